From an optimization exercise on the open Yosys and OpenROAD flow, aimed at small area; shortcuts taken in it are not production practice.
Where RTL was checked, it was by simulation tests only, not by an equivalence proof against the original.
Order is by start time. A run may have started before the one above it ended, and the first run may already hold edits.
Some runs may be left out. An edit can pass the tests and still lose a function that they never use.
Only the layout flow was run in runs 3, 6 and 7; the RTL was not checked for function there.
Power and IR drop assume default switching activity.

**config.mk**
```make
export PLATFORM = sky130hd
export DESIGN_NAME = s6afb
export DESIGN_NICKNAME = s6afb
export VERILOG_FILES = /design/flow/design.v
export SDC_FILE = /design/flow/constraint.sdc
export NUM_CORES = 4
export LEC_CHECK = 0
export CAP_MARGIN = 20
export CORE_MARGIN = 2
export CORE_UTILIZATION = 40
export SLEW_MARGIN = 20
```
**constraint.sdc**
```tcl
create_clock -name core_clock -period 10.0 [get_ports {clk}]
set_input_delay 2.0000 -clock core_clock [delete_from_list [all_inputs] [get_ports {clk}]]
set_output_delay 2.0000 -clock core_clock [all_outputs]
set_load 0.01 [all_outputs]
```
**design.v**
```verilog
module s6afb_rx (
    input  wire        clk,
    input  wire        init,         
    input  wire        rx_take,      
    input  wire [7:0]  rx_data,
    input  wire [31:0] tick,
    input  wire        wd_restart,   
    output reg  [15:0] acc_x,
    output reg  [15:0] acc_y,
    output reg  [15:0] acc_z,
    output reg  [15:0] gyro_x,
    output reg  [15:0] gyro_y,
    output reg  [15:0] gyro_z,
    output reg  [15:0] angle_x,
    output reg  [15:0] angle_y,
    output reg  [15:0] angle_z,
    output reg  [15:0] mag_x,
    output reg  [15:0] mag_y,
    output reg  [15:0] mag_z,
    output reg  [15:0] temp,
    output reg  [15:0] volt,
    output reg  [15:0] version,
    output reg  [31:0] last_frame_ts,
    output reg  [31:0] angle_period,
    output reg  [87:0] echo           
);
    localparam [7:0] SYNC       = 8'h55;
    localparam [7:0] TYPE_ACC   = 8'h51;
    localparam [7:0] TYPE_GYRO  = 8'h52;
    localparam [7:0] TYPE_ANGLE = 8'h53;
    localparam [7:0] TYPE_MAG   = 8'h54;
    localparam [7:0] TYPE_ECHO  = 8'h5F;
    reg [7:0]  rx_buf [0:10];
    reg [3:0]  rx_cursor;
    reg [31:0] angle_ts;
    integer i;
    reg [7:0] sum;
    always @(*) begin
        sum = 8'd0;
        for (i = 0; i < 10; i = i + 1)
            sum = sum + rx_buf[i];
    end
    wire discard     = (rx_cursor == 4'd0) && (rx_data != SYNC);
    wire last_byte   = (rx_cursor == 4'd10);
    wire frame_valid = rx_take && last_byte && (sum == rx_data);
    wire [15:0] f0 = {rx_buf[3], rx_buf[2]};
    wire [15:0] f1 = {rx_buf[5], rx_buf[4]};
    wire [15:0] f2 = {rx_buf[7], rx_buf[6]};
    wire [15:0] f3 = {rx_buf[9], rx_buf[8]};
    always @(posedge clk) begin
        if (init) begin
            for (i = 0; i < 11; i = i + 1)
                rx_buf[i] <= 8'd0;
            rx_cursor     <= 4'd0;
            angle_ts      <= 32'd0;
            acc_x         <= 16'd0;
            acc_y         <= 16'd0;
            acc_z         <= 16'd0;
            gyro_x        <= 16'd0;
            gyro_y        <= 16'd0;
            gyro_z        <= 16'd0;
            angle_x       <= 16'd0;
            angle_y       <= 16'd0;
            angle_z       <= 16'd0;
            mag_x         <= 16'd0;
            mag_y         <= 16'd0;
            mag_z         <= 16'd0;
            temp          <= 16'd0;
            volt          <= 16'd0;
            version       <= 16'd0;
            last_frame_ts <= 32'd0;
            angle_period  <= 32'd0;
            echo          <= 88'd0;
        end else begin
            if (wd_restart)
                rx_cursor <= 4'd0;
            if (rx_take && !discard) begin
                for (i = 0; i < 11; i = i + 1)
                    if (rx_cursor == i)
                        rx_buf[i] <= rx_data;
                if (last_byte)
                    rx_cursor <= 4'd0;
                else
                    rx_cursor <= rx_cursor + 4'd1;
            end
            if (frame_valid) begin
                last_frame_ts <= tick;
                case (rx_buf[1])
                    TYPE_ACC: begin
                        acc_x <= f0;
                        acc_y <= f1;
                        acc_z <= f2;
                        temp  <= f3;
                    end
                    TYPE_GYRO: begin
                        gyro_x <= f0;
                        gyro_y <= f1;
                        gyro_z <= f2;
                        volt   <= f3;
                    end
                    TYPE_ANGLE: begin
                        angle_x      <= f0;
                        angle_y      <= f1;
                        angle_z      <= f2;
                        version      <= f3;
                        angle_period <= tick - angle_ts;
                        angle_ts     <= tick;
                    end
                    TYPE_MAG: begin
                        mag_x <= f0;
                        mag_y <= f1;
                        mag_z <= f2;
                        temp  <= f3;
                    end
                    TYPE_ECHO: begin
                        echo <= {rx_buf[0], rx_buf[1], rx_buf[2], rx_buf[3],
                                 rx_buf[4], rx_buf[5], rx_buf[6], rx_buf[7],
                                 rx_buf[8], rx_buf[9], rx_data};
                    end
                    default: ;
                endcase
            end
        end
    end
endmodule
module s6afb_tx (
    input  wire        clk,
    input  wire        init,
    input  wire        issue_stb,
    input  wire [7:0]  issue_reg,
    input  wire [15:0] issue_val,
    input  wire        drive_stb,
    input  wire [31:0] tick,
    output reg         issue_busy,   
    output reg         tx_stb,       
    output reg  [39:0] tx_data       
);
    localparam [1:0] IDLE           = 2'd0;
    localparam [1:0] UNLOCK_PENDING = 2'd1;
    localparam [1:0] UNLOCK_SENT    = 2'd2;
    localparam [1:0] COMMAND_SENT   = 2'd3;
    localparam [39:0] UNLOCK_FRAME = 40'hFF_AA_69_88_B5;
    localparam [31:0] T_GAP        = 32'd10;
    reg [7:0]  cmd_frame [0:4];
    reg [1:0]  tx_progress;
    reg [31:0] tx_ts;
    wire [31:0] elapsed  = tick - tx_ts;
    wire        gap_done = (elapsed >= T_GAP);
    integer i;
    always @(posedge clk) begin
        if (init) begin
            for (i = 0; i < 5; i = i + 1)
                cmd_frame[i] <= 8'd0;
            tx_progress <= IDLE;
            tx_ts       <= 32'd0;
            issue_busy  <= 1'b0;
            tx_stb      <= 1'b0;
            tx_data     <= 40'd0;
        end else begin
            issue_busy <= 1'b0;
            tx_stb     <= 1'b0;
            if (issue_stb) begin
                if (tx_progress != IDLE) begin
                    issue_busy <= 1'b1;
                end else begin
                    cmd_frame[0] <= 8'hFF;
                    cmd_frame[1] <= 8'hAA;
                    cmd_frame[2] <= issue_reg;
                    cmd_frame[3] <= issue_val[7:0];
                    cmd_frame[4] <= issue_val[15:8];
                    tx_progress  <= UNLOCK_PENDING;
                end
            end
            if (drive_stb) begin
                case (tx_progress)
                    IDLE: ;
                    UNLOCK_PENDING: begin
                        tx_stb      <= 1'b1;
                        tx_data     <= UNLOCK_FRAME;
                        tx_ts       <= tick;
                        tx_progress <= UNLOCK_SENT;
                    end
                    UNLOCK_SENT: begin
                        if (gap_done) begin
                            tx_stb      <= 1'b1;
                            tx_data     <= {cmd_frame[0], cmd_frame[1], cmd_frame[2],
                                            cmd_frame[3], cmd_frame[4]};
                            tx_ts       <= tick;
                            tx_progress <= COMMAND_SENT;
                        end
                    end
                    COMMAND_SENT: begin
                        if (gap_done)
                            tx_progress <= IDLE;
                    end
                endcase
            end
        end
    end
endmodule
module s6afb_wd (
    input  wire        clk,
    input  wire        init,
    input  wire        wd_stb,
    input  wire [31:0] tick,
    input  wire [31:0] last_frame_ts,
    output wire        restart
);
    localparam [31:0] T_STALE   = 32'd100;
    localparam [31:0] T_RESTART = 32'd100;
    reg [31:0] wd_restart_ts;
    wire [31:0] since_frame   = tick - last_frame_ts;
    wire [31:0] since_restart = tick - wd_restart_ts;
    assign restart = wd_stb && (since_frame > T_STALE) && (since_restart >= T_RESTART);
    always @(posedge clk) begin
        if (init)
            wd_restart_ts <= 32'd0;
        else if (restart)
            wd_restart_ts <= tick;
    end
endmodule
module s6afb (
    input  wire        clk,
    input  wire [31:0] tick,
    input  wire        init_stb,
    input  wire [3:0]  init_tag,
    input  wire        rx_stb,
    input  wire [3:0]  rx_tag,
    input  wire [7:0]  rx_data,
    input  wire        issue_stb,
    input  wire [7:0]  issue_reg,
    input  wire [15:0] issue_val,
    input  wire        drive_stb,
    input  wire        wd_stb,
    output wire        issue_busy,
    output reg         rx_arm,
    output wire        tx_stb,
    output wire [39:0] tx_data,
    output wire [15:0] acc_x,
    output wire [15:0] acc_y,
    output wire [15:0] acc_z,
    output wire [15:0] gyro_x,
    output wire [15:0] gyro_y,
    output wire [15:0] gyro_z,
    output wire [15:0] angle_x,
    output wire [15:0] angle_y,
    output wire [15:0] angle_z,
    output wire [15:0] mag_x,
    output wire [15:0] mag_y,
    output wire [15:0] mag_z,
    output wire [15:0] temp,
    output wire [15:0] volt,
    output wire [15:0] version,
    output wire [31:0] last_frame_ts,
    output wire [31:0] angle_period,
    output wire [87:0] echo
);
    reg  [3:0] cfg_tag;
    wire       rx_take = rx_stb && (rx_tag == cfg_tag);
    wire       wd_restart;
    always @(posedge clk) begin
        if (init_stb)
            cfg_tag <= init_tag;
        rx_arm <= init_stb || rx_take || wd_restart;
    end
    s6afb_rx u_rx (
        .clk           (clk),
        .init          (init_stb),
        .rx_take       (rx_take),
        .rx_data       (rx_data),
        .tick          (tick),
        .wd_restart    (wd_restart),
        .acc_x         (acc_x),
        .acc_y         (acc_y),
        .acc_z         (acc_z),
        .gyro_x        (gyro_x),
        .gyro_y        (gyro_y),
        .gyro_z        (gyro_z),
        .angle_x       (angle_x),
        .angle_y       (angle_y),
        .angle_z       (angle_z),
        .mag_x         (mag_x),
        .mag_y         (mag_y),
        .mag_z         (mag_z),
        .temp          (temp),
        .volt          (volt),
        .version       (version),
        .last_frame_ts (last_frame_ts),
        .angle_period  (angle_period),
        .echo          (echo)
    );
    s6afb_tx u_tx (
        .clk        (clk),
        .init       (init_stb),
        .issue_stb  (issue_stb),
        .issue_reg  (issue_reg),
        .issue_val  (issue_val),
        .drive_stb  (drive_stb),
        .tick       (tick),
        .issue_busy (issue_busy),
        .tx_stb     (tx_stb),
        .tx_data    (tx_data)
    );
    s6afb_wd u_wd (
        .clk           (clk),
        .init          (init_stb),
        .wd_stb        (wd_stb),
        .tick          (tick),
        .last_frame_ts (last_frame_ts),
        .restart       (wd_restart)
    );
endmodule
```
**run.sh**
```bash
#!/bin/bash
# synth_recipe.tcl (not shown) runs the flow's synth.tcl, then flattens the netlist and writes it again
# the make line also repeats each setting of config.mk as NAME=value (left out here)
make -C /OpenROAD-flow-scripts/flow DESIGN_CONFIG=/design/flow/config.mk WORK_HOME=/design/flow/orfs CLKGATE_MAP_FILE= SYNTH_SCRIPT=/design/flow/synth_recipe.tcl finish
```
==> summary.md, run 1 <==
The final hold violation count came out at 0. The clock slew seen by the registers of the worst setup and hold paths was 60 ps. The capturing point of the worst reg2reg path was u_rx.mag_y[11]. The clock skew after layout came out at 30.06 ps. Detailed routing inserted a total of 28,690 vias. The startpoint identified for the worst register-to-register timing path is u_rx.rx_buf[2][1].

In this run, post-CTS hold repair placed 0 buffers. The endpoint of the worst setup timing path is u_rx.mag_y[11]. Of all cell types, the one taking the most synthesized area is sky130_fd_sc_hd__dfxtp_1. Dividing the detail-routed wire length by the instance count gives 20.23 µm. The tools report the DRC violation total after the first TritonRoute iteration as 2,155. The power after layout came out at 5.974 mW. The smallest hold slack was 448.3 ps; the maximum buffer depth of the clock tree was 3. In this run the count of I/O pins placed on the die edge is 513. STA classifies the critical path startpoint as a register. By instance count, the cell type seen most on the critical path is sky130_fd_sc_hd__fa_1. Summed over all layers, the routed wires come to 110,200 µm. The arrival time of data at the critical path endpoint is 7550 ps, and the global-route wire length before repair is 165,900 µm.

Kind of critical path: reg -> reg. The largest net degree at the start of global routing came out at 165. For the cell area after synthesis, the log shows 31,600 µm². Setup total negative slack on the finished layout was measured at 0 ps. The number of violations of the max-capacitance limit came out at 0.

The flow ran to the end and the layout has no timing, DRC or antenna violations. For the CTS buffer count, the log shows 73. The number of pins with negative max-slew slack in the final report came out at 0. The placed instances occupy a cell area of 37,520 µm².

The tools report the critical path data required time as 10,560 ps. The worst min-delay path class is reg -> reg. The primary flip-flop cell chosen by synthesis mapping was sky130_fd_sc_hd__dfxtp_1. For this run, the detailed router's first-pass iteration total came to 5. Yosys printed 6 warnings. The finished layout holds 5,447 standard cells, fillers aside. In this run the register-to-register setup slack is 3010 ps. In this run, post-CTS repair resized a total of 0 instances. Cell area power density: 149.2 nW/µm².

TritonCTS built the clock tree. The layout cell share with drive strength beyond 1 came out at 4.890%. The share of the Yosys chip area taken by registers is 40.10%. Traced cell by cell, the critical path runs through fa_1, inv_1, fa_1, fa_1, fa_1, inv_1, fa_1, inv_1, fa_1, xor2_1, nand4_1, nor3_1, nand3b_1, nor3_2, buf_4, and4b_2, buf_4, nand2_1, a21oi_1.

From left edge to right edge, the die measures 285.1 µm. The initial utilization of the core area, before any placement, comes to 40.19%. The remaining design rule violation count is 0, and the number of global-route vias before repair is 26,850. The highest attainable clock frequency is 143.0 MHz. Global routing finished with a remaining overflow of 0. Yosys attributes the largest share of cell area to sky130_fd_sc_hd__dfxtp_1 (40%), sky130_fd_sc_hd__nand2_1 (10%), sky130_fd_sc_hd__a21oi_1 (8.4%). Die extent in y: 285.1 µm. The library cell contributing the largest single delay on the critical path was sky130_fd_sc_hd__and4b_2. Setup violations remaining at the end of the flow were counted as 0. Using the TritonRoute via totals, the vias-per-cell ratio works out to 5.268.

The detailed placement HPWL was 77,420 µm; the remaining antenna violation count was 0. Count of flip-flops with a built-in enable after synthesis: 4. The tools report the startpoint of the most critical hold path as u_tx.cmd_frame[2][3]. For the worst flop-to-flop path, the logic depth is 19. The area added between synthesis and finish is 26.71%, and the remaining max-slew budget at the tightest pin is 27.62%.

Yosys mapped the design onto 96 distinct sky130hd cell types. Tracing the worst setup path back leads to its startpoint at u_rx.rx_buf[2][1]. The library cell used most frequently in the layout, excluding fill and tap cells, is sky130_fd_sc_hd__nand2_1. In the layout the commonest cells are sky130_fd_sc_hd__nand2_1 (883), sky130_fd_sc_hd__dfxtp_1 (627), sky130_fd_sc_hd__a21oi_1 (533), sky130_fd_sc_hd__clkdlybuf4s50_1 (507), sky130_fd_sc_hd__nor2_1 (237). The fraction of post-synthesis cell area in the top cell type by area is 39.72%, and the average size of a mapped cell is 8.042 µm². The floorplan has 103 rows.

Category of the worst setup path capture point: a register. Of all nets on the critical path, the largest fanout is 35. The source-to-sink clock delay at the later pin of the worst-skew pair is 640 ps, and the number of instances in the synthesized netlist is 3,929. CTS placed an instance of sky130_fd_sc_hd__clkbuf_16 at the clock tree root. The maximum ir drop on the vdd rail came out at 116.0 µV.

The die covers 81,260 µm². The global-route usage over all layers is 26.11%, and the synthesized flop and latch total is 631. The total core area is 78,610 µm².

For the leakage power figure, the log shows 14.46 nW. The final clock period utilization by the worst path was 69.95%. The routed design could run at a clock period as short as 6995 ps. The run gives 4,611 as the final net count. The clock drives 631 sinks. The diode insertion count for antenna repair was 0; the slew at the pin with the worst max-slew slack was 1086 ps. The congestion estimate from routability-driven global placement came to 0.9583. Post-CTS timing repair inserted 0 buffers for setup. H-tree depth reported by CTS: 3.

For this run, asynchronously set or reset flops after synthesis account for 0%. Setup repair after global routing left no endpoint under its margin. The number of buffers inserted by port buffering is 508, and the critical path's largest stage delay is 850 ps.

The initial antenna violation count is 0, and the summed area of non-filler cells in the final layout is 40,040 µm². The tools report the placed cell count as 5,314.
-- power by group --
group / internal, mW / total [mW] / switching (mW)
combinational: 0.254 / 0.646 / 0.391
clock: 1.62 / 2.77 / 1.15
sequential: 2.54 / 2.56 / 0.0149
total: 4.42 / 5.97 / 1.55
-- synth_stat cells (all sizes together), types with 40 or more instances --
cell type / number
nand2b: 112
xnor2: 72
fa: 54
clkbuf: 185
ha: 140
inv: 235
nor3: 40
nor2: 238
dfxtp: 627
a21oi: 535
buf: 53
nand3: 52
o21ai: 98
nand2: 883
mux2i: 169
-- worst min-delay path by stage --
stage / slack, ps / cells after the start / end
after global placement: 440 / 2 / u_rx.echo[26]
after floorplan: 430 / 2 / u_rx.angle_ts[10]
final: 450 / 2 / u_tx.cmd_frame[2][3]
after detailed placement: 440 / 2 / u_rx.angle_y[0]
after global routing: 460 / 2 / u_rx.volt[15]
after CTS: 450 / 2 / u_rx.angle_y[0]
-- cell type report --
cell class                      instances  area, µm²
Fill cell                            7589      38580
Multi-Input combinational cell       2828      17090
Sequential cell                       631      12670
Timing Repair Buffer                  570       5555
Clock buffer                          109       2122
Tap cell                             1050       1314
Inverter                              235      882.1
Clock inverter                         24      397.9
-- stage by stage --
stage,worst slack (ps),util (%)
6_report,3005,50.93
5_1_grt,2612,50.93
4_1_cts,2971,50.93
2_1_floorplan,4225,-
3_5_place_dp,2437,47.72
3_3_place_gp,2472,47.72
-- metal layers --
| metal | vias up | routed length [µm] | GRT usage, % | part of all wire, % |
|---|---|---|---|---|
| li1 | 14000 | - | - | - |
| met5 | - | 0 | 0 | 0 |
| met2 | 899 | 51060 | 42.97 | 46 |
| met1 | 13630 | 48420 | 34.90 | 44 |
| met3 | 164 | 7344 | 4.704 | 6.7 |
| met4 | 0 | 3366 | 7.736 | 3.1 |
-- critical path: cells and delay by family, from the launching register on --
family / cells / cell delay (ps)
adders and majority gates: 6 / 2970
AOI/OAI and AO/OA: 1 / 150
and+or+nand+nor: 6 / 1680
DFF: 1 / 670
buffers and inverters: 5 / 1230
xor gates and xnor gates: 1 / 190
-- sequential cells by signal, indices dropped and copies added, names as in the netlist, 25 cells and up --
signal              flops
u_rx.echo              88
u_wd.wd_restart_ts     32
u_rx.last_frame_ts     32
u_tx.cmd_frame         25
u_tx.tx_data           25
u_tx.tx_ts             32
u_rx.rx_buf            80
u_rx.angle_period      32
u_rx.angle_ts          32
-- logic make-up (layout without fill, tap and decap cells) --
family	after synthesis	after routing	synth area share, %
compound gates	876	876	16.25
xor+xnor	90	90	2.495
fa+ha+maj	194	194	8.965
buf+inv	473	938	5.999
flops	631	631	40.10
mux	173	173	5.496
other cells	1	4	0.01187
simple gates	1491	1491	20.67
==> run 2: changes to the inputs <==
==> design.v (replaced) <==
module s6afb_rx (
    input  wire        clk,
    input  wire        init,         
    input  wire        rx_take,      
    input  wire [7:0]  rx_data,
    input  wire [31:0] tick,
    input  wire [31:0] tick_z,       
    input  wire        wd_restart,   
    output reg  [15:0] acc_x,
    output reg  [15:0] acc_y,
    output reg  [15:0] acc_z,
    output reg  [15:0] gyro_x,
    output reg  [15:0] gyro_y,
    output reg  [15:0] gyro_z,
    output reg  [15:0] angle_x,
    output reg  [15:0] angle_y,
    output reg  [15:0] angle_z,
    output reg  [15:0] mag_x,
    output reg  [15:0] mag_y,
    output reg  [15:0] mag_z,
    output reg  [15:0] temp,
    output reg  [15:0] volt,
    output reg  [15:0] version,
    output reg  [31:0] last_frame_ts,
    output reg  [31:0] angle_period,
    output wire [87:0] echo           
);
    localparam [7:0] SYNC       = 8'h55;
    localparam [7:0] TYPE_ACC   = 8'h51;
    localparam [7:0] TYPE_GYRO  = 8'h52;
    localparam [7:0] TYPE_ANGLE = 8'h53;
    localparam [7:0] TYPE_MAG   = 8'h54;
    localparam [7:0] TYPE_ECHO  = 8'h5F;
    localparam [2:0] T_OTHER = 3'd0;
    localparam [2:0] T_ACC   = 3'd1;
    localparam [2:0] T_GYRO  = 3'd2;
    localparam [2:0] T_ANGLE = 3'd3;
    localparam [2:0] T_MAG   = 3'd4;
    localparam [2:0] T_ECHO  = 3'd5;
    reg [63:0] hist;         
    reg [7:0]  sum;          
    reg [2:0]  ftype;        
    reg [3:0]  rx_cursor;
    reg [31:0] angle_ts;
    reg        echo_seen;    
    reg [71:0] echo_data;    
    wire first       = (rx_cursor == 4'd0);
    wire discard     = first && (rx_data != SYNC);
    wire last_byte   = (rx_cursor == 4'd10);
    wire frame_valid = rx_take && last_byte && (sum == rx_data);
    reg [2:0] code;
    always @(*) begin
        case (rx_data)
            TYPE_ACC:   code = T_ACC;
            TYPE_GYRO:  code = T_GYRO;
            TYPE_ANGLE: code = T_ANGLE;
            TYPE_MAG:   code = T_MAG;
            TYPE_ECHO:  code = T_ECHO;
            default:    code = T_OTHER;
        endcase
    end
    wire [63:0] hist_z = init ? 64'd0 : hist;
    wire [7:0]  data_z = init ? 8'd0 : rx_data;
    wire [15:0] f0 = {hist_z[55:48], hist_z[63:56]};
    wire [15:0] f1 = {hist_z[39:32], hist_z[47:40]};
    wire [15:0] f2 = {hist_z[23:16], hist_z[31:24]};
    wire [15:0] f3 = {hist_z[7:0],   hist_z[15:8]};
    wire ld_acc   = init || (frame_valid && ftype == T_ACC);
    wire ld_gyro  = init || (frame_valid && ftype == T_GYRO);
    wire ld_angle = init || (frame_valid && ftype == T_ANGLE);
    wire ld_mag   = init || (frame_valid && ftype == T_MAG);
    wire ld_echo  = init || (frame_valid && ftype == T_ECHO);
    wire ld_ts    = init || frame_valid;
    wire [31:0] period = tick - angle_ts;
    always @(posedge clk) begin
        if (rx_take) begin
            hist <= {hist[55:0], rx_data};
            sum  <= (first ? 8'd0 : sum) + rx_data;
        end
        if (rx_take && rx_cursor == 4'd1)
            ftype <= code;
        if (init || wd_restart)
            rx_cursor <= 4'd0;
        else if (rx_take && !discard)
            rx_cursor <= last_byte ? 4'd0 : rx_cursor + 4'd1;
        if (ld_ts)
            last_frame_ts <= tick_z;
        if (ld_acc) begin
            acc_x <= f0;
            acc_y <= f1;
            acc_z <= f2;
        end
        if (ld_acc || ld_mag)
            temp <= f3;
        if (ld_gyro) begin
            gyro_x <= f0;
            gyro_y <= f1;
            gyro_z <= f2;
            volt   <= f3;
        end
        if (ld_angle) begin
            angle_x      <= f0;
            angle_y      <= f1;
            angle_z      <= f2;
            version      <= f3;
            angle_period <= init ? 32'd0 : period;
            angle_ts     <= tick_z;
        end
        if (ld_mag) begin
            mag_x <= f0;
            mag_y <= f1;
            mag_z <= f2;
        end
        if (ld_echo) begin
            echo_seen <= !init;
            echo_data <= {hist_z, data_z};
        end
    end
    assign echo = {1'b0, echo_seen, 1'b0, echo_seen, 1'b0, echo_seen, 1'b0, echo_seen,
                   1'b0, echo_seen, 1'b0, echo_seen, echo_seen, echo_seen, echo_seen, echo_seen,
                   echo_data};
endmodule
module s6afb_tx (
    input  wire        clk,
    input  wire        init,
    input  wire        issue_stb,
    input  wire [7:0]  issue_reg,
    input  wire [15:0] issue_val,
    input  wire        drive_stb,
    input  wire [31:0] tick,
    output reg         issue_busy,   
    output reg         tx_stb,       
    output wire [39:0] tx_data       
);
    localparam [1:0] IDLE           = 2'd0;
    localparam [1:0] UNLOCK_PENDING = 2'd1;
    localparam [1:0] UNLOCK_SENT    = 2'd2;
    localparam [1:0] COMMAND_SENT   = 2'd3;
    localparam [23:0] UNLOCK_TAIL = 24'h69_88_B5;
    localparam [31:0] T_GAP       = 32'd10;
    reg [23:0] cmd;
    reg [1:0]  tx_progress;
    reg [31:0] tx_ts;
    wire [31:0] elapsed  = tick - tx_ts;
    wire        gap_done = (elapsed >= T_GAP);
    wire        idle     = (tx_progress == IDLE);
    wire        send     = drive_stb && (tx_progress == UNLOCK_PENDING ||
                                         (tx_progress == UNLOCK_SENT && gap_done));
    always @(posedge clk) begin
        issue_busy <= issue_stb && !idle;
        tx_stb     <= send;
        if (issue_stb && idle)
            cmd <= {issue_reg, issue_val[7:0], issue_val[15:8]};
        if (send)
            tx_ts <= tick;
        if (init)
            tx_progress <= IDLE;
        else if (issue_stb && idle)
            tx_progress <= UNLOCK_PENDING;
        else if (drive_stb) begin
            case (tx_progress)
                IDLE: ;
                UNLOCK_PENDING: tx_progress <= UNLOCK_SENT;
                UNLOCK_SENT:    if (gap_done) tx_progress <= COMMAND_SENT;
                COMMAND_SENT:   if (gap_done) tx_progress <= IDLE;
            endcase
        end
    end
    assign tx_data = {16'hFF_AA, tx_progress[0] ? cmd : UNLOCK_TAIL};
endmodule
module s6afb_wd (
    input  wire        clk,
    input  wire        init,
    input  wire        wd_stb,
    input  wire [31:0] tick,
    input  wire [31:0] tick_z,       
    input  wire [31:0] last_frame_ts,
    output wire        restart
);
    localparam [31:0] T_STALE   = 32'd100;
    localparam [31:0] T_RESTART = 32'd100;
    reg [31:0] wd_restart_ts;
    wire [31:0] since_frame   = tick - last_frame_ts;
    wire [31:0] since_restart = tick - wd_restart_ts;
    assign restart = wd_stb && (since_frame > T_STALE) && (since_restart >= T_RESTART);
    always @(posedge clk) begin
        if (init || restart)
            wd_restart_ts <= tick_z;
    end
endmodule
module s6afb (
    input  wire        clk,
    input  wire [31:0] tick,
    input  wire        init_stb,
    input  wire [3:0]  init_tag,
    input  wire        rx_stb,
    input  wire [3:0]  rx_tag,
    input  wire [7:0]  rx_data,
    input  wire        issue_stb,
    input  wire [7:0]  issue_reg,
    input  wire [15:0] issue_val,
    input  wire        drive_stb,
    input  wire        wd_stb,
    output wire        issue_busy,
    output reg         rx_arm,
    output wire        tx_stb,
    output wire [39:0] tx_data,
    output wire [15:0] acc_x,
    output wire [15:0] acc_y,
    output wire [15:0] acc_z,
    output wire [15:0] gyro_x,
    output wire [15:0] gyro_y,
    output wire [15:0] gyro_z,
    output wire [15:0] angle_x,
    output wire [15:0] angle_y,
    output wire [15:0] angle_z,
    output wire [15:0] mag_x,
    output wire [15:0] mag_y,
    output wire [15:0] mag_z,
    output wire [15:0] temp,
    output wire [15:0] volt,
    output wire [15:0] version,
    output wire [31:0] last_frame_ts,
    output wire [31:0] angle_period,
    output wire [87:0] echo
);
    reg  [3:0] cfg_tag;
    wire       rx_take = rx_stb && (rx_tag == cfg_tag);
    wire       wd_restart;
    wire [31:0] tick_z = init_stb ? 32'd0 : tick;
    always @(posedge clk) begin
        if (init_stb)
            cfg_tag <= init_tag;
        rx_arm <= init_stb || rx_take || wd_restart;
    end
    s6afb_rx u_rx (
        .clk           (clk),
        .init          (init_stb),
        .rx_take       (rx_take),
        .rx_data       (rx_data),
        .tick          (tick),
        .tick_z        (tick_z),
        .wd_restart    (wd_restart),
        .acc_x         (acc_x),
        .acc_y         (acc_y),
        .acc_z         (acc_z),
        .gyro_x        (gyro_x),
        .gyro_y        (gyro_y),
        .gyro_z        (gyro_z),
        .angle_x       (angle_x),
        .angle_y       (angle_y),
        .angle_z       (angle_z),
        .mag_x         (mag_x),
        .mag_y         (mag_y),
        .mag_z         (mag_z),
        .temp          (temp),
        .volt          (volt),
        .version       (version),
        .last_frame_ts (last_frame_ts),
        .angle_period  (angle_period),
        .echo          (echo)
    );
    s6afb_tx u_tx (
        .clk        (clk),
        .init       (init_stb),
        .issue_stb  (issue_stb),
        .issue_reg  (issue_reg),
        .issue_val  (issue_val),
        .drive_stb  (drive_stb),
        .tick       (tick),
        .issue_busy (issue_busy),
        .tx_stb     (tx_stb),
        .tx_data    (tx_data)
    );
    s6afb_wd u_wd (
        .clk           (clk),
        .init          (init_stb),
        .wd_stb        (wd_stb),
        .tick          (tick),
        .tick_z        (tick_z),
        .last_frame_ts (last_frame_ts),
        .restart       (wd_restart)
    );
endmodule
==> run 2 against run 1 <==
Net effect: first-iteration DRC count is 15% lower; die area fell by 13%; non-clock buffer count fell by 62; clock skew up 3.4 ps; critical path type is now in -> reg; register-to-register slack better by 2500 ps; worst hold slack lost 7.0 ps; largest power group is now sequential cells.
==> summary.md, run 2 <==
The largest registers in the layout are u_rx.echo_data (72), u_rx.hist (64). The number of instances in the synthesized netlist is 2,089 (-47%), and the number of pins with negative max-slew slack in the final report is 0 (unchanged). The library cell used most frequently in the layout, excluding fill and tap cells, is sky130_fd_sc_hd__edfxtp_1.

The arrival time of data at the critical path endpoint was 6290 ps (-1260 ps); the slew at the pin with the worst max-slew slack was 1034 ps (-51.23 ps). The count of placed standard cells in the final layout, fillers left out came out at 3,516 (-35%). The async set-reset flop share out of synthesis was 0% (unchanged).

Register with the highest flop count: u_rx.echo_data. For the largest net degree at the start of global routing, the log shows 73 (-56%). In the layout the commonest cells are sky130_fd_sc_hd__edfxtp_1 (576), sky130_fd_sc_hd__clkdlybuf4s50_1 (489), sky130_fd_sc_hd__inv_1 (166), sky130_fd_sc_hd__ha_1 (137), sky130_fd_sc_hd__nor2b_1 (133). TritonCTS built the clock tree. The maximum buffer depth of the clock tree was 3 (unchanged).

For this run, the leading register cell type out of synthesis is sky130_fd_sc_hd__edfxtp_1. The clock slew seen by the registers of the worst setup and hold paths came out at 60 ps (about the same). The routed wire length was 74,190 µm (-33%); the register-to-register path setup slack was 5550 ps (+2540 ps). The logs give 34.8% (-12 points) for the share of total power in the clock network and 33.49 ps (+3.426 ps) for the clock skew after layout. The worst min-delay path class is reg -> reg. The die extent in y came out at 265.7 µm (-6.8%).

Via count: 18,530 (-35%). The tools report the source-to-sink clock delay at the later pin of the worst-skew pair as 640 ps (about the same). The H-tree depth reported by CTS was 2 (-1). By count the netlist is led by sky130_fd_sc_hd__edfxtp_1 (576), sky130_fd_sc_hd__inv_1 (166), sky130_fd_sc_hd__ha_1 (137), sky130_fd_sc_hd__nor2b_1 (134), sky130_fd_sc_hd__a21oi_1 (109).

The minimum clock period after layout works out to 5968 ps (-1026 ps). The setup violation total in the final timing report was 0 (unchanged); the CTS buffer count was 60 (-18%). The count of hold-fix buffers inserted at cts came out at 0 (unchanged). Fraction of post-synthesis cell area in the top cell type by area: 63.12% (+23 points).

The remaining antenna violation count came out at 0 (unchanged). The tools report the category of the worst setup path capture point as a register. The cell at the root of the clock tree was sky130_fd_sc_hd__clkbuf_16. The synthesized flop and latch total is 585 (-7.3%). The average size of a mapped cell came out at 13.12 µm² (+63%).

The biggest fanout along the worst timing path is 33 (-5.7%). The run gives 52.24% (+1.3 points) as the share of the core filled with cells. The top cell type by total area after synthesis was sky130_fd_sc_hd__edfxtp_1. For the remaining design rule violation count, the log shows 0 (unchanged).

The area growth from synthesis to layout is 28.71%. The internal power of the cells came out at 4.688 mW (+6.0%). The global-route wire length before repair is 109,900 µm (-34%). The run finished with no timing, DRC or antenna violations. The startpoint of the worst-slack reg-to-reg timing path was cfg_tag[3].

The number of buffers inserted by port buffering works out to 490 (-3.5%). The switching portion of total power works out to 26.90% (+0.92 points). The flip-flop count of the largest register after layout was 72 (-18%); the remaining max-slew budget at the tightest pin was 31.04% (+3.4 points).

The die span in x came out at 265.7 µm (-6.8%). The starting utilization of the core area was 40.59% (+0.40 points); the total core area was 67,510 µm² (-14%). The run gives 0 (unchanged) as the number of violations of the max-capacitance limit.

The run gives 91 (-5.2%) as the number of library cell types mapped by synthesis. The tools report the smallest hold slack as 441.3 ps (-7.011 ps). Net switching power of the design: 1.725 mW (+11%).

The routed via count divided by cell count works out to 5.269 (about the same). The tools report the total overflow reported by the global router as 0 (unchanged). Setup repair after global routing left no endpoint under its margin.

The detail-routed net length per standard cell is 21.10 µm (+4.3%). For the share of synthesized area occupied by flip-flops and latches, the log shows 63.77% (+24 points). The layout cell share with drive strength beyond 1 was 5.791% (+0.90 points); the summed area of non-filler cells in the final layout was 35,270 µm² (-12%). The number of cells on the worst reg-to-reg path came out at 11 (-8).

The tools report the endpoint of the worst setup timing path as u_tx.tx_ts[3]. Yosys instantiated no cell more often than sky130_fd_sc_hd__edfxtp_1. Initial antenna violation count: 1 (+1). For the critical path data required time, the log shows 10,320 ps (-240 ps). The final weighted congestion in routability-driven placement was 0.8492 (-11%); the final net count was 2,814 (-39%).

The logs give 4 (-2) for the count of warnings emitted by yosys and 0 (unchanged) for the number of resized instances in the post-cts repair step. The worst setup path is launched from a primary input. Smallest setup slack after layout: 4032 ps (+1026 ps). The cell area power density is 181.8 nW/µm² (+22%), and the DRC violation total after the first TritonRoute iteration is 1,839 (-15%). For the post-place instance area, the log shows 33,250 µm² (-11%). The combinational share of power is 19.3% (+8.5 points), and the leakage power figure is 13.27 nW (-8.2%). The kind of critical path was in -> reg. The count of flip-flops with a built-in enable after synthesis was 576 (+572); the final hold violation count was 0 (unchanged).

The maximum ir drop on the vdd rail is 120.0 µV (+3.5%). By area the synthesized netlist is led by sky130_fd_sc_hd__edfxtp_1 (63%), sky130_fd_sc_hd__ha_1 (6.3%), sky130_fd_sc_hd__nor2b_1 (3.1%). The sink count of the clock tree is 585 (-7.3%). The run gives 0 ps (unchanged) as the sum of negative setup slack.

The overall die area was 70,620 µm² (-13%); the number of global-route vias before repair was 18,180 (-32%). The cell area after synthesis is 27,400 µm² (-13%), and the row count is 95 (-7.8%). The final clock period utilization by the worst path was 59.68% (-10 points).

The most critical setup path has its startpoint at tick[8]. For the detailed placement HPWL, the log shows 55,290 µm (-29%). The power after layout is 6.413 mW (+7.3%). The count of buffers added by post-CTS timing repair for setup is 0 (unchanged). The global-route usage over all layers is 20.19% (-5.9 points), and the detailed-router iteration count before antenna repair is 6 (+1). The tools report the highest attainable clock frequency as 167.5 MHz (+17%). In this run the critical register-to-register path is captured at u_rx.echo_data[71]. The placed cell count was 3,404 (-36%); the top-level port count was 513 (unchanged).

The run gives 3173 ps (+736.0 ps) as the minimum setup slack after placement. The register share of total power came out at 45.9% (+3.1 points).
==> run 2: cell types whose count changed after synthesis, sizes merged, moves of 49 or more <==
cell,previous run,this run
a21oi,535,111
clkbuf,185,47
dfxtp,627,9
edfxtp,4,576
fa,54,5
inv,235,166
mux2i,169,7
nand2,883,82
nand2b,112,30
nor2,238,100
nor2b,24,134
==> run 2: area by class of cell <==
| cell class | count | area [µm²] |
|---|---|---|
| fill | 5733 | 32240 |
| tap | 873 | 1092 |
| timing repair buffer | 508 | 5054 |
| sequential | 585 | 17480 |
| clock buffer | 71 | 1543 |
| clock inverter | 39 | 455.4 |
| antenna | 1 | 2.502 |
| inverter | 166 | 623.1 |
| multi-input combinational | 1273 | 9026 |
==> run 2: metal layers <==
metal / vias up / GRT usage (%) / part of all wire, %
li1: 8766 / - / -
met1: 8998 / 26.34 / 43
met2: 657 / 35.64 / 50
met3: 103 / 2.985 / 5.3
met4: 2 / 4.358 / 1.8
met5: - / 0 / 0.022
==> run 2: worst max-delay path, cell delays in order <==
cell and delay, ps:
sky130_fd_sc_hd__clkdlybuf4s50_1 620, sky130_fd_sc_hd__ha_1 510, sky130_fd_sc_hd__and3_1 260, sky130_fd_sc_hd__a221oi_2 430, sky130_fd_sc_hd__o21ai_1 240, sky130_fd_sc_hd__mux2_2 270
sky130_fd_sc_hd__o21ai_1 60, sky130_fd_sc_hd__nor4_1 480, sky130_fd_sc_hd__nand4_1 270, sky130_fd_sc_hd__nor4b_2 330, sky130_fd_sc_hd__nand4_1 260, sky130_fd_sc_hd__a21oi_1 310
sky130_fd_sc_hd__nor2b_4 210
==> run 2: cell families (layout without fill, tap and decap cells) <==
| group | Yosys count | in the layout | share of synthesized area (%) |
|---|---|---|---|
| adder cells (fa/ha/maj) | 142 | 142 | 6.620 |
| multiplexers | 15 | 15 | 0.5844 |
| flip-flops | 585 | 585 | 63.77 |
| buffers and inverters | 251 | 784 | 3.917 |
| AND/OR/NAND/NOR | 556 | 556 | 11.07 |
| other | 2 | 23 | 0.02740 |
| XOR/XNOR | 92 | 92 | 2.940 |
| AO/OA/AOI/OAI | 446 | 446 | 11.07 |
==> run 2: worst min path at each step <==
stage	depth (start not counted)	slack, ps	start	endpoint
floorplan	0	420	u_rx.hist[2]	u_rx.hist[10]
global placement	0	430	u_rx.hist[16]	u_rx.hist[24]
detailed placement	0	430	u_rx.hist[50]	u_rx.hist[58]
CTS	0	430	u_rx.hist[0]	u_rx.hist[8]
global route	0	450	u_rx.hist[51]	u_rx.hist[59]
finish	0	440	u_rx.hist[50]	u_rx.hist[58]
==> run 2: power by group through the flow <==
stage               Combinational [mW]  Sequential (mW)  Clock [mW]
detailed placement                1.23             3.00           0
floorplan                        0.697             3.03           0
CTS                               1.24             2.95        2.29
global route                      1.34             2.96        2.39
finish                            1.24             2.94        2.23
global placement                  1.22             3.00           0
==> run 3: changes to the inputs <==
--- a/design.v
+++ b/design.v
@@ -7,2 +7,4 @@
     input  wire [31:0] tick_z,       
+    input  wire [31:0] ts_diff,      
+    output reg  [31:0] angle_ts,
     input  wire        wd_restart,   
@@ -43,3 +45,2 @@
     reg [3:0]  rx_cursor;
-    reg [31:0] angle_ts;
     reg        echo_seen;    
@@ -73,3 +74,2 @@
     wire ld_ts    = init || frame_valid;
-    wire [31:0] period = tick - angle_ts;
     always @(posedge clk) begin
@@ -105,3 +105,3 @@
             version      <= f3;
-            angle_period <= init ? 32'd0 : period;
+            angle_period <= ts_diff;
             angle_ts     <= tick_z;
@@ -130,2 +130,4 @@
     input  wire [31:0] tick,
+    input  wire [31:0] ts_diff,      
+    output reg  [31:0] tx_ts,
     output reg         issue_busy,   
@@ -139,8 +141,5 @@
     localparam [23:0] UNLOCK_TAIL = 24'h69_88_B5;
-    localparam [31:0] T_GAP       = 32'd10;
     reg [23:0] cmd;
     reg [1:0]  tx_progress;
-    reg [31:0] tx_ts;
-    wire [31:0] elapsed  = tick - tx_ts;
-    wire        gap_done = (elapsed >= T_GAP);
+    wire        gap_done = (|ts_diff[31:4]) || (ts_diff[3] && (ts_diff[2] || ts_diff[1]));
     wire        idle     = (tx_progress == IDLE);
@@ -176,11 +175,15 @@
     input  wire [31:0] tick_z,       
-    input  wire [31:0] last_frame_ts,
+    input  wire [31:0] ts_diff,      
     output wire        restart
 );
-    localparam [31:0] T_STALE   = 32'd100;
-    localparam [31:0] T_RESTART = 32'd100;
-    reg [31:0] wd_restart_ts;
-    wire [31:0] since_frame   = tick - last_frame_ts;
-    wire [31:0] since_restart = tick - wd_restart_ts;
-    assign restart = wd_stb && (since_frame > T_STALE) && (since_restart >= T_RESTART);
+    reg  [31:0] wd_restart_ts;
+    wire [31:0] since_restart;
+    s6afb_sub u_sub (.a(tick), .b(wd_restart_ts), .d(since_restart));
+    wire stale = (|ts_diff[31:7]) ||
+                 (ts_diff[6] && ts_diff[5] &&
+                  (ts_diff[4] || ts_diff[3] || (ts_diff[2] && (ts_diff[1] || ts_diff[0]))));
+    wire rested = (|since_restart[31:7]) ||
+                  (since_restart[6] && since_restart[5] &&
+                   (since_restart[4] || since_restart[3] || since_restart[2]));
+    assign restart = wd_stb && stale && rested;
     always @(posedge clk) begin
@@ -189,2 +192,18 @@
     end
+endmodule
+module s6afb_sub (
+    input  wire [31:0] a,
+    input  wire [31:0] b,
+    output wire [31:0] d
+);
+    wire [31:0] nb = ~b;
+    wire [32:0] c;
+    assign c[0] = 1'b1;
+    genvar i;
+    generate
+        for (i = 0; i < 32; i = i + 1) begin : g_bit
+            assign d[i]   = a[i] ^ nb[i] ^ c[i];
+            assign c[i+1] = (a[i] & nb[i]) | (a[i] & c[i]) | (nb[i] & c[i]);
+        end
+    endgenerate
 endmodule
@@ -230,2 +249,8 @@
     wire [31:0] tick_z = init_stb ? 32'd0 : tick;
+    wire [31:0] tx_ts, angle_ts;
+    wire [31:0] ts_sel = ({32{drive_stb}} & tx_ts) |
+                         ({32{rx_stb}}    & angle_ts) |
+                         ({32{wd_stb}}    & last_frame_ts);
+    wire [31:0] ts_diff;
+    s6afb_sub u_sub (.a(tick_z), .b(ts_sel), .d(ts_diff));
     always @(posedge clk) begin
@@ -242,2 +267,4 @@
         .tick_z        (tick_z),
+        .ts_diff       (ts_diff),
+        .angle_ts      (angle_ts),
         .wd_restart    (wd_restart),
@@ -270,2 +297,4 @@
         .tick       (tick),
+        .ts_diff    (ts_diff),
+        .tx_ts      (tx_ts),
         .issue_busy (issue_busy),
@@ -280,3 +309,3 @@
         .tick_z        (tick_z),
-        .last_frame_ts (last_frame_ts),
+        .ts_diff       (ts_diff),
         .restart       (wd_restart)
==> flow/run.sh (new file) <==
#!/bin/bash
set -euo pipefail
bash standard.sh \
  BUFFER_PORTS_ARGS="-buffer_cell sky130_fd_sc_hd__buf_1" \
  CTS_ARGS="-sink_clustering_enable -repair_clock_nets -dont_use_dummy_load" \
  finish > make_finish.log 2>&1
==> standard.sh (new file) <==
#!/bin/bash
# synth_recipe.tcl (not shown) runs the flow's synth.tcl, then flattens the netlist and writes it again
# the make line also repeats each setting of config.mk as NAME=value (left out here)
make -C /OpenROAD-flow-scripts/flow DESIGN_CONFIG=/design/flow/config.mk WORK_HOME=/design/flow/orfs CLKGATE_MAP_FILE= SYNTH_SCRIPT=/design/flow/synth_recipe.tcl "${@:-finish}"
--- a/config.mk
+++ b/config.mk
@@ -9,3 +9,3 @@
 export CORE_MARGIN = 2
-export CORE_UTILIZATION = 40
+export CORE_UTILIZATION = 60
 export SLEW_MARGIN = 20
removed: run.sh
==> run 3 against run 2 <==
Net effect: now fails the layout checks on setup timing; non-clock buffer count up 65; core utilization is 22 points higher; maximum frequency is 59% lower; wire length down 33%; largest power group unchanged.
==> summary.md, run 3 <==
The cell area after synthesis is 21,500 µm² (-22%). For the global-route wire length before repair, the log shows 73,840 µm (-33%). The run gives 73.79% (+22 points) as the share of the core filled with cells.

The layout checks failed on setup timing. The run gives 37,360 µm² (-47%) as the overall die area. The initial antenna violation count came out at 3 (+2).

The cell area power density came out at 206.6 nW/µm² (+14%). The slowest stage of the critical path is the sky130_fd_sc_hd__fa_2 cell. The run gives 11,760 (-37%) as the via count. The maximum ir drop on the vdd rail was 150.5 µV (+25%); the smallest setup slack after layout was -4680 ps (-8712 ps).

The post-place instance area is 24,370 µm² (-27%). The remaining design rule violation count came out at 0 (unchanged). For the number of library cell types mapped by synthesis, the log shows 53 (-42%).

STA classifies the critical path endpoint as a register. The worst min-delay path class is reg -> reg. The minimum setup slack after placement came out at -5400 ps (-8572 ps).

The number of cells on the worst reg-to-reg path is 46 (+35). The biggest fanout along the worst timing path was 7 (-79%). CTS buffer count: 55 (-8.3%).

The clock slew seen by the registers of the worst setup and hold paths was 60 ps (about the same). The dominant cell by count in the synthesized netlist is sky130_fd_sc_hd__edfxtp_1. The sink count of the clock tree is 585 (unchanged).

The tools report the starting utilization of the core area as 60.73% (+20 points). The leading cell type in the layout, fill and taps excluded was sky130_fd_sc_hd__edfxtp_1. The run gives 0 (unchanged) as the count of hold-fix buffers inserted at cts.

The synthesized flop and latch total came out at 585 (unchanged). The number of pins with negative max-slew slack in the final report is 0 (unchanged). After synthesis, the cell types taking the most area are sky130_fd_sc_hd__edfxtp_1 (80%), sky130_fd_sc_hd__fa_1 (5.6%), sky130_fd_sc_hd__nor2b_1 (2.5%). The H-tree depth reported by CTS is 2 (unchanged), and the detail-routed net length per standard cell is 23.16 µm (+9.8%). The tools report the routed wire length as 49,750 µm (-33%). The average size of a mapped cell came out at 19.59 µm² (+49%).

The number of instances in the synthesized netlist came out at 1,097 (-47%). The run gives 590 ps (-50 ps) as the source-to-sink clock delay at the later pin of the worst-skew pair. The primary flip-flop cell chosen by synthesis mapping is sky130_fd_sc_hd__edfxtp_1.

For the maximum buffer depth of the clock tree, the log shows 3 (unchanged). The count of flip-flops with a built-in enable after synthesis is 576 (unchanged), and the final net count is 1,839 (-35%). The cell depth of the worst hold path is 0 (unchanged). TritonCTS built the clock tree. The async set-reset flop share out of synthesis works out to 0% (unchanged).

The startpoint identified for the worst hold timing path is u_rx.hist[13]. The flip-flop count of the largest register after layout is 72 (unchanged). The detailed placement HPWL came out at 34,130 µm (-38%). The critical path's largest stage delay came out at 600 ps (-20 ps). For the detailed-router iteration count before antenna repair, the log shows 8 (+2). The setup violation total in the final timing report came out at 83 (+83). The final hold violation count is 0 (unchanged). The register-to-register path setup slack is -3590 ps (-9140 ps), and the final clock period utilization by the worst path is 146.8% (+87 points). The top cell types in the final layout, fill and taps aside, are sky130_fd_sc_hd__edfxtp_1 (576), sky130_fd_sc_hd__buf_1 (485), sky130_fd_sc_hd__nor2b_1 (87), sky130_fd_sc_hd__buf_4 (59), sky130_fd_sc_hd__clkbuf_16 (58).

The die span in x came out at 193.3 µm (-27%). Arrival time of data at the critical path endpoint: 14,970 ps (+8680 ps). The flow ran to the end, but the layout failed its checks.

The count of placed standard cells in the final layout, fillers left out is 2,148 (-39%). For the number of global-route vias before repair, the log shows 11,680 (-36%). The logs give 83 (+14%) for the largest net degree at the start of global routing and 1,003 (-45%) for the DRC violation total after the first TritonRoute iteration.

The run gives 69 (-27%) as the row count. By count the netlist is led by sky130_fd_sc_hd__edfxtp_1 (576), sky130_fd_sc_hd__nor2b_1 (87), sky130_fd_sc_hd__inv_1 (65), sky130_fd_sc_hd__fa_1 (60), sky130_fd_sc_hd__nor2_1 (39). The worst hold path terminates at u_rx.hist[21].

Setup repair after global routing could not meet its margin everywhere. The top-level port count came out at 513 (unchanged). The placed cell count was 2,078 (-39%). The routed via count divided by cell count was 5.475 (+3.9%); the number of fill cells was 2,201 (-62%). The tools report the cell at the root of the clock tree as sky130_fd_sc_hd__clkbuf_16.

The worst register-to-register path begins at u_rx.last_frame_ts[0]. The die extent in y works out to 193.3 µm (-27%). The slew at the pin with the worst max-slew slack works out to 1064 ps (+29.83 ps). The critical path data required time was 10,290 ps (-30 ps); the summed area of non-filler cells in the final layout was 26,120 µm² (-26%). The run gives 0 (unchanged) as the total overflow reported by the global router.

By startpoint and endpoint, the worst setup path is classified as in -> reg. sky130_fd_sc_hd__edfxtp_1 takes more of the synthesized area than any other cell. The number of buffers inserted by port buffering is 490 (unchanged), and the global-route usage over all layers is 26.46% (+6.3 points). The share of synthesized area occupied by flip-flops and latches came out at 81.30% (+18 points). The worst register-to-register path ends at u_wd.wd_restart_ts[21]. The final weighted congestion in routability-driven placement is 0.8654 (+1.9%).

In the final layout, the registers with the most flip-flops are u_rx.echo_data (72), u_rx.hist (64). The cell occurring most often along the worst timing path was sky130_fd_sc_hd__fa_2. The highest attainable clock frequency came out at 68.12 MHz (-59%).

The kind of start point of the critical path was a primary input. The fraction of post-synthesis cell area in the top cell type by area is 80.47% (+17 points), and the layout cell share with drive strength beyond 1 is 12.76% (+7.0 points). The clock skew after layout is 40.20 ps (+6.708 ps), and the leakage power figure is 9.157 nW (-31%). Register with the highest flop count: u_rx.echo_data. The area growth from synthesis to layout is 21.51%. The minimum clock period after layout works out to 14,680 ps (+8712 ps).

Remaining antenna violation count: 0 (unchanged). Count of warnings emitted by yosys: 4 (unchanged). The number of violations of the max-capacitance limit is 0 (unchanged).

For the remaining max-slew budget at the tightest pin, the log shows 29.05% (-2.0 points). The run gives 35,400 µm² (-48%) as the total core area.
==> run 3: cell count changes in the layout (fill, tap and decap cells not counted), moves of 42 or more <==
cell                              before  now
sky130_fd_sc_hd__nor2b_1             133   87
sky130_fd_sc_hd__nand2_1              82   13
sky130_fd_sc_hd__ha_1                137   13
sky130_fd_sc_hd__o21ai_0              64    9
sky130_fd_sc_hd__buf_4                17   59
sky130_fd_sc_hd__nor2_1               99   38
sky130_fd_sc_hd__a21oi_1             109    5
sky130_fd_sc_hd__inv_1               166   57
sky130_fd_sc_hd__xnor2_1              56    9
sky130_fd_sc_hd__clkdlybuf4s50_1     489    0
sky130_fd_sc_hd__a21o_1               52    1
sky130_fd_sc_hd__buf_1                 0  485
sky130_fd_sc_hd__fa_2                  0   42
==> run 3: cells by family (layout without fill, tap and decap cells) <==
| group | Yosys count | after routing | share of synthesized area, % |
|---|---|---|---|
| AND/OR/NAND/NOR | 214 | 214 | 5.617 |
| other | 2 | 24 | 0.03494 |
| flip-flops | 585 | 585 | 81.30 |
| XOR/XNOR | 21 | 21 | 0.8556 |
| AO/OA/AOI/OAI | 73 | 73 | 2.864 |
| adder cells (fa/ha/maj) | 75 | 75 | 6.449 |
| buffers and inverters | 125 | 693 | 2.782 |
| multiplexers | 2 | 2 | 0.09314 |
==> run 3: final cells by class <==
class / count / area, µm² / share of cell area, %
repair buffers: 573 / 2726 / 10.44
inverters: 65 / 245.2 / 0.9389
clock buffers: 55 / 1376 / 5.269
diodes: 2 / 5.005 / 0.01916
flip-flops and latches: 585 / 17480 / 66.91
multi-input cells: 407 / 3714 / 14.22
well taps: 461 / 576.8 / 2.208
==> run 3: timing repair <==
item | 4_1_cts | 5_1_grt
endpoints found under the hold margin | 0 | 0
resized for setup | 11 | 28
cloned | 3 | 3
pin swaps | 3 | 6
setup buffers | 3 | 7
endpoints found under the setup margin | 83 | 84
==> run 3: how the worst max path moves through the flow <==
stage / from / endpoint / slack (ps) / cells past startpoint
finish: wd_stb / u_wd.wd_restart_ts[21] / -4680 / 47
global route: wd_stb / u_wd.wd_restart_ts[21] / -5060 / 47
global placement: wd_stb / u_tx.tx_ts[13] / -5200 / 45
CTS: rx_stb / u_wd.wd_restart_ts[21] / -4710 / 46
floorplan: drive_stb / u_wd.wd_restart_ts[0] / -5250 / 44
detailed placement: rx_stb / u_tx.tx_ts[15] / -5400 / 45
==> run 3: where the power goes <==
| part | total, mW | internal (mW) | switching [mW] |
|---|---|---|---|
| Clock | 1.73 | 0.959 | 0.770 |
| Sequential | 2.99 | 2.91 | 0.0757 |
| Combinational | 0.678 | 0.259 | 0.419 |
| Total | 5.40 | 4.13 | 1.26 |
==> run 3: per-layer routing <==
metal / GRT usage [%] / share of wire, %
met5: 0 / 0.026
met4: 9.811 / 3.7
met3: 6.398 / 8.1
met2: 42.98 / 50
met1: 35.37 / 39
==> run 3: per-stage QoR <==
| stage | total power, mW | hold slack [ps] | TNS [ps] |
|---|---|---|---|
| 4_1_cts | 5.396 | 421.9 | -355790 |
| 3_5_place_dp | 3.666 | 425.3 | -412910 |
| 3_3_place_gp | 3.658 | 424.3 | -399920 |
| 6_report | 5.396 | 423.0 | -354270 |
| 2_1_floorplan | 3.371 | 418.0 | -392530 |
| 5_1_grt | 5.596 | 442.4 | -386200 |
==> run 3: critical path: cells and delay by family <==
family | cells | cell delay (ps)
AO/OA/AOI/OAI | 2 | 360
adder cells (fa/ha/maj) | 31 | 11370
buffers and inverters | 11 | 1000
AND/OR/NAND/NOR | 3 | 220
==> run 4: changes to the inputs <==
--- a/design.v
+++ b/design.v
@@ -5,7 +5,7 @@
     input  wire [7:0]  rx_data,
-    input  wire [31:0] tick,
     input  wire [31:0] tick_z,       
-    input  wire [31:0] ts_diff,      
-    output reg  [31:0] angle_ts,
+    input  wire [15:0] d_a,          
+    input  wire        c16_a,        
     input  wire        wd_restart,   
+    output reg  [31:0] angle_ts,
     output reg  [15:0] acc_x,
@@ -26,3 +26,3 @@
     output reg  [31:0] last_frame_ts,
-    output reg  [31:0] angle_period,
+    output wire [31:0] angle_period,
     output wire [87:0] echo           
@@ -41,3 +41,3 @@
     localparam [2:0] T_ECHO  = 3'd5;
-    reg [63:0] hist;         
+    reg [63:0] hist_n;       
     reg [7:0]  sum;          
@@ -47,2 +47,5 @@
     reg [71:0] echo_data;    
+    reg [15:0] period_lo;
+    reg        period_c16;
+    reg [15:0] prev_hi_n;
     wire first       = (rx_cursor == 4'd0);
@@ -62,3 +65,3 @@
     end
-    wire [63:0] hist_z = init ? 64'd0 : hist;
+    wire [63:0] hist_z = ~(hist_n | {64{init}});
     wire [7:0]  data_z = init ? 8'd0 : rx_data;
@@ -76,4 +79,4 @@
         if (rx_take) begin
-            hist <= {hist[55:0], rx_data};
-            sum  <= (first ? 8'd0 : sum) + rx_data;
+            hist_n <= {hist_n[55:0], ~rx_data};
+            sum    <= (first ? 8'd0 : sum) + rx_data;
         end
@@ -101,8 +104,10 @@
         if (ld_angle) begin
-            angle_x      <= f0;
-            angle_y      <= f1;
-            angle_z      <= f2;
-            version      <= f3;
-            angle_period <= ts_diff;
-            angle_ts     <= tick_z;
+            angle_x    <= f0;
+            angle_y    <= f1;
+            angle_z    <= f2;
+            version    <= f3;
+            angle_ts   <= tick_z;
+            period_lo  <= d_a;
+            period_c16 <= c16_a;
+            prev_hi_n  <= ~(angle_ts[31:16] & {16{!init}});
         end
@@ -118,2 +123,6 @@
     end
+    wire [15:0] period_hi;
+    s6afb_ripple #(.N(16)) u_period_hi (
+        .a(angle_ts[31:16]), .b(prev_hi_n), .cin(period_c16), .s(period_hi), .cout());
+    assign angle_period = {period_hi, period_lo};
     assign echo = {1'b0, echo_seen, 1'b0, echo_seen, 1'b0, echo_seen, 1'b0, echo_seen,
@@ -130,3 +139,4 @@
     input  wire [31:0] tick,
-    input  wire [31:0] ts_diff,      
+    input  wire [6:0]  d_b,          
+    input  wire        hi0_b,        
     output reg  [31:0] tx_ts,
@@ -143,6 +153,7 @@
     reg [1:0]  tx_progress;
-    wire        gap_done = (|ts_diff[31:4]) || (ts_diff[3] && (ts_diff[2] || ts_diff[1]));
-    wire        idle     = (tx_progress == IDLE);
-    wire        send     = drive_stb && (tx_progress == UNLOCK_PENDING ||
-                                         (tx_progress == UNLOCK_SENT && gap_done));
+    wire gap_done = !(hi0_b && !(d_b[6] || d_b[5] || d_b[4]) &&
+                      !(d_b[3] && (d_b[2] || d_b[1])));
+    wire idle     = (tx_progress == IDLE);
+    wire send     = drive_stb && (tx_progress == UNLOCK_PENDING ||
+                                  (tx_progress == UNLOCK_SENT && gap_done));
     always @(posedge clk) begin
@@ -173,16 +184,13 @@
     input  wire        wd_stb,
-    input  wire [31:0] tick,
     input  wire [31:0] tick_z,       
-    input  wire [31:0] ts_diff,      
+    input  wire [6:0]  d_a,          
+    input  wire        hi0_a,        
+    input  wire [6:0]  d_b,          
+    input  wire        hi0_b,        
+    output reg  [31:0] wd_restart_ts,
     output wire        restart
 );
-    reg  [31:0] wd_restart_ts;
-    wire [31:0] since_restart;
-    s6afb_sub u_sub (.a(tick), .b(wd_restart_ts), .d(since_restart));
-    wire stale = (|ts_diff[31:7]) ||
-                 (ts_diff[6] && ts_diff[5] &&
-                  (ts_diff[4] || ts_diff[3] || (ts_diff[2] && (ts_diff[1] || ts_diff[0]))));
-    wire rested = (|since_restart[31:7]) ||
-                  (since_restart[6] && since_restart[5] &&
-                   (since_restart[4] || since_restart[3] || since_restart[2]));
+    wire stale  = !(hi0_a && !(d_a[6] && d_a[5] &&
+                               (d_a[4] || d_a[3] || (d_a[2] && (d_a[1] || d_a[0])))));
+    wire rested = !(hi0_b && !(d_b[6] && d_b[5] && (d_b[4] || d_b[3] || d_b[2])));
     assign restart = wd_stb && stale && rested;
@@ -193,17 +201,47 @@
 endmodule
-module s6afb_sub (
-    input  wire [31:0] a,
-    input  wire [31:0] b,
-    output wire [31:0] d
+module s6afb_elapsed #(
+    parameter LO = 7
+) (
+    input  wire [31:0]   now,
+    input  wire [31:0]   nt,
+    output wire [LO-1:0] d,
+    output wire          cout,
+    output wire          hi_zero
+);
+    wire [LO-1:0] s;
+    wire [7:0]    c;
+    s6afb_ripple #(.N(7)) u_lo7 (
+        .a(now[6:0]), .b(nt[6:0]), .cin(1'b1), .s(s[6:0]), .cout(c[7]));
+    generate
+        if (LO > 7) begin : g_more
+            s6afb_ripple #(.N(LO - 7)) u_hi (
+                .a(now[LO-1:7]), .b(nt[LO-1:7]), .cin(c[7]), .s(s[LO-1:7]), .cout(cout));
+        end else begin : g_seven
+            assign cout = c[7];
+        end
+    endgenerate
+    assign d = s;
+    wire [31:7] x   = now[31:7] ^ nt[31:7];
+    wire [31:7] cin = {now[30:7] | nt[30:7], c[7]};
+    assign hi_zero = &(x ~^ cin);
+endmodule
+module s6afb_ripple #(
+    parameter N = 8
+) (
+    input  wire [N-1:0] a,
+    input  wire [N-1:0] b,
+    input  wire         cin,
+    output wire [N-1:0] s,
+    output wire         cout
 );
-    wire [31:0] nb = ~b;
-    wire [32:0] c;
-    assign c[0] = 1'b1;
+    wire [N:0] c;
+    assign c[0] = cin;
     genvar i;
     generate
-        for (i = 0; i < 32; i = i + 1) begin : g_bit
-            assign d[i]   = a[i] ^ nb[i] ^ c[i];
-            assign c[i+1] = (a[i] & nb[i]) | (a[i] & c[i]) | (nb[i] & c[i]);
+        for (i = 0; i < N; i = i + 1) begin : g_bit
+            assign s[i]   = a[i] ^ b[i] ^ c[i];
+            assign c[i+1] = (a[i] & b[i]) | (a[i] & c[i]) | (b[i] & c[i]);
         end
     endgenerate
+    assign cout = c[N];
 endmodule
@@ -249,8 +287,13 @@
     wire [31:0] tick_z = init_stb ? 32'd0 : tick;
-    wire [31:0] tx_ts, angle_ts;
-    wire [31:0] ts_sel = ({32{drive_stb}} & tx_ts) |
-                         ({32{rx_stb}}    & angle_ts) |
-                         ({32{wd_stb}}    & last_frame_ts);
-    wire [31:0] ts_diff;
-    s6afb_sub u_sub (.a(tick_z), .b(ts_sel), .d(ts_diff));
+    wire [31:0] angle_ts, tx_ts, wd_restart_ts;
+    wire [31:0] nt_a = ~(({32{rx_stb}} & angle_ts) | ({32{wd_stb}} & last_frame_ts));
+    wire [15:0] d_a;
+    wire        c16_a, hi0_a;
+    s6afb_elapsed #(.LO(16)) u_ela (
+        .now(tick_z), .nt(nt_a), .d(d_a), .cout(c16_a), .hi_zero(hi0_a));
+    wire [31:0] nt_b = ~(({32{drive_stb}} & tx_ts) | ({32{wd_stb}} & wd_restart_ts));
+    wire [6:0]  d_b;
+    wire        c7_b, hi0_b;
+    s6afb_elapsed #(.LO(7)) u_elb (
+        .now(tick), .nt(nt_b), .d(d_b), .cout(c7_b), .hi_zero(hi0_b));
     always @(posedge clk) begin
@@ -265,7 +308,7 @@
         .rx_data       (rx_data),
-        .tick          (tick),
         .tick_z        (tick_z),
-        .ts_diff       (ts_diff),
-        .angle_ts      (angle_ts),
+        .d_a           (d_a),
+        .c16_a         (c16_a),
         .wd_restart    (wd_restart),
+        .angle_ts      (angle_ts),
         .acc_x         (acc_x),
@@ -297,3 +340,4 @@
         .tick       (tick),
-        .ts_diff    (ts_diff),
+        .d_b        (d_b),
+        .hi0_b      (hi0_b),
         .tx_ts      (tx_ts),
@@ -307,5 +351,8 @@
         .wd_stb        (wd_stb),
-        .tick          (tick),
         .tick_z        (tick_z),
-        .ts_diff       (ts_diff),
+        .d_a           (d_a[6:0]),
+        .hi0_a         (hi0_a),
+        .d_b           (d_b),
+        .hi0_b         (hi0_b),
+        .wd_restart_ts (wd_restart_ts),
         .restart       (wd_restart)
==> run.sh (new file) <==
#!/bin/bash
# synth_recipe.tcl (not shown) runs the flow's synth.tcl, then flattens the netlist and writes it again
# the make line also repeats each setting of config.mk as NAME=value (left out here)
make -C /OpenROAD-flow-scripts/flow DESIGN_CONFIG=/design/flow/config.mk WORK_HOME=/design/flow/orfs CLKGATE_MAP_FILE= SYNTH_SCRIPT=/design/flow/synth_recipe.tcl finish
removed: flow/run.sh
removed: standard.sh
==> run 4 against run 3 <==
Net effect: the run now finishes clean; worst setup slack better by 4900 ps; critical path depth shrank 27; combinational power rose by 19%; largest power group unchanged.
==> summary.md, run 4 <==
The run gives 11.02 nW (+20%) as the leakage power figure. The run gives 3590 ps (+7180 ps) as the register-to-register path setup slack. STA classifies the critical path startpoint as a register.

Counting instances in the post-synthesis netlist gives the leading cell types as sky130_fd_sc_hd__edfxtp_1 (577), sky130_fd_sc_hd__inv_1 (102), sky130_fd_sc_hd__nor2_1 (83), sky130_fd_sc_hd__ha_1 (62), sky130_fd_sc_hd__nand2_1 (55). The sink count of the clock tree came out at 586 (+0.17%). The tools report the minimum setup slack after placement as 163.7 ps (+5563 ps). The run gives 78,710 µm (+6.6%) as the global-route wire length before repair. The leading cell type in the layout, fill and taps excluded is sky130_fd_sc_hd__edfxtp_1.

The combinational share of power was 14.0% (+1.4 points); the clock slew seen by the registers of the worst setup and hold paths was 60 ps (about the same). For the row count, the log shows 70 (+1.4%). Yosys instantiated no cell more often than sky130_fd_sc_hd__edfxtp_1. After synthesis, the cell types taking the most area are sky130_fd_sc_hd__edfxtp_1 (77%), sky130_fd_sc_hd__ha_1 (3.5%), sky130_fd_sc_hd__fa_1 (3.3%).

The count of warnings emitted by yosys is 4 (unchanged). The highest attainable clock frequency is 102.6 MHz (+51%), and the net switching power of the design is 1.365 mW (+7.9%). The detailed placement HPWL is 37,790 µm (+11%), and the routed via count divided by cell count is 5.475 (about the same). The detail-routed net length per standard cell works out to 23.87 µm (+3.1%). The cell area power density was 195.8 nW/µm² (-5.2%).

TritonCTS built the clock tree. For the remaining antenna violation count, the log shows 0 (unchanged). The total overflow reported by the global router was 0 (unchanged); the die extent in y was 197.2 µm (+2.0%).

The register share of total power is 51.9% (-3.5 points). The area growth from synthesis to layout is 31.51%. The tools report the remaining design rule violation count as 0 (unchanged). The tools report the capturing point of the worst reg2reg path as u_rx.period_lo[15]. The critical path goes through inv_1, fa_1, inv_1, fa_1, fa_1, fa_1, fa_2, fa_2, fa_2, fa_1, fa_1, fa_1, fa_1, fa_1, fa_1, fa_2, fa_1, xnor2_1, xnor2_1, clkbuf_2. The worst min-delay path class was reg -> reg.

The DRC violation total after the first TritonRoute iteration is 868 (-13%). The maximum ir drop on the vdd rail was 123.1 µV (-18%); the maximum buffer depth of the clock tree was 3 (unchanged). The worst hold path terminates at u_rx.hist_n[41]. The number of global-route vias before repair was 12,570 (+7.6%); the final weighted congestion in routability-driven placement was 0.8274 (-4.4%). The run gives 7750 ps (-7220 ps) as the arrival time of data at the critical path endpoint. The clock skew after layout is 17.11 ps (-23.08 ps). The final clock period utilization by the worst path is 97.46% (-49 points), and the number of buffers inserted by port buffering is 490 (unchanged).

The slew at the pin with the worst max-slew slack is 1104 ps (+39.22 ps), and the count of buffers added by post-CTS timing repair for setup is 0 (-3). The tree is rooted in a sky130_fd_sc_hd__clkbuf_16. The synthesized flop and latch total is 586 (+0.17%), and the overall die area is 38,880 µm² (+4.1%). Cell occurring most often along the worst timing path: sky130_fd_sc_hd__fa_1. The tools report the detailed-router iteration count before antenna repair as 5 (-3). The fraction of post-synthesis cell area in the top cell type by area works out to 77.38% (-3.1 points).

Number of pins with negative max-slew slack in the final report: 0 (unchanged). The logs give 0 ps (+354,270 ps) for the sum of negative setup slack and 0 (unchanged) for the count of hold-fix buffers inserted at cts. Switching portion of total power: 23.68% (+0.24 points). For this run, the leading register cell type out of synthesis is sky130_fd_sc_hd__edfxtp_1.

Of all cell types, the one taking the most synthesized area is sky130_fd_sc_hd__edfxtp_1. The library cells used most frequently in the layout, excluding fill and tap cells, are sky130_fd_sc_hd__edfxtp_1 (577), sky130_fd_sc_hd__clkdlybuf4s50_1 (486), sky130_fd_sc_hd__inv_1 (102), sky130_fd_sc_hd__nor2_1 (83), sky130_fd_sc_hd__ha_1 (62). The largest net degree at the start of global routing came out at 92 (+11%). The final net count was 1,949 (+6.0%); the average size of a mapped cell was 17.81 µm² (-9.1%).

Async set-reset flop share out of synthesis: 0% (unchanged). For the share of synthesized area occupied by flip-flops and latches, the log shows 78.18% (-3.1 points). The tools report the CTS buffer count as 54 (-1.8%). The layout cell share with drive strength beyond 1 is 6.498% (-6.3 points). u_rx.echo_data holds more flip-flops than any other register.

The final hold violation count was 0 (unchanged); the initial antenna violation count was 2 (-1). For the critical path data required time, the log shows 8000 ps (-2290 ps). The tools report the total core area as 36,700 µm² (+3.7%). The run finished with no timing, DRC or antenna violations. The smallest setup slack after layout was 253.8 ps (+4934 ps); the internal power of the cells was 4.401 mW (+6.5%). For the starting utilization of the core area, the log shows 61.02% (+0.29 points). STA classifies the critical path endpoint as a primary output. The number of cells on the worst reg-to-reg path is 24 (-48%), and the H-tree depth reported by CTS is 2 (unchanged). The critical path's largest stage delay works out to 450 ps (-150 ps).

The cell depth of the worst hold path came out at 0 (unchanged). The kind of critical path is reg -> out. The flip-flop count of the largest register after layout is 72 (unchanged), and the count of flip-flops with a built-in enable after synthesis is 577 (+0.17%). The top-level port count was 513 (unchanged). For the source-to-sink clock delay at the later pin of the worst-skew pair, the log shows 600 ps (about the same). The tools report the share of total power in the clock network as 34.1% (+2.1 points). The biggest fanout along the worst timing path works out to 3 (-4). The tools report the remaining max-slew budget at the tightest pin as 26.43% (-2.6 points).

The startpoint of the most critical hold path is u_rx.hist_n[33]. The tools report the number of library cell types mapped by synthesis as 55 (+3.8%). The via count is 12,520 (+6.4%). The largest registers in the layout are u_rx.echo_data (72), u_rx.hist_n (64). The number of instances in the synthesized netlist was 1,257 (+15%). The cell area after synthesis is 22,390 µm² (+4.2%), and the number of violations of the max-capacitance limit is 0 (unchanged). Setup repair after global routing left no endpoint under its margin.

The setup violation total in the final timing report was 0 (-100%); the routed wire length was 54,580 µm (+9.7%). The die span in x is 197.2 µm (+2.0%), and the minimum clock period after layout is 9746 ps (-4934 ps). The worst register-to-register path begins at u_rx.last_frame_ts[0]. For this design, the slowest cell found on the critical path is sky130_fd_sc_hd__fa_1. The global-route usage over all layers was 27.83% (+1.4 points).
## run 4: cell count changes in the layout (fill, tap and decap cells not counted), moves of 45 or more
cell and delta:
sky130_fd_sc_hd__inv_1 +45, sky130_fd_sc_hd__a22o_1 +54, sky130_fd_sc_hd__ha_1 +49, sky130_fd_sc_hd__clkdlybuf4s50_1 +486, sky130_fd_sc_hd__buf_1 -485, sky130_fd_sc_hd__nor2b_1 -71
sky130_fd_sc_hd__nor2_1 +45
## run 4: power by group through the flow
stage	registers, mW	logic, mW	clock network (mW)
2_1_floorplan	3.06	0.351	0
3_3_place_gp	3.03	0.794	0
3_5_place_dp	3.04	0.811	0
4_1_cts	2.99	0.817	2.00
5_1_grt	3.01	0.868	2.08
6_report	2.99	0.807	1.97
## run 4: area by class of cell
type	instances	area, µm²
sequential	586	17510
fill	2011	7249
timing repair buffer	505	5027
multi-input combinational	518	4225
clock buffer	70	1453
tap	468	585.6
inverter	107	402.9
clock inverter	30	242.7
antenna	2	5.005
## run 4: routing by layer
layer	wire length (µm)	GRT usage, %
met4	1992	11.64
met3	3618	5.105
met2	28400	48.54
met5	0	0
met1	20570	34.52
## run 4: how the worst max path moves through the flow
stage                                 start          endpoint  slack, ps  depth (start not counted)
final                     u_rx.angle_ts[16]  angle_period[31]        250                         20
after global routing      u_rx.angle_ts[16]  angle_period[31]          7                         20
after CTS                 u_rx.angle_ts[16]  angle_period[30]         60                         18
after detailed placement  u_rx.angle_ts[16]  angle_period[31]        160                         20
after global placement    u_rx.angle_ts[16]  angle_period[31]        150                         20
after floorplan           u_rx.angle_ts[16]  angle_period[31]       1100                         19
## run 4: logic make-up (layout without fill, tap and decap cells)
family | Yosys count | after routing | share of synthesized area (%)
DFF | 586 | 586 | 78.18
buffers and inverters | 173 | 712 | 3.448
muxes | 1 | 1 | 0.04470
adders and majority gates | 99 | 99 | 6.772
xor gates and xnor gates | 74 | 74 | 2.894
and+or+nand+nor | 226 | 226 | 5.051
AOI/OAI and AO/OA | 96 | 96 | 3.576
other | 2 | 24 | 0.03354
## run 4: through the flow
stage,instances,hold slack (ps),total power [mW],utilization [%],cell area (µm²)
3_5_place_dp,2183,433.0,3.850,75.52,27710
2_1_floorplan,1277,427.5,3.416,-,22470
5_1_grt,2285,453.8,5.958,80.24,29450
6_report,2286,447.8,5.766,80.25,29450
4_1_cts,2283,446.8,5.806,80.16,29420
3_3_place_gp,2183,431.3,3.826,75.52,27710
## run 4: worst max-delay path: cells and delay by family, from the launching register on
family     cells  cell delay (ps)
fa+ha+maj     15             6100
flops          1              400
xor+xnor       2              330
buf+inv        3              310
## run 4: what timing repair did
action | in CTS | in global routing
gates resized for setup | 5 | 3
setup endpoints to repair | 2 | 2
pin swaps | 1 | 1
==> run 5: changes to the inputs <==
==> flow/run.sh (new file) <==
#!/bin/bash
set -euo pipefail
bash standard.sh \
  BUFFER_PORTS_ARGS="-buffer_cell sky130_fd_sc_hd__buf_1" \
  CTS_ARGS="-sink_clustering_enable -repair_clock_nets -dont_use_dummy_load" \
  finish > make_finish.log 2>&1
==> standard.sh (new file) <==
#!/bin/bash
# synth_recipe.tcl (not shown) runs the flow's synth.tcl, then flattens the netlist and writes it again
# the make line also repeats each setting of config.mk as NAME=value (left out here)
make -C /OpenROAD-flow-scripts/flow DESIGN_CONFIG=/design/flow/config.mk WORK_HOME=/design/flow/orfs CLKGATE_MAP_FILE= SYNTH_SCRIPT=/design/flow/synth_recipe.tcl "${@:-finish}"
--- a/config.mk
+++ b/config.mk
@@ -10,2 +10,3 @@
 export CORE_UTILIZATION = 60
+export CTS_BUF_LIST = sky130_fd_sc_hd__clkbuf_4 sky130_fd_sc_hd__clkbuf_8
 export SLEW_MARGIN = 20
removed: run.sh
==> run 5 against run 4 <==
Net effect: combinational power is 23% lower; die area did not move; sequential cell count unchanged; worst setup slack better by 23 ps; first-iteration DRC count down 8.1%; worst hold slack lost 13 ps; clock skew increased by 46 ps; synthesized cell count unchanged; sequential share of layout area is 7.6 points higher; critical path depth unchanged.
==> summary.md, run 5 <==
The post-place instance area was 24,650 µm² (-11%). The minimum clock period after layout came out at 9723 ps (-23.31 ps). The logs give 0.8016 (-3.1%) for the final weighted congestion in routability-driven placement and 153.3 µV (+25%) for the maximum ir drop on the vdd rail. The path with the worst hold slack has its endpoint at u_rx.hist_n[15]. The primary flip-flop cell chosen by synthesis mapping is sky130_fd_sc_hd__edfxtp_1. The tools report the cell area after synthesis as 22,390 µm² (unchanged). The commonest cells after synthesis are sky130_fd_sc_hd__edfxtp_1 (577), sky130_fd_sc_hd__inv_1 (102), sky130_fd_sc_hd__nor2_1 (83), sky130_fd_sc_hd__ha_1 (62), sky130_fd_sc_hd__nand2_1 (55). The starting utilization of the core area came out at 61.02% (unchanged).

The flow ran to the end and the layout has no timing, DRC or antenna violations. The total overflow reported by the global router was 0 (unchanged). The register share of total power was 55.7% (+3.8 points); the critical path's largest stage delay was 460 ps (about the same). The share of synthesized area occupied by flip-flops and latches was 78.18% (unchanged).

The final clock period utilization by the worst path works out to 97.23% (-0.23 points). Among all cell types in the netlist, the one instantiated most often is sky130_fd_sc_hd__edfxtp_1. The number of instances in the synthesized netlist was 1,257 (unchanged); the number of global-route vias before repair was 12,080 (-3.9%). The tools report the leakage power figure as 9.579 nW (-13%). The capturing point of the worst reg2reg path was u_rx.period_lo[15]. The DRC violation total after the first TritonRoute iteration was 798 (-8.1%).

The register-to-register path setup slack was 3890 ps (+300 ps); the share of the core filled with cells was 71.14% (-9.1 points). The async set-reset flop share out of synthesis works out to 0% (unchanged). The clock skew after layout came out at 62.76 ps (+45.65 ps).

The critical path data required time is 8000 ps (about the same). The H-tree depth reported by CTS is 2 (unchanged), and the largest net degree at the start of global routing is 78 (-15%). Buffering stage count on the worst path with inverters included: 3 (unchanged).

STA classifies the critical path startpoint as a register. Clock tree synthesis selected as its root buffer the cell sky130_fd_sc_hd__clkbuf_16. The largest individual stage delay along the critical path comes from the cell sky130_fd_sc_hd__fa_2.

The synthesized flop and latch total came out at 586 (unchanged). The arrival time of data at the critical path endpoint was 7720 ps (-30 ps). The largest registers in the layout are u_rx.echo_data (72), u_rx.hist_n (64).

The remaining design rule violation count came out at 0 (unchanged). Slew at the pin with the worst max-slew slack: 1129 ps (+25.86 ps). The maximum buffer depth of the clock tree was 3 (unchanged).

The number of buffers inserted by port buffering is 490 (unchanged). TritonCTS built the clock tree. Die span in x: 197.2 µm (unchanged). Routed wire length: 50,720 µm (-7.1%).

The run gives 1,950 (+0.051%) as the final net count. Register with the highest flop count: u_rx.echo_data. The smallest setup slack after layout was 277.1 ps (+23.31 ps); the switching portion of total power was 23.62% (-0.058 points).

The setup violation total in the final timing report is 0 (unchanged), and the share of total power in the clock network is 32.8% (-1.3 points). Counting stages on the worst path, the most repeated cell is sky130_fd_sc_hd__fa_1. The combinational share of power came out at 11.5% (-2.5 points).

Leaving out fill and tap cells, the most frequent cell in the layout is sky130_fd_sc_hd__edfxtp_1. For the summed area of non-filler cells in the final layout, the log shows 26,110 µm² (-11%). The total core area was 36,700 µm² (unchanged); the remaining antenna violation count was 0 (unchanged). After synthesis, the cell types taking the most area are sky130_fd_sc_hd__edfxtp_1 (77%), sky130_fd_sc_hd__ha_1 (3.5%), sky130_fd_sc_hd__fa_1 (3.3%). The signal on the critical path passes through inv_1, fa_1, inv_1, fa_1, fa_1, fa_1, fa_1, fa_2, fa_2, fa_1, fa_1, fa_1, fa_1, fa_1, fa_1, fa_2, fa_2, xnor2_2, xnor2_1, clkbuf_2. The tools report the category of the worst setup path capture point as a primary output. The run gives 2 (unchanged) as the initial antenna violation count. Overall die area: 38,880 µm² (unchanged).

The number of library cell types mapped by synthesis came out at 55 (unchanged). The CTS buffer count was 56 (+3.7%); the row count was 70 (unchanged). The flip-flop count of the largest register after layout is 72 (unchanged), and the number of pins with negative max-slew slack in the final report is 0 (unchanged). The run gives 0 ps (unchanged) as the sum of negative setup slack. The startpoint of the most critical hold path is u_rx.hist_n[7].

The source-to-sink clock delay at the later pin of the worst-skew pair is 600 ps (about the same). The tools report the via count as 12,180 (-2.7%). The count of flip-flops with a built-in enable after synthesis was 577 (unchanged); the count of hold-fix buffers inserted at cts was 0 (unchanged).

The top cell type by total area after synthesis is sky130_fd_sc_hd__edfxtp_1. The setup path with the least slack is of type reg -> out. In the layout the commonest cells are sky130_fd_sc_hd__edfxtp_1 (577), sky130_fd_sc_hd__buf_1 (487), sky130_fd_sc_hd__inv_1 (101), sky130_fd_sc_hd__nor2_1 (83), sky130_fd_sc_hd__ha_1 (62). The tools report the remaining max-slew budget at the tightest pin as 24.71% (-1.7 points). The count of buffers added by post-CTS timing repair for setup was 0 (unchanged); the routed via count divided by cell count was 5.437 (-0.70%). The number of cells on the worst reg-to-reg path was 24 (unchanged). Worst min-delay path class: reg -> reg.

The detailed placement HPWL came out at 35,170 µm (-6.9%). The tools report the highest attainable clock frequency as 102.9 MHz (+0.24%). The worst register-to-register path begins at u_rx.last_frame_ts[0]. The kind of cell with the highest combined delay along the critical path is adder cells.

The die extent in y was 197.2 µm (unchanged). The average size of a mapped cell was 17.81 µm² (unchanged); the detail-routed net length per standard cell was 22.63 µm (-5.2%). The net switching power of the design was 1.267 mW (-7.2%); the detailed-router iteration count before antenna repair was 5 (unchanged). The final hold violation count was 0 (unchanged). The layout cell share with drive strength beyond 1 came out at 5.477% (-1.0 points). The run gives 5.364 mW (-7.0%) as the power after layout. The clock slew seen by the registers of the worst setup and hold paths came out at 60 ps (about the same). The number of violations of the max-capacitance limit was 0 (unchanged).

The minimum setup slack after placement was 539.8 ps (+376.0 ps); the cell depth of the worst hold path was 0 (unchanged). The logs give 73,840 µm (-6.2%) for the global-route wire length before repair and 4.097 mW (-6.9%) for the internal power of the cells. The sink count of the clock tree was 586 (unchanged). The logs give 25.95% (-1.9 points) for the global-route usage over all layers and 513 (unchanged) for the top-level port count. The area growth from synthesis to layout is 16.58%.

Setup repair after global routing left no endpoint under its margin. The fraction of post-synthesis cell area in the top cell type by area is 77.38% (unchanged). The run gives 4 (unchanged) as the count of warnings emitted by yosys.

The biggest fanout along the worst timing path came out at 3 (unchanged). The cell area power density came out at 205.5 nW/µm² (+4.9%).
## run 5: worst max-delay path by stage
| stage | start | end | slack (ps) | cells past startpoint |
|---|---|---|---|---|
| detailed placement | u_rx.angle_ts[16] | angle_period[31] | 540 | 20 |
| floorplan | u_rx.angle_ts[16] | angle_period[31] | 1100 | 19 |
| global route | u_rx.angle_ts[16] | angle_period[31] | 40 | 20 |
| CTS | u_rx.angle_ts[16] | angle_period[31] | 10 | 20 |
| global placement | u_rx.angle_ts[16] | angle_period[31] | 550 | 20 |
| finish | u_rx.angle_ts[16] | angle_period[31] | 280 | 20 |
## run 5: cell families after synthesis
logic type	after synthesis	share of synthesized area, %
buffers and inverters	173	3.448
XOR/XNOR	74	2.894
AO/OA/AOI/OAI	96	3.576
multiplexers	1	0.04470
adder cells (fa/ha/maj)	99	6.772
flip-flops	586	78.18
AND/OR/NAND/NOR	226	5.051
other	2	0.03354
## run 5: metal layers
layer,vias to the layer above,track usage (%),routed length [µm]
met5,-,0,0
met4,0,10.69,1998
met3,96,5.429,3680
met2,522,44.13,25740
met1,6034,32.81,19300
li1,5532,-,-
## run 5: layout make-up
| cell class | count | area, µm² |
|---|---|---|
| diodes | 2 | 5.005 |
| clock buffers | 56 | 1401 |
| fillers | 2446 | 10590 |
| inverters | 107 | 402.9 |
| multi-input cells | 518 | 4233 |
| flip-flops and latches | 586 | 17510 |
| well taps | 468 | 585.6 |
| repair buffers | 504 | 1971 |
## run 5: per-stage QoR
stage	std cells	hold slack [ps]
2_1_floorplan	1277	427.5
3_5_place_dp	2182	434.7
6_report	2241	434.4
4_1_cts	2238	428.5
3_3_place_gp	2182	433.1
5_1_grt	2239	442.6
## run 5: what timing repair did
item	4_1_cts	5_1_grt
pin swaps	1	2
hold endpoints to repair	0	0
endpoints found under the setup margin	1	1
resized for setup	1	5
## run 5: power by group through the flow
stage / combinational [mW] / clock, mW / sequential (mW)
floorplan: 0.351 / 0 / 3.06
global placement: 0.616 / 0 / 3.03
detailed placement: 0.623 / 0 / 3.04
CTS: 0.627 / 1.79 / 2.99
global route: 0.684 / 1.87 / 3.00
finish: 0.618 / 1.76 / 2.99
==> run 6: changes to the inputs <==
--- a/design.v
+++ b/design.v
@@ -6,4 +6,4 @@
     input  wire [31:0] tick_z,       
-    input  wire [15:0] d_a,          
-    input  wire        c16_a,        
+    input  wire [18:0] d_a,          
+    input  wire        c19_a,        
     input  wire        wd_restart,   
@@ -47,5 +47,5 @@
     reg [71:0] echo_data;    
-    reg [15:0] period_lo;
-    reg        period_c16;
-    reg [15:0] prev_hi_n;
+    reg [18:0] period_lo;
+    reg        period_c19;
+    reg [12:0] prev_hi_n;
     wire first       = (rx_cursor == 4'd0);
@@ -110,4 +110,4 @@
             period_lo  <= d_a;
-            period_c16 <= c16_a;
-            prev_hi_n  <= ~(angle_ts[31:16] & {16{!init}});
+            period_c19 <= c19_a;
+            prev_hi_n  <= ~(angle_ts[31:19] & {13{!init}});
         end
@@ -123,5 +123,5 @@
     end
-    wire [15:0] period_hi;
-    s6afb_ripple #(.N(16)) u_period_hi (
-        .a(angle_ts[31:16]), .b(prev_hi_n), .cin(period_c16), .s(period_hi), .cout());
+    wire [12:0] period_hi;
+    s6afb_ripple #(.N(13)) u_period_hi (
+        .a(angle_ts[31:19]), .b(prev_hi_n), .cin(period_c19), .s(period_hi), .cout());
     assign angle_period = {period_hi, period_lo};
@@ -289,6 +289,6 @@
     wire [31:0] nt_a = ~(({32{rx_stb}} & angle_ts) | ({32{wd_stb}} & last_frame_ts));
-    wire [15:0] d_a;
-    wire        c16_a, hi0_a;
-    s6afb_elapsed #(.LO(16)) u_ela (
-        .now(tick_z), .nt(nt_a), .d(d_a), .cout(c16_a), .hi_zero(hi0_a));
+    wire [18:0] d_a;
+    wire        c19_a, hi0_a;
+    s6afb_elapsed #(.LO(19)) u_ela (
+        .now(tick_z), .nt(nt_a), .d(d_a), .cout(c19_a), .hi_zero(hi0_a));
     wire [31:0] nt_b = ~(({32{drive_stb}} & tx_ts) | ({32{wd_stb}} & wd_restart_ts));
@@ -310,3 +310,3 @@
         .d_a           (d_a),
-        .c16_a         (c16_a),
+        .c19_a         (c19_a),
         .wd_restart    (wd_restart),
==> flow/run.sh (replaced) <==
#!/bin/bash
set -euo pipefail
bash standard.sh \
  BUFFER_PORTS_ARGS="-buffer_cell sky130_fd_sc_hd__buf_1" \
  CTS_ARGS="-sink_clustering_enable -repair_clock_nets -dont_use_dummy_load -buf_list sky130_fd_sc_hd__clkbuf_4" \
  finish > make_finish.log 2>&1
--- a/config.mk
+++ b/config.mk
@@ -10,3 +10,2 @@
 export CORE_UTILIZATION = 60
-export CTS_BUF_LIST = sky130_fd_sc_hd__clkbuf_4 sky130_fd_sc_hd__clkbuf_8
 export SLEW_MARGIN = 20
==> run 6 against run 5 <==
Net effect: still clean; clock skew rose by 11 ps; critical path depth grew 8; die area decreased by 0.52%; non-clock buffer count is 4 higher; cell area shrank 1.5%; global-route usage is 1.4 points higher; highest routed layer unchanged.
==> summary.md, run 6 <==
Async set-reset flop share out of synthesis: 0% (unchanged). The detail-routed net length per standard cell is 22.51 µm (-0.54%). By count the netlist is led by sky130_fd_sc_hd__edfxtp_1 (577), sky130_fd_sc_hd__inv_1 (108), sky130_fd_sc_hd__nor2_1 (82), sky130_fd_sc_hd__ha_1 (62), sky130_fd_sc_hd__a22o_1 (54). The fraction of post-synthesis cell area in the top cell type by area works out to 77.79% (+0.42 points).

The biggest fanout along the worst timing path was 2 (-1). Ranked by total cell area, the synthesized netlist is headed by sky130_fd_sc_hd__edfxtp_1 (78%), sky130_fd_sc_hd__ha_1 (3.5%), sky130_fd_sc_hd__fa_1 (3.3%). The logs give 59.7% (+4.0 points) for the register share of total power and 38,680 µm² (-0.52%) for the overall die area. The highest attainable clock frequency was 114.3 MHz (+11%); the net switching power of the design was 1.198 mW (-5.4%).

The switching portion of total power is 24.43% (+0.81 points). The library cells used most frequently in the layout, excluding fill and tap cells, are sky130_fd_sc_hd__edfxtp_1 (577), sky130_fd_sc_hd__buf_1 (488), sky130_fd_sc_hd__clkbuf_4 (147), sky130_fd_sc_hd__inv_1 (107), sky130_fd_sc_hd__nor2_1 (82). The internal power of the cells is 3.706 mW (-9.5%).

The run gives 9390 ps (+1670 ps) as the arrival time of data at the critical path endpoint. The tools report the remaining antenna violation count as 0 (unchanged). The worst hold path belongs to the class reg -> reg. The routed via count divided by cell count came out at 5.402 (-0.64%).

The tools report the share of total power in the clock network as 29.5% (-3.3 points). The flip-flop count of the largest register after layout is 72 (unchanged). The count of buffers added by post-CTS timing repair for setup was 0 (unchanged). The starting utilization of the core area was 60.84% (-0.18 points). For the critical path data required time, the log shows 10,650 ps (+2650 ps).

The logs give 0 (unchanged) for the final hold violation count and 12,600 (+3.4%) for the via count. The top-level port count was 513 (unchanged). The number of global-route vias before repair is 12,960 (+7.3%). The library cell contributing the largest single delay on the critical path was sky130_fd_sc_hd__fa_1. The tools report the global-route wire length before repair as 77,640 µm (+5.1%). The tools report the maximum buffer depth of the clock tree as 3 (unchanged). Clock slew seen by the registers of the worst setup and hold paths: 60 ps (about the same). Capturing point of the worst reg2reg path: u_rx.period_lo[18].

The largest net degree at the start of global routing is 85 (+9.0%). The number of violations of the max-capacitance limit was 0 (unchanged); the average size of a mapped cell was 17.83 µm² (+0.10%). The slew at the pin with the worst max-slew slack came out at 1026 ps (-103.6 ps).

The flow ran to the end and the layout has no timing, DRC or antenna violations. The remaining max-slew budget at the tightest pin is 31.61% (+6.9 points), and the final clock period utilization by the worst path is 87.49% (-9.7 points). The run gives 3 (+1) as the initial antenna violation count.

The H-tree depth reported by CTS was 4 (+2). The worst register-to-register path begins at u_rx.last_frame_ts[0]. The count of warnings emitted by yosys is 4 (unchanged), and the detailed placement HPWL is 36,350 µm (+3.3%). The run gives 70 (unchanged) as the row count. The area added between synthesis and finish came out at 15.47%. The number of fill cells was 2,533 (+3.6%). Total core area: 36,610 µm² (-0.24%). The number of resized instances in the post-cts repair step came out at 0 (-1).

TritonCTS built the clock tree. Sum of negative setup slack: 0 ps (unchanged). Cell at the root of the clock tree: sky130_fd_sc_hd__clkbuf_4. The total overflow reported by the global router is 0 (unchanged), and the CTS buffer count is 146 (+160%). The tools report the smallest setup slack after layout as 1251 ps (+974.4 ps). In the post-synthesis netlist, the cell with the most instances is sky130_fd_sc_hd__edfxtp_1. The die span in x was 196.7 µm (-0.26%); the cell area power density was 190.7 nW/µm² (-7.2%).

The library cell used most frequently in the layout, excluding fill and tap cells, is sky130_fd_sc_hd__edfxtp_1. The run gives 810 ps (+210 ps) as the source-to-sink clock delay at the later pin of the worst-skew pair. The count of flip-flops with a built-in enable after synthesis came out at 577 (unchanged).

The critical path is of the in -> reg type. The final net count was 2,039 (+4.6%); the cell depth of the worst hold path was 0 (unchanged). Setup repair after global routing left no endpoint under its margin. Share of synthesized area occupied by flip-flops and latches: 78.60% (+0.42 points). The largest registers in the layout are u_rx.echo_data (72), u_rx.hist_n (64). More flip-flops sit in one register than any other, and that register is u_rx.echo_data. The biggest area contributor in the post-synthesis netlist is sky130_fd_sc_hd__edfxtp_1. The cell area after synthesis was 22,270 µm² (-0.54%). The number of buffers inserted by port buffering is 490 (unchanged), and the minimum clock period after layout is 8749 ps (-974.4 ps). The layout cell share with drive strength beyond 1 works out to 9.677% (+4.2 points).

The logs give 17,510 µm² (unchanged) for the storage element area and 4125 µm² (-2.5%) for the area taken by multi-input logic gates. The startpoint identified for the worst hold timing path is u_rx.hist_n[31]. The combinational share of power is 10.8% (-0.7 points), and the setup violation total in the final timing report is 0 (unchanged). The number of pins with negative max-slew slack in the final report came out at 0 (unchanged). The tools report the number of instances in the synthesized netlist as 1,249 (-0.64%). The logs give 5 (unchanged) for the detailed-router iteration count before antenna repair and 123.0 µV (-20%) for the maximum ir drop on the vdd rail.

The run gives 52,490 µm (+3.5%) as the routed wire length. The number of cells on the worst reg-to-reg path came out at 27 (+13%). The power after layout is 4.905 mW (-8.6%), and the minimum setup slack after placement is 414.0 ps (-125.8 ps).

Number of library cell types mapped by synthesis: 45 (-18%). The tools report the category of the worst setup path capture point as a register. The sink count of the clock tree came out at 586 (unchanged). Among all flip-flop cells after synthesis, the most frequent one is sky130_fd_sc_hd__edfxtp_1.

The tools report the register-to-register path setup slack as 2530 ps (-1360 ps). The synthesized flop and latch total was 586 (unchanged). The kind of start point of the critical path was a primary input. The critical path's largest stage delay works out to 420 ps (-40 ps). The path with the worst hold slack has its endpoint at u_rx.hist_n[39]. The leakage power figure is 9.518 nW (-0.63%), and the smallest hold slack is 432.2 ps (-2.228 ps). The logs give 0 (unchanged) for the remaining design rule violation count and 0 (unchanged) for the count of hold-fix buffers inserted at cts. The global-route usage over all layers is 27.35% (+1.4 points), and the die extent in y is 196.7 µm (-0.26%).

For the final weighted congestion in routability-driven placement, the log shows 0.8383 (+4.6%). The tools report the clock skew after layout as 74.07 ps (+11.31 ps). The DRC violation total after the first TritonRoute iteration was 846 (+6.0%).

By instance count, the cell type seen most on the critical path is sky130_fd_sc_hd__fa_1.
-- run 6: cell count changes in the layout (fill, tap and decap cells not counted), sizes merged, moves of 3 or more --
cell,change
clkinv,-3
a21oi,+4
nand3,-3
nand2,-5
inv,+5
clkbuf,+89
o21ai,+3
buf,+5
a41o,-5
xor2,-3
xnor2,+3
-- run 6: area by class of cell --
class,instances,area share (%)
antenna,4,0.03892
clock buffer,146,4.262
inverter,109,1.596
multi-input combinational,511,16.04
sequential,586,68.07
tap,468,2.277
timing repair buffer,508,7.711
-- run 6: through the flow --
stage	util, %	instances	cell area, µm²
2_1_floorplan	-	1269	22360
3_3_place_gp	67.21	2182	24610
3_5_place_dp	67.21	2182	24610
4_1_cts	70.21	2328	25700
5_1_grt	70.24	2331	25710
6_report	70.25	2332	25720
-- run 6: power groups by stage --
stage | clock network, mW | registers [mW] | logic, mW
after floorplan | 0 | 3.02 | 0.273
after global placement | 0 | 2.98 | 0.525
after detailed placement | 0 | 2.98 | 0.532
after CTS | 1.49 | 2.93 | 0.536
after global routing | 1.60 | 2.94 | 0.583
final | 1.44 | 2.93 | 0.529
-- run 6: per-layer routing --
metal | GRT usage, % | share of wire [%]
met5 | 0 | 0
met4 | 9.830 | 2.8
met3 | 7.700 | 7.3
met2 | 43.97 | 49
met1 | 36.30 | 41
-- run 6: cells by family after synthesis --
logic type      count (synthesis)  synth area share (%)
xor+xnor                       74                 2.910
simple gates                  213                 4.522
fa+ha+maj                      99                 6.809
other cells                     2               0.03372
compound gates                103                 3.685
buf+inv                       172                 3.438
flops                         586                 78.60
-- run 6: worst max-delay path by stage --
stage | startpoint | to | slack [ps] | cells after the start
after global placement | rx_stb | u_rx.period_lo[18] | 570 | 28
after floorplan | rx_tag[0] | u_rx.gyro_x[0] | 230 | 7
after global routing | rx_stb | u_rx.period_lo[18] | 1070 | 28
final | rx_stb | u_rx.period_lo[18] | 1250 | 28
after detailed placement | rx_stb | u_rx.period_lo[18] | 410 | 28
after CTS | rx_stb | u_rx.period_lo[18] | 1300 | 28
-- run 6: critical path: cells and delay by family --
kind            cells  cell delay [ps]
fa+ha+maj          19             6400
buf+inv             8              760
compound gates      1              210
==> run 7: changes to the inputs <==
==> flow/run.sh (replaced) <==
#!/bin/bash
set -euo pipefail
bash standard.sh \
  BUFFER_PORTS_ARGS="-buffer_cell sky130_fd_sc_hd__buf_1" \
  CTS_ARGS="-sink_clustering_enable -repair_clock_nets -dont_use_dummy_load -buf_list sky130_fd_sc_hd__clkbuf_8" \
  finish > make_finish.log 2>&1
==> run 7 against run 6 <==
Net effect: still clean on timing, DRC and antenna; power is 2.9% higher; maximum frequency down 1.8%; clock-buffer cell count shrank 55; sequential share of layout area shrank 0.40 points; core utilization rose by 0.42 points; cell count down 2.4%; worst setup slack worse by 160 ps; via count decreased by 2.7%; first-iteration DRC count down 3.2%; clock skew shrank 13 ps; critical path type unchanged; highest routed layer unchanged.
==> summary.md, run 7 <==
The flow ran to the end and the layout has no timing, DRC or antenna violations. The detail-routed net length per standard cell came out at 23.03 µm (+2.3%). The critical path data required time is 10,500 ps (-150 ps), and the cell area power density is 195.1 nW/µm² (+2.3%). The cell at the root of the clock tree was sky130_fd_sc_hd__clkbuf_8. The biggest fanout along the worst timing path is 2 (unchanged), and the area added between synthesis and finish is 16.16%. For the placed cell count, the log shows 2,182 (unchanged). The internal power of the cells is 3.846 mW (+3.8%), and the minimum clock period after layout is 8910 ps (+161.1 ps). Among the stages of the critical path, the cell type that occurs most often is sky130_fd_sc_hd__fa_1. The count of buffers added by post-CTS timing repair for setup came out at 0 (unchanged). The worst min-delay path class is reg -> reg. The CTS buffer count is 91 (-38%). The die extent in y was 196.7 µm (unchanged). Number of cells on the worst reg-to-reg path: 27 (unchanged).

The largest registers in the layout are u_rx.echo_data (72), u_rx.hist_n (64). Final net count: 1,984 (-2.7%). The worst setup path is of the in -> reg kind. The synthesized flop and latch total is 586 (unchanged), and the share of the core filled with cells is 70.67% (+0.42 points). The run gives 52,420 µm (-0.13%) as the routed wire length. The library cell used most frequently in the layout, excluding fill and tap cells, is sky130_fd_sc_hd__edfxtp_1.

The run gives 12,260 (-2.7%) as the via count. The number of instances in the synthesized netlist is 1,249 (unchanged), and the remaining design rule violation count is 0 (unchanged). Average size of a mapped cell: 17.83 µm² (unchanged). The final weighted congestion in routability-driven placement came out at 0.8383 (unchanged). The worst setup path is launched from a primary input. Count of flip-flops with a built-in enable after synthesis: 577 (unchanged). The DRC violation total after the first TritonRoute iteration is 819 (-3.2%).

The leakage power figure is 9.501 nW (-0.18%). The count of hold-fix buffers inserted at cts is 0 (unchanged), and the final hold violation count is 0 (unchanged). The logs give 85 (unchanged) for the largest net degree at the start of global routing and 4 (unchanged) for the count of warnings emitted by yosys. Async set-reset flop share out of synthesis: 0% (unchanged). The cell depth of the worst hold path was 0 (unchanged); the remaining max-slew budget at the tightest pin was 31.29% (-0.32 points).

The run gives 0 (unchanged) as the total overflow reported by the global router. The flip-flop count of the largest register after layout is 72 (unchanged), and the slew at the pin with the worst max-slew slack is 1031 ps (+4.848 ps). The tools report the share of synthesized area occupied by flip-flops and latches as 78.60% (unchanged). The run gives 25,870 µm² (+0.60%) as the summed area of non-filler cells in the final layout. The die span in x was 196.7 µm (unchanged); the number of global-route vias before repair was 12,450 (-3.9%).

The top cell type by total area after synthesis is sky130_fd_sc_hd__edfxtp_1. The layout cell share with drive strength beyond 1 works out to 6.925% (-2.8 points). The number of violations of the max-capacitance limit is 0 (unchanged). By count the netlist is led by sky130_fd_sc_hd__edfxtp_1 (577), sky130_fd_sc_hd__inv_1 (108), sky130_fd_sc_hd__nor2_1 (82), sky130_fd_sc_hd__ha_1 (62), sky130_fd_sc_hd__a22o_1 (54). In the layout the commonest cells are sky130_fd_sc_hd__edfxtp_1 (577), sky130_fd_sc_hd__buf_1 (488), sky130_fd_sc_hd__inv_1 (107), sky130_fd_sc_hd__clkbuf_8 (91), sky130_fd_sc_hd__nor2_1 (82). The number of resized instances in the post-cts repair step was 0 (unchanged).

The run gives 0 ps (unchanged) as the sum of negative setup slack. The run gives 1.201 mW (+0.27%) as the net switching power of the design. Register with the highest flop count: u_rx.echo_data. The critical path's largest stage delay is 420 ps (about the same), and the setup violation total in the final timing report is 0 (unchanged). Routed via count divided by cell count: 5.386 (-0.30%). The switching portion of total power works out to 23.81% (-0.63 points).

In the synthesized netlist the dominant register cell turns out to be sky130_fd_sc_hd__edfxtp_1. The tools report the highest attainable clock frequency as 112.2 MHz (-1.8%). Sorting the synthesized cells by area gives the leading types as sky130_fd_sc_hd__edfxtp_1 (78%), sky130_fd_sc_hd__ha_1 (3.5%), sky130_fd_sc_hd__fa_1 (3.3%). The logs give 58.1% (-1.6 points) for the register share of total power and 141.4 µV (+15%) for the maximum ir drop on the vdd rail.

The starting utilization of the core area came out at 60.84% (unchanged). The top-level port count is 513 (unchanged). The global-route usage over all layers was 27.29% (-0.054 points). The combinational share of power is 10.5% (-0.3 points), and the cell area after synthesis is 22,270 µm² (unchanged). The worst setup path is captured at a register. The remaining antenna violation count was 0 (unchanged). The final clock period utilization by the worst path came out at 89.10% (+1.6 points). The number of pins with negative max-slew slack in the final report is 0 (unchanged), and the sink count of the clock tree is 586 (unchanged). Setup repair after global routing left no endpoint under its margin. The run gives 2,485 (-1.9%) as the number of fill cells.

The slowest stage of the critical path is the sky130_fd_sc_hd__fa_1 cell. The number of buffers inserted by port buffering was 490 (unchanged). The smallest setup slack after layout was 1090 ps (-161.0 ps); the row count was 70 (unchanged). The tools report the share of total power in the clock network as 31.4% (+1.9 points). The source-to-sink clock delay at the later pin of the worst-skew pair is 650 ps (-160 ps), and the detailed placement HPWL is 36,350 µm (unchanged). The global-route wire length before repair was 77,090 µm (-0.70%); the clock slew seen by the registers of the worst setup and hold paths was 60 ps (about the same). The count of placed standard cells in the final layout, fillers left out is 2,276 (-2.4%).

The logs give 36,610 µm² (unchanged) for the total core area and 61.30 ps (-12.77 ps) for the clock skew after layout. The run gives 3 (-1) as the H-tree depth reported by CTS. Dominant cell by count in the synthesized netlist: sky130_fd_sc_hd__edfxtp_1. The number of library cell types mapped by synthesis is 45 (unchanged). The run gives 24,610 µm² (unchanged) as the post-place instance area.

The fraction of post-synthesis cell area in the top cell type by area works out to 77.79% (unchanged). The run gives 9410 ps (+20 ps) as the arrival time of data at the critical path endpoint. The logs give 3 (unchanged) for the maximum buffer depth of the clock tree and 5 (unchanged) for the detailed-router iteration count before antenna repair. The overall die area is 38,680 µm² (unchanged). The tools report the initial antenna violation count as 2 (-1). Minimum setup slack after placement: 414.0 ps (unchanged).

TritonCTS built the clock tree.
run 7: changes by cell type in the layout (fill, tap and decap cells not counted):
cell / delta
sky130_fd_sc_hd__clkbuf_8: +91
sky130_fd_sc_hd__diode_2: -1
sky130_fd_sc_hd__clkbuf_4: -146
run 7: worst paths after layout:
kind                    startpoint                  to  slack, ps
hold reg to reg    u_rx.hist_n[31]     u_rx.hist_n[39]        420
hold / removal     u_rx.hist_n[31]     u_rx.hist_n[39]        420
setup / recovery            rx_stb  u_rx.period_lo[18]       1090
setup reg to reg  u_rx.angle_ts[0]  u_rx.period_lo[18]       2550
run 7: metrics by stage:
| step | total power, mW | hold WS [ps] |
|---|---|---|
| floorplan | 3.290 | 427.5 |
| global placement | 3.502 | 430.0 |
| detailed placement | 3.512 | 433.8 |
| CTS | 5.093 | 418.8 |
| global route | 5.243 | 443.8 |
| finish | 5.047 | 422.4 |
run 7: cell type report:
cell class,count,area (µm²),share of cell area [%]
inverters,109,410.4,1.586
well taps,468,585.6,2.263
flip-flops and latches,586,17510,67.67
diodes,3,7.507,0.02902
repair buffers,508,1983,7.666
clock buffers,91,1252,4.841
multi-input cells,511,4125,15.95
run 7: worst max-delay path: cells and delay by family:
| family | cells | cell delay, ps |
|---|---|---|
| AOI/OAI and AO/OA | 1 | 220 |
| buffers and inverters | 8 | 770 |
| adders and majority gates | 19 | 6390 |
run 7: power groups by stage:
stage / logic (mW) / registers (mW) / clock network, mW
final: 0.530 / 2.93 / 1.59
after global routing: 0.583 / 2.94 / 1.72
after CTS: 0.536 / 2.93 / 1.62
after detailed placement: 0.532 / 2.98 / 0
after global placement: 0.525 / 2.98 / 0
after floorplan: 0.273 / 3.02 / 0
run 7: cell families (layout without fill, tap and decap cells):
| family | count (synthesis) | count (layout) | synth area share, % |
|---|---|---|---|
| buffers and inverters | 172 | 708 | 3.438 |
| adder cells (fa/ha/maj) | 99 | 99 | 6.809 |
| flip-flops | 586 | 586 | 78.60 |
| AND/OR/NAND/NOR | 213 | 213 | 4.522 |
| AO/OA/AOI/OAI | 103 | 103 | 3.685 |
| other | 2 | 25 | 0.03372 |
| XOR/XNOR | 74 | 74 | 2.910 |
run 7: per-layer routing:
metal | global-route usage [%] | up-vias | wire length, µm
li1 | - | 5582 | -
met1 | 37.20 | 6108 | 21920
met2 | 43.71 | 479 | 25610
met3 | 6.588 | 89 | 3434
met4 | 9.774 | 0 | 1459
met5 | 0 | - | 0
==> run 8: changes to the inputs <==
--- a/design.v
+++ b/design.v
@@ -204,4 +204,4 @@
 ) (
-    input  wire [31:0]   now,
-    input  wire [31:0]   nt,
+    input  wire [31:0]   nnow,
+    input  wire [31:0]   t,
     output wire [LO-1:0] d,
@@ -211,5 +211,5 @@
     wire [LO-1:0] s;
-    wire [7:0]    c;
+    wire          b7, b_lo;
     s6afb_ripple #(.N(7)) u_lo7 (
-        .a(now[6:0]), .b(nt[6:0]), .cin(1'b1), .s(s[6:0]), .cout(c[7]));
+        .a(nnow[6:0]), .b(t[6:0]), .cin(1'b0), .s(s[6:0]), .cout(b7));
     generate
@@ -217,11 +217,12 @@
             s6afb_ripple #(.N(LO - 7)) u_hi (
-                .a(now[LO-1:7]), .b(nt[LO-1:7]), .cin(c[7]), .s(s[LO-1:7]), .cout(cout));
+                .a(nnow[LO-1:7]), .b(t[LO-1:7]), .cin(b7), .s(s[LO-1:7]), .cout(b_lo));
         end else begin : g_seven
-            assign cout = c[7];
+            assign b_lo = b7;
         end
     endgenerate
-    assign d = s;
-    wire [31:7] x   = now[31:7] ^ nt[31:7];
-    wire [31:7] cin = {now[30:7] | nt[30:7], c[7]};
-    assign hi_zero = &(x ~^ cin);
+    assign d    = ~s;
+    assign cout = ~b_lo;
+    wire [31:7] x = nnow[31:7] ^ t[31:7];
+    wire [31:7] c = {nnow[30:7] & t[30:7], b7};
+    assign hi_zero = &(x ^ c);
 endmodule
@@ -288,3 +289,4 @@
     wire [31:0] angle_ts, tx_ts, wd_restart_ts;
-    wire [31:0] nt_a = ~(({32{rx_stb}} & angle_ts) | ({32{wd_stb}} & last_frame_ts));
+    wire [31:0] t_a = {last_frame_ts[31:19],
+                       ({19{rx_stb}} & angle_ts[18:0]) | ({19{wd_stb}} & last_frame_ts[18:0])};
     wire [18:0] d_a;
@@ -292,4 +294,4 @@
     s6afb_elapsed #(.LO(19)) u_ela (
-        .now(tick_z), .nt(nt_a), .d(d_a), .cout(c19_a), .hi_zero(hi0_a));
-    wire [31:0] nt_b = ~(({32{drive_stb}} & tx_ts) | ({32{wd_stb}} & wd_restart_ts));
+        .nnow(~tick_z), .t(t_a), .d(d_a), .cout(c19_a), .hi_zero(hi0_a));
+    wire [31:0] t_b = ({32{drive_stb}} & tx_ts) | ({32{wd_stb}} & wd_restart_ts);
     wire [6:0]  d_b;
@@ -297,3 +299,3 @@
     s6afb_elapsed #(.LO(7)) u_elb (
-        .now(tick), .nt(nt_b), .d(d_b), .cout(c7_b), .hi_zero(hi0_b));
+        .nnow(~tick_z), .t(t_b), .d(d_b), .cout(c7_b), .hi_zero(hi0_b));
     always @(posedge clk) begin
==> flow/run.sh (replaced) <==
#!/bin/bash
set -euo pipefail
bash standard.sh \
  BUFFER_PORTS_ARGS="-buffer_cell sky130_fd_sc_hd__buf_1" \
  CTS_ARGS="-sink_clustering_enable -repair_clock_nets -dont_use_dummy_load -buf_list sky130_fd_sc_hd__clkbuf_16 -sink_clustering_size 30 -sink_clustering_max_diameter 60" \
  finish > make_finish.log 2>&1
==> run 8 against run 7 <==
Net effect: cell area fell by 1.8%; synthesized cell count fell by 4.6%; area after synthesis decreased by 1.2%; via count down 3.7%; clock skew is 15 ps lower; wire length is 6.4% lower; non-clock buffer count grew 7; die area fell by 1.2%.
==> summary.md, run 8 <==
The fraction of post-synthesis cell area in the top cell type by area is 78.74% (+0.95 points). The logs give 0 (unchanged) for the setup violation total in the final timing report and 0 (unchanged) for the number of violations of the max-capacitance limit. The worst setup path is launched from a primary input. The area added between synthesis and finish works out to 15.44%. The biggest fanout along the worst timing path was 3 (+1).

For the total core area, the log shows 36,350 µm² (-0.72%). The top cell types in the final layout, fill and taps aside, are sky130_fd_sc_hd__edfxtp_1 (577), sky130_fd_sc_hd__buf_1 (488), sky130_fd_sc_hd__nor2_1 (86), sky130_fd_sc_hd__inv_1 (64), sky130_fd_sc_hd__ha_1 (62). The post-synthesis mux area share is 0.09666% (+0.097 points), and the flip-flop count of the largest register after layout is 72 (unchanged).

The number of pins with negative max-slew slack in the final report was 0 (unchanged); the cell depth of the worst hold path was 0 (unchanged). The synthesized flop and latch total came out at 586 (unchanged). In this run the worst hold path is classified as reg -> reg.

The cell occurring most often along the worst timing path is sky130_fd_sc_hd__fa_1. The logs give 2 (-1) for the H-tree depth reported by CTS and 444.1 ps (+21.70 ps) for the smallest hold slack. The largest net degree at the start of global routing was 77 (-9.4%). The arrival time of data at the critical path endpoint came out at 9920 ps (+510 ps). Sorting the synthesized cells by area gives the leading types as sky130_fd_sc_hd__edfxtp_1 (79%), sky130_fd_sc_hd__ha_1 (3.5%), sky130_fd_sc_hd__fa_1 (3.4%).

Count of buffers added by post-CTS timing repair for setup: 0 (unchanged). Register with the highest flop count: u_rx.echo_data. The share of synthesized area occupied by flip-flops and latches is 79.56% (+0.96 points).

Cell area after synthesis: 22,000 µm² (-1.2%). In this run the most critical hold path is launched from u_rx.hist_n[53]. The maximum buffer depth of the clock tree is 3 (unchanged), and the xor and xnor fraction of the mapped netlist area is 2.968% (+0.058 points). The cell area power density came out at 191.7 nW/µm² (-1.7%).

The slew at the pin with the worst max-slew slack works out to 1070 ps (+39.84 ps). The tools report the leakage power figure as 9.129 nW (-3.9%). The run gives 11,800 (-3.7%) as the via count. The run finished with no timing, DRC or antenna violations.

The worst hold path terminates at u_rx.hist_n[61]. For the overall die area, the log shows 38,220 µm² (-1.2%). The remaining antenna violation count is 0 (unchanged).

The run gives 513 (unchanged) as the top-level port count. The category of the worst setup path capture point was a register. Library cell contributing the largest single delay on the critical path: sky130_fd_sc_hd__fa_1. The global-route usage over all layers was 25.84% (-1.4 points); the die span in x was 195.5 µm (-0.59%). The routed via count divided by cell count is 5.435 (+0.92%), and the clock slew seen by the registers of the worst setup and hold paths is 100 ps (+40 ps). Starting utilization of the core area: 60.54% (-0.30 points). The logs give 46.71 ps (-14.59 ps) for the clock skew after layout and 1,192 (-4.6%) for the number of instances in the synthesized netlist.

The row count was 70 (unchanged). Routed wire length: 49,090 µm (-6.4%). The endpoint identified for the worst register-to-register timing path is u_rx.period_lo[18]. The count of flip-flops with a built-in enable after synthesis came out at 577 (unchanged).

The logs give 25,400 µm² (-1.8%) for the summed area of non-filler cells in the final layout and 37 (-59%) for the CTS buffer count. After synthesis, the largest family of logic cells by area is adder cells. The highest attainable clock frequency is 103.7 MHz (-7.6%), and the source-to-sink clock delay at the later pin of the worst-skew pair is 560 ps (-90 ps).

The post-place instance area is 24,430 µm² (-0.73%). Counting instances in the post-synthesis netlist gives the leading cell types as sky130_fd_sc_hd__edfxtp_1 (577), sky130_fd_sc_hd__nor2_1 (86), sky130_fd_sc_hd__inv_1 (64), sky130_fd_sc_hd__ha_1 (62), sky130_fd_sc_hd__nand2_1 (51). The die extent in y was 195.5 µm (-0.59%); the number of buffers inserted by port buffering was 490 (unchanged). The count of warnings emitted by yosys was 4 (unchanged). The library cell used most frequently in the layout, excluding fill and tap cells, is sky130_fd_sc_hd__edfxtp_1.

The detail-routed net length per standard cell came out at 22.61 µm (-1.8%). The number of cells on the worst reg-to-reg path is 21 (-22%), and the average size of a mapped cell is 18.46 µm² (+3.5%). The final clock period utilization by the worst path is 96.39% (+7.3 points), and the critical path's largest stage delay is 460 ps (+40 ps).

The critical path data required time is 10,280 ps (-220 ps). For the detailed placement HPWL, the log shows 34,580 µm (-4.9%). Kind of critical path: in -> reg. The number of resized instances in the post-cts repair step is 0 (unchanged), and the final weighted congestion in routability-driven placement is 0.8262 (-1.4%). The tools report the register-to-register path setup slack as 1640 ps (-910 ps). The run gives 0 (unchanged) as the total overflow reported by the global router. Traced cell by cell, the critical path runs through buf_1, a22o_1, ha_1, inv_1, fa_1, fa_1, fa_1, fa_1, fa_1, fa_1, fa_1, fa_1, fa_2, fa_2, fa_2, fa_2, fa_2, fa_2, fa_2, fa_2, fa_1, fa_1.

Minimum clock period after layout: 9639 ps (+729.5 ps). The tools report the DRC violation total after the first TritonRoute iteration as 795 (-2.9%). Setup repair after global routing left no endpoint under its margin. The detailed-router iteration count before antenna repair is 7 (+2). The tools report the final net count as 1,882 (-5.1%). The remaining design rule violation count came out at 0 (unchanged).

The layout cell share with drive strength beyond 1 came out at 4.991% (-1.9 points). TritonCTS built the clock tree. For the final hold violation count, the log shows 0 (unchanged).

Primary flip-flop cell chosen by synthesis mapping: sky130_fd_sc_hd__edfxtp_1. The remaining max-slew budget at the tightest pin was 28.39% (-2.9 points); the adder-cell area share of the yosys netlist was 6.891% (+0.083 points). The largest registers in the layout are u_rx.echo_data (72), u_rx.hist_n (64). Startpoint of the worst-slack reg-to-reg timing path: u_rx.last_frame_ts[0].

Top cell type by total area after synthesis: sky130_fd_sc_hd__edfxtp_1. The logs give 50 (+11%) for the number of library cell types mapped by synthesis and 586 (unchanged) for the sink count of the clock tree. The initial antenna violation count was 0 (-2). Async set-reset flop share out of synthesis: 0% (unchanged). The cell sitting at the root of the clock tree is a sky130_fd_sc_hd__clkbuf_16. The most common cell in the synthesized netlist is sky130_fd_sc_hd__edfxtp_1.

The maximum ir drop on the vdd rail was 152.5 µV (+7.8%); the diode insertion count for antenna repair was 0 (-3). The count of hold-fix buffers inserted at cts was 0 (unchanged). The number of global-route vias before repair is 11,900 (-4.4%). The global-route wire length before repair was 72,950 µm (-5.4%). The complex-gate fraction of the synthesized area was 2.945% (-0.74 points). The simple-gate area share of the yosys netlist came out at 4.805% (+0.28 points).
## run 8: metrics by stage
step	setup WS [ps]	TNS (ps)	total power, mW	std cells	util (%)
2_1_floorplan	38.00	0	3.333	1212	-
3_3_place_gp	-150.4	-234.5	3.548	2132	67.20
3_5_place_dp	-165.7	-274.4	3.558	2132	67.20
4_1_cts	356.8	0	4.910	2169	69.75
5_1_grt	146.1	0	5.053	2171	69.89
6_report	360.9	0	4.871	2171	69.89
## run 8: kinds of logic after synthesis
logic type,count (synthesis)
compound gates,84
xor+xnor,73
fa+ha+maj,99
buf+inv,126
flops,586
mux,2
other cells,2
simple gates,220
## run 8: how the worst max path moves through the flow
stage,from,end,cells after the start
detailed placement,rx_stb,u_rx.period_lo[18],22
global placement,rx_stb,u_rx.period_lo[18],22
floorplan,rx_stb,u_rx.period_lo[18],23
finish,rx_stb,u_rx.period_lo[18],22
global route,rx_stb,u_rx.period_lo[18],22
CTS,rx_stb,u_rx.period_lo[18],22
## run 8: critical path: cells and delay by family
family / cells / cell delay, ps
adder cells (fa/ha/maj): 19 / 7560
AO/OA/AOI/OAI: 1 / 170
buffers and inverters: 2 / 190
## run 8: final cells by class
class / count / area [µm²]
fillers: 2466 / 10950
inverters: 65 / 244.0
flip-flops and latches: 586 / 17510
multi-input cells: 500 / 4075
repair buffers: 515 / 2064
clock buffers: 37 / 925.9
well taps: 468 / 585.6
## run 8: per-layer routing
layer  vias to the layer above  routed length [µm]  track usage [%]
met4                         0                1791            9.330
met2                       487               24060            42.72
met3                        84                3333            5.233
li1                       5331                   -                -
met1                      5898               19900            34.65
met5                         -                   0                0
## run 8: power by group
part | leakage, nW | switching, mW | internal [mW]
Sequential | 5.77 | 0.0624 | 2.88
Clock | 0.456 | 0.710 | 0.658
Combinational | 2.90 | 0.372 | 0.187
==> run 9: changes to the inputs <==
==> flow/run.sh (replaced) <==
#!/bin/bash
set -euo pipefail
bash standard.sh \
  BUFFER_PORTS_ARGS="-buffer_cell sky130_fd_sc_hd__buf_1" \
  CTS_ARGS="-sink_clustering_enable -repair_clock_nets -dont_use_dummy_load -buf_list sky130_fd_sc_hd__clkbuf_8 -sink_clustering_size 16 -sink_clustering_max_diameter 50" \
  finish > make_finish.log 2>&1
==> run 9 against run 8 <==
Net effect: core utilization shrank 0.81 points; wire length increased by 0.44%; die area unchanged; synthesized cell count stayed put; non-clock buffer count decreased by 1; clock skew rose by 12 ps; largest cell class unchanged.
==> summary.md, run 9 <==
The run finished with no timing, DRC or antenna violations. Worst min-delay path class: reg -> reg. The share of synthesized area occupied by flip-flops and latches came out at 79.56% (unchanged). The flip-flop count of the largest register after layout was 72 (unchanged); the diode insertion count for antenna repair was 0 (unchanged).

The critical path is of the in -> reg type. The arrival time of data at the critical path endpoint was 9920 ps (about the same); the critical path's largest stage delay was 460 ps (about the same). The average size of a mapped cell came out at 18.46 µm² (unchanged). The logs give 1,192 (unchanged) for the number of instances in the synthesized netlist and 0 (unchanged) for the remaining design rule violation count. The largest net degree at the start of global routing is 77 (unchanged).

Count of placed standard cells in the final layout, fillers left out: 2,181 (+0.46%). The run gives 140.8 µV (-7.6%) as the maximum ir drop on the vdd rail. Ranked by instance count, the synthesized netlist is headed by sky130_fd_sc_hd__edfxtp_1 (577), sky130_fd_sc_hd__nor2_1 (86), sky130_fd_sc_hd__inv_1 (64), sky130_fd_sc_hd__ha_1 (62), sky130_fd_sc_hd__nand2_1 (51). TritonCTS built the clock tree. The largest registers in the layout are u_rx.echo_data (72), u_rx.hist_n (64). For the count of buffers added by post-CTS timing repair for setup, the log shows 0 (unchanged). The source-to-sink clock delay at the later pin of the worst-skew pair is 640 ps (+80 ps), and the fraction of post-synthesis cell area in the top cell type by area is 78.74% (unchanged). The share of the core filled with cells was 69.08% (-0.81 points). By instance count, the leading cell after synthesis is sky130_fd_sc_hd__edfxtp_1. The critical path depth is 22 (unchanged). Following the worst setup path forward leads to its endpoint at u_rx.period_lo[18]. Cell area power density: 184.4 nW/µm² (-3.8%).

The leakage power figure is 9.006 nW (-1.4%), and the biggest fanout along the worst timing path is 3 (unchanged). The global-route wire length before repair is 72,930 µm (about the same). The critical path starts at rx_stb. The tools report the post-place instance area as 24,430 µm² (unchanged). The async set-reset flop share out of synthesis came out at 0% (unchanged).

The starting utilization of the core area is 60.54% (unchanged), and the clock skew after layout is 58.94 ps (+12.24 ps). The tools report the global-route usage over all layers as 25.91% (+0.067 points). The synthesized flop and latch total works out to 586 (unchanged). Capturing point of the worst reg2reg path: u_rx.period_lo[18]. For the highest attainable clock frequency, the log shows 104.7 MHz (+0.87%). Traced cell by cell, the critical path runs through buf_1, a22o_1, ha_1, inv_1, fa_1, fa_1, fa_1, fa_1, fa_1, fa_1, fa_1, fa_1, fa_2, fa_2, fa_2, fa_2, fa_2, fa_2, fa_2, fa_2, fa_1, fa_1. The startpoint of the worst-slack reg-to-reg timing path was u_rx.last_frame_ts[0]. The tools report the overall die area as 38,220 µm² (unchanged). The power after layout is 4.631 mW (-4.9%). The number of cells on the worst reg-to-reg path was 21 (unchanged). Setup repair after global routing left no endpoint under its margin. The layout cell share with drive strength beyond 1 works out to 5.546% (+0.55 points). The die extent in y came out at 195.5 µm (unchanged). The run gives 0 (unchanged) as the remaining antenna violation count.

Total core area: 36,350 µm² (unchanged). Cell area after synthesis: 22,000 µm² (unchanged). Primary flip-flop cell chosen by synthesis mapping: sky130_fd_sc_hd__edfxtp_1. The number of library cell types mapped by synthesis came out at 50 (unchanged). The tools report the maximum buffer depth of the clock tree as 3 (unchanged). The top-level port count was 513 (unchanged). Final net count: 1,892 (+0.53%).

The setup violation total in the final timing report came out at 0 (unchanged). The routed wire length is 49,300 µm (+0.44%). The register with the most flip-flops in the final layout is u_rx.echo_data.

The logs give 34,580 µm (unchanged) for the detailed placement HPWL and 0 (unchanged) for the number of resized instances in the post-cts repair step. Final hold violation count: 0 (unchanged). The library cell used most frequently in the layout, excluding fill and tap cells, is sky130_fd_sc_hd__edfxtp_1. Detail-routed net length per standard cell: 22.61 µm (about the same).

The cell that appears most often on the critical path is sky130_fd_sc_hd__fa_1. For the DRC violation total after the first TritonRoute iteration, the log shows 742 (-6.7%). The count of flip-flops with a built-in enable after synthesis works out to 577 (unchanged).

For this design, the slowest cell found on the critical path is sky130_fd_sc_hd__fa_1. The routed via count divided by cell count was 5.403 (-0.60%); the area added between synthesis and finish was 14.11%. The remaining max-slew budget at the tightest pin is 24.49% (-3.9 points). The die span in x works out to 195.5 µm (unchanged). Category of the worst setup path capture point: a register.

The share of total power in the clock network is 24.4% (-3.7 points). Final clock period utilization by the worst path: 95.56% (-0.83 points). The buffering stage count on the worst path with inverters included works out to 2 (unchanged). The logs give 0 (unchanged) for the initial antenna violation count and 1630 ps (about the same) for the register-to-register path setup slack. The worst setup path is launched from a primary input. The count of warnings emitted by yosys came out at 4 (unchanged).

The logs give 0 (unchanged) for the number of pins with negative max-slew slack in the final report and 0 ps (unchanged) for the sum of negative setup slack. Summed over all instances, the cell type with the most area after synthesis is sky130_fd_sc_hd__edfxtp_1. The top cell types in the final layout, fill and taps aside, are sky130_fd_sc_hd__edfxtp_1 (577), sky130_fd_sc_hd__buf_1 (488), sky130_fd_sc_hd__nor2_1 (86), sky130_fd_sc_hd__inv_1 (64), sky130_fd_sc_hd__ha_1 (62). The logs give 63.5% (+3.1 points) for the register share of total power and 10,370 ps (+90 ps) for the critical path data required time.

The switching portion of total power was 24.52% (+1.0 points). The clock slew seen by the registers of the worst setup and hold paths is 90 ps (about the same). Ranked by total cell area, the synthesized netlist is headed by sky130_fd_sc_hd__edfxtp_1 (79%), sky130_fd_sc_hd__ha_1 (3.5%), sky130_fd_sc_hd__fa_1 (3.4%). The total overflow reported by the global router is 0 (unchanged). The internal power of the cells was 3.496 mW (-6.2%); the row count was 70 (unchanged). The CTS buffer count is 48 (+30%). Slew at the pin with the worst max-slew slack: 1133 ps (+62.19 ps).

The tools report the detailed-router iteration count before antenna repair as 5 (-2). The number of violations of the max-capacitance limit is 0 (unchanged), and the net switching power of the design is 1.135 mW (-0.77%). Summed area of non-filler cells in the final layout: 25,110 µm² (-1.2%). The number of global-route vias before repair came out at 11,960 (+0.49%). The tools report the placed cell count as 2,132 (unchanged). The number of buffers inserted by port buffering was 490 (unchanged). The dominant delay contributor by cell family on the critical path was adder cells. The minimum clock period after layout came out at 9556 ps (-83.45 ps).

The tools report the count of hold-fix buffers inserted at cts as 0 (unchanged). The tools report the via count as 11,780 (-0.14%). The H-tree depth reported by CTS is 2 (unchanged). The cell at the root of the clock tree is sky130_fd_sc_hd__clkbuf_8. The combinational share of power came out at 12.1% (+0.6 points). The tools report the sink count of the clock tree as 586 (unchanged). The final weighted congestion in routability-driven placement came out at 0.8262 (unchanged).
run 9: cell counts after synthesis:
No cell type changed its count.
run 9: how the worst min path moves through the flow:
stage / start / end / slack [ps] / cells after the start
after floorplan: u_rx.hist_n[2] / u_rx.hist_n[10] / 430 / 0
after global routing: u_rx.hist_n[19] / u_rx.hist_n[27] / 450 / 0
after CTS: u_rx.hist_n[19] / u_rx.hist_n[27] / 420 / 0
final: u_rx.hist_n[19] / u_rx.hist_n[27] / 430 / 0
after global placement: u_rx.hist_n[54] / u_rx.hist_n[62] / 430 / 0
after detailed placement: u_rx.hist_n[18] / u_rx.hist_n[26] / 430 / 0
run 9: power by group through the flow:
stage                     sequential (mW)  clock [mW]  combinational (mW)
after detailed placement             3.00           0               0.559
after global routing                 2.96        1.23               0.616
final                                2.94        1.13               0.559
after global placement               3.00           0               0.552
after CTS                            2.94        1.16               0.563
after floorplan                      3.03           0               0.298
run 9: final cells by class:
class	count	area, µm²
sequential	586	17510
fill	2548	11240
multi-input combinational	500	4075
timing repair buffer	514	2037
clock buffer	48	660.6
tap	468	585.6
inverter	65	244.0
run 9: cell families (layout without fill, tap and decap cells):
| group | count (synthesis) | in the layout | synth area share (%) |
|---|---|---|---|
| flops | 586 | 586 | 79.56 |
| fa+ha+maj | 99 | 99 | 6.891 |
| compound gates | 84 | 84 | 2.945 |
| mux | 2 | 2 | 0.09666 |
| simple gates | 220 | 220 | 4.805 |
| other cells | 2 | 22 | 0.03413 |
| xor+xnor | 73 | 73 | 2.968 |
| buf+inv | 126 | 627 | 2.701 |
run 9: through the flow:
step,setup slack [ps],hold WS [ps]
6_report,444.3,426.0
4_1_cts,473.4,423.7
3_5_place_dp,-165.7,433.0
2_1_floorplan,38.00,427.5
3_3_place_gp,-150.4,433.4
5_1_grt,246.3,454.1
run 9: layer usage:
metal	share of wire [%]	global-route usage, %	up-vias
met3	7.0	5.320	97
met2	49	42.65	479
met4	3.8	10.07	0
met1	41	34.55	5873
met5	0	0	-
li1	-	-	5334
==> run 10: changes to the inputs <==
--- a/flow/run.sh
+++ b/flow/run.sh
@@ -1,2 +1,9 @@
 #!/bin/bash
+# The standard layout (standard.sh, which runs ORFS from synthesis to
+# finish), with two changes that only make the layout smaller:
+#  - every input and output port gets the smallest buffer, buf_1;
+#  - the clock tree uses clkbuf_8 in clusters of at most 16 flip-flops and
+#    no dummy loads.
+# The make run's full output goes to make_finish.log in this folder; ORFS
+# also keeps each step's log under orfs/logs.
 set -euo pipefail
==> run 10 against run 9 <==
Net effect: highest routed layer unchanged; still clean; die area unchanged; worst hold slack unchanged; global-route usage unchanged; critical endpoint unchanged; critical path type unchanged.
==> summary.md, run 10 <==
By count the netlist is led by sky130_fd_sc_hd__edfxtp_1 (577), sky130_fd_sc_hd__nor2_1 (86), sky130_fd_sc_hd__inv_1 (64), sky130_fd_sc_hd__ha_1 (62), sky130_fd_sc_hd__nand2_1 (51). Detail-routed net length per standard cell: 22.61 µm (unchanged). TritonCTS built the clock tree. The tools report the sink count of the clock tree as 586 (unchanged). The critical path data required time is 10,370 ps (about the same), and the cell area after synthesis is 22,000 µm² (unchanged). The run gives 1,892 (unchanged) as the final net count. The top-level port count is 513 (unchanged). The logs give 0 (unchanged) for the diode insertion count for antenna repair and 140.8 µV (unchanged) for the maximum ir drop on the vdd rail. The remaining design rule violation count is 0 (unchanged).

The count of hold-fix buffers inserted at cts came out at 0 (unchanged). The run gives 2,548 (unchanged) as the number of fill cells. The starting utilization of the core area came out at 60.54% (unchanged).

The run gives 25.91% (unchanged) as the global-route usage over all layers. The area added between synthesis and finish is 14.11% (unchanged), and the final clock period utilization by the worst path is 95.56% (unchanged). The logs give 36,350 µm² (unchanged) for the total core area and 50 (unchanged) for the number of library cell types mapped by synthesis. Maximum buffer depth of the clock tree: 3 (unchanged). The number of violations of the max-capacitance limit was 0 (unchanged).

In the layout the commonest cells are sky130_fd_sc_hd__edfxtp_1 (577), sky130_fd_sc_hd__buf_1 (488), sky130_fd_sc_hd__nor2_1 (86), sky130_fd_sc_hd__inv_1 (64), sky130_fd_sc_hd__ha_1 (62). Clock slew seen by the registers of the worst setup and hold paths: 90 ps (about the same). The flow ran to the end and the layout has no timing, DRC or antenna violations. Average size of a mapped cell: 18.46 µm² (unchanged).

The run gives 17,510 µm² (unchanged) as the storage element area. The smallest setup slack after layout was 444.3 ps (unchanged). Number of global-route vias before repair: 11,960 (unchanged).

The synthesized flop and latch total is 586 (unchanged), and the remaining max-slew budget at the tightest pin is 24.49% (unchanged). Source-to-sink clock delay at the later pin of the worst-skew pair: 640 ps (about the same). The startpoint of the most critical hold path was u_rx.hist_n[19]. The tools report the H-tree depth reported by CTS as 2 (unchanged). The setup violation total in the final timing report was 0 (unchanged).

The number of buffers inserted by port buffering was 490 (unchanged). The min-delay analysis places its worst path in the category reg -> reg. The flip-flop count of the largest register after layout was 72 (unchanged). Clock tree synthesis selected as its root buffer the cell sky130_fd_sc_hd__clkbuf_8. The async set-reset flop share out of synthesis is 0% (unchanged), and the share of synthesized area occupied by flip-flops and latches is 79.56% (unchanged). The first element of the critical path is rx_stb. The layout cell share with drive strength beyond 1 works out to 5.546% (unchanged). The cell area power density works out to 184.4 nW/µm² (unchanged).

The run gives 58.94 ps (unchanged) as the clock skew after layout. The run gives -165.7 ps (unchanged) as the minimum setup slack after placement. Leaving out fill and tap cells, the most frequent cell in the layout is sky130_fd_sc_hd__edfxtp_1.

Fraction of post-synthesis cell area in the top cell type by area: 78.74% (unchanged). The run gives 69.08% (unchanged) as the share of the core filled with cells. STA classifies the critical path startpoint as a primary input.

Among all cell types in the netlist, the one instantiated most often is sky130_fd_sc_hd__edfxtp_1. The initial antenna violation count is 0 (unchanged), and the final hold violation count is 0 (unchanged). The worst setup path is of the in -> reg kind.

Top cell type by total area after synthesis: sky130_fd_sc_hd__edfxtp_1. The slew at the pin with the worst max-slew slack works out to 1133 ps (unchanged). The primary flip-flop cell chosen by synthesis mapping was sky130_fd_sc_hd__edfxtp_1. The arrival time of data at the critical path endpoint is 9920 ps (about the same), and the highest attainable clock frequency is 104.7 MHz (unchanged). The remaining antenna violation count is 0 (unchanged). CTS buffer count: 48 (unchanged). The run gives 0 (unchanged) as the count of buffers added by post-CTS timing repair for setup.

For the placed cell count, the log shows 2,132 (unchanged). The largest registers in the layout are u_rx.echo_data (72), u_rx.hist_n (64). The tools report the routed wire length as 49,300 µm (unchanged). The final weighted congestion in routability-driven placement is 0.8262 (unchanged), and the sum of negative setup slack is 0 ps (unchanged). The worst register-to-register path begins at u_rx.last_frame_ts[0].

The count of placed standard cells in the final layout, fillers left out was 2,181 (unchanged). Die span in x: 195.5 µm (unchanged). Global-route wire length before repair: 72,930 µm (unchanged). For the count of warnings emitted by yosys, the log shows 4 (unchanged).

The die extent in y is 195.5 µm (unchanged). For the number of pins with negative max-slew slack in the final report, the log shows 0 (unchanged). Ranked by total cell area, the synthesized netlist is headed by sky130_fd_sc_hd__edfxtp_1 (79%), sky130_fd_sc_hd__ha_1 (3.5%), sky130_fd_sc_hd__fa_1 (3.4%).

The tools report the total overflow reported by the global router as 0 (unchanged). Setup repair after global routing left no endpoint under its margin. The count of flip-flops with a built-in enable after synthesis was 577 (unchanged); the routed via count divided by cell count was 5.403 (unchanged).

The number of instances in the synthesized netlist is 1,192 (unchanged), and the area taken by multi-input logic gates is 4075 µm² (unchanged). The row count is 70 (unchanged). DRC violation total after the first TritonRoute iteration: 742 (unchanged). The category of the worst setup path capture point is a register. The number of resized instances in the post-cts repair step is 0 (unchanged), and the overall die area is 38,220 µm² (unchanged). Counting flops per register, the top entry is u_rx.echo_data. The tools report the detailed placement HPWL as 34,580 µm (unchanged).

The logs give 77 (unchanged) for the largest net degree at the start of global routing and 5 (unchanged) for the detailed-router iteration count before antenna repair. The biggest fanout along the worst timing path was 3 (unchanged). The minimum clock period after layout was 9556 ps (unchanged); the via count was 11,780 (unchanged). Leakage power figure: 9.006 nW (unchanged).
run 10: cell counts after synthesis:
No cell type changed its count.
run 10: power breakdown:
group          switching, mW  internal, mW
Combinational          0.373         0.186
Sequential            0.0621          2.88
Clock                  0.700         0.429
run 10: final timing paths:
path	end	cells after the start	slack [ps]
worst max-delay path	u_rx.period_lo[18]	22	440
worst min-delay path	u_rx.hist_n[27]	0	430
worst max register to register	u_rx.period_lo[18]	21	1630
worst min register to register	u_rx.hist_n[27]	0	430
run 10: cell type report:
type	instances	area share [%]
Sequential cell	586	69.72
Multi-Input combinational cell	500	16.23
Timing Repair Buffer	514	8.112
Clock buffer	48	2.631
Tap cell	468	2.332
Inverter	65	0.9717
run 10: kinds of logic (layout without fill, tap and decap cells):
| family | count (synthesis) | count (layout) | synth area share [%] |
|---|---|---|---|
| adders and majority gates | 99 | 99 | 6.891 |
| and+or+nand+nor | 220 | 220 | 4.805 |
| buffers and inverters | 126 | 627 | 2.701 |
| DFF | 586 | 586 | 79.56 |
| AOI/OAI and AO/OA | 84 | 84 | 2.945 |
| muxes | 2 | 2 | 0.09666 |
| other | 2 | 22 | 0.03413 |
| xor gates and xnor gates | 73 | 73 | 2.968 |
run 10: metal layers:
metal,track usage [%],vias to the layer above,wire (µm)
li1,-,5334,-
met1,34.55,5873,19990
met2,42.65,479,24010
met3,5.320,97,3431
met4,10.07,0,1873
met5,0,-,0
run 10: stage by stage:
stage | instance area, µm² | hold WS, ps | power, mW
floorplan | 22140 | 427.5 | 3.333
finish | 25110 | 426.0 | 4.631
detailed placement | 24430 | 433.0 | 3.558
CTS | 25090 | 423.7 | 4.665
global route | 25110 | 454.1 | 4.810
global placement | 24430 | 433.4 | 3.548
run 10: critical path, stage by stage:
cell and delay [ps]:
sky130_fd_sc_hd__buf_1 140, sky130_fd_sc_hd__a22o_1 170, sky130_fd_sc_hd__ha_1 140, sky130_fd_sc_hd__inv_1 50, sky130_fd_sc_hd__fa_1 380, sky130_fd_sc_hd__fa_1 440, sky130_fd_sc_hd__fa_1 440, sky130_fd_sc_hd__fa_1 440
sky130_fd_sc_hd__fa_1 440, sky130_fd_sc_hd__fa_1 460, sky130_fd_sc_hd__fa_1 450, sky130_fd_sc_hd__fa_1 450, sky130_fd_sc_hd__fa_2 390, sky130_fd_sc_hd__fa_2 380, sky130_fd_sc_hd__fa_2 390, sky130_fd_sc_hd__fa_2 390
sky130_fd_sc_hd__fa_2 380, sky130_fd_sc_hd__fa_2 400, sky130_fd_sc_hd__fa_2 380, sky130_fd_sc_hd__fa_2 370, sky130_fd_sc_hd__fa_1 410, sky130_fd_sc_hd__fa_1 430
==> run 11: changes to the inputs <==
--- a/flow/run.sh
+++ b/flow/run.sh
@@ -11,3 +11,3 @@
   BUFFER_PORTS_ARGS="-buffer_cell sky130_fd_sc_hd__buf_1" \
-  CTS_ARGS="-sink_clustering_enable -repair_clock_nets -dont_use_dummy_load -buf_list sky130_fd_sc_hd__clkbuf_8 -sink_clustering_size 16 -sink_clustering_max_diameter 50" \
+  CTS_ARGS="-sink_clustering_enable -repair_clock_nets -dont_use_dummy_load -buf_list sky130_fd_sc_hd__clkbuf_4 -sink_clustering_size 10 -sink_clustering_max_diameter 40" \
   finish > make_finish.log 2>&1
==> run 11 against run 10 <==
Net effect: worst hold slack improved by 9.8 ps; global-route usage increased by 0.28 points; die area unchanged; cell count increased by 1.4%; via count increased by 1.9%; combinational power about the same; sequential power about the same; non-clock buffer count increased by 1; first-iteration DRC count decreased by 1.6%; critical path type unchanged; highest routed layer unchanged.
==> summary.md, run 11 <==
The number of violations of the max-capacitance limit was 0 (unchanged). The most critical setup path has its startpoint at rx_stb. In the synthesized netlist the dominant register cell turns out to be sky130_fd_sc_hd__edfxtp_1.

Remaining design rule violation count: 0 (unchanged). Flip-flop count of the largest register after layout: 72 (unchanged). Cell area power density: 182.1 nW/µm² (-1.3%).

The tools report the highest attainable clock frequency as 105.9 MHz (+1.2%). Overall die area: 38,220 µm² (unchanged). The biggest fanout along the worst timing path came out at 3 (unchanged).

The logs give 25,050 µm² (-0.24%) for the summed area of non-filler cells in the final layout and 27.86% (+3.4 points) for the remaining max-slew budget at the tightest pin. The number of buffers inserted by port buffering came out at 490 (unchanged). Leaving out fill and tap cells, the most frequent cell in the layout is sky130_fd_sc_hd__edfxtp_1. The tools report the count of buffers added by post-CTS timing repair for setup as 0 (unchanged). The setup violation total in the final timing report is 0 (unchanged). In the final layout, the registers with the most flip-flops are u_rx.echo_data (72), u_rx.hist_n (64).

By area the synthesized netlist is led by sky130_fd_sc_hd__edfxtp_1 (79%), sky130_fd_sc_hd__ha_1 (3.5%), sky130_fd_sc_hd__fa_1 (3.4%). The cell at the root of the clock tree is sky130_fd_sc_hd__clkbuf_4. The final clock period utilization by the worst path came out at 94.47% (-1.1 points). The area added between synthesis and finish came out at 13.83%.

CTS buffer count: 76 (+58%). The run finished with no timing, DRC or antenna violations. The slew at the pin with the worst max-slew slack was 1078 ps (-54.19 ps); the remaining antenna violation count was 0 (unchanged). For the detailed-router iteration count before antenna repair, the log shows 5 (unchanged).

In the layout the commonest cells are sky130_fd_sc_hd__edfxtp_1 (577), sky130_fd_sc_hd__buf_1 (488), sky130_fd_sc_hd__nor2_1 (86), sky130_fd_sc_hd__clkbuf_4 (77), sky130_fd_sc_hd__inv_1 (64). For the smallest setup slack after layout, the log shows 553.2 ps (+108.8 ps). The setup path with the least slack is of type in -> reg. Setup repair after global routing left no endpoint under its margin. TritonCTS built the clock tree. The minimum setup slack after placement was -165.7 ps (unchanged). The critical path data required time is 10,460 ps (+90 ps), and the total core area is 36,350 µm² (unchanged). The worst register-to-register path begins at u_rx.last_frame_ts[0]. u_rx.echo_data holds more flip-flops than any other register.

The top-level port count was 513 (unchanged). The final weighted congestion in routability-driven placement is 0.8262 (unchanged), and the number of library cell types mapped by synthesis is 50 (unchanged). The via count is 12,010 (+1.9%).

Leakage power figure: 9.023 nW (+0.19%). The share of synthesized area occupied by flip-flops and latches is 79.56% (unchanged). The logs give 1,921 (+1.5%) for the final net count and 0 (unchanged) for the final hold violation count. The post-place instance area is 24,430 µm² (unchanged), and the synthesized flop and latch total is 586 (unchanged). The maximum ir drop on the vdd rail came out at 125.4 µV (-11%).

The storage element area was 17,510 µm² (unchanged). Counting instances in the post-synthesis netlist gives the leading cell types as sky130_fd_sc_hd__edfxtp_1 (577), sky130_fd_sc_hd__nor2_1 (86), sky130_fd_sc_hd__inv_1 (64), sky130_fd_sc_hd__ha_1 (62), sky130_fd_sc_hd__nand2_1 (51). The layout cell share with drive strength beyond 1 came out at 7.118% (+1.6 points). Initial antenna violation count: 1 (+1).

The total overflow reported by the global router is 0 (unchanged), and the largest net degree at the start of global routing is 77 (unchanged). The row count is 70 (unchanged), and the average size of a mapped cell is 18.46 µm² (unchanged). Number of resized instances in the post-cts repair step: 0 (unchanged). The clock skew after layout was 74.05 ps (+15.11 ps). The routed via count divided by cell count works out to 5.433 (+0.56%).

The tools report the H-tree depth reported by CTS as 3 (+1). The logs give 3 (unchanged) for the maximum buffer depth of the clock tree and 770 ps (+130 ps) for the source-to-sink clock delay at the later pin of the worst-skew pair. The sum of negative setup slack was 0 ps (unchanged); the count of flip-flops with a built-in enable after synthesis was 577 (unchanged). In this run the worst hold path is classified as reg -> reg. The minimum clock period after layout was 9447 ps (-108.8 ps).

The starting utilization of the core area was 60.54% (unchanged); the number of pins with negative max-slew slack in the final report was 0 (unchanged). The fraction of post-synthesis cell area in the top cell type by area came out at 78.74% (unchanged). Global-route wire length before repair: 73,530 µm (+0.81%).

The sink count of the clock tree is 586 (unchanged). The run gives 2,576 (+1.1%) as the number of fill cells. STA classifies the critical path startpoint as a primary input.

The share of the core filled with cells came out at 68.92% (-0.17 points). The clock slew seen by the registers of the worst setup and hold paths is 100 ps (about the same). The startpoint of the most critical hold path was u_rx.hist_n[1]. The die extent in y was 195.5 µm (unchanged); the number of instances in the synthesized netlist was 1,192 (unchanged). The count of hold-fix buffers inserted at cts is 0 (unchanged). The cell area after synthesis came out at 22,000 µm² (unchanged). The routed wire length was 49,520 µm (+0.43%); the async set-reset flop share out of synthesis was 0% (unchanged). Yosys instantiated no cell more often than sky130_fd_sc_hd__edfxtp_1. The run gives 4 (unchanged) as the count of warnings emitted by yosys. The global-route usage over all layers was 26.19% (+0.28 points). Area taken by multi-input logic gates: 4075 µm² (unchanged).

The category of the worst setup path capture point is a register. The die span in x came out at 195.5 µm (unchanged). The DRC violation total after the first TritonRoute iteration is 730 (-1.6%).

The detail-routed net length per standard cell was 22.40 µm (-0.93%). The number of global-route vias before repair was 12,140 (+1.5%); the arrival time of data at the critical path endpoint was 9910 ps (about the same). For the detailed placement HPWL, the log shows 34,580 µm (unchanged). Of all cell types, the one taking the most synthesized area is sky130_fd_sc_hd__edfxtp_1.
run 11: final cells by class:
cell class,instances,share of cell area [%]
Clock buffer,76,2.278
Antenna cell,1,0.009990
Inverter,65,0.9740
Multi-Input combinational cell,500,16.27
Tap cell,468,2.338
Sequential cell,586,69.89
Timing Repair Buffer,515,8.242
run 11: per-stage QoR:
stage          cells  hold slack, ps  power (mW)
6_report        2211           435.8       4.561
5_1_grt         2211           435.9       4.757
4_1_cts         2208           403.3       4.600
3_5_place_dp    2132           433.0       3.558
3_3_place_gp    2132           433.4       3.548
2_1_floorplan   1212           427.5       3.333
run 11: metal layers:
metal | GRT usage (%) | vias up | wire [µm]
li1 | - | 5433 | -
met1 | 34.56 | 5933 | 19890
met2 | 42.33 | 554 | 24030
met3 | 6.926 | 92 | 3938
met4 | 10.12 | 0 | 1662
met5 | 0 | - | 0
run 11: logic make-up (layout without fill, tap and decap cells):
family	count (synthesis)	in the layout	share of synthesized area, %
DFF	586	586	79.56
muxes	2	2	0.09666
xor gates and xnor gates	73	73	2.968
adders and majority gates	99	99	6.891
AOI/OAI and AO/OA	84	84	2.945
and+or+nand+nor	220	220	4.805
buffers and inverters	126	656	2.701
other	2	23	0.03413
run 11: report_power, final:
group / internal [mW] / total, mW / switching, mW
clock: 0.351 / 1.06 / 0.709
sequential: 2.88 / 2.94 / 0.0622
combinational: 0.187 / 0.560 / 0.373
run 11: path summary, 6_finish.rpt:
path | to | depth (start not counted) | slack, ps
setup reg to reg | u_rx.period_lo[18] | 21 | 1630
hold / removal | u_rx.hist_n[9] | 0 | 440
hold reg to reg | u_rx.hist_n[9] | 0 | 440
setup / recovery | u_rx.period_lo[18] | 22 | 550
run 11: worst max-delay path: stages:
cell	delay, ps
sky130_fd_sc_hd__buf_1	130
sky130_fd_sc_hd__a22o_1	170
sky130_fd_sc_hd__ha_1	140
sky130_fd_sc_hd__inv_1	50
sky130_fd_sc_hd__fa_1	380
sky130_fd_sc_hd__fa_1	430
sky130_fd_sc_hd__fa_1	440
sky130_fd_sc_hd__fa_1	440
sky130_fd_sc_hd__fa_1	440
sky130_fd_sc_hd__fa_1	460
sky130_fd_sc_hd__fa_1	450
sky130_fd_sc_hd__fa_1	450
sky130_fd_sc_hd__fa_2	390
sky130_fd_sc_hd__fa_2	380
sky130_fd_sc_hd__fa_2	390
sky130_fd_sc_hd__fa_2	390
sky130_fd_sc_hd__fa_2	380
sky130_fd_sc_hd__fa_2	400
sky130_fd_sc_hd__fa_2	380
sky130_fd_sc_hd__fa_2	370
sky130_fd_sc_hd__fa_1	410
sky130_fd_sc_hd__fa_1	420
==> run 12: changes to the inputs <==
--- a/flow/run.sh
+++ b/flow/run.sh
@@ -11,3 +11,3 @@
   BUFFER_PORTS_ARGS="-buffer_cell sky130_fd_sc_hd__buf_1" \
-  CTS_ARGS="-sink_clustering_enable -repair_clock_nets -dont_use_dummy_load -buf_list sky130_fd_sc_hd__clkbuf_4 -sink_clustering_size 10 -sink_clustering_max_diameter 40" \
+  CTS_ARGS="-sink_clustering_enable -repair_clock_nets -dont_use_dummy_load -buf_list sky130_fd_sc_hd__clkbuf_8 -sink_clustering_size 16 -sink_clustering_max_diameter 50" \
   finish > make_finish.log 2>&1
--- a/config.mk
+++ b/config.mk
@@ -7,5 +7,5 @@
 export LEC_CHECK = 0
-export CAP_MARGIN = 20
+export CAP_MARGIN = 0
 export CORE_MARGIN = 2
-export CORE_UTILIZATION = 60
-export SLEW_MARGIN = 20
+export CORE_UTILIZATION = 75
+export SLEW_MARGIN = 0
==> run 12 against run 11 <==
Net effect: clock power is essentially flat; clock-buffer cell count down 31; non-clock buffer count down 3; via count grew 4.0%; register-to-register slack better by 40 ps; combinational power up 3%; worst setup slack worse by 140 ps; critical endpoint unchanged; power grew 0.92%; cell area down 0.45%; wire length increased by 7.2%; area after synthesis stayed put; die area fell by 20%.
==> summary.md, run 12 <==
The via count was 12,490 (+4.0%); the arrival time of data at the critical path endpoint was 9900 ps (about the same). The number of resized instances in the post-cts repair step was 0 (unchanged); the count of flip-flops with a built-in enable after synthesis was 577 (unchanged). The tools report the global-route wire length before repair as 77,600 µm (+5.5%).

The CTS buffer count was 45 (-41%). The cell occurring most often along the worst timing path is sky130_fd_sc_hd__fa_1. The dominant delay contributor by cell family on the critical path was adder cells. The signal on the critical path passes through buf_1, a22o_1, ha_1, inv_1, fa_1, fa_1, fa_1, fa_1, fa_1, fa_1, fa_1, fa_1, fa_2, fa_2, fa_2, fa_2, fa_2, fa_2, fa_2, fa_2, fa_1, fa_1. Minimum setup slack after placement: -102.7 ps (+63.04 ps). The biggest fanout along the worst timing path came out at 2 (-1). The H-tree depth reported by CTS was 2 (-1). Ranked by flip-flop count, first place goes to u_rx.echo_data. The fraction of post-synthesis cell area in the top cell type by area was 78.74% (unchanged).

The cell area after synthesis came out at 22,000 µm² (unchanged). The top cell type by total area after synthesis was sky130_fd_sc_hd__edfxtp_1. In the layout the commonest cells are sky130_fd_sc_hd__edfxtp_1 (577), sky130_fd_sc_hd__buf_1 (488), sky130_fd_sc_hd__nor2_1 (86), sky130_fd_sc_hd__inv_1 (64), sky130_fd_sc_hd__ha_1 (62). The top-level port count is 513 (unchanged).

The run gives 0 (unchanged) as the total overflow reported by the global router. The tools report the power after layout as 4.603 mW (+0.92%). Setup repair after global routing left no endpoint under its margin.

The number of global-route vias before repair is 12,610 (+3.8%), and the summed area of non-filler cells in the final layout is 24,940 µm² (-0.45%). The async set-reset flop share out of synthesis was 0% (unchanged). The run gives 0 (unchanged) as the number of violations of the max-capacitance limit. The run gives 0 (unchanged) as the remaining design rule violation count. The source-to-sink clock delay at the later pin of the worst-skew pair is 600 ps (-170 ps), and the routed via count divided by cell count is 5.960 (+9.7%). The final weighted congestion in routability-driven placement was 0.8360 (+1.2%).

The final net count is 1,887 (-1.8%). The count of buffers added by post-CTS timing repair for setup is 0 (unchanged). The clock slew seen by the registers of the worst setup and hold paths is 100 ps (about the same), and the synthesized flop and latch total is 586 (unchanged).

The tools report the cell at the root of the clock tree as sky130_fd_sc_hd__clkbuf_8. The leakage power figure is 8.966 nW (-0.63%). The global-route usage over all layers is 34.87% (+8.7 points).

The run gives 4 (unchanged) as the count of warnings emitted by yosys. The flow ran to the end and the layout has no timing, DRC or antenna violations. The detail-routed net length per standard cell came out at 25.35 µm (+13%). The DRC violation total after the first TritonRoute iteration is 1,428 (+96%), and the highest attainable clock frequency is 104.3 MHz (-1.5%). The most used flip-flop cell after synthesis is sky130_fd_sc_hd__edfxtp_1.

The number of buffers inserted by port buffering was 490 (unchanged). STA classifies the critical path endpoint as a register. The run gives 3 (unchanged) as the maximum buffer depth of the clock tree.

The critical path data required time is 10,310 ps (-150 ps), and the layout cell share with drive strength beyond 1 is 5.211% (-1.9 points). The area growth from synthesis to layout is 13.32%. The row count came out at 62 (-11%). The share of the core filled with cells came out at 86.64% (+18 points). The number of library cell types mapped by synthesis came out at 50 (unchanged). The clock skew after layout is 60.06 ps (-13.99 ps). The tools report the detailed-router iteration count before antenna repair as 5 (unchanged). The buffering stage count on the worst path with inverters included works out to 2 (unchanged). By count the netlist is led by sky130_fd_sc_hd__edfxtp_1 (577), sky130_fd_sc_hd__nor2_1 (86), sky130_fd_sc_hd__inv_1 (64), sky130_fd_sc_hd__ha_1 (62), sky130_fd_sc_hd__nand2_1 (51). Library cell contributing the largest single delay on the critical path: sky130_fd_sc_hd__fa_1.

The slew at the pin with the worst max-slew slack was 1084 ps (+5.822 ps); the flip-flop count of the largest register after layout was 72 (unchanged). The count of placed standard cells in the final layout, fillers left out was 2,095 (-5.2%). In the final layout, the registers with the most flip-flops are u_rx.echo_data (72), u_rx.hist_n (64).

The final clock period utilization by the worst path is 95.86% (+1.4 points), and the remaining antenna violation count is 0 (unchanged). The smallest setup slack after layout was 414.1 ps (-139.1 ps). The die span in x came out at 175.3 µm (-10%). The dominant cell by count in the synthesized netlist is sky130_fd_sc_hd__edfxtp_1. The initial antenna violation count was 2 (+1); the die extent in y was 175.3 µm (-10%). Cell area power density: 184.6 nW/µm² (+1.4%).

TritonCTS built the clock tree. The average size of a mapped cell is 18.46 µm² (unchanged). The count of hold-fix buffers inserted at cts was 0 (unchanged). For the remaining max-slew budget at the tightest pin, the log shows 27.71% (-0.14 points). In the post-synthesis netlist, the biggest area contributors are sky130_fd_sc_hd__edfxtp_1 (79%), sky130_fd_sc_hd__ha_1 (3.5%), sky130_fd_sc_hd__fa_1 (3.4%). The starting utilization of the core area was 76.46% (+16 points). For the number of pins with negative max-slew slack in the final report, the log shows 0 (unchanged). The largest net degree at the start of global routing came out at 79 (+2.6%). The tools report the number of instances in the synthesized netlist as 1,192 (unchanged).

The tightest min-delay check is of the reg -> reg type. The setup violation total in the final timing report was 0 (unchanged). The critical path's largest stage delay is 450 ps (about the same). The logs give 28,780 µm² (-21%) for the total core area and 24,310 µm² (-0.48%) for the post-place instance area. The tools report the placed cell count as 2,047 (-4.0%). The run gives 586 (unchanged) as the sink count of the clock tree. The maximum ir drop on the vdd rail came out at 203.6 µV (+62%). The minimum clock period after layout came out at 9586 ps (+139.1 ps). The final hold violation count is 0 (unchanged), and the routed wire length is 53,100 µm (+7.2%). The worst setup path is launched from a primary input.

The library cell used most frequently in the layout, excluding fill and tap cells, is sky130_fd_sc_hd__edfxtp_1. The critical path in this run is classified as in -> reg. The detailed placement HPWL is 37,390 µm (+8.1%), and the overall die area is 30,730 µm² (-20%).

The share of synthesized area occupied by flip-flops and latches is 79.56% (unchanged).
==> run 12: cell types whose count changed in the layout (fill, tap and decap cells not counted) <==
cell	previous run	this run
sky130_fd_sc_hd__and2_1	19	20
sky130_fd_sc_hd__and2_2	1	0
sky130_fd_sc_hd__buf_12	1	0
sky130_fd_sc_hd__buf_16	1	0
sky130_fd_sc_hd__buf_4	23	22
sky130_fd_sc_hd__clkbuf_4	77	1
sky130_fd_sc_hd__clkbuf_8	0	45
sky130_fd_sc_hd__diode_2	1	3
sky130_fd_sc_hd__nor2b_2	0	1
sky130_fd_sc_hd__nor2b_4	2	1
==> run 12: per-layer routing <==
layer	part of all wire (%)	vias up	track usage (%)
met5	0	-	0
met4	4.1	0	13.58
met3	9.7	128	7.165
met2	52	873	60.63
met1	34	6149	43.83
li1	-	5337	-
==> run 12: cell families (layout without fill, tap and decap cells) <==
group / after synthesis / count (layout) / synth area share [%]
DFF: 586 / 586 / 79.56
and+or+nand+nor: 220 / 220 / 4.805
buffers and inverters: 126 / 622 / 2.701
adders and majority gates: 99 / 99 / 6.891
AOI/OAI and AO/OA: 84 / 84 / 2.945
xor gates and xnor gates: 73 / 73 / 2.968
other: 2 / 25 / 0.03413
muxes: 2 / 2 / 0.09666
==> run 12: final cells by class <==
class	instances	area, µm²
diodes	3	7.507
flip-flops and latches	586	17510
clock buffers	45	619.3
inverters	65	244.0
well taps	384	480.5
fillers	1248	3844
repair buffers	512	2009
multi-input cells	500	4069
==> run 12: stage by stage <==
| step | hold slack, ps | setup TNS, ps |
|---|---|---|
| 2_1_floorplan | 427.5 | 0 |
| 3_3_place_gp | 432.2 | -146.7 |
| 3_5_place_dp | 437.5 | -143.2 |
| 4_1_cts | 459.6 | 0 |
| 5_1_grt | 468.0 | 0 |
| 6_report | 451.3 | 0 |
==> run 12: power by group <==
part	internal [mW]	total, mW	switching, mW
combinational	0.190	0.579	0.390
sequential	2.88	2.95	0.0677
clock	0.404	1.07	0.671
total	3.47	4.60	1.13
==> run 12: worst register-to-register path, cell delays in order (launching register included) <==
cell and delay [ps]:
sky130_fd_sc_hd__edfxtp_1 360, sky130_fd_sc_hd__a22o_1 150, sky130_fd_sc_hd__ha_1 140, sky130_fd_sc_hd__inv_1 40
sky130_fd_sc_hd__fa_1 380, sky130_fd_sc_hd__fa_1 420, sky130_fd_sc_hd__fa_1 430, sky130_fd_sc_hd__fa_1 440
sky130_fd_sc_hd__fa_1 440, sky130_fd_sc_hd__fa_1 450, sky130_fd_sc_hd__fa_1 430, sky130_fd_sc_hd__fa_1 450
sky130_fd_sc_hd__fa_2 390, sky130_fd_sc_hd__fa_2 380, sky130_fd_sc_hd__fa_2 380, sky130_fd_sc_hd__fa_2 390
sky130_fd_sc_hd__fa_2 380, sky130_fd_sc_hd__fa_2 390, sky130_fd_sc_hd__fa_2 400, sky130_fd_sc_hd__fa_2 390
sky130_fd_sc_hd__fa_1 420, sky130_fd_sc_hd__fa_1 450
==> run 12: path summary, 6_finish.rpt <==
kind / slack [ps] / end / start / cells after the start
max: 410 / u_rx.period_lo[18] / rx_stb / 22
min: 450 / u_rx.hist_n[38] / u_rx.hist_n[30] / 0
max reg2reg: 1670 / u_rx.period_lo[18] / u_rx.last_frame_ts[0] / 21
min reg2reg: 450 / u_rx.hist_n[38] / u_rx.hist_n[30] / 0
==> run 13: changes to the inputs <==
--- a/flow/run.sh
+++ b/flow/run.sh
@@ -11,3 +11,3 @@
   BUFFER_PORTS_ARGS="-buffer_cell sky130_fd_sc_hd__buf_1" \
-  CTS_ARGS="-sink_clustering_enable -repair_clock_nets -dont_use_dummy_load -buf_list sky130_fd_sc_hd__clkbuf_8 -sink_clustering_size 16 -sink_clustering_max_diameter 50" \
+  CTS_ARGS="-sink_clustering_enable -repair_clock_nets -dont_use_dummy_load -buf_list sky130_fd_sc_hd__clkbuf_8 -sink_clustering_size 12 -sink_clustering_max_diameter 40" \
   finish > make_finish.log 2>&1
==> run 13 against run 12 <==
Net effect: largest power group unchanged; clock skew decreased by 5.6 ps; synthesized cell count unchanged; die area is the same; clock-buffer cell count grew 13; power is 3.5% higher; cell area grew 0.71%.
==> summary.md, run 13 <==
The flow ran to the end and the layout has no timing, DRC or antenna violations. The area added between synthesis and finish was 14.12%. The final hold violation count was 0 (unchanged); the global-route usage over all layers was 36.29% (+1.4 points). The arrival time of data at the critical path endpoint was 9860 ps (-40 ps). For the sink count of the clock tree, the log shows 586 (unchanged).

The top-level port count was 513 (unchanged). Layout cell share with drive strength beyond 1: 5.927% (+0.72 points). The maximum ir drop on the vdd rail was 139.1 µV (-32%). The total core area was 28,780 µm² (unchanged). By instance count, the cell type seen most on the critical path is sky130_fd_sc_hd__fa_1. The met2 routing resource usage after global routing was 62.47% (+1.8 points). The run gives 76.46% (unchanged) as the starting utilization of the core area. The worst setup path is of the in -> reg kind. The smallest hold slack was 431.3 ps (-19.96 ps). The number of global-route vias before repair is 12,920 (+2.5%).

Traced cell by cell, the critical path runs through buf_1, a22o_1, ha_1, inv_1, fa_1, fa_1, fa_1, fa_1, fa_1, fa_1, fa_1, fa_1, fa_2, fa_2, fa_2, fa_2, fa_2, fa_2, fa_2, fa_2, fa_1, fa_1. The DRC violation total after the first TritonRoute iteration was 1,403 (-1.8%). The run gives 50 (unchanged) as the number of library cell types mapped by synthesis.

Dominant delay contributor by cell family on the critical path: adder cells. The run gives 1,192 (unchanged) as the number of instances in the synthesized netlist. Cell at the root of the clock tree: sky130_fd_sc_hd__clkbuf_8. The logs give 62 (unchanged) for the row count and 12.3% (-0.3 points) for the combinational share of power.

The remaining max-slew budget at the tightest pin was 26.03% (-1.7 points). For the H-tree depth reported by CTS, the log shows 2 (unchanged). In the layout the commonest cells are sky130_fd_sc_hd__edfxtp_1 (577), sky130_fd_sc_hd__buf_1 (488), sky130_fd_sc_hd__nor2_1 (86), sky130_fd_sc_hd__inv_1 (64), sky130_fd_sc_hd__ha_1 (62).

For the cell area after synthesis, the log shows 22,000 µm² (unchanged). The largest registers in the layout are u_rx.echo_data (72), u_rx.hist_n (64). Cell area power density: 189.7 nW/µm² (+2.8%). For the number of violations of the max-capacitance limit, the log shows 0 (unchanged). Layer with the highest usage after global routing: met2. The tools report the remaining antenna violation count as 0 (unchanged).

TritonCTS built the clock tree. The routed via count divided by cell count was 6.046 (+1.4%). The average size of a mapped cell is 18.46 µm² (unchanged).

The commonest cells after synthesis are sky130_fd_sc_hd__edfxtp_1 (577), sky130_fd_sc_hd__nor2_1 (86), sky130_fd_sc_hd__inv_1 (64), sky130_fd_sc_hd__ha_1 (62), sky130_fd_sc_hd__nand2_1 (51). The run gives 600 ps (about the same) as the source-to-sink clock delay at the later pin of the worst-skew pair. The total overflow reported by the global router is 0 (unchanged). Counting flops per register, the top entry is u_rx.echo_data. The synthesized flop and latch total came out at 586 (unchanged). In the post-synthesis netlist, the cell with the most instances is sky130_fd_sc_hd__edfxtp_1. The logs give 17,510 µm² (unchanged) for the storage element area and 1,900 (+0.69%) for the final net count. The run gives 37,390 µm (unchanged) as the detailed placement HPWL. The run gives 10,320 ps (about the same) as the critical path data required time. The maximum buffer depth of the clock tree came out at 3 (unchanged). The buffering stage count on the worst path with inverters included was 2 (unchanged).

Clock skew after layout: 54.42 ps (-5.646 ps). The share of total power in the clock network was 25.7% (+2.4 points); the setup violation total in the final timing report was 0 (unchanged). The highest attainable clock frequency is 104.8 MHz (+0.41%). STA classifies the critical path startpoint as a primary input.

The initial antenna violation count is 4 (+2). The minimum clock period after layout is 9547 ps (-39.34 ps). The sum of negative setup slack is 0 ps (unchanged). The final clock period utilization by the worst path was 95.47% (-0.39 points). The library cell contributing the largest single delay on the critical path is sky130_fd_sc_hd__fa_1.

The register-to-register path setup slack is 1690 ps (+20 ps). The flip-flop count of the largest register after layout works out to 72 (unchanged). Setup repair after global routing left no endpoint under its margin.

Worst min-delay path class: reg -> reg. The power after layout is 4.764 mW (+3.5%). Die span in x: 175.3 µm (unchanged). The fraction of post-synthesis cell area in the top cell type by area was 78.74% (unchanged). Final weighted congestion in routability-driven placement: 0.8360 (unchanged).

By area the synthesized netlist is led by sky130_fd_sc_hd__edfxtp_1 (79%), sky130_fd_sc_hd__ha_1 (3.5%), sky130_fd_sc_hd__fa_1 (3.4%). The tools report the internal power of the cells as 3.587 mW (+3.2%). The number of fill cells came out at 1,215 (-2.6%).

The critical path's largest stage delay was 450 ps (about the same); the global-route wire length before repair was 80,430 µm (+3.6%). The largest net degree at the start of global routing is 79 (unchanged), and the number of buffers inserted by port buffering is 490 (unchanged). The detail-routed net length per standard cell works out to 26.20 µm (+3.3%). The largest total area in the synthesized netlist belongs to sky130_fd_sc_hd__edfxtp_1. The CTS buffer count is 58 (+29%), and the count of buffers added by post-CTS timing repair for setup is 0 (unchanged). Leaving out fill and tap cells, the most frequent cell in the layout is sky130_fd_sc_hd__edfxtp_1.

The die extent in y was 175.3 µm (unchanged); the net switching power of the design was 1.177 mW (+4.3%). The routed wire length was 55,190 µm (+3.9%). The remaining design rule violation count is 0 (unchanged). For the number of resized instances in the post-cts repair step, the log shows 0 (unchanged). Number of pins with negative max-slew slack in the final report: 0 (unchanged).

The primary flip-flop cell chosen by synthesis mapping is sky130_fd_sc_hd__edfxtp_1. The share of synthesized area occupied by flip-flops and latches was 79.56% (unchanged); the biggest fanout along the worst timing path was 2 (unchanged). The met3 demand-to-capacity share in global routing is 7.857% (+0.69 points).

The worst setup path is captured at a register. The clock slew seen by the registers of the worst setup and hold paths is 80 ps (-20 ps). The logs give 4069 µm² (unchanged) for the area taken by multi-input logic gates and 30,730 µm² (unchanged) for the overall die area.

Count of warnings emitted by yosys: 4 (unchanged). The count of hold-fix buffers inserted at cts is 0 (unchanged), and the global-route met1 utilization is 45.50% (+1.7 points). The tools report the detailed-router iteration count before antenna repair as 5 (unchanged). The via count came out at 12,740 (+2.0%). The count of flip-flops with a built-in enable after synthesis came out at 577 (unchanged). For the register share of total power, the log shows 62.0% (-2.1 points). The slew at the pin with the worst max-slew slack was 1109 ps (+25.19 ps). The switching portion of total power was 24.70% (+0.18 points); the async set-reset flop share out of synthesis was 0% (unchanged). The run gives 9.060 nW (+1.0%) as the leakage power figure.
-- run 13: power by group through the flow --
stage          sequential, mW  combinational [mW]  clock, mW
4_1_cts                  2.95               0.584       1.23
6_report                 2.95               0.586       1.23
3_3_place_gp             2.99               0.549          0
2_1_floorplan            3.03               0.298          0
3_5_place_dp             3.00               0.572          0
5_1_grt                  2.97               0.628       1.31
-- run 13: through the flow --
step                instances  utilization, %  setup WS [ps]  cell area [µm²]
floorplan                1212               -          38.00            22140
global placement         2047           84.47         -105.5            24310
detailed placement       2047           84.47         -102.7            24310
CTS                      2105           87.24          449.6            25110
global route             2107           87.26          183.1            25110
finish                   2107           87.26          453.4            25110
-- run 13: area by class of cell --
class	instances	share of cell area, %
Multi-Input combinational cell	500	16.20
Antenna cell	2	0.01993
Timing Repair Buffer	512	8.002
Sequential cell	586	69.71
Inverter	65	0.9716
Tap cell	384	1.913
Clock buffer	58	3.179
-- run 13: logic make-up (layout without fill, tap and decap cells) --
group,after synthesis,after routing,share of synthesized area [%]
other,2,24,0.03413
buffers and inverters,126,635,2.701
xor gates and xnor gates,73,73,2.968
muxes,2,2,0.09666
and+or+nand+nor,220,220,4.805
AOI/OAI and AO/OA,84,84,2.945
DFF,586,586,79.56
adders and majority gates,99,99,6.891
-- run 13: path summary, 6_finish.rpt --
| path | from | to | cells after the start |
|---|---|---|---|
| setup / recovery | rx_stb | u_rx.period_lo[18] | 22 |
| hold / removal | u_rx.hist_n[30] | u_rx.hist_n[38] | 0 |
| setup reg to reg | u_rx.last_frame_ts[0] | u_rx.period_lo[18] | 21 |
| hold reg to reg | u_rx.hist_n[30] | u_rx.hist_n[38] | 0 |
-- run 13: per-layer routing --
metal  up-vias  routed length (µm)  part of all wire, %
li1       5356                   -                    -
met1      6261               18350                   33
met2       978               28740                   52
met3       140                5555                   10
met4         4                2519                  4.6
met5         -                  25                0.045
==> run 14: changes to the inputs <==
--- a/flow/run.sh
+++ b/flow/run.sh
@@ -11,3 +11,3 @@
   BUFFER_PORTS_ARGS="-buffer_cell sky130_fd_sc_hd__buf_1" \
-  CTS_ARGS="-sink_clustering_enable -repair_clock_nets -dont_use_dummy_load -buf_list sky130_fd_sc_hd__clkbuf_8 -sink_clustering_size 12 -sink_clustering_max_diameter 40" \
+  CTS_ARGS="-sink_clustering_enable -repair_clock_nets -dont_use_dummy_load -buf_list sky130_fd_sc_hd__clkbuf_16 -sink_clustering_size 24 -sink_clustering_max_diameter 40" \
   finish > make_finish.log 2>&1
==> run 14 against run 13 <==
Net effect: still clean on timing, DRC and antenna; sequential cell count is the same; sequential power is essentially flat; cell area grew 1.7%; worst hold slack lost 12 ps; die area is the same; critical path depth is the same; via count grew 3.2%; synthesized cell count is the same; first-iteration DRC count grew 30%; critical path type unchanged; critical endpoint unchanged; largest power group unchanged.
==> summary.md, run 14 <==
The flow ran to the end and the layout has no timing, DRC or antenna violations. For the largest net degree at the start of global routing, the log shows 79 (unchanged). The buffering stage count on the worst path with inverters included was 2 (unchanged). The cell family contributing the most delay on the critical path is adder cells. The detailed-router iteration count before antenna repair was 6 (+1).

The critical path's largest stage delay was 460 ps (about the same). The sum of negative setup slack is 0 ps (unchanged). The largest registers in the layout are u_rx.echo_data (72), u_rx.hist_n (64). The kind of critical path was in -> reg. Compared with the post-synthesis result, the final layout area differs by 16.08%. The primary flip-flop cell chosen by synthesis mapping was sky130_fd_sc_hd__edfxtp_1. The logs give 10,270 ps (-50 ps) for the critical path data required time and 44.35 ps (-10.07 ps) for the clock skew after layout.

Number of resized instances in the post-cts repair step: 0 (unchanged). For the cell area after synthesis, the log shows 22,000 µm² (unchanged). The met2 routing resource usage after global routing is 68.31% (+5.8 points), and the register share of total power is 56.9% (-5.1 points). The tools report the cell at the root of the clock tree as sky130_fd_sc_hd__clkbuf_16. The switching portion of total power was 24.33% (-0.37 points). For the routed wire length, the log shows 59,730 µm (+8.2%). The run gives 13,140 (+3.2%) as the via count. The maximum ir drop on the vdd rail was 202.0 µV (+45%); the DRC violation total after the first TritonRoute iteration was 1,825 (+30%). The minimum setup slack after placement was -102.7 ps (unchanged). The logs give 580 ps (-20 ps) for the source-to-sink clock delay at the later pin of the worst-skew pair and 13,380 (+3.6%) for the number of global-route vias before repair. Ranked by flip-flop count, first place goes to u_rx.echo_data. The arrival time of data at the critical path endpoint is 9910 ps (+50 ps), and the remaining max-slew budget at the tightest pin is 26.42% (+0.38 points).

The logs give 3 (unchanged) for the maximum buffer depth of the clock tree and 38.89% (+2.6 points) for the global-route usage over all layers. For the count of buffers added by post-CTS timing repair for setup, the log shows 0 (unchanged). The met3 demand-to-capacity share in global routing was 8.009% (+0.15 points). The count of hold-fix buffers inserted at cts is 0 (unchanged), and the leakage power figure is 9.247 nW (+2.1%). The H-tree depth reported by CTS is 2 (unchanged).

The final hold violation count was 0 (unchanged); the detail-routed net length per standard cell was 28.46 µm (+8.6%). The global routing stage identified its most utilized layer as met2. Slew at the pin with the worst max-slew slack: 1104 ps (-5.716 ps). The run gives 2,099 (-0.38%) as the count of placed standard cells in the final layout, fillers left out. Cell occurring most often along the worst timing path: sky130_fd_sc_hd__fa_1. The average size of a mapped cell works out to 18.46 µm² (unchanged). The run gives 76.46% (unchanged) as the starting utilization of the core area. The biggest fanout along the worst timing path came out at 2 (unchanged).

The tools report the count of warnings emitted by yosys as 4 (unchanged). The routed via count divided by cell count was 6.261 (+3.5%). The cell area power density was 203.7 nW/µm² (+7.4%); the highest attainable clock frequency was 103.7 MHz (-0.99%). Number of library cell types mapped by synthesis: 50 (unchanged).

The tools report the final weighted congestion in routability-driven placement as 0.8360 (unchanged). The dominant cell by count in the synthesized netlist was sky130_fd_sc_hd__edfxtp_1. The tools report the global-route wire length before repair as 85,680 µm (+6.5%).

The logs give 30,730 µm² (unchanged) for the overall die area and 31.6% (+5.9 points) for the share of total power in the clock network. The run gives 49 (-16%) as the CTS buffer count. The detailed placement HPWL is 37,390 µm (unchanged), and the smallest setup slack after layout is 357.7 ps (-95.76 ps). The synthesized flop and latch total is 586 (unchanged). The number of fill cells came out at 1,039 (-14%). The layout cell share with drive strength beyond 1 came out at 5.432% (-0.49 points).

Setup repair after global routing left no endpoint under its margin. The flip-flop count of the largest register after layout works out to 72 (unchanged). Traced cell by cell, the critical path runs through buf_1, a22o_1, ha_1, inv_1, fa_1, fa_1, fa_1, fa_1, fa_1, fa_1, fa_1, fa_1, fa_2, fa_2, fa_2, fa_2, fa_2, fa_2, fa_2, fa_2, fa_1, fa_1. Setup violation total in the final timing report: 0 (unchanged). For the combinational share of power, the log shows 11.5% (-0.8 points). The placed cell count was 2,047 (unchanged); the total overflow reported by the global router was 0 (unchanged). The async set-reset flop share out of synthesis is 0% (unchanged), and the die extent in y is 175.3 µm (unchanged). The run gives 0 (unchanged) as the remaining antenna violation count. The top-level port count was 513 (unchanged); the total core area was 28,780 µm² (unchanged). The final clock period utilization by the worst path was 96.42% (+0.96 points); the clock slew seen by the registers of the worst setup and hold paths was 90 ps (about the same). The leading cell type in the layout, fill and taps excluded was sky130_fd_sc_hd__edfxtp_1. The run gives 0 (unchanged) as the remaining design rule violation count. The tools report the storage element area as 17,510 µm² (unchanged). The internal power of the cells is 3.938 mW (+9.8%). The sink count of the clock tree came out at 586 (unchanged). Number of violations of the max-capacitance limit: 0 (unchanged). The minimum clock period after layout is 9642 ps (+95.76 ps), and the net switching power of the design is 1.266 mW (+7.6%). The number of buffers inserted by port buffering came out at 490 (unchanged). In the post-synthesis netlist, the biggest area contributors are sky130_fd_sc_hd__edfxtp_1 (79%), sky130_fd_sc_hd__ha_1 (3.5%), sky130_fd_sc_hd__fa_1 (3.4%). The count of flip-flops with a built-in enable after synthesis was 577 (unchanged). The fraction of post-synthesis cell area in the top cell type by area works out to 78.74% (unchanged). Die span in x: 175.3 µm (unchanged).

The min-delay analysis places its worst path in the category reg -> reg. The global-route met1 utilization was 47.19% (+1.7 points); the final net count was 1,891 (-0.47%). The initial antenna violation count is 2 (-2). The run gives 0 (unchanged) as the number of pins with negative max-slew slack in the final report. The row count came out at 62 (unchanged).

The top cell types in the final layout, fill and taps aside, are sky130_fd_sc_hd__edfxtp_1 (577), sky130_fd_sc_hd__buf_1 (488), sky130_fd_sc_hd__nor2_1 (86), sky130_fd_sc_hd__inv_1 (64), sky130_fd_sc_hd__ha_1 (62). The commonest cells after synthesis are sky130_fd_sc_hd__edfxtp_1 (577), sky130_fd_sc_hd__nor2_1 (86), sky130_fd_sc_hd__inv_1 (64), sky130_fd_sc_hd__ha_1 (62), sky130_fd_sc_hd__nand2_1 (51). The register-to-register path setup slack is 1650 ps (-40 ps). The worst setup path is launched from a primary input. The top cell type by total area after synthesis was sky130_fd_sc_hd__edfxtp_1. For the share of synthesized area occupied by flip-flops and latches, the log shows 79.56% (unchanged). The category of the worst setup path capture point was a register.

The number of instances in the synthesized netlist was 1,192 (unchanged). The area taken by multi-input logic gates was 4069 µm² (unchanged). The library cell contributing the largest single delay on the critical path was sky130_fd_sc_hd__fa_1.

TritonCTS built the clock tree.
## run 14: cell counts after synthesis
Identical to the previous run, type by type.
## run 14: layer usage
| layer | vias to the layer above | part of all wire, % |
|---|---|---|
| met5 | - | 0 |
| met4 | 0 | 5.6 |
| met3 | 191 | 11 |
| met2 | 1230 | 52 |
| met1 | 6365 | 31 |
| li1 | 5355 | - |
## run 14: area by class of cell
type / count / area share, %
antenna: 3 / 0.02939
clock buffer: 49 / 4.800
inverter: 65 / 0.9552
multi-input combinational: 500 / 15.93
sequential: 586 / 68.54
tap: 384 / 1.881
timing repair buffer: 512 / 7.867
## run 14: stage by stage
| step | utilization, % | power [mW] | hold slack, ps | area [µm²] |
|---|---|---|---|---|
| 2_1_floorplan | - | 3.333 | 427.5 | 22140 |
| 3_3_place_gp | 84.47 | 3.540 | 432.2 | 24310 |
| 3_5_place_dp | 84.47 | 3.574 | 437.5 | 24310 |
| 4_1_cts | 88.73 | 5.182 | 412.1 | 25540 |
| 5_1_grt | 88.74 | 5.324 | 435.7 | 25540 |
| 6_report | 88.75 | 5.203 | 419.8 | 25540 |
## run 14: logic make-up after synthesis
family                     share of synthesized area, %
DFF                                               79.56
adders and majority gates                         6.891
muxes                                           0.09666
xor gates and xnor gates                          2.968
and+or+nand+nor                                   4.805
AOI/OAI and AO/OA                                 2.945
other                                           0.03413
buffers and inverters                             2.701
## run 14: worst paths after layout
kind                                       startpoint  cells after the start                  to
worst max-delay path                           rx_stb                     22  u_rx.period_lo[18]
worst min register to register        u_rx.hist_n[37]                      0     u_rx.hist_n[45]
worst min-delay path                  u_rx.hist_n[37]                      0     u_rx.hist_n[45]
worst max register to register  u_rx.last_frame_ts[0]                     21  u_rx.period_lo[18]
## run 14: power groups by stage
stage          Combinational [mW]  Sequential (mW)  Clock (mW)
2_1_floorplan               0.298             3.03           0
5_1_grt                     0.637             2.97        1.71
6_report                    0.599             2.96        1.64
4_1_cts                     0.594             2.96        1.63
3_5_place_dp                0.572             3.00           0
3_3_place_gp                0.549             2.99           0
## run 14: worst register-to-register path: stages, from the launching register on
cell,delay [ps]
sky130_fd_sc_hd__edfxtp_1,340
sky130_fd_sc_hd__a22o_1,150
sky130_fd_sc_hd__ha_1,140
sky130_fd_sc_hd__inv_1,40
sky130_fd_sc_hd__fa_1,380
sky130_fd_sc_hd__fa_1,420
sky130_fd_sc_hd__fa_1,430
sky130_fd_sc_hd__fa_1,440
sky130_fd_sc_hd__fa_1,440
sky130_fd_sc_hd__fa_1,460
sky130_fd_sc_hd__fa_1,430
sky130_fd_sc_hd__fa_1,450
sky130_fd_sc_hd__fa_2,390
sky130_fd_sc_hd__fa_2,380
sky130_fd_sc_hd__fa_2,380
sky130_fd_sc_hd__fa_2,390
sky130_fd_sc_hd__fa_2,380
sky130_fd_sc_hd__fa_2,380
sky130_fd_sc_hd__fa_2,400
sky130_fd_sc_hd__fa_2,370
sky130_fd_sc_hd__fa_1,440
sky130_fd_sc_hd__fa_1,450
==> run 15: changes to the inputs <==
--- a/design.v
+++ b/design.v
@@ -139,4 +139,4 @@
     input  wire [31:0] tick,
-    input  wire [6:0]  d_b,          
-    input  wire        hi0_b,        
+    input  wire [6:0]  d_a,          
+    input  wire        hi0_a,        
     output reg  [31:0] tx_ts,
@@ -153,4 +153,4 @@
     reg [1:0]  tx_progress;
-    wire gap_done = !(hi0_b && !(d_b[6] || d_b[5] || d_b[4]) &&
-                      !(d_b[3] && (d_b[2] || d_b[1])));
+    wire gap_done = !(hi0_a && !(d_a[6] || d_a[5] || d_a[4]) &&
+                      !(d_a[3] && (d_a[2] || d_a[1])));
     wire idle     = (tx_progress == IDLE);
@@ -289,4 +289,5 @@
     wire [31:0] angle_ts, tx_ts, wd_restart_ts;
-    wire [31:0] t_a = {last_frame_ts[31:19],
-                       ({19{rx_stb}} & angle_ts[18:0]) | ({19{wd_stb}} & last_frame_ts[18:0])};
+    wire [31:0] t_a = {({13{drive_stb}} & tx_ts[31:19]) | ({13{wd_stb}} & last_frame_ts[31:19]),
+                       ({19{drive_stb}} & tx_ts[18:0]) | ({19{rx_stb}} & angle_ts[18:0]) |
+                       ({19{wd_stb}} & last_frame_ts[18:0])};
     wire [18:0] d_a;
@@ -295,3 +296,2 @@
         .nnow(~tick_z), .t(t_a), .d(d_a), .cout(c19_a), .hi_zero(hi0_a));
-    wire [31:0] t_b = ({32{drive_stb}} & tx_ts) | ({32{wd_stb}} & wd_restart_ts);
     wire [6:0]  d_b;
@@ -299,3 +299,3 @@
     s6afb_elapsed #(.LO(7)) u_elb (
-        .nnow(~tick_z), .t(t_b), .d(d_b), .cout(c7_b), .hi_zero(hi0_b));
+        .nnow(~tick_z), .t(wd_restart_ts), .d(d_b), .cout(c7_b), .hi_zero(hi0_b));
     always @(posedge clk) begin
@@ -342,4 +342,4 @@
         .tick       (tick),
-        .d_b        (d_b),
-        .hi0_b      (hi0_b),
+        .d_a        (d_a[6:0]),
+        .hi0_a      (hi0_a),
         .tx_ts      (tx_ts),
--- a/flow/run.sh
+++ b/flow/run.sh
@@ -11,3 +11,3 @@
   BUFFER_PORTS_ARGS="-buffer_cell sky130_fd_sc_hd__buf_1" \
-  CTS_ARGS="-sink_clustering_enable -repair_clock_nets -dont_use_dummy_load -buf_list sky130_fd_sc_hd__clkbuf_16 -sink_clustering_size 24 -sink_clustering_max_diameter 40" \
+  CTS_ARGS="-sink_clustering_enable -repair_clock_nets -dont_use_dummy_load -buf_list sky130_fd_sc_hd__clkbuf_8 -sink_clustering_size 16 -sink_clustering_max_diameter 50" \
   finish > make_finish.log 2>&1
==> run 15 against run 14 <==
Net effect: clock-buffer cell count is 4 lower; core utilization decreased by 2.3 points; worst setup slack better by 75 ps; clock power is 34% lower; non-clock buffer count up 1; first-iteration DRC count down 17%; synthesized cell count decreased by 0.76%; critical path type unchanged; sequential share of layout area up 1.8 points; cell area decreased by 2.6%; clock skew is 9.8 ps higher; critical endpoint unchanged; highest routed layer is now met5; cell count is 0.57% lower; area after synthesis about the same.
==> summary.md, run 15 <==
The critical path data required time was 10,310 ps (+40 ps); the synthesized flop and latch total was 586 (unchanged). The detail-routed net length per standard cell works out to 26.01 µm (-8.6%). Maximum buffer depth of the clock tree: 3 (unchanged).

Kind of start point of the critical path: a primary input. Total overflow reported by the global router: 0 (unchanged). The simple-gate area share of the yosys netlist was 5.108% (+0.30 points).

For the routed wire length, the log shows 54,280 µm (-9.1%). The biggest fanout along the worst timing path is 2 (unchanged), and the largest net degree at the start of global routing is 84 (+6.3%). The global-route wire length before repair came out at 78,580 µm (-8.3%). The remaining antenna violation count came out at 0 (unchanged). The number of resized instances in the post-cts repair step was 0 (unchanged). The number of violations of the max-capacitance limit was 0 (unchanged); the number of global-route vias before repair was 12,530 (-6.4%). The routed via count divided by cell count works out to 6.049 (-3.4%).

The starting utilization of the core area was 76.42% (about the same); the arrival time of data at the critical path endpoint was 9870 ps (-40 ps). The run gives 54.14 ps (+9.789 ps) as the clock skew after layout. The fraction of post-synthesis cell area in the top cell type by area came out at 78.78% (about the same). Setup repair after global routing left no endpoint under its margin. In this run the most critical hold path is launched from u_rx.hist_n[32]. The minimum clock period after layout is 9567 ps (-75.35 ps), and the highest attainable clock frequency is 104.5 MHz (+0.79%). The top-level port count is 513 (unchanged), and the flip-flop count of the largest register after layout is 72 (unchanged). The sink count of the clock tree came out at 586 (unchanged). Count of buffers added by post-CTS timing repair for setup: 0 (unchanged). The top cell type by total area after synthesis is sky130_fd_sc_hd__edfxtp_1.

The complex-gate fraction of the synthesized area was 2.537% (-0.41 points); the total core area was 28,780 µm² (unchanged). Yosys attributes the largest share of cell area to sky130_fd_sc_hd__edfxtp_1 (79%), sky130_fd_sc_hd__ha_1 (3.5%), sky130_fd_sc_hd__fa_1 (3.3%). The remaining design rule violation count is 0 (unchanged), and the count of hold-fix buffers inserted at cts is 0 (unchanged).

The worst min-delay path class was reg -> reg. The number of buffers inserted by port buffering came out at 490 (unchanged). The layout cell share with drive strength beyond 1 is 4.994% (-0.44 points), and the number of pins with negative max-slew slack in the final report is 0 (unchanged). Cell at the root of the clock tree: sky130_fd_sc_hd__clkbuf_8.

The tools report the maximum ir drop on the vdd rail as 157.2 µV (-22%). The final weighted congestion in routability-driven placement is 0.8655 (+3.5%). The count of flip-flops with a built-in enable after synthesis is 577 (unchanged). The cell area after synthesis is 21,990 µm² (about the same). For the source-to-sink clock delay at the later pin of the worst-skew pair, the log shows 590 ps (about the same). The overall die area is 30,710 µm² (about the same).

The run finished with no timing, DRC or antenna violations. The tools report the H-tree depth reported by CTS as 2 (unchanged). The run gives 1,880 (-0.58%) as the final net count. Sorting the synthesized cells by how often they occur yields sky130_fd_sc_hd__edfxtp_1 (577), sky130_fd_sc_hd__nor2_1 (84), sky130_fd_sc_hd__inv_1 (73), sky130_fd_sc_hd__ha_1 (62), sky130_fd_sc_hd__nand2_1 (50). The run gives 62 (unchanged) as the row count. The layer flagged by global routing as most heavily used is met2.

The register with the highest flop count is u_rx.echo_data. The async set-reset flop share out of synthesis came out at 0% (unchanged). The die span in x came out at 175.3 µm (about the same).

The startpoint identified for the worst register-to-register timing path is u_rx.last_frame_ts[0]. The count of placed standard cells in the final layout, fillers left out was 2,087 (-0.57%); the detailed-router iteration count before antenna repair was 6 (unchanged). The area added between synthesis and finish is 13.10%.

In the layout the commonest cells are sky130_fd_sc_hd__edfxtp_1 (577), sky130_fd_sc_hd__buf_1 (489), sky130_fd_sc_hd__nor2_1 (84), sky130_fd_sc_hd__inv_1 (73), sky130_fd_sc_hd__ha_1 (62). The tools report the remaining max-slew budget at the tightest pin as 21.00% (-5.4 points). The library cell used most frequently in the layout, excluding fill and tap cells, is sky130_fd_sc_hd__edfxtp_1.

The run gives 60.53% (-7.8 points) as the met2 routing resource usage after global routing. The average size of a mapped cell was 18.59 µm² (+0.71%); the sum of negative setup slack was 0 ps (unchanged). The tools report the category of the worst setup path capture point as a register. The cell area power density was 191.1 nW/µm² (-6.2%).

In the final layout, the registers with the most flip-flops are u_rx.echo_data (72), u_rx.hist_n (64). The tools report the global-route met1 utilization as 46.36% (-0.83 points). TritonCTS built the clock tree. For the number of instances in the synthesized netlist, the log shows 1,183 (-0.76%). The leakage power figure is 8.961 nW (-3.1%), and the clock slew seen by the registers of the worst setup and hold paths is 90 ps (about the same). By area, the combinational part of the netlist is dominated by adder cells. The adder-cell area share of the yosys netlist was 6.804% (-0.088 points); the global-route usage over all layers was 35.45% (-3.4 points).

The share of synthesized area occupied by flip-flops and latches is 79.59% (about the same), and the xor and xnor fraction of the mapped netlist area is 2.969% (about the same). The tools report the CTS buffer count as 45 (-8.2%). The first element of the critical path was drive_stb. The primary flip-flop cell chosen by synthesis mapping is sky130_fd_sc_hd__edfxtp_1. For the summed area of non-filler cells in the final layout, the log shows 24,880 µm² (-2.6%). The die extent in y is 175.3 µm (about the same), and the number of library cell types mapped by synthesis is 56 (+12%). The detailed placement HPWL was 38,700 µm (+3.5%). The run gives 0 (unchanged) as the final hold violation count. Post-synthesis mux area share: 0.04551% (-0.051 points). The placed cell count was 2,041 (-0.29%). The DRC violation total after the first TritonRoute iteration is 1,520 (-17%). The logs give 4 (unchanged) for the count of warnings emitted by yosys and 24,250 µm² (-0.23%) for the post-place instance area. The met3 demand-to-capacity share in global routing was 7.078% (-0.93 points); the final clock period utilization by the worst path was 95.67% (-0.75 points). The tools report the via count as 12,630 (-3.9%). Dominant cell by count in the synthesized netlist: sky130_fd_sc_hd__edfxtp_1. The initial antenna violation count came out at 3 (+1). The critical path is of the in -> reg type.

The slew at the pin with the worst max-slew slack works out to 1185 ps (+81.16 ps). The run gives 4.755 mW (-8.6%) as the power after layout. The logs give 447.2 ps (+27.38 ps) for the smallest hold slack and 0 (unchanged) for the setup violation total in the final timing report.
run 15: cell count changes after synthesis, moves of 9 or more:
cell | previous run | this run
sky130_fd_sc_hd__xnor2_1 | 45 | 32
sky130_fd_sc_hd__a22oi_1 | 12 | 1
sky130_fd_sc_hd__a222oi_1 | 0 | 19
sky130_fd_sc_hd__xor2_1 | 27 | 40
sky130_fd_sc_hd__inv_1 | 64 | 73
sky130_fd_sc_hd__a22o_1 | 39 | 12
run 15: area by class of cell:
class / instances / area (µm²)
diodes: 1 / 2.502
clock buffers: 45 / 619.3
fillers: 1238 / 3904
inverters: 73 / 274.0
multi-input cells: 485 / 3978
flip-flops and latches: 586 / 17510
well taps: 384 / 480.5
repair buffers: 513 / 2016
run 15: final timing paths:
kind              slack [ps]  cells past startpoint                 end
setup / recovery         430                     23  u_rx.period_lo[18]
hold / removal           450                      0     u_rx.hist_n[40]
setup reg to reg        1700                     22  u_rx.period_lo[18]
hold reg to reg          450                      0     u_rx.hist_n[40]
run 15: where the power goes:
| part | internal (mW) | switching (mW) |
|---|---|---|
| logic | 0.211 | 0.458 |
| clock network | 0.404 | 0.675 |
| registers | 2.92 | 0.0877 |
| total | 3.53 | 1.22 |
run 15: kinds of logic after synthesis:
kind of cell,count (synthesis)
compound gates,68
buf+inv,132
mux,1
fa+ha+maj,98
simple gates,223
other cells,2
flops,586
xor+xnor,73
run 15: layer usage:
layer / vias up / routed length (µm)
met5: - / 13
met4: 2 / 2056
met3: 132 / 5638
met2: 943 / 27850
met1: 6225 / 18720
li1: 5323 / -
run 15: worst max-delay path: stages:
cell and delay [ps]:
sky130_fd_sc_hd__buf_1 160, sky130_fd_sc_hd__a222oi_1 120, sky130_fd_sc_hd__inv_1 70, sky130_fd_sc_hd__ha_1 140
sky130_fd_sc_hd__inv_1 50, sky130_fd_sc_hd__fa_1 400, sky130_fd_sc_hd__fa_1 410, sky130_fd_sc_hd__fa_1 390
sky130_fd_sc_hd__fa_1 400, sky130_fd_sc_hd__fa_1 400, sky130_fd_sc_hd__fa_1 400, sky130_fd_sc_hd__fa_1 400
sky130_fd_sc_hd__fa_1 390, sky130_fd_sc_hd__fa_1 400, sky130_fd_sc_hd__fa_1 400, sky130_fd_sc_hd__fa_1 400
sky130_fd_sc_hd__fa_1 420, sky130_fd_sc_hd__fa_1 420, sky130_fd_sc_hd__fa_1 420, sky130_fd_sc_hd__fa_1 410
sky130_fd_sc_hd__fa_1 420, sky130_fd_sc_hd__fa_1 420, sky130_fd_sc_hd__fa_1 430
run 15: through the flow:
step                utilization, %  setup slack (ps)
detailed placement           84.28            -79.24
floorplan                        -            -903.0
finish                       86.44             433.0
CTS                          86.43             503.2
global placement             84.28            -63.46
global route                 86.43             217.1
==> run 16: changes to the inputs <==
--- a/flow/run.sh
+++ b/flow/run.sh
@@ -11,3 +11,3 @@
   BUFFER_PORTS_ARGS="-buffer_cell sky130_fd_sc_hd__buf_1" \
-  CTS_ARGS="-sink_clustering_enable -repair_clock_nets -dont_use_dummy_load -buf_list sky130_fd_sc_hd__clkbuf_8 -sink_clustering_size 16 -sink_clustering_max_diameter 50" \
+  CTS_ARGS="-sink_clustering_enable -repair_clock_nets -dont_use_dummy_load -buf_list sky130_fd_sc_hd__clkbuf_4 -sink_clustering_size 10 -sink_clustering_max_diameter 40" \
   finish > make_finish.log 2>&1
==> run 16 against run 15 <==
Net effect: still clean on timing, DRC and antenna; sequential power barely moved; sequential share of layout area grew 0.28 points; first-iteration DRC count is 2.1% higher; synthesized cell count did not move; combinational power hardly changed; area after synthesis stayed put; non-clock buffer count stayed put; worst hold slack worse by 39 ps; core utilization decreased by 0.34 points; register-to-register slack improved by 80 ps; critical endpoint unchanged; largest cell class unchanged; largest power group unchanged.
==> summary.md, run 16 <==
In this run the worst setup path begins at drive_stb. The maximum buffer depth of the clock tree is 3 (unchanged). The startpoint of the worst-slack reg-to-reg timing path is u_rx.last_frame_ts[0]. TritonCTS built the clock tree. The clock slew seen by the registers of the worst setup and hold paths works out to 110 ps (+20 ps). The worst min-delay path class is reg -> reg. The tools report the register-to-register path setup slack as 1780 ps (+80 ps). The number of pins with negative max-slew slack in the final report is 0 (unchanged), and the initial antenna violation count is 4 (+1). The total overflow reported by the global router was 0 (unchanged); the sum of negative setup slack was 0 ps (unchanged). The row count is 62 (unchanged), and the number of cells on the worst reg-to-reg path is 22 (unchanged). STA classifies the critical path endpoint as a register. The post-place instance area was 24,250 µm² (unchanged); the largest net degree at the start of global routing was 84 (unchanged). The critical path data required time came out at 10,480 ps (+170 ps).

The detail-routed net length per standard cell works out to 25.96 µm (-0.18%). The tools report the count of warnings emitted by yosys as 4 (unchanged). The run gives 1,183 (unchanged) as the number of instances in the synthesized netlist. The setup violation total in the final timing report was 0 (unchanged). The capturing point of the worst reg2reg path was u_rx.period_lo[18].

The run gives 1,904 (+1.3%) as the final net count. The remaining design rule violation count is 0 (unchanged), and the slew at the pin with the worst max-slew slack is 1166 ps (-18.77 ps). The arrival time of data at the critical path endpoint came out at 9870 ps (about the same). By instance count, the leading cell after synthesis is sky130_fd_sc_hd__edfxtp_1.

The synthesized flop and latch total was 586 (unchanged). For the top-level port count, the log shows 513 (unchanged). The detailed-router iteration count before antenna repair was 9 (+3); the source-to-sink clock delay at the later pin of the worst-skew pair was 720 ps (+130 ps). The flip-flop count of the largest register after layout came out at 72 (unchanged). Global-route usage over all layers: 35.93% (+0.48 points).

The sink count of the clock tree is 586 (unchanged). In the synthesized netlist the dominant register cell turns out to be sky130_fd_sc_hd__edfxtp_1. The number of library cell types mapped by synthesis is 56 (unchanged), and the final clock period utilization by the worst path is 93.92% (-1.8 points). Following the worst setup path forward leads to its endpoint at u_rx.period_lo[18]. The total core area was 28,780 µm² (unchanged). The detailed placement HPWL was 38,700 µm (unchanged); the final weighted congestion in routability-driven placement was 0.8655 (unchanged). The number of fill cells is 1,298 (+4.8%), and the leakage power figure is 8.955 nW (about the same). Smallest hold slack: 408.4 ps (-38.78 ps).

The DRC violation total after the first TritonRoute iteration is 1,552 (+2.1%), and the number of buffers inserted by port buffering is 490 (unchanged). The fraction of post-synthesis cell area in the top cell type by area is 78.78% (unchanged), and the cell area after synthesis is 21,990 µm² (unchanged). u_rx.echo_data holds more flip-flops than any other register. The tools report the startpoint of the most critical hold path as u_rx.hist_n[22].

The tools report the maximum ir drop on the vdd rail as 148.7 µV (-5.4%). Average size of a mapped cell: 18.59 µm² (unchanged). The global-route wire length before repair is 79,430 µm (+1.1%), and the async set-reset flop share out of synthesis is 0% (unchanged). The run gives 79.59% (unchanged) as the share of synthesized area occupied by flip-flops and latches. The number of global-route vias before repair came out at 12,660 (+1.0%). The die span in x was 175.3 µm (unchanged). Top cell type by total area after synthesis: sky130_fd_sc_hd__edfxtp_1. The leading cell type in the layout, fill and taps excluded was sky130_fd_sc_hd__edfxtp_1. The layout cell share with drive strength beyond 1 works out to 6.315% (+1.3 points).

The overall die area is 30,710 µm² (unchanged). In the layout the commonest cells are sky130_fd_sc_hd__edfxtp_1 (577), sky130_fd_sc_hd__buf_1 (489), sky130_fd_sc_hd__nor2_1 (84), sky130_fd_sc_hd__inv_1 (73), sky130_fd_sc_hd__clkbuf_4 (70). The clock skew after layout was 84.98 ps (+30.85 ps); the biggest fanout along the worst timing path was 2 (unchanged). The minimum clock period after layout was 9392 ps (-175.2 ps). The count of flip-flops with a built-in enable after synthesis is 577 (unchanged). The count of hold-fix buffers inserted at cts was 0 (unchanged); the die extent in y was 175.3 µm (unchanged).

For the routed wire length, the log shows 54,830 µm (+1.0%). The routed via count divided by cell count was 6.019 (-0.49%). Ranked by instance count, the synthesized netlist is headed by sky130_fd_sc_hd__edfxtp_1 (577), sky130_fd_sc_hd__nor2_1 (84), sky130_fd_sc_hd__inv_1 (73), sky130_fd_sc_hd__ha_1 (62), sky130_fd_sc_hd__nand2_1 (50). The kind of critical path was in -> reg. The number of violations of the max-capacitance limit was 0 (unchanged); the CTS buffer count was 69 (+53%). The largest registers in the layout are u_rx.echo_data (72), u_rx.hist_n (64). Power after layout: 4.685 mW (-1.5%). The cell at the root of the clock tree was sky130_fd_sc_hd__clkbuf_4. The tools report the count of buffers added by post-CTS timing repair for setup as 0 (unchanged). The cell area power density is 189.1 nW/µm² (-1.1%), and the remaining max-slew budget at the tightest pin is 22.26% (+1.3 points).

The number of resized instances in the post-cts repair step was 0 (unchanged). Setup repair after global routing left no endpoint under its margin. The kind of start point of the critical path is a primary input.

The flow ran to the end and the layout has no timing, DRC or antenna violations. The highest attainable clock frequency is 106.5 MHz (+1.9%). The area added between synthesis and finish was 12.65%; the summed area of non-filler cells in the final layout was 24,780 µm² (-0.40%). After synthesis, the cell types taking the most area are sky130_fd_sc_hd__edfxtp_1 (79%), sky130_fd_sc_hd__ha_1 (3.5%), sky130_fd_sc_hd__fa_1 (3.3%). The via count is 12,710 (+0.70%), and the starting utilization of the core area is 76.42% (unchanged). The tools report the H-tree depth reported by CTS as 3 (+1). The final hold violation count was 0 (unchanged); the remaining antenna violation count was 0 (unchanged).
[run 16: cell counts after synthesis]
No cell type changed its count.
[run 16: layer usage]
metal / global-route usage (%) / vias up / part of all wire (%)
met1: 46.80 / 6221 / 35
met3: 7.576 / 133 / 10
li1: - / 5410 / -
met4: 15.42 / 2 / 4.2
met2: 60.02 / 947 / 51
met5: 0 / - / 0.024
[run 16: how the worst min path moves through the flow]
stage | end | slack [ps] | cells past startpoint
after floorplan | u_rx.hist_n[10] | 430 | 0
after global placement | u_rx.hist_n[57] | 430 | 0
after detailed placement | u_rx.hist_n[42] | 440 | 0
after CTS | u_rx.hist_n[30] | 400 | 0
after global routing | u_rx.hist_n[30] | 440 | 0
final | u_rx.hist_n[30] | 410 | 0
[run 16: critical path, stage by stage]
cell and delay [ps]:
sky130_fd_sc_hd__buf_1 160, sky130_fd_sc_hd__a222oi_1 120, sky130_fd_sc_hd__inv_1 70, sky130_fd_sc_hd__ha_1 140, sky130_fd_sc_hd__inv_1 50, sky130_fd_sc_hd__fa_1 410
sky130_fd_sc_hd__fa_1 410, sky130_fd_sc_hd__fa_1 390, sky130_fd_sc_hd__fa_1 400, sky130_fd_sc_hd__fa_1 400, sky130_fd_sc_hd__fa_1 400, sky130_fd_sc_hd__fa_1 400
sky130_fd_sc_hd__fa_1 390, sky130_fd_sc_hd__fa_1 400, sky130_fd_sc_hd__fa_1 400, sky130_fd_sc_hd__fa_1 400, sky130_fd_sc_hd__fa_1 420, sky130_fd_sc_hd__fa_1 420
sky130_fd_sc_hd__fa_1 410, sky130_fd_sc_hd__fa_1 410, sky130_fd_sc_hd__fa_1 420, sky130_fd_sc_hd__fa_1 420, sky130_fd_sc_hd__fa_1 420
[run 16: final cells by class]
cell class / count / area, µm² / share of cell area [%]
Antenna cell: 2 / 5.005 / 0.02020
Inverter: 73 / 274.0 / 1.106
Sequential cell: 586 / 17510 / 70.66
Multi-Input combinational cell: 485 / 3978 / 16.05
Tap cell: 384 / 480.5 / 1.939
Timing Repair Buffer: 513 / 2016 / 8.135
Clock buffer: 69 / 518.0 / 2.091
[run 16: report_power, final]
part | leakage [nW] | switching [mW] | internal, mW
clock network | 0.317 | 0.690 | 0.320
registers | 5.76 | 0.0869 | 2.92
logic | 2.87 | 0.459 | 0.211
[run 16: kinds of logic after synthesis]
| logic type | after synthesis | synth area share, % |
|---|---|---|
| buffers and inverters | 132 | 2.907 |
| AO/OA/AOI/OAI | 68 | 2.537 |
| other | 2 | 0.03414 |
| multiplexers | 1 | 0.04551 |
| adder cells (fa/ha/maj) | 98 | 6.804 |
| flip-flops | 586 | 79.59 |
| XOR/XNOR | 73 | 2.969 |
| AND/OR/NAND/NOR | 223 | 5.108 |
[run 16: per-stage QoR]
stage               instances  util [%]  worst slack, ps
floorplan                1203         -           -903.0
global placement         2041     84.28           -63.46
detailed placement       2041     84.28           -79.24
CTS                      2110     86.08            689.6
global route             2111     86.08            408.3
finish                   2112     86.09            608.2
==> run 17: changes to the inputs <==
--- a/flow/run.sh
+++ b/flow/run.sh
@@ -4,3 +4,3 @@
 #  - every input and output port gets the smallest buffer, buf_1;
-#  - the clock tree uses clkbuf_8 in clusters of at most 16 flip-flops and
+#  - the clock tree uses clkbuf_4 in clusters of at most 10 flip-flops and
 #    no dummy loads.
==> run 17 against run 16 <==
Net effect: still clean on timing, DRC and antenna; synthesized cell count unchanged; sequential share of layout area unchanged; via count unchanged; area after synthesis unchanged; first-iteration DRC count unchanged; cell area unchanged; clock skew unchanged; die area unchanged; cell count unchanged; global-route usage unchanged; largest cell class unchanged.
==> summary.md, run 17 <==
The tools report the share of synthesized area occupied by flip-flops and latches as 79.59% (unchanged). The global-route usage over all layers is 35.93% (unchanged). By instance count, the leading cell after synthesis is sky130_fd_sc_hd__edfxtp_1. The minimum clock period after layout was 9392 ps (unchanged).

The biggest area contributor in the post-synthesis netlist is sky130_fd_sc_hd__edfxtp_1. The area taken by multi-input logic gates is 3978 µm² (unchanged). For the count of hold-fix buffers inserted at cts, the log shows 0 (unchanged).

The run gives 24,250 µm² (unchanged) as the post-place instance area. Async set-reset flop share out of synthesis: 0% (unchanged). Number of library cell types mapped by synthesis: 56 (unchanged). The biggest fanout along the worst timing path is 2 (unchanged), and the via count is 12,710 (unchanged). The maximum buffer depth of the clock tree was 3 (unchanged); the leakage power figure was 8.955 nW (unchanged). The largest registers in the layout are u_rx.echo_data (72), u_rx.hist_n (64). The run gives 30,710 µm² (unchanged) as the overall die area. Sorting the synthesized cells by how often they occur yields sky130_fd_sc_hd__edfxtp_1 (577), sky130_fd_sc_hd__nor2_1 (84), sky130_fd_sc_hd__inv_1 (73), sky130_fd_sc_hd__ha_1 (62), sky130_fd_sc_hd__nand2_1 (50). The cell area power density was 189.1 nW/µm² (unchanged).

The cell area after synthesis is 21,990 µm² (unchanged). STA classifies the critical path startpoint as a primary input. The area added between synthesis and finish works out to 12.65% (unchanged). TritonCTS built the clock tree. Count of warnings emitted by yosys: 4 (unchanged). The logs give 586 (unchanged) for the sink count of the clock tree and 84.98 ps (unchanged) for the clock skew after layout. The H-tree depth reported by CTS came out at 3 (unchanged). The number of fill cells is 1,298 (unchanged). The layout cell share with drive strength beyond 1 came out at 6.315% (unchanged).

The critical path goes through buf_1, a222oi_1, inv_1, ha_1, inv_1, fa_1, fa_1, fa_1, fa_1, fa_1, fa_1, fa_1, fa_1, fa_1, fa_1, fa_1, fa_1, fa_1, fa_1, fa_1, fa_1, fa_1, fa_1. The run finished with no timing, DRC or antenna violations. In the synthesized netlist the dominant register cell turns out to be sky130_fd_sc_hd__edfxtp_1.

Among all stages on the critical path, the largest delay is contributed by sky130_fd_sc_hd__fa_1. In this run the clock root is driven by a sky130_fd_sc_hd__clkbuf_4. The internal power of the cells came out at 3.448 mW (unchanged). The remaining antenna violation count was 0 (unchanged); the smallest setup slack after layout was 608.2 ps (unchanged). For the arrival time of data at the critical path endpoint, the log shows 9870 ps (about the same). The die extent in y is 175.3 µm (unchanged). The final hold violation count was 0 (unchanged); the fraction of post-synthesis cell area in the top cell type by area was 78.78% (unchanged). The remaining max-slew budget at the tightest pin was 22.26% (unchanged). The maximum ir drop on the vdd rail was 148.7 µV (unchanged); the setup violation total in the final timing report was 0 (unchanged). The critical path data required time came out at 10,480 ps (about the same).

By area the synthesized netlist is led by sky130_fd_sc_hd__edfxtp_1 (79%), sky130_fd_sc_hd__ha_1 (3.5%), sky130_fd_sc_hd__fa_1 (3.3%). Remaining design rule violation count: 0 (unchanged). The worst hold path belongs to the class reg -> reg.

The number of resized instances in the post-cts repair step was 0 (unchanged). In the layout the commonest cells are sky130_fd_sc_hd__edfxtp_1 (577), sky130_fd_sc_hd__buf_1 (489), sky130_fd_sc_hd__nor2_1 (84), sky130_fd_sc_hd__inv_1 (73), sky130_fd_sc_hd__clkbuf_4 (70). For the routed wire length, the log shows 54,830 µm (unchanged). The logs give 17,510 µm² (unchanged) for the storage element area and 64.1% (about the same) for the register share of total power. For the starting utilization of the core area, the log shows 76.42% (unchanged).

The critical path's largest stage delay is 420 ps (about the same). The flip-flop count of the largest register after layout is 72 (unchanged), and the final weighted congestion in routability-driven placement is 0.8655 (unchanged). The top-level port count is 513 (unchanged), and the row count is 62 (unchanged).

The number of global-route vias before repair was 12,660 (unchanged). Routed via count divided by cell count: 6.019 (unchanged). Setup repair after global routing left no endpoint under its margin. The number of violations of the max-capacitance limit is 0 (unchanged), and the synthesized flop and latch total is 586 (unchanged). The CTS buffer count was 69 (unchanged); the highest attainable clock frequency was 106.5 MHz (unchanged).

Cell occurring most often along the worst timing path: sky130_fd_sc_hd__fa_1. The net switching power of the design was 1.236 mW (unchanged). u_rx.echo_data holds more flip-flops than any other register.

The share of total power in the clock network was 21.6% (about the same); the detailed placement HPWL was 38,700 µm (unchanged). The logs give 0 (unchanged) for the total overflow reported by the global router and 0 (unchanged) for the number of pins with negative max-slew slack in the final report. The count of buffers added by post-CTS timing repair for setup is 0 (unchanged). The final net count is 1,904 (unchanged), and the initial antenna violation count is 4 (unchanged).

The number of instances in the synthesized netlist came out at 1,183 (unchanged). By startpoint and endpoint, the worst setup path is classified as in -> reg. The library cell used most frequently in the layout, excluding fill and tap cells, is sky130_fd_sc_hd__edfxtp_1. The largest net degree at the start of global routing is 84 (unchanged). For the detailed-router iteration count before antenna repair, the log shows 9 (unchanged). The die span in x came out at 175.3 µm (unchanged). Switching portion of total power: 26.39% (unchanged). Combinational share of power: 14.3% (about the same). The total core area is 28,780 µm² (unchanged), and the minimum setup slack after placement is -79.24 ps (unchanged). The tools report the global-route wire length before repair as 79,430 µm (unchanged). Final clock period utilization by the worst path: 93.92% (unchanged).

The DRC violation total after the first TritonRoute iteration came out at 1,552 (unchanged). The summed area of non-filler cells in the final layout is 24,780 µm² (unchanged), and the slew at the pin with the worst max-slew slack is 1166 ps (unchanged). The number of buffers inserted by port buffering was 490 (unchanged).

The clock slew seen by the registers of the worst setup and hold paths is 110 ps (about the same), and the average size of a mapped cell is 18.59 µm² (unchanged). STA classifies the critical path endpoint as a register. The source-to-sink clock delay at the later pin of the worst-skew pair came out at 720 ps (about the same). Detail-routed net length per standard cell: 25.96 µm (unchanged). The count of flip-flops with a built-in enable after synthesis is 577 (unchanged).
run 17: cell counts in the layout (fill, tap and decap cells not counted):
No cell type changed its count.
run 17: cell families after synthesis:
kind of cell	count (synthesis)	share of synthesized area [%]
adder cells (fa/ha/maj)	98	6.804
XOR/XNOR	73	2.969
AND/OR/NAND/NOR	223	5.108
multiplexers	1	0.04551
flip-flops	586	79.59
buffers and inverters	132	2.907
other	2	0.03414
AO/OA/AOI/OAI	68	2.537
run 17: metrics by stage:
| stage | utilization [%] | hold WS (ps) | total power [mW] | TNS (ps) | std cells |
|---|---|---|---|---|---|
| final | 86.09 | 408.4 | 4.685 | 0 | 2112 |
| after global routing | 86.08 | 442.8 | 4.848 | 0 | 2111 |
| after CTS | 86.08 | 400.8 | 4.687 | 0 | 2110 |
| after detailed placement | 84.28 | 435.5 | 3.716 | -102.6 | 2041 |
| after global placement | 84.28 | 430.8 | 3.689 | -63.46 | 2041 |
| after floorplan | - | 427.5 | 3.433 | -86690 | 1203 |
run 17: worst paths after layout:
path | cells past startpoint | startpoint | slack, ps | endpoint
max | 23 | drive_stb | 610 | u_rx.period_lo[18]
min | 0 | u_rx.hist_n[22] | 410 | u_rx.hist_n[30]
max reg2reg | 22 | u_rx.last_frame_ts[0] | 1780 | u_rx.period_lo[18]
min reg2reg | 0 | u_rx.hist_n[22] | 410 | u_rx.hist_n[30]
run 17: layout make-up:
class | instances | share of cell area (%)
Antenna cell | 2 | 0.02020
Tap cell | 384 | 1.939
Sequential cell | 586 | 70.66
Clock buffer | 69 | 2.091
Multi-Input combinational cell | 485 | 16.05
Inverter | 73 | 1.106
Timing Repair Buffer | 513 | 8.135
run 17: critical path: cells and delay by family:
family / cells / cell delay [ps]
adder cells (fa/ha/maj): 19 / 7460
AO/OA/AOI/OAI: 1 / 120
buffers and inverters: 3 / 280
run 17: metal layers:
metal | routed length (µm) | vias up | track usage, %
li1 | - | 5410 | -
met1 | 19030 | 6221 | 46.80
met2 | 27780 | 947 | 60.02
met3 | 5695 | 133 | 7.576
met4 | 2306 | 2 | 15.42
met5 | 13 | - | 0
run 17: power by group through the flow:
stage | Clock, mW | Combinational, mW | Sequential (mW)
after global placement | 0 | 0.643 | 3.05
after detailed placement | 0 | 0.660 | 3.06
after global routing | 1.11 | 0.721 | 3.02
after CTS | 1.02 | 0.667 | 3.00
final | 1.01 | 0.670 | 3.00
after floorplan | 0 | 0.352 | 3.08
==> run 18: changes to the inputs <==
==> flow/run.sh (replaced) <==
#!/bin/bash
# The standard layout (standard.sh, which runs ORFS from synthesis to
# finish), with two changes that only make the layout smaller:
#  - every input and output port gets the smallest buffer, buf_1;
#  - the clock tree uses clkbuf_8 in clusters of at most 16 flip-flops and
#    no dummy loads.
# The make run's full output goes to make_finish.log in this folder; ORFS
# also keeps each step's log under orfs/logs.
set -euo pipefail
bash standard.sh \
  BUFFER_PORTS_ARGS="-buffer_cell sky130_fd_sc_hd__buf_1" \
  CTS_ARGS="-sink_clustering_enable -repair_clock_nets -dont_use_dummy_load -buf_list sky130_fd_sc_hd__clkbuf_8 -sink_clustering_size 16 -sink_clustering_max_diameter 50" \
  finish > make_finish.log 2>&1
--- a/config.mk
+++ b/config.mk
@@ -10,2 +10,4 @@
 export CORE_UTILIZATION = 75
+export GPL_ROUTABILITY_DRIVEN = 0
+export GPL_TIMING_DRIVEN = 0
 export SLEW_MARGIN = 0
==> run 18 against run 17 <==
Net effect: combinational power up 7.0%; sequential cell count unchanged; power up 2.2%; register-to-register slack worse by 190 ps; clock power up 7%; critical endpoint unchanged.
==> summary.md, run 18 <==
For the count of warnings emitted by yosys, the log shows 4 (unchanged). The run gives 0 (unchanged) as the number of pins with negative max-slew slack in the final report. The slew at the pin with the worst max-slew slack is 988.2 ps (-177.9 ps), and the register-to-register path setup slack is 1590 ps (-190 ps). The register with the most flip-flops in the final layout is u_rx.echo_data. The smallest hold slack came out at 463.1 ps (+54.68 ps).

The run gives 76.42% (unchanged) as the starting utilization of the core area. The cell occurring most often along the worst timing path was sky130_fd_sc_hd__fa_1. Biggest fanout along the worst timing path: 7 (+5). The setup violation total in the final timing report was 0 (unchanged). The logs give 88.57% (+2.5 points) for the share of the core filled with cells and 590 ps (-130 ps) for the source-to-sink clock delay at the later pin of the worst-skew pair. The run gives 15.0% (+0.7 points) as the combinational share of power. The total overflow reported by the global router came out at 0 (unchanged).

The area added between synthesis and finish is 15.89%. The remaining antenna violation count is 0 (unchanged), and the CTS buffer count is 44 (-36%). The routed wire length is 57,340 µm (+4.6%), and the cell area power density is 187.9 nW/µm² (-0.62%). The summed area of non-filler cells in the final layout was 25,490 µm² (+2.9%); the count of hold-fix buffers inserted at cts was 0 (unchanged).

DRC violation total after the first TritonRoute iteration: 1,767 (+14%). Final net count: 1,947 (+2.3%). The worst register-to-register path begins at u_rx.last_frame_ts[0]. The tools report the global-route wire length before repair as 83,260 µm (+4.8%). Yosys attributes the largest share of cell area to sky130_fd_sc_hd__edfxtp_1 (79%), sky130_fd_sc_hd__ha_1 (3.5%), sky130_fd_sc_hd__fa_1 (3.3%). The worst setup path is launched from a primary input. The leading cell type in the layout, fill and taps excluded was sky130_fd_sc_hd__edfxtp_1. The clock slew seen by the registers of the worst setup and hold paths was 100 ps (about the same); the initial antenna violation count was 1 (-3).

TritonCTS built the clock tree. The row count is 62 (unchanged), and the critical path data required time is 10,300 ps (-180 ps). The critical path's largest stage delay is 450 ps (+30 ps), and the cell area after synthesis is 21,990 µm² (unchanged). Sorting the synthesized cells by how often they occur yields sky130_fd_sc_hd__edfxtp_1 (577), sky130_fd_sc_hd__nor2_1 (84), sky130_fd_sc_hd__inv_1 (73), sky130_fd_sc_hd__ha_1 (62), sky130_fd_sc_hd__nand2_1 (50). Primary flip-flop cell chosen by synthesis mapping: sky130_fd_sc_hd__edfxtp_1. The share of synthesized area occupied by flip-flops and latches is 79.59% (unchanged). The number of library cell types mapped by synthesis was 56 (unchanged).

The buffering stage count on the worst path with inverters included is 4 (+1). In this run the most critical hold path is launched from u_rx.hist_n[11]. The total core area was 28,780 µm² (unchanged). Number of buffers inserted by port buffering: 488 (-0.41%). Remaining max-slew budget at the tightest pin: 34.12% (+12 points). The count of placed standard cells in the final layout, fillers left out came out at 2,154 (+2.0%).

For the power after layout, the log shows 4.790 mW (+2.2%). On the critical path, the stage with the largest delay is an instance of sky130_fd_sc_hd__fa_1. The cell sitting at the root of the clock tree is a sky130_fd_sc_hd__clkbuf_8.

Sum of negative setup slack: 0 ps (unchanged). The worst register-to-register path ends at u_rx.period_lo[18]. Flip-flop count of the largest register after layout: 72 (unchanged).

Traced cell by cell, the critical path runs through clkbuf_2, buf_6, a222oi_1, inv_1, ha_1, inv_1, fa_1, fa_1, fa_1, fa_1, fa_1, fa_1, fa_1, fa_1, fa_1, fa_1, fa_1, fa_1, fa_1, fa_1, fa_1, fa_1, fa_1, fa_1. The number of global-route vias before repair came out at 13,120 (+3.7%). The highest attainable clock frequency was 102.0 MHz (-4.2%).

The average size of a mapped cell works out to 18.59 µm² (unchanged). The tools report the via count as 13,190 (+3.7%). In this run the worst hold path is classified as reg -> reg. The top-level port count is 513 (unchanged). The dominant cell by count in the synthesized netlist was sky130_fd_sc_hd__edfxtp_1.

Switching portion of total power: 25.89% (-0.51 points). The largest registers in the layout are u_rx.echo_data (72), u_rx.hist_n (64). The tools report the share of total power in the clock network as 22.5% (+0.9 points). Detail-routed net length per standard cell: 26.62 µm (+2.5%).

The leakage power figure came out at 9.282 nW (+3.7%). Minimum clock period after layout: 9808 ps (+416.7 ps). For the overall die area, the log shows 30,710 µm² (unchanged). The synthesized flop and latch total is 586 (unchanged).

The critical path is of the in -> reg type. The final clock period utilization by the worst path was 98.08% (+4.2 points). For the remaining design rule violation count, the log shows 0 (unchanged). The layout cell share with drive strength beyond 1 was 7.858% (+1.5 points); the detailed-router iteration count before antenna repair was 6 (-3). Category of the worst setup path capture point: a register.

Number of instances in the synthesized netlist: 1,183 (unchanged). The kind of cell with the highest combined delay along the critical path is adder cells. For the register share of total power, the log shows 62.5% (-1.6 points). The top cell type by total area after synthesis is sky130_fd_sc_hd__edfxtp_1.

The die span in x was 175.3 µm (unchanged); the number of violations of the max-capacitance limit was 0 (unchanged). The count of flip-flops with a built-in enable after synthesis was 577 (unchanged). The tools report the smallest setup slack after layout as 191.5 ps (-416.7 ps). The number of cells on the worst reg-to-reg path came out at 22 (unchanged). The library cells used most frequently in the layout, excluding fill and tap cells, are sky130_fd_sc_hd__edfxtp_1 (577), sky130_fd_sc_hd__buf_1 (490), sky130_fd_sc_hd__nor2_1 (84), sky130_fd_sc_hd__inv_1 (73), sky130_fd_sc_hd__ha_1 (62).

Setup repair after global routing left no endpoint under its margin. The run gives 24,840 µm² (+2.4%) as the post-place instance area. The async set-reset flop share out of synthesis was 0% (unchanged). The cell depth of the worst hold path was 0 (unchanged). The global-route usage over all layers was 37.39% (+1.5 points). The final hold violation count came out at 0 (unchanged). The fraction of post-synthesis cell area in the top cell type by area was 78.78% (unchanged). The worst hold path terminates at u_rx.hist_n[19]. The run gives 2 (-1) as the H-tree depth reported by CTS. Clock skew after layout: 66.78 ps (-18.20 ps).

The routed via count divided by cell count was 6.121 (+1.7%). The logs give 2,107 (+3.2%) for the placed cell count and 56 (-33%) for the largest net degree at the start of global routing. The maximum buffer depth of the clock tree was 3 (unchanged). The die extent in y is 175.3 µm (unchanged), and the minimum setup slack after placement is -1028 ps (-948.5 ps). Sink count of the clock tree: 586 (unchanged). The detailed placement HPWL is 41,710 µm (+7.8%). The first element of the critical path was rx_stb. The flow ran to the end and the layout has no timing, DRC or antenna violations. The run gives 10,110 ps (+240 ps) as the arrival time of data at the critical path endpoint. The net switching power of the design was 1.240 mW (+0.28%). The run gives 3.550 mW (+2.9%) as the internal power of the cells.

The maximum ir drop on the vdd rail is 142.7 µV (-4.0%).
## run 18: cell counts after synthesis
Identical to the previous run, type by type.
## run 18: logic make-up (layout without fill, tap and decap cells)
logic type,after synthesis,count (layout),synth area share [%]
AOI/OAI and AO/OA,68,68,2.537
xor gates and xnor gates,73,73,2.969
adders and majority gates,98,98,6.804
buffers and inverters,132,698,2.907
DFF,586,586,79.59
muxes,1,1,0.04551
other,2,23,0.03414
and+or+nand+nor,223,223,5.108
## run 18: layout make-up
| class | count | area (µm²) |
|---|---|---|
| diodes | 1 | 2.502 |
| inverters | 73 | 274.0 |
| flip-flops and latches | 586 | 17510 |
| multi-input cells | 485 | 4010 |
| repair buffers | 526 | 2252 |
| fillers | 1148 | 3289 |
| well taps | 384 | 480.5 |
| clock buffers | 44 | 605.6 |
| plain buffers | 55 | 359.1 |
## run 18: timing repair
item | CTS | global route
gates resized for setup | 3 | 8
cloned | 0 | 1
pin swaps | 0 | 0
endpoints found under the setup margin | 3 | 2
setup buffers | 0 | 5
## run 18: per-layer routing
layer | vias to the layer above | part of all wire [%] | track usage [%] | wire length, µm
met2 | 1085 | 52 | 64.57 | 29670
met3 | 142 | 11 | 7.706 | 6029
met4 | 2 | 4.0 | 13.61 | 2285
li1 | 5456 | - | - | -
met1 | 6500 | 34 | 47.84 | 19330
met5 | - | 0.028 | 0 | 16
## run 18: power by group through the flow
stage | Clock [mW] | Sequential, mW | Combinational (mW)
2_1_floorplan | 0 | 3.08 | 0.352
3_3_place_gp | 0 | 3.05 | 0.653
3_5_place_dp | 0 | 3.05 | 0.703
4_1_cts | 1.08 | 2.99 | 0.711
5_1_grt | 1.15 | 3.01 | 0.770
6_report | 1.08 | 2.99 | 0.717
## run 18: worst max-delay path by stage
stage | slack [ps] | cells past startpoint | end
after floorplan | -900 | 4 | u_rx.acc_x[0]
after global placement | -6230 | 5 | u_rx.acc_x[14]
after detailed placement | -1030 | 25 | u_rx.period_lo[18]
after CTS | 20 | 22 | u_rx.period_lo[18]
after global routing | 30 | 24 | u_rx.period_lo[18]
final | 190 | 24 | u_rx.period_lo[18]
==> run 19: changes to the inputs <==
==> flow/run.sh (replaced) <==
#!/bin/bash
# The standard layout (standard.sh, which runs ORFS from synthesis to
# finish), with two changes that only make the layout smaller:
#  - every input and output port gets the smallest buffer, buf_1;
#  - the clock tree uses clkbuf_4 in clusters of at most 10 flip-flops and
#    no dummy loads.
# The make run's full output goes to make_finish.log in this folder; ORFS
# also keeps each step's log under orfs/logs.
set -euo pipefail
bash standard.sh \
  BUFFER_PORTS_ARGS="-buffer_cell sky130_fd_sc_hd__buf_1" \
  CTS_ARGS="-sink_clustering_enable -repair_clock_nets -dont_use_dummy_load -buf_list sky130_fd_sc_hd__clkbuf_4 -sink_clustering_size 10 -sink_clustering_max_diameter 40" \
  SKIP_REPAIR_TIE_FANOUT=1 \
  finish > make_finish.log 2>&1
--- a/config.mk
+++ b/config.mk
@@ -10,4 +10,2 @@
 export CORE_UTILIZATION = 75
-export GPL_ROUTABILITY_DRIVEN = 0
-export GPL_TIMING_DRIVEN = 0
 export SLEW_MARGIN = 0
==> run 19 against run 18 <==
Net effect: maximum frequency rose by 2.5%; cell area decreased by 3.0%; combinational power fell by 7.5%; first-iteration DRC count shrank 7.4%; cell count decreased by 2.8%; core utilization fell by 2.7 points; sequential power is essentially flat.
==> summary.md, run 19 <==
Summed over all instances, the cell type with the most area after synthesis is sky130_fd_sc_hd__edfxtp_1. The share of total power in the clock network is 21.4% (-1.1 points), and the clock slew seen by the registers of the worst setup and hold paths is 100 ps (about the same). The storage element area is 17,510 µm² (unchanged). Largest net degree at the start of global routing: 84 (+50%). The complex-gate fraction of the synthesized area works out to 2.537% (unchanged).

CTS buffer count: 71 (+61%). Maximum buffer depth of the clock tree: 3 (unchanged). In the layout the commonest cells are sky130_fd_sc_hd__edfxtp_1 (577), sky130_fd_sc_hd__buf_1 (489), sky130_fd_sc_hd__nor2_1 (84), sky130_fd_sc_hd__inv_1 (73), sky130_fd_sc_hd__clkbuf_4 (72). The run finished with no timing, DRC or antenna violations.

The critical path's largest stage delay came out at 440 ps (about the same). The simple-gate area share of the yosys netlist works out to 5.108% (unchanged). For the number of violations of the max-capacitance limit, the log shows 0 (unchanged). For the total core area, the log shows 28,780 µm² (unchanged).

The worst setup path is captured at a register. TritonCTS built the clock tree. The number of instances in the synthesized netlist is 1,183 (unchanged).

Average size of a mapped cell: 18.59 µm² (unchanged). The minimum clock period after layout was 9573 ps (-235.4 ps); the die extent in y was 175.3 µm (unchanged). The cell area power density is 188.6 nW/µm² (+0.38%), and the setup violation total in the final timing report is 0 (unchanged). The run gives 0 (unchanged) as the count of hold-fix buffers inserted at cts.

The count of flip-flops with a built-in enable after synthesis was 577 (unchanged); the layout cell share with drive strength beyond 1 was 6.554% (-1.3 points). The dominant delay contributor by cell family on the critical path is adder cells. The number of library cell types mapped by synthesis came out at 56 (unchanged). The logs give 1,887 (-3.1%) for the final net count and 586 (unchanged) for the sink count of the clock tree. The combinational share of power came out at 14.2% (-0.8 points). The adder-cell area share of the yosys netlist was 6.804% (unchanged). On the critical path, the stage with the largest delay is an instance of sky130_fd_sc_hd__fa_1. The most used flip-flop cell after synthesis is sky130_fd_sc_hd__edfxtp_1. The number of global-route vias before repair is 12,850 (-2.1%), and the maximum ir drop on the vdd rail is 143.5 µV (+0.55%). The total overflow reported by the global router is 0 (unchanged). The tools report the smallest setup slack after layout as 426.9 ps (+235.4 ps). The number of pins with negative max-slew slack in the final report was 0 (unchanged); the detailed placement HPWL was 38,210 µm (-8.4%). The count of buffers added by post-CTS timing repair for setup is 0 (unchanged), and the final hold violation count is 0 (unchanged).

The DRC violation total after the first TritonRoute iteration was 1,636 (-7.4%). The logs give -244.7 ps (+783.1 ps) for the minimum setup slack after placement and 0 (unchanged) for the remaining design rule violation count. The overall die area is 30,710 µm² (unchanged).

The signal on the critical path passes through buf_1, a222oi_1, inv_1, ha_1, inv_1, fa_1, fa_1, fa_1, fa_1, fa_1, fa_1, fa_1, fa_1, fa_1, fa_1, fa_1, fa_1, fa_1, fa_1, fa_1, fa_1, fa_1, fa_1. The number of resized instances in the post-cts repair step is 0 (-3). For the register share of total power, the log shows 64.4% (+1.9 points).

From synthesis to final layout, the design area changed by 12.40%. By instance count, the cell type seen most on the critical path is sky130_fd_sc_hd__fa_1. For the detailed-router iteration count before antenna repair, the log shows 8 (+2). The final clock period utilization by the worst path came out at 95.73% (-2.4 points).

Ranked by instance count, the synthesized netlist is headed by sky130_fd_sc_hd__edfxtp_1 (577), sky130_fd_sc_hd__nor2_1 (84), sky130_fd_sc_hd__inv_1 (73), sky130_fd_sc_hd__ha_1 (62), sky130_fd_sc_hd__nand2_1 (50). The buffering stage count on the worst path with inverters included was 3 (-1); the leakage power figure was 8.904 nW (-4.1%). The async set-reset flop share out of synthesis was 0% (unchanged); the synthesized flop and latch total was 586 (unchanged).

The run gives 3 (+1) as the H-tree depth reported by CTS. The largest registers in the layout are u_rx.echo_data (72), u_rx.hist_n (64). The share of synthesized area occupied by flip-flops and latches was 79.59% (unchanged). The tools report the source-to-sink clock delay at the later pin of the worst-skew pair as 720 ps (+130 ps). The post-synthesis mux area share was 0.04551% (unchanged). Ranked by total cell area, the synthesized netlist is headed by sky130_fd_sc_hd__edfxtp_1 (79%), sky130_fd_sc_hd__ha_1 (3.5%), sky130_fd_sc_hd__fa_1 (3.3%). The area taken by multi-input logic gates came out at 3902 µm² (-2.7%).

The arrival time of data at the critical path endpoint was 10,020 ps (-90 ps); the highest attainable clock frequency was 104.5 MHz (+2.5%). The setup path with the least slack is of type in -> reg. The global-route usage over all layers was 35.08% (-2.3 points); the biggest fanout along the worst timing path was 2 (-5). By area, the combinational part of the netlist is dominated by adder cells.

Global-route wire length before repair: 77,630 µm (-6.8%). The run gives 12,710 (-3.6%) as the via count. The initial antenna violation count was 3 (+2); the number of fill cells was 1,306 (+14%).

The cell area after synthesis is 21,990 µm² (unchanged). More flip-flops sit in one register than any other, and that register is u_rx.echo_data. Setup repair after global routing left no endpoint under its margin. The tools report the row count as 62 (unchanged). The switching portion of total power is 25.84% (-0.047 points), and the remaining max-slew budget at the tightest pin is 33.92% (-0.20 points).

The root buffer cell chosen for the clock tree is sky130_fd_sc_hd__clkbuf_4. Leaving out fill and tap cells, the most frequent cell in the layout is sky130_fd_sc_hd__edfxtp_1. The flip-flop count of the largest register after layout was 72 (unchanged); the routed wire length was 52,690 µm (-8.1%). The logs give 76.42% (unchanged) for the starting utilization of the core area and 0 (unchanged) for the remaining antenna violation count. For the internal power of the cells, the log shows 3.458 mW (-2.6%). The number of buffers inserted by port buffering works out to 490 (+0.41%).

For the clock skew after layout, the log shows 86.83 ps (+20.04 ps). The routed via count divided by cell count was 6.067 (-0.88%). The die span in x is 175.3 µm (unchanged). The run gives 10,450 ps (+150 ps) as the critical path data required time.

The fraction of post-synthesis cell area in the top cell type by area is 78.78% (unchanged). sky130_fd_sc_hd__edfxtp_1 is the most common cell in the netlist. The xor and xnor fraction of the mapped netlist area is 2.969% (unchanged), and the final weighted congestion in routability-driven placement is 0.8917. The count of warnings emitted by yosys is 4 (unchanged), and the top-level port count is 513 (unchanged). The kind of start point of the critical path is a primary input. The logs give 1.205 mW (-2.8%) for the net switching power of the design and 0 ps (unchanged) for the sum of negative setup slack. The slew at the pin with the worst max-slew slack works out to 991.3 ps (+3.035 ps).

In this run the worst hold path is classified as reg -> reg. The detail-routed net length per standard cell came out at 25.16 µm (-5.5%).
## run 19: final cells by class
type	count	area share (%)
inverters	73	1.108
multi-input cells	465	15.79
well taps	384	1.943
diodes	1	0.01012
flip-flops and latches	586	70.81
clock buffers	71	2.156
repair buffers	514	8.184
## run 19: cell families after synthesis
| group | Yosys count |
|---|---|
| DFF | 586 |
| and+or+nand+nor | 223 |
| buffers and inverters | 132 |
| adders and majority gates | 98 |
| xor gates and xnor gates | 73 |
| AOI/OAI and AO/OA | 68 |
| other | 2 |
| muxes | 1 |
## run 19: metal layers
metal	vias up	share of wire (%)	global-route usage, %
li1	5377	-	-
met1	6257	35	45.92
met2	937	51	58.78
met3	132	10	7.186
met4	2	4.2	14.58
met5	-	0.023	0
## run 19: final timing paths
kind         depth (start not counted)       startpoint                  to  slack, ps
max                                 23           rx_stb  u_rx.period_lo[18]        430
min                                  0  u_rx.hist_n[27]     u_rx.hist_n[35]        430
max reg2reg                         22    u_tx.tx_ts[0]  u_rx.period_lo[18]       1630
min reg2reg                          0  u_rx.hist_n[27]     u_rx.hist_n[35]        430
## run 19: worst reg2reg max path: stages (launching register included)
cell and delay [ps]:
sky130_fd_sc_hd__edfxtp_1 340, sky130_fd_sc_hd__a222oi_1 90, sky130_fd_sc_hd__inv_1 70, sky130_fd_sc_hd__ha_1 140, sky130_fd_sc_hd__inv_1 50, sky130_fd_sc_hd__fa_1 380, sky130_fd_sc_hd__fa_1 400, sky130_fd_sc_hd__fa_1 440
sky130_fd_sc_hd__fa_1 400, sky130_fd_sc_hd__fa_1 400, sky130_fd_sc_hd__fa_1 410, sky130_fd_sc_hd__fa_1 390, sky130_fd_sc_hd__fa_1 410, sky130_fd_sc_hd__fa_1 400, sky130_fd_sc_hd__fa_1 400, sky130_fd_sc_hd__fa_1 420
sky130_fd_sc_hd__fa_1 440, sky130_fd_sc_hd__fa_1 440, sky130_fd_sc_hd__fa_1 430, sky130_fd_sc_hd__fa_1 420, sky130_fd_sc_hd__fa_1 420, sky130_fd_sc_hd__fa_1 430, sky130_fd_sc_hd__fa_1 430
## run 19: power by group through the flow
stage	Sequential [mW]	Clock (mW)	Combinational, mW
global route	3.02	1.10	0.719
global placement	3.04	0	0.638
detailed placement	3.05	0	0.658
floorplan	3.08	0	0.352
CTS	3.00	1.01	0.662
finish	3.00	0.998	0.663
## run 19: metrics by stage
step | util, % | instance area (µm²) | hold WS (ps) | power (mW) | cells
2_1_floorplan | - | 22000 | 427.5 | 3.433 | 1183
3_3_place_gp | 84.04 | 24190 | 432.7 | 3.682 | 2022
3_5_place_dp | 84.04 | 24190 | 436.5 | 3.713 | 2022
4_1_cts | 85.89 | 24720 | 406.3 | 4.674 | 2093
5_1_grt | 85.90 | 24720 | 420.0 | 4.835 | 2094
6_report | 85.90 | 24720 | 428.5 | 4.663 | 2094
==> run 20: changes to the inputs <==
--- a/flow/run.sh
+++ b/flow/run.sh
@@ -2,6 +2,8 @@
 # The standard layout (standard.sh, which runs ORFS from synthesis to
-# finish), with two changes that only make the layout smaller:
+# finish), with three changes that only make the layout smaller:
 #  - every input and output port gets the smallest buffer, buf_1;
 #  - the clock tree uses clkbuf_4 in clusters of at most 10 flip-flops and
-#    no dummy loads.
+#    no dummy loads;
+#  - the constant outputs share synthesis's tie cells instead of getting
+#    one tie cell each.
 # The make run's full output goes to make_finish.log in this folder; ORFS
==> run 20 against run 19 <==
Net effect: still clean on timing, DRC and antenna; critical path type unchanged; highest routed layer unchanged; via count stayed put; register-to-register slack barely moved; clock skew unchanged; combinational power hardly changed.
==> summary.md, run 20 <==
The switching portion of total power works out to 25.84% (unchanged). Slew at the pin with the worst max-slew slack: 991.3 ps (unchanged). Number of library cell types mapped by synthesis: 56 (unchanged). The logs give 38,210 µm (unchanged) for the detailed placement HPWL and 0 (unchanged) for the remaining antenna violation count.

The worst register-to-register path begins at u_tx.tx_ts[0]. The critical path's largest stage delay is 440 ps (about the same). In the layout the commonest cells are sky130_fd_sc_hd__edfxtp_1 (577), sky130_fd_sc_hd__buf_1 (489), sky130_fd_sc_hd__nor2_1 (84), sky130_fd_sc_hd__inv_1 (73), sky130_fd_sc_hd__clkbuf_4 (72).

The sink count of the clock tree was 586 (unchanged); the total overflow reported by the global router was 0 (unchanged). Count of warnings emitted by yosys: 4 (unchanged). In the synthesized netlist, the cells that appear most often are sky130_fd_sc_hd__edfxtp_1 (577), sky130_fd_sc_hd__nor2_1 (84), sky130_fd_sc_hd__inv_1 (73), sky130_fd_sc_hd__ha_1 (62), sky130_fd_sc_hd__nand2_1 (50). In this run the worst setup path terminates at u_rx.period_lo[18]. u_rx.echo_data holds more flip-flops than any other register.

Area added between synthesis and finish: 12.40% (unchanged). Of all cell types, the one taking the most synthesized area is sky130_fd_sc_hd__edfxtp_1. The starting utilization of the core area came out at 76.42% (unchanged).

The synthesized flop and latch total works out to 586 (unchanged). The largest net degree at the start of global routing is 84 (unchanged), and the DRC violation total after the first TritonRoute iteration is 1,636 (unchanged). The final net count was 1,887 (unchanged); the layout cell share with drive strength beyond 1 was 6.554% (unchanged). The H-tree depth reported by CTS came out at 3 (unchanged). In this run the clock root is driven by a sky130_fd_sc_hd__clkbuf_4. The library cell contributing the largest single delay on the critical path was sky130_fd_sc_hd__fa_1. For the clock skew after layout, the log shows 86.83 ps (unchanged).

The final weighted congestion in routability-driven placement was 0.8917 (unchanged); the final hold violation count was 0 (unchanged). The xor and xnor fraction of the mapped netlist area is 2.969% (unchanged). The initial antenna violation count was 3 (unchanged); the detailed-router iteration count before antenna repair was 8 (unchanged).

The minimum clock period after layout was 9573 ps (unchanged). The logs give 0 (unchanged) for the count of buffers added by post-CTS timing repair for setup and 428.5 ps (unchanged) for the smallest hold slack. The global-route usage over all layers is 35.08% (unchanged). The post-place instance area was 24,190 µm² (unchanged). The smallest setup slack after layout was 426.9 ps (unchanged); the register share of total power was 64.4% (about the same). In the final layout, the registers with the most flip-flops are u_rx.echo_data (72), u_rx.hist_n (64). Setup repair after global routing left no endpoint under its margin.

The first element of the critical path was rx_stb. By area, the combinational part of the netlist is dominated by adder cells. The routed via count divided by cell count was 6.067 (unchanged); the number of resized instances in the post-cts repair step was 0 (unchanged).

Yosys attributes the largest share of cell area to sky130_fd_sc_hd__edfxtp_1 (79%), sky130_fd_sc_hd__ha_1 (3.5%), sky130_fd_sc_hd__fa_1 (3.3%). The worst setup path is of the in -> reg kind. The share of synthesized area occupied by flip-flops and latches is 79.59% (unchanged). The maximum ir drop on the vdd rail was 143.5 µV (unchanged); the internal power of the cells was 3.458 mW (unchanged).

The async set-reset flop share out of synthesis was 0% (unchanged). TritonCTS built the clock tree. The row count was 62 (unchanged); the number of violations of the max-capacitance limit was 0 (unchanged). For the sum of negative setup slack, the log shows 0 ps (unchanged). The maximum buffer depth of the clock tree is 3 (unchanged). The dominant cell by count in the synthesized netlist is sky130_fd_sc_hd__edfxtp_1. The combinational share of power was 14.2% (about the same). The summed area of non-filler cells in the final layout is 24,720 µm² (unchanged). Leading cell type in the layout, fill and taps excluded: sky130_fd_sc_hd__edfxtp_1. The complex-gate fraction of the synthesized area is 2.537% (unchanged). The overall die area was 30,710 µm² (unchanged); the power after layout was 4.663 mW (unchanged). The global-route wire length before repair is 77,630 µm (unchanged), and the flip-flop count of the largest register after layout is 72 (unchanged). The detail-routed net length per standard cell is 25.16 µm (unchanged). The logs give 2,094 (unchanged) for the count of placed standard cells in the final layout, fillers left out and 0 (unchanged) for the count of hold-fix buffers inserted at cts. The endpoint identified for the worst register-to-register timing path is u_rx.period_lo[18].

The total core area came out at 28,780 µm² (unchanged). The kind of start point of the critical path was a primary input. The remaining design rule violation count was 0 (unchanged); the routed wire length was 52,690 µm (unchanged).

The adder-cell area share of the yosys netlist is 6.804% (unchanged). The number of buffers inserted by port buffering is 490 (unchanged). In this run the worst hold path is classified as reg -> reg. The cell depth of the worst hold path is 0 (unchanged), and the highest attainable clock frequency is 104.5 MHz (unchanged). Category of the worst setup path capture point: a register.

For the register-to-register path setup slack, the log shows 1630 ps (about the same). The die span in x is 175.3 µm (unchanged), and the simple-gate area share of the yosys netlist is 5.108% (unchanged). The count of flip-flops with a built-in enable after synthesis is 577 (unchanged). The run gives 10,450 ps (about the same) as the critical path data required time.

The clock slew seen by the registers of the worst setup and hold paths works out to 100 ps (about the same). The number of cells on the worst reg-to-reg path is 22 (unchanged). The placed cell count was 2,022 (unchanged). The primary flip-flop cell chosen by synthesis mapping is sky130_fd_sc_hd__edfxtp_1.

The biggest fanout along the worst timing path works out to 2 (unchanged). The CTS buffer count is 71 (unchanged). Counting stages on the worst path, the most repeated cell is sky130_fd_sc_hd__fa_1. The number of global-route vias before repair is 12,850 (unchanged), and the fraction of post-synthesis cell area in the top cell type by area is 78.78% (unchanged). The share of total power in the clock network is 21.4% (about the same).

The top-level port count was 513 (unchanged). The post-synthesis mux area share was 0.04551% (unchanged); the number of fill cells was 1,306 (unchanged). The setup violation total in the final timing report came out at 0 (unchanged). The run gives -244.7 ps (unchanged) as the minimum setup slack after placement. The number of pins with negative max-slew slack in the final report is 0 (unchanged). The source-to-sink clock delay at the later pin of the worst-skew pair was 720 ps (about the same); the cell area after synthesis was 21,990 µm² (unchanged). The logs give 1,183 (unchanged) for the number of instances in the synthesized netlist and 1.205 mW (unchanged) for the net switching power of the design. The final clock period utilization by the worst path came out at 95.73% (unchanged). For the leakage power figure, the log shows 8.904 nW (unchanged). The remaining max-slew budget at the tightest pin was 33.92% (unchanged); the share of the core filled with cells was 85.90% (unchanged). Arrival time of data at the critical path endpoint: 10,020 ps (about the same).

The via count came out at 12,710 (unchanged). The run finished with no timing, DRC or antenna violations. The die extent in y works out to 175.3 µm (unchanged). Walking the worst path, the cells encountered are buf_1, a222oi_1, inv_1, ha_1, inv_1, fa_1, fa_1, fa_1, fa_1, fa_1, fa_1, fa_1, fa_1, fa_1, fa_1, fa_1, fa_1, fa_1, fa_1, fa_1, fa_1, fa_1, fa_1. The cell area power density is 188.6 nW/µm² (unchanged). The average size of a mapped cell works out to 18.59 µm² (unchanged).
-- run 20: logic make-up (layout without fill, tap and decap cells) --
group | count (synthesis) | after routing
AOI/OAI and AO/OA | 68 | 68
adders and majority gates | 98 | 98
DFF | 586 | 586
muxes | 1 | 1
other | 2 | 3
and+or+nand+nor | 223 | 223
xor gates and xnor gates | 73 | 73
buffers and inverters | 132 | 658
-- run 20: final cells by class --
type | instances | area [µm²] | area share, %
Sequential cell | 586 | 17510 | 70.81
Clock buffer | 71 | 533.0 | 2.156
Inverter | 73 | 274.0 | 1.108
Multi-Input combinational cell | 465 | 3902 | 15.79
Antenna cell | 1 | 2.502 | 0.01012
Tap cell | 384 | 480.5 | 1.943
Timing Repair Buffer | 514 | 2023 | 8.184
-- run 20: worst max-delay path: cells and delay by family --
kind                     cells  cell delay (ps)
AO/OA/AOI/OAI                1              120
buffers and inverters        3              300
adder cells (fa/ha/maj)     19             7600
-- run 20: power groups by stage --
stage	clock (mW)	sequential [mW]	combinational, mW
2_1_floorplan	0	3.08	0.352
3_3_place_gp	0	3.04	0.638
3_5_place_dp	0	3.05	0.658
4_1_cts	1.01	3.00	0.662
5_1_grt	1.10	3.02	0.719
6_report	0.998	3.00	0.663
-- run 20: how the worst min path moves through the flow --
stage | startpoint | endpoint | slack, ps
after floorplan | u_rx.hist_n[2] | u_rx.hist_n[10] | 430
after global placement | u_rx.hist_n[38] | u_rx.hist_n[46] | 430
after detailed placement | u_rx.hist_n[27] | u_rx.hist_n[35] | 440
after CTS | u_rx.hist_n[27] | u_rx.hist_n[35] | 410
after global routing | u_rx.hist_n[27] | u_rx.hist_n[35] | 420
final | u_rx.hist_n[27] | u_rx.hist_n[35] | 430
-- run 20: per-layer routing --
| metal | track usage, % | vias up | part of all wire [%] |
|---|---|---|---|
| met5 | 0 | - | 0.023 |
| li1 | - | 5377 | - |
| met1 | 45.92 | 6257 | 35 |
| met4 | 14.58 | 2 | 4.2 |
| met2 | 58.78 | 937 | 51 |
| met3 | 7.186 | 132 | 10 |
==> run 21: changes to the inputs <==
--- a/design.v
+++ b/design.v
@@ -202,3 +202,4 @@
 module s6afb_elapsed #(
-    parameter LO = 7
+    parameter LO = 7,
+    parameter ZC = 7             
 ) (
@@ -211,11 +212,11 @@
     wire [LO-1:0] s;
-    wire          b7, b_lo;
-    s6afb_ripple #(.N(7)) u_lo7 (
-        .a(nnow[6:0]), .b(t[6:0]), .cin(1'b0), .s(s[6:0]), .cout(b7));
+    wire          b_zc, b_lo;
+    s6afb_ripple #(.N(ZC)) u_lo (
+        .a(nnow[ZC-1:0]), .b(t[ZC-1:0]), .cin(1'b0), .s(s[ZC-1:0]), .cout(b_zc));
     generate
-        if (LO > 7) begin : g_more
-            s6afb_ripple #(.N(LO - 7)) u_hi (
-                .a(nnow[LO-1:7]), .b(t[LO-1:7]), .cin(b7), .s(s[LO-1:7]), .cout(b_lo));
-        end else begin : g_seven
-            assign b_lo = b7;
+        if (LO > ZC) begin : g_more
+            s6afb_ripple #(.N(LO - ZC)) u_hi (
+                .a(nnow[LO-1:ZC]), .b(t[LO-1:ZC]), .cin(b_zc), .s(s[LO-1:ZC]), .cout(b_lo));
+        end else begin : g_none
+            assign b_lo = b_zc;
         end
@@ -224,5 +225,13 @@
     assign cout = ~b_lo;
-    wire [31:7] x = nnow[31:7] ^ t[31:7];
-    wire [31:7] c = {nnow[30:7] & t[30:7], b7};
-    assign hi_zero = &(x ^ c);
+    wire [31:ZC] x = nnow[31:ZC] ^ t[31:ZC];
+    wire [31:ZC] c = {nnow[30:ZC] & t[30:ZC], b_zc};
+    wire         mid_zero;
+    generate
+        if (ZC > 7) begin : g_mid
+            assign mid_zero = &s[ZC-1:7];    
+        end else begin : g_nomid
+            assign mid_zero = 1'b1;
+        end
+    endgenerate
+    assign hi_zero = mid_zero && &(x ^ c);
 endmodule
@@ -294,3 +303,3 @@
     wire        c19_a, hi0_a;
-    s6afb_elapsed #(.LO(19)) u_ela (
+    s6afb_elapsed #(.LO(19), .ZC(12)) u_ela (
         .nnow(~tick_z), .t(t_a), .d(d_a), .cout(c19_a), .hi_zero(hi0_a));
==> run 21 against run 20 <==
Net effect: largest cell class unchanged; cell count down 0.57%; clock-buffer cell count unchanged; sequential power shrank 3%; critical endpoint unchanged; critical path type unchanged; sequential cell count unchanged; power is 4.3% lower; area after synthesis down 1.0%; still clean; core utilization down 0.18 points; first-iteration DRC count shrank 10%; via count decreased by 2.4%.
==> summary.md, run 21 <==
The flow ran to the end and the layout has no timing, DRC or antenna violations. The count of hold-fix buffers inserted at cts came out at 0 (unchanged). Minimum clock period after layout: 9471 ps (-101.6 ps). The routed via count divided by cell count came out at 5.956 (-1.8%).

The biggest area contributor in the post-synthesis netlist is sky130_fd_sc_hd__edfxtp_1. The smallest setup slack after layout is 528.5 ps (+101.6 ps). The global routing stage identified its most utilized layer as met2. The largest net degree at the start of global routing came out at 85 (+1.2%). The logs give 0 (unchanged) for the remaining antenna violation count and 0 (unchanged) for the number of pins with negative max-slew slack in the final report. After synthesis, the most frequently instantiated cells are sky130_fd_sc_hd__edfxtp_1 (577), sky130_fd_sc_hd__nor2_1 (84), sky130_fd_sc_hd__inv_1 (68), sky130_fd_sc_hd__xnor2_1 (58), sky130_fd_sc_hd__ha_1 (57).

The run gives 1,347 (+3.1%) as the number of fill cells. The fraction of post-synthesis cell area in the top cell type by area came out at 79.57% (+0.79 points). The remaining max-slew budget at the tightest pin is 19.00% (-15 points).

The run gives 1,471 (-10%) as the DRC violation total after the first TritonRoute iteration. The worst setup path is captured at a register. The slew at the pin with the worst max-slew slack was 1215 ps (+223.7 ps); the via count was 12,400 (-2.4%). In the layout the commonest cells are sky130_fd_sc_hd__edfxtp_1 (577), sky130_fd_sc_hd__buf_1 (489), sky130_fd_sc_hd__nor2_1 (84), sky130_fd_sc_hd__clkbuf_4 (72), sky130_fd_sc_hd__inv_1 (66). The count of flip-flops with a built-in enable after synthesis came out at 577 (unchanged). Setup violation total in the final timing report: 0 (unchanged).

The die span in x is 174.4 µm (-0.49%), and the source-to-sink clock delay at the later pin of the worst-skew pair is 740 ps (+20 ps). The leading cell type in the layout, fill and taps excluded is sky130_fd_sc_hd__edfxtp_1. u_rx.echo_data holds more flip-flops than any other register. The critical path is of the in -> reg type. The tools report the global-route usage over all layers as 34.04% (-1.0 points). The async set-reset flop share out of synthesis works out to 0% (unchanged). The leakage power figure was 8.694 nW (-2.4%).

The number of cells on the worst reg-to-reg path came out at 22 (unchanged). In this run the worst hold path is classified as reg -> reg. The final net count is 1,870 (-0.90%). Share of synthesized area occupied by flip-flops and latches: 80.40% (+0.80 points). Number of buffers inserted by port buffering: 490 (unchanged). The detailed placement HPWL was 36,340 µm (-4.9%). TritonCTS built the clock tree.

The clock skew after layout is 100.7 ps (+13.83 ps). Primary flip-flop cell chosen by synthesis mapping: sky130_fd_sc_hd__edfxtp_1. The area added between synthesis and finish was 12.69%; the biggest fanout along the worst timing path was 2 (unchanged). For the row count, the log shows 62 (unchanged). The logs give 3 (unchanged) for the maximum buffer depth of the clock tree and 586 (unchanged) for the sink count of the clock tree. The worst hold path begins at u_rx.hist_n[40].

The total core area is 28,630 µm² (-0.54%), and the H-tree depth reported by CTS is 3 (unchanged). The worst setup path is launched from a primary input. The number of library cell types mapped by synthesis was 47 (-16%); the highest attainable clock frequency was 105.6 MHz (+1.1%). The tools report the final weighted congestion in routability-driven placement as 0.9106 (+2.1%).

In the final layout, the registers with the most flip-flops are u_rx.echo_data (72), u_rx.hist_n (64). The die extent in y was 174.4 µm (-0.49%). Sorting the synthesized cells by area gives the leading types as sky130_fd_sc_hd__edfxtp_1 (80%), sky130_fd_sc_hd__fa_1 (3.3%), sky130_fd_sc_hd__ha_1 (3.3%).

The clock slew seen by the registers of the worst setup and hold paths was 100 ps (about the same); the synthesized flop and latch total was 586 (unchanged). The average size of a mapped cell works out to 18.58 µm² (about the same). The startpoint of the worst-slack reg-to-reg timing path was u_rx.last_frame_ts[0].

The run gives 9920 ps (-100 ps) as the arrival time of data at the critical path endpoint. The cell depth of the worst hold path was 0 (unchanged); the routed wire length was 51,370 µm (-2.5%). Count of placed standard cells in the final layout, fillers left out: 2,082 (-0.57%). Cell area power density: 181.9 nW/µm² (-3.6%). The dominant cell by count in the synthesized netlist was sky130_fd_sc_hd__edfxtp_1. The run gives -102.1 ps (+142.6 ps) as the minimum setup slack after placement. Global-route wire length before repair: 75,020 µm (-3.4%).

The CTS buffer count is 71 (unchanged), and the final clock period utilization by the worst path is 94.71% (-1.0 points). The cell sitting at the root of the clock tree is a sky130_fd_sc_hd__clkbuf_4. The tools report the global-route met1 utilization as 45.29% (-0.63 points). For the initial antenna violation count, the log shows 1 (-2). The logs give 1,172 (-0.93%) for the number of instances in the synthesized netlist and 0 (unchanged) for the number of resized instances in the post-cts repair step. Top-level port count: 513 (unchanged). The layout cell share with drive strength beyond 1 is 6.423% (-0.13 points), and the critical path data required time is 10,450 ps (about the same). The cell area after synthesis is 21,780 µm² (-1.0%), and the sum of negative setup slack is 0 ps (unchanged). The logs give 2,010 (-0.59%) for the placed cell count and 0 (unchanged) for the count of buffers added by post-CTS timing repair for setup. The detail-routed net length per standard cell was 24.67 µm (-1.9%). Total overflow reported by the global router: 0 (unchanged). The remaining design rule violation count is 0 (unchanged).

The most critical setup path has its startpoint at rx_stb. For the count of warnings emitted by yosys, the log shows 4 (unchanged). The final hold violation count was 0 (unchanged); the starting utilization of the core area was 76.07% (-0.35 points). Met3 demand-to-capacity share in global routing: 7.043% (-0.14 points).

Setup repair after global routing left no endpoint under its margin. The logs give 0 (unchanged) for the number of violations of the max-capacitance limit and 128.3 µV (-11%) for the maximum ir drop on the vdd rail. The met2 routing resource usage after global routing is 57.14% (-1.6 points), and the power after layout is 4.464 mW (-4.3%).

The detailed-router iteration count before antenna repair came out at 8 (unchanged). The flip-flop count of the largest register after layout was 72 (unchanged). For the number of global-route vias before repair, the log shows 12,240 (-4.7%). The run gives 30,410 µm² (-0.97%) as the overall die area.
-- run 21: cell count changes after synthesis, sizes merged, moves of 4 or more --
cell / change
inv: -5
o21ai: +4
nand2: +5
xor2: -29
xnor2: +26
nand4: -5
ha: -5
nor4: +6
-- run 21: cell families (layout without fill, tap and decap cells) --
group | Yosys count | count (layout) | synth area share (%)
DFF | 586 | 586 | 80.40
muxes | 1 | 1 | 0.06893
adders and majority gates | 93 | 93 | 6.585
AOI/OAI and AO/OA | 70 | 70 | 2.499
and+or+nand+nor | 224 | 224 | 4.867
other | 2 | 3 | 0.03449
buffers and inverters | 127 | 652 | 2.775
xor gates and xnor gates | 69 | 69 | 2.775
-- run 21: path summary, 6_finish.rpt --
| kind | endpoint | slack (ps) |
|---|---|---|
| hold / removal | u_rx.hist_n[48] | 440 |
| setup reg to reg | u_rx.period_lo[18] | 1730 |
| setup / recovery | u_rx.period_lo[18] | 530 |
| hold reg to reg | u_rx.hist_n[48] | 440 |
-- run 21: worst max-delay path, stage by stage --
cell and delay [ps]:
sky130_fd_sc_hd__buf_1 180, sky130_fd_sc_hd__a222oi_1 120, sky130_fd_sc_hd__inv_1 70, sky130_fd_sc_hd__ha_1 140
sky130_fd_sc_hd__inv_1 50, sky130_fd_sc_hd__fa_1 370, sky130_fd_sc_hd__fa_1 400, sky130_fd_sc_hd__fa_1 410
sky130_fd_sc_hd__fa_1 400, sky130_fd_sc_hd__fa_1 410, sky130_fd_sc_hd__fa_1 420, sky130_fd_sc_hd__fa_1 400
sky130_fd_sc_hd__fa_1 390, sky130_fd_sc_hd__fa_1 400, sky130_fd_sc_hd__fa_1 410, sky130_fd_sc_hd__fa_1 400
sky130_fd_sc_hd__fa_1 440, sky130_fd_sc_hd__fa_1 410, sky130_fd_sc_hd__fa_1 410, sky130_fd_sc_hd__fa_1 400
sky130_fd_sc_hd__fa_1 420, sky130_fd_sc_hd__fa_1 420, sky130_fd_sc_hd__fa_1 430
-- run 21: metrics by stage --
| step | utilization (%) | hold WS [ps] | cell area, µm² |
|---|---|---|---|
| after floorplan | - | 427.5 | 21780 |
| after global placement | 83.85 | 432.0 | 24000 |
| after detailed placement | 83.85 | 434.9 | 24000 |
| after CTS | 85.72 | 440.2 | 24540 |
| after global routing | 85.72 | 434.4 | 24540 |
| final | 85.72 | 438.9 | 24540 |
-- run 21: routing by layer --
metal | wire length, µm | part of all wire, %
met1 | 17790 | 35
met2 | 26270 | 51
met3 | 5411 | 11
met4 | 1895 | 3.7
met5 | 0 | 0
-- run 21: area by class of cell --
type                            count  area (µm²)  share of cell area, %
Timing Repair Buffer              513        2028                  8.265
Tap cell                          384       480.5                  1.958
Multi-Input combinational cell    459        3731                  15.21
Sequential cell                   586       17510                  71.34
Antenna cell                        1       2.502                0.01020
Inverter                           68       256.5                  1.045
Clock buffer                       71       533.0                  2.172
-- run 21: power breakdown --
| part | internal (mW) | switching [mW] |
|---|---|---|
| logic | 0.169 | 0.360 |
| clock network | 0.328 | 0.681 |
| registers | 2.87 | 0.0570 |

afterwards: timing with drivers on the ports:
The flow's constraints put no driver on any port. The routed layouts listed below were extracted and timed again, unchanged, in two steps. Step 1: set_driving_cell puts a clkbuf_16 on clk and a buf_2 on each other input, an assumption about the parent block. Step 2 also shifts input and output timing later by t, the mid clock arrival at the registers, as if the neighbouring blocks saw the same clock. Slacks: ideal / step 1 / step 2; pairs: ideal / step 1.
run | shift t [ns] | setup WS [ns] | worst setup path at the end | latest minus earliest clock arrival (ns) | worst slew at a driven data input, ns
run 1 | 0.689 | 3.005 / 3.005 / 2.377 | input to register | 0.030 / 0.030 | 0.06
run 2 | 0.678 | 4.032 / 4.056 / 3.378 | input to register | 0.037 / 0.036 | 0.09
run 3 | 0.621 | -4.680 / -4.671 / -5.291 | input to register | 0.041 / 0.041 | 0.09
run 4 | 0.649 | 0.254 / 0.201 / 0.850 | register to output | 0.018 / 0.019 | 0.09
run 5 | 0.627 | 0.277 / 0.222 / 0.849 | register to output | 0.063 / 0.063 | 0.08
run 6 | 0.818 | 1.251 / 1.265 / 0.447 | input to register | 0.074 / 0.074 | 0.12
run 7 | 0.672 | 1.090 / 1.104 / 0.431 | input to register | 0.061 / 0.061 | 0.12
run 8 | 0.581 | 0.361 / 0.386 / -0.195 | input to register | 0.055 / 0.054 | 0.07
run 9 | 0.659 | 0.444 / 0.467 / -0.192 | input to register | 0.059 / 0.060 | 0.07
run 10 | 0.659 | 0.444 / 0.467 / -0.192 | input to register | 0.059 / 0.060 | 0.07
run 11 | 0.772 | 0.553 / 0.578 / -0.194 | input to register | 0.093 / 0.093 | 0.07
run 12 | 0.615 | 0.414 / 0.436 / -0.179 | input to register | 0.060 / 0.060 | 0.10
run 13 | 0.625 | 0.453 / 0.472 / -0.154 | input to register | 0.064 / 0.063 | 0.09
run 14 | 0.604 | 0.358 / 0.385 / -0.219 | input to register | 0.057 / 0.058 | 0.12
run 15 | 0.610 | 0.433 / 0.442 / -0.168 | input to register | 0.054 / 0.054 | 0.12
run 16 | 0.728 | 0.608 / 0.618 / -0.109 | input to register | 0.085 / 0.085 | 0.14
run 17 | 0.728 | 0.608 / 0.618 / -0.109 | input to register | 0.085 / 0.085 | 0.14
run 18 | 0.603 | 0.192 / 0.211 / -0.392 | input to register | 0.068 / 0.068 | 0.12
run 19 | 0.720 | 0.427 / 0.453 / -0.266 | input to register | 0.099 / 0.099 | 0.16
run 20 | 0.720 | 0.427 / 0.453 / -0.266 | input to register | 0.099 / 0.099 | 0.16
run 21 | 0.737 | 0.529 / 0.542 / -0.195 | input to register | 0.100 / 0.101 | 0.07
Met with ideal ports but missed after step 2: setup timing in 14 of these runs. For run 6, which loses most, drivers alone change the setup slack by +0.014 ns; drivers and shift together by -0.804 ns.
